This design comes from an exercise in tuning for small area, a short achievable clock period and few clock cycles on the open sky130 flow, not from production work. Where RTL was checked, it was by simulation tests only, not by an equivalence proof against the original. The runs stand in the order in which they began. Some may have run side by side, so a run need not build on the results above it, and the first need not be the original design. Not every run is shown, and edits may drop behaviour that the tests do not exercise. No functional check of the RTL was part of runs 2 to 7 and 9.

===== design/flow/config.mk =====
export PLATFORM = sky130hd
export DESIGN_NAME = hostlink_framer
export DESIGN_NICKNAME = hostlink_framer
export VERILOG_FILES = /design/flow/design.v
export SDC_FILE = /design/flow/constraint.sdc
export NUM_CORES = 4
export LEC_CHECK = 0
export CAP_MARGIN = 20
export CORE_MARGIN = 2
export CORE_UTILIZATION = 40
export SLEW_MARGIN = 20

===== design/flow/run.sh =====
#!/bin/bash
# synth_recipe.tcl (not shown) runs the flow's synth.tcl, then flattens the netlist and writes it again
# the make line also repeats each setting of config.mk as NAME=value (left out here)
make -C /OpenROAD-flow-scripts/flow DESIGN_CONFIG=/design/flow/config.mk WORK_HOME=/design/flow/orfs CLKGATE_MAP_FILE= SYNTH_SCRIPT=/design/flow/synth_recipe.tcl finish

===== design/flow/design.v =====
module hostlink_framer (
    input  wire       clk,
    input  wire       rst,         
    input  wire       in_valid,
    input  wire [7:0] in_data,
    output wire       in_ready,
    output reg        out_valid,
    output reg  [7:0] out_data,
    output reg        out_first,
    output reg        out_last
);
    localparam CAP = 258;          
    localparam S_LEN  = 3'd0;      
    localparam S_WAIT = 3'd1;      
    localparam S_SCAN = 3'd2;      
    localparam S_DEC  = 3'd3;      
    localparam S_OUT  = 3'd4;      
    function [8:0] next_ptr(input [8:0] p);
        next_ptr = (p == CAP - 1) ? 9'd0 : p + 9'd1;
    endfunction
    reg [7:0] mem [0:CAP-1];
    reg [8:0] head;                
    reg [8:0] tail;                
    reg [8:0] count;               
    reg [2:0] state;
    reg [8:0] need;                
    reg [8:0] ptr;                 
    reg [8:0] left;                
    reg [7:0] acc;                 
    reg [8:0] rd_addr;
    wire [7:0] rd_data = mem[rd_addr];
    always @(*) begin
        case (state)
            S_LEN:   rd_addr = next_ptr(head);
            S_SCAN:  rd_addr = ptr;
            default: rd_addr = head;
        endcase
    end
    assign in_ready = (count != CAP);
    wire push = in_valid && in_ready;
    wire pop  = (state == S_OUT) || (state == S_DEC && acc != 8'd0);
    always @(posedge clk) begin
        if (push)
            mem[tail] <= in_data;
    end
    always @(posedge clk) begin
        if (rst) begin
            head      <= 9'd0;
            tail      <= 9'd0;
            count     <= 9'd0;
            state     <= S_LEN;
            need      <= 9'd0;
            ptr       <= 9'd0;
            left      <= 9'd0;
            acc       <= 8'd0;
            out_valid <= 1'b0;
            out_data  <= 8'd0;
            out_first <= 1'b0;
            out_last  <= 1'b0;
        end else begin
            if (push)
                tail <= next_ptr(tail);
            if (pop)
                head <= next_ptr(head);
            count <= count + {8'd0, push} - {8'd0, pop};
            out_valid <= 1'b0;
            out_first <= 1'b0;
            out_last  <= 1'b0;
            case (state)
                S_LEN: begin
                    if (count >= 9'd2) begin
                        need  <= 9'd3 + {1'b0, rd_data};
                        state <= S_WAIT;
                    end
                end
                S_WAIT: begin
                    if (count >= need) begin
                        ptr   <= head;
                        left  <= need;
                        acc   <= 8'd0;
                        state <= S_SCAN;
                    end
                end
                S_SCAN: begin
                    acc  <= acc ^ rd_data;
                    ptr  <= next_ptr(ptr);
                    left <= left - 9'd1;
                    if (left == 9'd1)
                        state <= S_DEC;
                end
                S_DEC: begin
                    if (acc == 8'd0) begin
                        left  <= need;
                        state <= S_OUT;
                    end else begin
                        state <= S_LEN;    
                    end
                end
                S_OUT: begin
                    out_valid <= 1'b1;
                    out_data  <= rd_data;
                    out_first <= (left == need);
                    out_last  <= (left == 9'd1);
                    left      <= left - 9'd1;
                    if (left == 9'd1)
                        state <= S_LEN;
                end
                default: state <= S_LEN;
            endcase
        end
    end
endmodule

===== design/flow/constraint.sdc =====
create_clock -name core_clock -period 10.0 [get_ports {clk}]
set_input_delay 2.0000 -clock core_clock [delete_from_list [all_inputs] [get_ports {clk}]]
set_output_delay 2.0000 -clock core_clock [all_outputs]
set_load 0.01 [all_outputs]

==> results of run 1 <==
[path summary, 6_finish.rpt]
check | endpoint | slack, ns | depth (start not counted)
setup / recovery | need[6] | 2.66 | 17
hold / removal | out_data[7] | 0.50 | 2
setup reg to reg | need[6] | 2.66 | 17
hold reg to reg | out_data[7] | 0.50 | 2
[cells by family after synthesis]
family,share of synthesized area
compound gates,0.115
xor+xnor,0.00406
fa+ha+maj,0.00560
buf+inv,0.0304
flops,0.717
mux,0.00844
simple gates,0.119
[per-stage QoR]
| step | instance area, um2 | setup slack [ns] |
|---|---|---|
| 3_3_place_gp | 91600 | 3.10 |
| 4_1_cts | 98300 | 3.07 |
| 5_1_grt | 98300 | 2.64 |
| 3_5_place_dp | 91700 | 3.10 |
| 2_1_floorplan | 88500 | 5.61 |
| 6_report | 98300 | 2.66 |
[synthesized netlist by cell type (29+ instances only)]
library cell / n
buf_4: 42
a32oi_1: 61
and3_1: 370
nand3_1: 211
nor2_1: 403
edfxtp_1: 2064
buf_2: 219
clkbuf_1: 194
nor3_1: 55
inv_1: 33
o21ai_0: 119
a21oi_1: 167
a211oi_1: 391
a31oi_1: 187
buf_6: 29
ha_1: 38
mux2i_1: 69
a311oi_1: 165
nand2_1: 1188
dfxtp_1: 76
o22ai_1: 36
[metal layers]
| layer | part of all wire | routed length, um | global-route usage | vias up |
|---|---|---|---|---|
| met5 | 0.00044 | 134 | 0 | - |
| met4 | 0.060 | 18300 | 0.137 | 14 |
| met3 | 0.12 | 36000 | 0.0612 | 755 |
| met2 | 0.44 | 134000 | 0.395 | 4048 |
| met1 | 0.38 | 117000 | 0.365 | 30600 |
| li1 | - | - | - | 25200 |
[state kept, by name (all words and copies together), names as in the netlist]
register	flops
out_first	1
acc	8
out_valid	1
out_last	1
left	9
ptr	9
need	9
head	9
mem	2064
state	3
count	9
out_data	8
tail	9
[worst max-delay path: stages, from the launching register on]
cell,delay (ns)
dfxtp_1,0.60
ha_1,0.24
or4b_1,0.63
o211ai_4,0.71
nand2_8,0.64
buf_12,0.42
nand2_1,0.25
a32o_1,0.21
o22ai_1,0.12
o311ai_0,0.78
or3b_1,0.47
o311ai_2,0.80
ha_1,0.34
inv_1,0.07
o31ai_2,0.06
nor4_2,0.08
xor2_1,0.17
a211oi_1,0.24
[cell type report]
cell class | instances | area, um2
diodes | 4 | 10.0
clock buffers | 276 | 5650
clock inverters | 115 | 996
fillers | 19500 | 121000
inverters | 33 | 124
multi-input cells | 3913 | 22600
flip-flops and latches | 2140 | 63500
well taps | 2958 | 3700
repair buffers | 182 | 1760
[layout by cell type (no fill, tap or decap), types with 119 or more instances in the layout]
cell type,count
edfxtp_1,2064
nand2_1,1183
nor2_1,393
a211oi_1,388
and3_1,370
clkbuf_16,217
nand3_1,211
a31oi_1,186
a21oi_1,167
a311oi_1,165
buf_4,133
o21ai_0,119
==> results.ini, run 1 <==
[synth]
ys.flop_type = edfxtp_1
yosys_warnings = 1
synth_area_leaders = edfxtp_1 70%, nand2_1 5.0%, a211oi_1 3.3%, and3_1 2.6%, dfxtp_1 1.7%
ys_ff_latch = 2140
syn_nets = 6646
netlist_instances = 6596
syn_area_um2 = 88500
synth_top_cell_area_share = 0.700
async_flop_share = 0
synth_top_cell_by_area = edfxtp_1
synth_edf_count = 2064
ys_seq_area_frac = 0.717
ys_types = 104
syn_area_per_cell_um2 = 13.4

[die]
num_io_pins = 23
dieArea_um2 = 225000
die_y_um = 474
initial_core_util = 0.403
core_um2 = 220000
die_x_um = 474
rows = 172

[sta]
finalSetupTns_ns = 0
finalHoldViolations = 0
rsz0062_at_grt = false
period_share = 0.734
tightestPinTransition_ns = 1.30
fin_skew_ns = 0.0427
holdWs_ns = 0.495
drv_slew = 0
finalCriticalPeriod_ns = 7.34
max-slew-margin-rel = 0.131
setup_viol = 0
clock.fmax_mhz = 136

[clock_network]
cts_buffers = 214
path_clk_slew_ns = 0.06
cts_sinks = 2140
tritoncts = done
postCtsSetupRepairBufs = 0
postCtsHoldBufs = 0
post_cts_resized = 0
htreeDepth = 4
clk_latency_ns = 0.89
cts.path.max_buffers = 3
root_buffer = clkbuf_16

[grt]
grt_pass1_vias = 55700
grtUsageTotal = 0.266
antenna_found_initial = 14
grt_max_degree = 186
overflow = 0
grt_pass1_wl_um = 429000

[critical_path]
r2r_start = head[0]
arrival_ns = 8.11
path_class = reg -> reg
start_kind = flop
required_ns = 10.77
cp-startpoint = head[0]
crit_path_end_kind = flop
worstPathMaxFanout = 148

[final_layout]
fin_cells = 9621
area_growth_pct = 11.1
final_util = 0.448
nets = 6534
drive_gt1_frac = 0.0805

[min_path]
min-delay-start = out_data[7]
worstHoldPathType = reg -> reg

[drt]
routed_wl_um = 306000
drt_iter0_markers = 9539
drc = 0
dr.pass1.iters = 6
vias = 60600
via_per_inst = 6.30
ant_nets = 0
wire_per_inst_um = 31.8

[flow_run]
max_cap_viol_count = 0

[placed_design]
dp_hpwl_um = 181000
finalWeightedCongestion = 0.944
port_buffers = 22
placedCellCount = 9226

[outcome]
status = complete, no violations

Testbench counts, summed over its fixed seeds: cycles 689,740.
Power of run 1 is not shown: the default activity estimate is doubtful for this run.
==> inputs of run 2 (changes only) <==
==> design/flow/design.v (replaced) <==
module hostlink_framer (
    input  wire       clk,
    input  wire       rst,         
    input  wire       in_valid,
    input  wire [7:0] in_data,
    output wire       in_ready,
    output reg        out_valid,
    output reg  [7:0] out_data,
    output reg        out_first,
    output reg        out_last
);
    reg [7:0] mem0 [0:127];        
    reg [7:0] mem1 [0:127];        
    reg        rdy;
    reg        s0v;                
    reg  [7:0] s0d;
    reg  [9:0] tail;               
    reg  [7:0] R;                  
    assign in_ready = rdy;
    wire       acc = in_valid & rdy;
    wire [7:0] wq  = R ^ s0d;
    always @(posedge clk) begin
        s0d <= in_data;
        if (s0v) begin
            if (tail[0]) mem1[tail[7:1]] <= wq;
            else         mem0[tail[7:1]] <= wq;
        end
    end
    reg        pv;                 
    reg  [9:0] pa2;                
    reg  [7:0] pL;                 
    reg  [7:0] pfb;                
    reg  [7:0] pq1;                
    reg        obusy;
    reg        ophase;             
    reg  [9:0] oaddr;
    reg  [7:0] ocnt;
    reg  [7:0] oprev;
    wire       ord = obusy & ophase;     
    wire       ob  = oaddr[0];
    localparam C_Q0 = 3'd0, C_Q1 = 3'd1, C_E = 3'd2, C_END = 3'd3, C_CMP = 3'd4;
    reg  [2:0] cst;
    reg  [9:0] p;                  
    reg  [7:0] B;                  
    reg  [7:0] q0;                 
    reg  [7:0] q1;                 
    reg  [9:0] e;                  
    reg  [9:0] cidx;               
    reg        eq;                 
    wire [6:0] a0 = (ord & ~ob) ? oaddr[7:1] : cidx[7:1];
    wire [6:0] a1 = (ord &  ob) ? oaddr[7:1] : cidx[7:1];
    wire [7:0] d0 = mem0[a0];
    wire [7:0] d1 = mem1[a1];
    wire [7:0] odat = ob ? d1 : d0;
    wire [7:0] cdat = cidx[0] ? d1 : d0;
    wire [9:0] cdist = tail - cidx;
    wire       cwritten = (cdist != 10'd0) & ~cdist[9];
    wire       cfree = ~(ord & (ob == cidx[0]));
    wire       cgo = cwritten & cfree;
    wire       otake = pv & ~obusy;
    wire [9:0] oldest = obusy ? oaddr :
                        pv    ? pa2   :
                        (cst == C_Q0) ? p :
                        (cst == C_Q1) ? p + 10'd1 : p + 10'd2;
    wire [9:0] used = tail + {9'd0, s0v} - oldest;
    always @(posedge clk) begin
        if (rst) begin
            rdy       <= 1'b0;
            s0v       <= 1'b0;
            tail      <= 10'd0;
            R         <= 8'd0;
            pv        <= 1'b0;
            obusy     <= 1'b0;
            ophase    <= 1'b0;
            cst       <= C_Q0;
            p         <= 10'd0;
            B         <= 8'd0;
            cidx      <= 10'd0;
            out_valid <= 1'b0;
            out_first <= 1'b0;
            out_last  <= 1'b0;
        end else begin
            s0v <= acc;
            if (s0v) begin
                R    <= wq;
                tail <= tail + 10'd1;
            end
            rdy <= acc ? (used < 10'd255) : (used < 10'd256);
            out_valid <= 1'b0;
            out_first <= 1'b0;
            out_last  <= 1'b0;
            if (obusy & ~ophase) begin
                out_valid <= 1'b1;
                out_data  <= ocnt;
                ophase    <= 1'b1;
            end else if (ord) begin
                out_valid <= 1'b1;
                out_data  <= odat ^ oprev;
                oprev     <= odat;
                oaddr     <= oaddr + 10'd1;
                ocnt      <= ocnt - 8'd1;
                if (ocnt == 8'd0) begin
                    out_last <= 1'b1;
                    obusy    <= 1'b0;
                end
            end
            if (otake) begin
                out_valid <= 1'b1;
                out_first <= 1'b1;
                out_data  <= pfb;
                obusy     <= 1'b1;
                ophase    <= 1'b0;
                oaddr     <= pa2;
                ocnt      <= pL;
                oprev     <= pq1;
                pv        <= 1'b0;
            end
            case (cst)
                C_Q0: if (cgo) begin
                    q0   <= cdat;
                    cidx <= p + 10'd1;
                    cst  <= C_Q1;
                end
                C_Q1: if (cgo) begin
                    q1   <= cdat;
                    cst  <= C_E;
                end
                C_E: begin
                    e    <= p + 10'd2 + {2'd0, q0 ^ q1};
                    cidx <= p + 10'd2 + {2'd0, q0 ^ q1};
                    cst  <= C_END;
                end
                C_END: if (cgo) begin
                    eq   <= (cdat == B);
                    cst  <= C_CMP;
                end
                C_CMP: begin
                    if (eq) begin
                        if (~pv | otake) begin
                            pv   <= 1'b1;
                            pa2  <= p + 10'd2;
                            pL   <= q0 ^ q1;
                            pfb  <= q0 ^ B;
                            pq1  <= q1;
                            p    <= e + 10'd1;
                            cidx <= e + 10'd1;
                            cst  <= C_Q0;
                        end
                    end else begin
                        p    <= p + 10'd1;
                        B    <= q0;
                        q0   <= q1;
                        cidx <= p + 10'd2;
                        cst  <= C_Q1;
                    end
                end
                default: cst <= C_Q0;
            endcase
        end
    end
endmodule
==> run 2 against run 1 <==
  * Flip-flop and latch count is 68 higher
  * Die area rose by 4.0%
  * Clock-buffer cell count shrank 10
  * Final cell count shrank 2.4%
  * Critical path type unchanged
  * Utilization fell by 0.23 points
  * Clock skew increased by 0.0085 ns
  * Fmax increased by 11%
  * Design area is 3.9% higher
  * Global-route usage fell by 3.3 points
  * Setup slack improved by 0.72 ns
  * Synthesized cell count is 5.7% lower
==> results.ini, run 2 <==
[outcome]
status = complete, no violations  ; unchanged

[final_layout]
mostFrequentLayoutCell = edfxtp_1  ; unchanged
drive_gt1_frac = 0.103  ; was 0.0805
fin_cells = 9393  ; was 9621
mostFrequentLayoutCells = 2143 x edfxtp_1, 884 x nand2_1, 478 x mux2i_1, 437 x nor2_1, 276 x nand3_1  ; was 2064 x edfxtp_1, 1183 x nand2_1, 393 x nor2_1, 388 x a211oi_1, 370 x and3_1
nets = 6254  ; was 6534
post-route-cell-area_um2 = 102000  ; was 98300 um2
antenna_cells = 0  ; was 4
area_growth_pct = 10.9  ; was 11.1%

[sta]
tightestPinTransition_ns = 1.22  ; was 1.30 ns
finalHoldViolations = 0  ; unchanged
rsz0062_at_grt = false  ; unchanged
clock.fmax_mhz = 151  ; was 136 MHz
fin_skew_ns = 0.0511  ; was 0.0427 ns
finalCriticalPeriod_ns = 6.62  ; was 7.34 ns
max-slew-margin-rel = 0.183  ; was 0.131
setup_viol = 0  ; unchanged
holdWs_ns = 0.487  ; was 0.495 ns
drv_slew = 0  ; unchanged
finalSetupTns_ns = 0  ; unchanged
period_share = 0.662  ; was 0.734

[flow_run]
max_cap_viol_count = 0  ; unchanged

[drt]
met1_length_um = 112000  ; was 117000 um
met3_length_um = 26800  ; was 36000 um
vias = 56400  ; was 60600
drc = 0  ; unchanged
via_per_inst = 6.00  ; was 6.30
drt_iter0_markers = 7556  ; was 9539
top_layer = met5  ; unchanged
ant_nets = 0  ; unchanged
routed_wl_um = 279000  ; was 306000 um
wl_met2_um = 128000  ; was 134000 um
wire_per_inst_um = 29.7  ; was 31.8 um
dr.pass1.iters = 8  ; was 6

[synth]
synth.top_cells.by_count = 2143 x edfxtp_1, 885 x nand2_1, 486 x mux2i_1, 454 x nor2_1, 277 x nand3_1  ; was 2064 x edfxtp_1, 1188 x nand2_1, 403 x nor2_1, 391 x a211oi_1, 370 x and3_1
synth_top_cell_area_share = 0.699  ; was 0.700
netlist_instances = 6218  ; was 6596
ys_types = 98  ; was 104
ys.flop_type = edfxtp_1  ; unchanged
synth_area_leaders = edfxtp_1 70%, mux2i_1 5.3%, nand2_1 3.6%, mux4_2 3.1%, nor2_1 1.9%  ; was edfxtp_1 70%, nand2_1 5.0%, a211oi_1 3.3%, and3_1 2.6%, dfxtp_1 1.7%
ys_ff_latch = 2208  ; was 2140
synth_edf_count = 2143  ; was 2064
synth_top_cell_by_area = edfxtp_1  ; unchanged
syn_area_um2 = 92100  ; was 88500 um2
syn_nets = 6275  ; was 6646
synth_most_common_cell = edfxtp_1  ; unchanged
syn_area_per_cell_um2 = 14.8  ; was 13.4 um2
async_flop_share = 0  ; unchanged
ys_seq_area_frac = 0.713  ; was 0.717
yosys_warnings = 1  ; unchanged

[critical_path]
path_class = reg -> reg  ; unchanged
arrival_ns = 7.22  ; was 8.11 ns
path_buf_inv = 2  ; unchanged
cpMostUsedCell = buf_4  ; was ha_1
crit_path_end_kind = flop  ; unchanged
slowest_stage = and3b_2  ; was o311ai_2
required_ns = 10.60  ; was 10.77 ns
crit_chain = and3b_2 > buf_4 > mux2_8 > buf_4 > nor2_1 > a311oi_1 > a32o_1 > nor3_1 > o211ai_1 > o32ai_1 > xor2_1 > a31oi_1  ; was ha_1 > or4b_1 > o211ai_4 > nand2_8 > buf_12 > nand2_1 > a32o_1 > o22ai_1 > o311ai_0 > or3b_1 > o311ai_2 > ha_1 > inv_1 > o31ai_2 > nor4_2 > xor2_1 > a211oi_1
cpPeakStageDelay_ns = 0.85  ; was 0.80 ns
start_kind = flop  ; unchanged
critPathTopFamily = simple AND/OR/NAND/NOR gates  ; was compound AO/OA/AOI/OAI gates
worstPathMaxFanout = 76  ; was 148

[clock_network]
postCtsSetupRepairBufs = 0  ; unchanged
tritoncts = done  ; unchanged
root_buffer = clkbuf_16  ; unchanged
cts_buffers = 213  ; was 214
path_clk_slew_ns = 0.06  ; about the same
cts.path.max_buffers = 3  ; unchanged
postCtsHoldBufs = 0  ; unchanged
post_cts_resized = 0  ; unchanged
htreeDepth = 4  ; unchanged
cts_sinks = 2208  ; was 2140
clk_latency_ns = 0.87  ; was 0.89 ns

[die]
dieArea_um2 = 234000  ; was 225000 um2
rows = 176  ; was 172
num_io_pins = 23  ; unchanged
initial_core_util = 0.401  ; was 0.403
die_x_um = 484  ; was 474 um
die_y_um = 484  ; was 474 um
core_um2 = 229000  ; was 220000 um2

[grt]
antenna_found_initial = 2  ; was 14
grt_pass1_vias = 54300  ; was 55700
overflow = 0  ; unchanged
grt_max_degree = 186  ; unchanged
grt_pass1_wl_um = 399000  ; was 429000 um
grtUsageTotal = 0.233  ; was 0.266

[placed_design]
placed_area_um2 = 95500  ; was 91700 um2
finalWeightedCongestion = 0.916  ; was 0.944
placedCellCount = 9005  ; was 9226
dp_hpwl_um = 174000  ; was 181000 um
port_buffers = 22  ; unchanged

[min_path]
worstHoldPathType = reg -> reg  ; unchanged

## run 2: worst paths after layout
kind	to	cells past startpoint	start	slack [ns]
setup / recovery	out_data[4]	12	ophase	3.38
hold / removal	cidx[9]	2	cidx[9]	0.49
setup reg to reg	out_data[4]	12	ophase	3.38
hold reg to reg	cidx[9]	2	cidx[9]	0.49
## run 2: area by class of cell
cell class | instances | area (um2)
fill | 20200 | 127000
sequential | 2208 | 65700
multi-input combinational | 3553 | 24500
clock buffer | 266 | 5580
tap | 3026 | 3790
timing repair buffer | 153 | 1380
clock inverter | 119 | 991
inverter | 68 | 256
## run 2: tightest hold or removal path, cell delays in order, from the launching register on
cell and delay (ns):
dfxtp_1 0.32, nand2_1 0.06, mux2i_1 0.06
## run 2: cell families after synthesis
logic type               synth area share
XOR/XNOR                           0.0119
flip-flops                          0.713
buffers and inverters              0.0253
AND/OR/NAND/NOR                    0.0884
adder cells (fa/ha/maj)           0.00649
multiplexers                       0.0882
AO/OA/AOI/OAI                      0.0669
## run 2: layer usage
layer  vias to the layer above  global-route usage
met5                         -                   0
met4                         6              0.0888
met3                       580              0.0487
met2                      3027               0.364
met1                     28900               0.319
li1                      23900                   -
## run 2: per-stage QoR
step,utilization,worst slack (ns)
after floorplan,-,1.56
after global placement,0.416,3.72
after detailed placement,0.416,3.69
after CTS,0.445,3.68
after global routing,0.445,3.42
final,0.445,3.38
Power of run 2 is not shown: the default activity estimate is doubtful for this run.
==> inputs of run 3 (changes only) <==
==> design/flow/design.v (replaced) <==
module hostlink_framer (
    input  wire       clk,
    input  wire       rst,         
    input  wire       in_valid,
    input  wire [7:0] in_data,
    output wire       in_ready,
    output reg        out_valid,
    output reg  [7:0] out_data,
    output reg        out_first,
    output reg        out_last
);
    reg [7:0] mem0 [0:127];        
    reg [7:0] mem1 [0:127];        
    reg        rdy;
    reg        s0v;                
    reg  [7:0] s0d;
    reg  [9:0] tail;               
    reg  [7:0] R;                  
    assign in_ready = rdy;
    wire       acc = in_valid & rdy;
    wire [7:0] wq  = R ^ s0d;      
    always @(posedge clk) begin
        s0d <= in_data;
        if (s0v) begin
            if (tail[0]) mem1[tail[7:1]] <= wq;
            else         mem0[tail[7:1]] <= wq;
        end
    end
    reg  [6:0] A0, A1;
    reg  [7:0] D0, D1;
    reg  [7:0] r0, r1;
    integer k;
    always @(*) begin
        r0 = 8'd0;
        r1 = 8'd0;
        for (k = 0; k < 128; k = k + 1) begin
            r0 = r0 | (mem0[k] & {8{A0 == k}});
            r1 = r1 | (mem1[k] & {8{A1 == k}});
        end
    end
    always @(posedge clk) begin
        D0 <= r0;
        D1 <= r1;
    end
    reg        pv;                 
    reg  [9:0] pa2;                
    reg  [7:0] pL;                 
    reg  [7:0] pfb;                
    reg  [7:0] pq1;                
    localparam T_NONE = 2'd0, T_FB = 2'd1, T_L = 2'd2, T_MEM = 2'd3;
    reg  [1:0] ist;                
    reg  [9:0] oi;                 
    reg  [7:0] ocnt;               
    reg  [7:0] cfb, cL, cq1;       
    reg  [1:0] mty, ety;           
    reg        mlast, elast;
    reg        mbank, ebank;
    reg  [7:0] oprev;
    wire       omem  = (ist == 2'd2);        
    wire       otake = pv & (ist == 2'd0);
    reg  [9:0] p;                  
    reg  [7:0] B;                  
    reg  [7:0] q0, q1, q2, q3;     
    reg  [2:0] nq;                 
    reg  [1:0] fin;                
    reg  [9:0] nf;                 
    reg  [9:0] er;                 
    reg        ev;
    reg        endf;               
    reg        vwait;              
    reg        mcf, mce, mcb;      
    reg        dcf, dce, dcb;      
    reg        bres, beq;          
    reg  [9:0] ef;                 
    reg        efv;
    wire [7:0] cdat = dcb ? D1 : D0;
    wire       cres = dce | bres;
    wire       ceq  = dce ? (cdat == B) : beq;
    wire       cok  = cres & ceq;            
    wire       cbad = cres & ~ceq;           
    wire       hfree = ~pv | otake;
    wire       cacc = (cok | vwait) & hfree;  
    wire [9:0] er1   = er + 10'd1;
    wire [9:0] edist = tail - er;
    wire       ewr   = (edist != 10'd0) & ~edist[9];
    wire       eis   = s0v & (edist == 10'd0);
    wire [9:0] fdist = tail - nf;
    wire       fwr   = (fdist != 10'd0) & ~fdist[9];
    wire       fis   = s0v & (fdist == 10'd0);
    wire [9:0] xdist = tail - ef;
    wire       xwr   = (xdist != 10'd0) & ~xdist[9];
    wire       xis   = s0v & (xdist == 10'd0);
    wire       vwr   = (edist != 10'd0) & (edist != 10'd1) & ~edist[9];
    wire       vis   = s0v & (edist == 10'd1);
    wire       ebok  = ~(omem & (oi[0] == er[0]));
    wire       fbok  = ~(omem & (oi[0] == nf[0]));
    wire       xbok  = ~(omem & (oi[0] == ef[0]));
    wire       vbok  = ~(omem & (oi[0] == er1[0]));
    wire [2:0] qf    = {1'b0, fin} + nq;
    wire       busy  = cok | vwait | cres;
    wire       bx    = cbad & efv & xis;
    wire       iss_x = cbad & efv & ~xis & xwr & xbok;
    wire       bv    = cacc & vis;
    wire       iss_v = cacc & ~vis & vwr & vbok;
    wire       be    = ev & ~endf & ~busy & eis;
    wire       iss_e = ev & ~endf & ~busy & ~eis & ewr & ebok;
    wire       bf    = ~busy & (fin == 2'd0) & (nq < 3'd4) & fis;
    wire       iss_f = ~cacc & ~cok & ~vwait & ~iss_x & ~iss_e & ~bf
                       & (qf < 3'd4) & fwr & fbok;
    wire       c_iss = iss_x | iss_v | iss_e | iss_f;
    wire [9:0] cidx  = iss_x ? ef : iss_v ? er1 : iss_e ? er : nf;
    wire       chg   = cbad | cacc | ((dcf | bf) & (nq == 3'd1 | nq == 3'd2));
    wire [7:0] fdat  = dcf ? cdat : wq;      
    wire [9:0] c_old = (qf >= 3'd2) ? p + 10'd2 : (qf == 3'd1) ? p + 10'd1 : p;
    wire [9:0] oldest = (ist != 2'd0) ? oi : pv ? pa2 : c_old;
    wire [9:0] used   = tail + {9'd0, s0v} - oldest;
    always @(posedge clk) begin
        if (omem & ~oi[0])
            A0 <= oi[7:1];
        else if (c_iss & ~cidx[0])
            A0 <= cidx[7:1];
        if (omem & oi[0])
            A1 <= oi[7:1];
        else if (c_iss & cidx[0])
            A1 <= cidx[7:1];
    end
    always @(posedge clk) begin
        if (rst) begin
            rdy       <= 1'b0;
            s0v       <= 1'b0;
            tail      <= 10'd0;
            R         <= 8'd0;
            pv        <= 1'b0;
            ist       <= 2'd0;
            mty       <= T_NONE;
            ety       <= T_NONE;
            p         <= 10'd0;
            B         <= 8'd0;
            nq        <= 3'd0;
            fin       <= 2'd0;
            nf        <= 10'd0;
            ev        <= 1'b0;
            efv       <= 1'b0;
            endf      <= 1'b0;
            vwait     <= 1'b0;
            mcf       <= 1'b0;
            mce       <= 1'b0;
            dcf       <= 1'b0;
            dce       <= 1'b0;
            bres      <= 1'b0;
            out_valid <= 1'b0;
            out_first <= 1'b0;
            out_last  <= 1'b0;
        end else begin
            s0v <= acc;
            if (s0v) begin
                R    <= wq;
                tail <= tail + 10'd1;
            end
            rdy <= acc ? (used < 10'd255) : (used < 10'd256);
            mty   <= T_NONE;
            mlast <= 1'b0;
            mbank <= oi[0];
            if (otake) begin
                mty  <= T_FB;
                cfb  <= pfb;
                cL   <= pL;
                cq1  <= pq1;
                oi   <= pa2;
                ocnt <= pL;
                ist  <= 2'd1;
                pv   <= 1'b0;
            end else if (ist == 2'd1) begin
                mty <= T_L;
                ist <= 2'd2;
            end else if (ist == 2'd2) begin
                mty   <= T_MEM;
                mlast <= (ocnt == 8'd0);
                oi    <= oi + 10'd1;
                ocnt  <= ocnt - 8'd1;
                if (ocnt == 8'd0)
                    ist <= 2'd0;
            end
            ety   <= mty;
            elast <= mlast;
            ebank <= mbank;
            out_valid <= (ety != T_NONE);
            out_first <= (ety == T_FB);
            out_last  <= (ety == T_MEM) & elast;
            case (ety)
                T_FB:  out_data <= cfb;
                T_L:   begin out_data <= cL; oprev <= cq1; end
                T_MEM: begin
                    out_data <= (ebank ? D1 : D0) ^ oprev;
                    oprev    <= ebank ? D1 : D0;
                end
                default: ;
            endcase
            mcf  <= iss_f | iss_v;
            mce  <= iss_e | iss_x;
            mcb  <= cidx[0];
            dcf  <= mcf;
            dce  <= mce;
            dcb  <= mcb;
            bres <= bx | be;
            ef   <= p + 10'd3 + {2'd0, q1 ^ q2};
            efv  <= (nq >= 3'd3) & ~chg;
            if (cacc) begin
                pv    <= 1'b1;
                pa2   <= p + 10'd2;
                pL    <= q0 ^ q1;
                pfb   <= q0 ^ B;
                pq1   <= q1;
                p     <= er1;
                ev    <= 1'b0;
                endf  <= 1'b0;
                vwait <= 1'b0;
                dcf   <= 1'b0;
                if (bv) begin
                    q0  <= wq;
                    nq  <= 3'd1;
                    fin <= 2'd0;
                    nf  <= er + 10'd2;
                end else if (iss_v) begin
                    nq  <= 3'd0;
                    fin <= 2'd1;
                    nf  <= er + 10'd2;
                end else begin
                    nq  <= 3'd0;
                    fin <= 2'd0;
                    nf  <= er1;
                end
            end else begin
                if (cok)
                    vwait <= 1'b1;
                if (cbad) begin
                    p    <= p + 10'd1;
                    B    <= q0;
                    q0   <= q1;
                    q1   <= (dcf & (nq == 3'd2)) ? cdat : q2;
                    q2   <= (dcf & (nq == 3'd3)) ? cdat : q3;
                    q3   <= cdat;
                    nq   <= nq - 3'd1 + {2'd0, dcf};
                    endf <= bx | iss_x;
                    ev   <= (nq >= 3'd3);
                    er   <= p + 10'd3 + {2'd0, q1 ^ q2};
                    if (bx)
                        beq <= (wq == q0);
                end else begin
                    if (dcf | bf) begin
                        case (nq[1:0])
                            2'd0: q0 <= fdat;
                            2'd1: q1 <= fdat;
                            2'd2: q2 <= fdat;
                            default: q3 <= fdat;
                        endcase
                    end
                    nq <= nq + {2'd0, dcf | bf};
                    if ((dcf | bf) & (nq == 3'd1)) begin
                        ev <= 1'b1;
                        er <= p + 10'd2 + {2'd0, q0 ^ fdat};
                    end else if (~ev & (nq >= 3'd2)) begin
                        ev <= 1'b1;
                        er <= p + 10'd2 + {2'd0, q0 ^ q1};
                    end
                    if (iss_e | be)
                        endf <= 1'b1;
                    if (be)
                        beq <= (wq == B);
                end
                fin <= fin + {1'b0, iss_f} - {1'b0, dcf};
                if (iss_f | bf)
                    nf <= nf + 10'd1;
            end
        end
    end
endmodule
==> run 3 against run 2 <==
  * Still clean on timing, DRC and antenna
  * Flip-flop and latch count is 101 higher
  * Wire length is 48% higher
  * Critical path depth is 10 higher
  * Critical path type unchanged
  * Critical endpoint is now er[8]
==> results.ini, run 3 <==
[sta]
tightestPinTransition_ns = 1.47  ; was 1.22 ns
period_share = 0.586  ; was 0.662
finalCriticalPeriod_ns = 5.86  ; was 6.62 ns
fin_skew_ns = 0.0992  ; was 0.0511 ns
max-slew-margin-rel = 0.0189  ; was 0.183
setup_viol = 0  ; unchanged
rsz0062_at_grt = false  ; unchanged
finalHoldViolations = 0  ; unchanged
clock.fmax_mhz = 171  ; was 151 MHz
finalSetupTns_ns = 0  ; unchanged
drv_slew = 0  ; unchanged

[synth]
syn_nets = 5633  ; was 6275
syn_area_um2 = 89400  ; was 92100 um2
synth.top_cells.by_count = 2213 x edfxtp_1, 671 x nor2_1, 372 x a221oi_1, 369 x a22o_1, 299 x a22oi_1  ; was 2143 x edfxtp_1, 885 x nand2_1, 486 x mux2i_1, 454 x nor2_1, 277 x nand3_1
ys_seq_area_frac = 0.765  ; was 0.713
yosys_warnings = 1  ; unchanged
synth_top_cell_by_area = edfxtp_1  ; unchanged
synth_comb_area_leader = compound AO/OA/AOI/OAI gates  ; was simple AND/OR/NAND/NOR gates
yosys.area_share.simple = 0.0667  ; was 0.0884
ys_types = 81  ; was 98
muxShareOfSynthArea = 0.00803  ; was 0.0882
ys_ff_latch = 2309  ; was 2208
ys.flop_type = edfxtp_1  ; unchanged
synthAdderAreaFrac = 0.0134  ; was 0.00649
syn_area_per_cell_um2 = 16.2  ; was 14.8 um2
synth_top_cell_area_share = 0.743  ; was 0.699
synth_area_leaders = edfxtp_1 74%, a221oi_1 3.6%, a22o_1 3.6%, nor2_1 2.8%, a22oi_1 2.5%  ; was edfxtp_1 70%, mux2i_1 5.3%, nand2_1 3.6%, mux4_2 3.1%, nor2_1 1.9%
netlist_instances = 5529  ; was 6218
synth_xor_area_frac = 0.0167  ; was 0.0119
async_flop_share = 0  ; unchanged
synth_edf_count = 2213  ; was 2143
synth-compound-area-share = 0.121  ; was 0.0669
synth_most_common_cell = edfxtp_1  ; unchanged

[die]
num_io_pins = 23  ; unchanged
dieArea_um2 = 227000  ; was 234000 um2
initial_core_util = 0.402  ; was 0.401
die_y_um = 477  ; was 484 um
rows = 173  ; was 176
core_um2 = 222000  ; was 229000 um2
die_x_um = 477  ; was 484 um

[clock_network]
postCtsHoldBufs = 0  ; unchanged
tritoncts = done  ; unchanged
cts.path.max_buffers = 3  ; unchanged
path_clk_slew_ns = 0.06  ; about the same
post_cts_resized = 0  ; unchanged
cts_buffers = 229  ; was 213
root_buffer = clkbuf_16  ; unchanged
cts_sinks = 2309  ; was 2208
clk_latency_ns = 0.92  ; was 0.87 ns
postCtsSetupRepairBufs = 0  ; unchanged
htreeDepth = 4  ; unchanged

[placed_design]
dp_hpwl_um = 280000  ; was 174000 um
port_buffers = 22  ; unchanged
placed_area_um2 = 96500  ; was 95500 um2
finalWeightedCongestion = 1.12  ; was 0.916

[outcome]
status = complete, no violations  ; unchanged

[critical_path]
worstPathMaxFanout = 15  ; was 76
cpPeakStageDelay_ns = 0.77  ; was 0.85 ns
start_kind = flop  ; unchanged
path_class = reg -> reg  ; unchanged
crit_path_end_kind = flop  ; unchanged
crit_chain = ha_1 > nor2b_1 > o21a_1 > or4_1 > a21o_1 > nor2_1 > o2111ai_1 > a21oi_1 > nand3_1 > mux2_2 > ha_1 > inv_1 > fa_1 > inv_1 > a21oi_1 > o21ai_0 > a21o_1 > a21o_1 > a21o_1 > a21oi_1 > xor2_1 > a21oi_1  ; was and3b_2 > buf_4 > mux2_8 > buf_4 > nor2_1 > a311oi_1 > a32o_1 > nor3_1 > o211ai_1 > o32ai_1 > xor2_1 > a31oi_1
arrival_ns = 6.46  ; was 7.22 ns
slowest_stage = dfxtp_1  ; was and3b_2
required_ns = 10.60  ; about the same

[drt]
wire_per_inst_um = 44.8  ; was 29.7 um
dr.pass1.iters = 8  ; unchanged
drt_iter0_markers = 13400  ; was 7556
drc = 0  ; unchanged
routed_wl_um = 414000  ; was 279000 um
via_per_inst = 6.87  ; was 6.00
vias = 63500  ; was 56400
ant_nets = 0  ; unchanged

[final_layout]
post-route-cell-area_um2 = 104000  ; was 102000 um2
mostFrequentLayoutCell = edfxtp_1  ; unchanged
drive_gt1_frac = 0.166  ; was 0.103
fill_cells = 19100  ; was 20200
register_area_um2 = 68400  ; was 65700 um2
multiInputGateArea_um2 = 20900  ; was 24500 um2
mostFrequentLayoutCells = 2213 x edfxtp_1, 456 x nor2_1, 385 x buf_4, 369 x a22o_1, 368 x a221oi_1  ; was 2143 x edfxtp_1, 884 x nand2_1, 478 x mux2i_1, 437 x nor2_1, 276 x nand3_1
nets = 6157  ; was 6254
area_growth_pct = 16.8  ; was 10.9%

[grt]
antenna_found_initial = 25  ; was 2
grtUsageTotal = 0.354  ; was 0.233
grt_pass1_vias = 57500  ; was 54300
grt_pass1_wl_um = 537000  ; was 399000 um
overflow = 0  ; unchanged
grt_max_degree = 146  ; was 186

[min_path]
worstHoldPathType = reg -> reg  ; unchanged

[flow_run]
max_cap_viol_count = 0  ; unchanged

run 3: changes by cell type after synthesis, moves of 99 or more:
cell | before | now
buf_2 | 119 | 4
nand3_1 | 277 | 122
nand4_1 | 54 | 153
a22o_1 | 6 | 369
a211oi_1 | 142 | 16
a22oi_1 | 40 | 299
nand2_1 | 885 | 169
mux4_2 | 125 | 0
nor2_1 | 454 | 671
mux2i_1 | 486 | 41
a221oi_1 | 16 | 372
run 3: final timing paths:
path | from | to | slack (ns) | depth (start not counted)
worst max-delay path | tail[1] | er[8] | 4.14 | 22
worst min-delay path | pfb[2] | cfb[2] | 0.42 | 0
worst max register to register | tail[1] | er[8] | 4.14 | 22
worst min register to register | pfb[2] | cfb[2] | 0.42 | 0
run 3: through the flow:
step	setup WS, ns	cells	util	hold WS, ns
after floorplan	2.91	5529	-	0.400
after global placement	4.16	8776	0.433	0.405
after detailed placement	4.18	8784	0.434	0.405
after CTS	4.15	9214	0.468	0.419
after global routing	3.60	9229	0.470	0.424
final	4.14	9241	0.470	0.420
run 3: cell type report:
type	instances	area share
Antenna cell	14	0.000336
Clock buffer	272	0.0572
Clock inverter	158	0.0161
Inverter	84	0.00352
Multi-Input combinational cell	3001	0.200
Sequential cell	2309	0.655
Tap cell	2975	0.0357
Timing Repair Buffer	428	0.0319
run 3: layer usage:
| metal | vias up | GRT usage | share of wire | wire (um) |
|---|---|---|---|---|
| met3 | 1395 | 0.174 | 0.17 | 71400 |
| met5 | - | 0.00756 | 0.0013 | 554 |
| met4 | 30 | 0.213 | 0.076 | 31400 |
| met1 | 32000 | 0.448 | 0.35 | 144000 |
| li1 | 23700 | - | - | - |
| met2 | 6270 | 0.485 | 0.40 | 166000 |
run 3: logic make-up (layout without fill, tap and decap cells):
kind of cell,Yosys count,in the layout
AOI/OAI and AO/OA,1364,1364
xor gates and xnor gates,171,171
adders and majority gates,93,93
buffers and inverters,219,942
DFF,2309,2309
muxes,66,66
other,0,14
and+or+nand+nor,1307,1307
run 3: worst max-delay path, delay by kind of cell (launching register included):
family / cells / cell delay, ns
and+or+nand+nor: 4 / 1.17
DFF: 1 / 0.77
muxes: 1 / 0.41
buffers and inverters: 2 / 0.13
adders and majority gates: 3 / 0.75
AOI/OAI and AO/OA: 11 / 2.17
xor gates and xnor gates: 1 / 0.16
Power of run 3 is not shown: the default activity estimate is doubtful for this run.
==> inputs of run 4 (changes only) <==
--- a/design/flow/design.v
+++ b/design/flow/design.v
@@ -66,13 +66,14 @@
     reg  [9:0] nf;                 
     reg  [9:0] er;                 
     reg        ev;
+    reg  [9:0] ef;                 
     reg        endf;               
     reg        vwait;              
     reg        mcf, mce, mcb;      
     reg        dcf, dce, dcb;      
     reg        bres, beq;          
-    reg  [9:0] ef;                 
-    reg        efv;
+    reg  [9:0] oldr;               
+    reg  [9:0] dp, de, dx, dn;
     wire [7:0] cdat = dcb ? D1 : D0;
     wire       cres = dce | bres;
     wire       ceq  = dce ? (cdat == B) : beq;
@@ -80,24 +81,26 @@
     wire       cbad = cres & ~ceq;           
     wire       hfree = ~pv | otake;
     wire       cacc = (cok | vwait) & hfree;  
+    wire       efv  = (nq >= 3'd3);
     wire [9:0] er1   = er + 10'd1;
-    wire [9:0] edist = tail - er;
+    wire [9:0] er2   = er + 10'd2;
+    wire [9:0] edist = de;
+    wire [9:0] fdist = dn;
+    wire [9:0] xdist = dx;
     wire       ewr   = (edist != 10'd0) & ~edist[9];
-    wire       eis   = s0v & (edist == 10'd0);
-    wire [9:0] fdist = tail - nf;
+    wire       eis   = (edist == 10'd1);     
+    wire       vwr   = (edist != 10'd0) & (edist != 10'd1) & ~edist[9];
+    wire       vis   = (edist == 10'd2);     
     wire       fwr   = (fdist != 10'd0) & ~fdist[9];
-    wire       fis   = s0v & (fdist == 10'd0);
-    wire [9:0] xdist = tail - ef;
+    wire       fis   = (fdist == 10'd1);
     wire       xwr   = (xdist != 10'd0) & ~xdist[9];
-    wire       xis   = s0v & (xdist == 10'd0);
-    wire       vwr   = (edist != 10'd0) & (edist != 10'd1) & ~edist[9];
-    wire       vis   = s0v & (edist == 10'd1);
+    wire       xis   = (xdist == 10'd1);
     wire       ebok  = ~(omem & (oi[0] == er[0]));
+    wire       vbok  = ~(omem & (oi[0] != er[0]));
     wire       fbok  = ~(omem & (oi[0] == nf[0]));
     wire       xbok  = ~(omem & (oi[0] == ef[0]));
-    wire       vbok  = ~(omem & (oi[0] == er1[0]));
     wire [2:0] qf    = {1'b0, fin} + nq;
-    wire       busy  = cok | vwait | cres;
+    wire       busy  = cres | vwait;
     wire       bx    = cbad & efv & xis;
     wire       iss_x = cbad & efv & ~xis & xwr & xbok;
     wire       bv    = cacc & vis;
@@ -105,15 +108,68 @@
     wire       be    = ev & ~endf & ~busy & eis;
     wire       iss_e = ev & ~endf & ~busy & ~eis & ewr & ebok;
     wire       bf    = ~busy & (fin == 2'd0) & (nq < 3'd4) & fis;
-    wire       iss_f = ~cacc & ~cok & ~vwait & ~iss_x & ~iss_e & ~bf
+    wire       iss_f = ~busy & ~(ev & ~endf & (eis | (ewr & ebok))) & ~bf
                        & (qf < 3'd4) & fwr & fbok;
     wire       c_iss = iss_x | iss_v | iss_e | iss_f;
-    wire [9:0] cidx  = iss_x ? ef : iss_v ? er1 : iss_e ? er : nf;
-    wire       chg   = cbad | cacc | ((dcf | bf) & (nq == 3'd1 | nq == 3'd2));
-    wire [7:0] fdat  = dcf ? cdat : wq;      
-    wire [9:0] c_old = (qf >= 3'd2) ? p + 10'd2 : (qf == 3'd1) ? p + 10'd1 : p;
+    wire [9:0] cidx  = ({10{iss_x}} & ef) | ({10{iss_v}} & er1) |
+                       ({10{iss_e}} & er) | ({10{iss_f}} & nf);
+    wire       fa   = dcf | bf;
+    wire [7:0] fdat = dcf ? cdat : R;
+    wire [7:0] n0 = (fa & (nq == 3'd0)) ? fdat : q0;
+    wire [7:0] n1 = (fa & (nq == 3'd1)) ? fdat : q1;
+    wire [7:0] n2 = (fa & (nq == 3'd2)) ? fdat : q2;
+    wire [7:0] n3 = (fa & (nq == 3'd3)) ? fdat : q3;
+    wire [2:0] nqa = nq + {2'd0, fa};        
+    wire [7:0] s1 = (dcf & (nq == 3'd2)) ? fdat : q2;    
+    wire [7:0] s2 = (dcf & (nq == 3'd3)) ? fdat : q3;
+    wire [7:0] s3 = fdat;
+    wire [2:0] nqs = nq - 3'd1 + {2'd0, dcf};
+    wire [9:0] erq_n = p + 10'd2 + {2'd0, q0 ^ fdat};
+    wire [9:0] erq_s = p + 10'd3 + {2'd0, q1 ^ s1};
+    wire [9:0] ef_n2 = p + 10'd3 + {2'd0, q1 ^ fdat};
+    wire [9:0] ef_n3 = p + 10'd3 + {2'd0, q1 ^ q2};
+    wire [9:0] ef_n  = (nq == 3'd2) ? ef_n2 : ef_n3;
+    wire [9:0] ef_s  = p + 10'd4 + {2'd0, s1 ^ s2};
+    wire       set_x  = cbad & efv;                        
+    wire       set_s  = cbad & ~efv & dcf & (nq == 3'd2);  
+    wire       set_n  = ~busy & ~ev & fa & (nq == 3'd1);   
+    wire [9:0] er_n   = ({10{set_x}} & ef) | ({10{set_s}} & erq_s) |
+                        ({10{set_n}} & erq_n);
+    wire [9:0] ef_nx  = cbad ? ef_s : ef_n;
+    wire [9:0] S     = {9'd0, s0v};
+    wire [9:0] dpS   = dp + S;
+    wire [9:0] deS   = de + S;
+    wire [9:0] dxS   = dx + S;
+    wire [9:0] dnS   = dn + S;
+    wire [9:0] de_s  = dpS - 10'd3 - {2'd0, q1 ^ s1};
+    wire [9:0] de_n  = dpS - 10'd2 - {2'd0, q0 ^ fdat};
+    wire [9:0] dx_n2 = dpS - 10'd3 - {2'd0, q1 ^ fdat};
+    wire [9:0] dx_n3 = dpS - 10'd3 - {2'd0, q1 ^ q2};
+    wire [9:0] dx_s  = dpS - 10'd4 - {2'd0, s1 ^ s2};
+    wire [9:0] dx_nn = (nq == 3'd2) ? dx_n2 : dx_n3;
+    wire       set_k  = ~(set_x | set_s | set_n);
+    wire [9:0] de_nx = ({10{set_x}} & dxS) | ({10{set_s}} & de_s) |
+                       ({10{set_n}} & de_n) | ({10{set_k}} & deS);
+    wire [9:0] dx_nx = cbad ? dx_s : dx_nn;
+    wire [9:0] deS1  = deS - 10'd1;
+    wire [9:0] deS2  = deS - 10'd2;
+    wire [9:0] dpS1  = dpS - 10'd1;
+    wire [9:0] dnS1  = dnS - 10'd1;
+    wire [9:0] p1    = p + 10'd1;
+    wire [9:0] p_n   = ({10{cacc}} & er1) | ({10{cbad}} & p1) |
+                       ({10{~cacc & ~cbad}} & p);
+    wire [9:0] nf1   = nf + 10'd1;
+    wire       nfi   = iss_f | bf;
+    wire       vgo   = bv | iss_v;
+    wire [9:0] nf_n  = ({10{cacc & vgo}} & er2) | ({10{cacc & ~vgo}} & er1) |
+                       ({10{~cacc & nfi}} & nf1) | ({10{~cacc & ~nfi}} & nf);
+    wire [9:0] dp_n  = ({10{cacc}} & deS1) | ({10{cbad}} & dpS1) |
+                       ({10{~cacc & ~cbad}} & dpS);
+    wire [9:0] dn_n  = ({10{cacc & vgo}} & deS2) | ({10{cacc & ~vgo}} & deS1) |
+                       ({10{~cacc & nfi}} & dnS1) | ({10{~cacc & ~nfi}} & dnS);
+    wire [9:0] c_old = (qf >= 3'd2) ? p + 10'd2 : (qf == 3'd1) ? p1 : p;
     wire [9:0] oldest = (ist != 2'd0) ? oi : pv ? pa2 : c_old;
-    wire [9:0] used   = tail + {9'd0, s0v} - oldest;
+    wire [9:0] used   = tail + {9'd0, s0v} - oldr;
     always @(posedge clk) begin
         if (omem & ~oi[0])
             A0 <= oi[7:1];
@@ -130,6 +186,7 @@
             s0v       <= 1'b0;
             tail      <= 10'd0;
             R         <= 8'd0;
+            oldr      <= 10'd0;
             pv        <= 1'b0;
             ist       <= 2'd0;
             mty       <= T_NONE;
@@ -139,8 +196,9 @@
             nq        <= 3'd0;
             fin       <= 2'd0;
             nf        <= 10'd0;
+            dp        <= 10'd0;
+            dn        <= 10'd0;
             ev        <= 1'b0;
-            efv       <= 1'b0;
             endf      <= 1'b0;
             vwait     <= 1'b0;
             mcf       <= 1'b0;
@@ -157,7 +215,8 @@
                 R    <= wq;
                 tail <= tail + 10'd1;
             end
-            rdy <= acc ? (used < 10'd255) : (used < 10'd256);
+            oldr <= oldest;
+            rdy  <= acc ? (used < 10'd255) : (used < 10'd256);
             mty   <= T_NONE;
             mlast <= 1'b0;
             mbank <= oi[0];
@@ -199,78 +258,58 @@
             mcf  <= iss_f | iss_v;
             mce  <= iss_e | iss_x;
             mcb  <= cidx[0];
-            dcf  <= mcf;
+            dcf  <= mcf & ~cacc;
             dce  <= mce;
             dcb  <= mcb;
             bres <= bx | be;
-            ef   <= p + 10'd3 + {2'd0, q1 ^ q2};
-            efv  <= (nq >= 3'd3) & ~chg;
+            if (bx)
+                beq <= (R == q0);
+            else if (be)
+                beq <= (R == B);
+            p  <= p_n;
+            nf <= nf_n;
+            ef <= ef_nx;
+            if (set_x | set_s | set_n)
+                er <= er_n;
+            dp <= dp_n;
+            de <= de_nx;
+            dx <= dx_nx;
+            dn <= dn_n;
             if (cacc) begin
                 pv    <= 1'b1;
                 pa2   <= p + 10'd2;
                 pL    <= q0 ^ q1;
                 pfb   <= q0 ^ B;
                 pq1   <= q1;
-                p     <= er1;
                 ev    <= 1'b0;
                 endf  <= 1'b0;
                 vwait <= 1'b0;
-                dcf   <= 1'b0;
-                if (bv) begin
-                    q0  <= wq;
-                    nq  <= 3'd1;
-                    fin <= 2'd0;
-                    nf  <= er + 10'd2;
-                end else if (iss_v) begin
-                    nq  <= 3'd0;
-                    fin <= 2'd1;
-                    nf  <= er + 10'd2;
-                end else begin
-                    nq  <= 3'd0;
-                    fin <= 2'd0;
-                    nf  <= er1;
-                end
+                q0    <= R;
+                nq    <= {2'd0, bv};
+                fin   <= {1'b0, iss_v};
+            end else if (cbad) begin
+                B    <= q0;
+                q0   <= q1;
+                q1   <= s1;
+                q2   <= s2;
+                q3   <= s3;
+                nq   <= nqs;
+                ev   <= set_x | set_s;
+                endf <= bx | iss_x;
+                fin  <= fin - {1'b0, dcf};
             end else begin
                 if (cok)
                     vwait <= 1'b1;
-                if (cbad) begin
-                    p    <= p + 10'd1;
-                    B    <= q0;
-                    q0   <= q1;
-                    q1   <= (dcf & (nq == 3'd2)) ? cdat : q2;
-                    q2   <= (dcf & (nq == 3'd3)) ? cdat : q3;
-                    q3   <= cdat;
-                    nq   <= nq - 3'd1 + {2'd0, dcf};
-                    endf <= bx | iss_x;
-                    ev   <= (nq >= 3'd3);
-                    er   <= p + 10'd3 + {2'd0, q1 ^ q2};
-                    if (bx)
-                        beq <= (wq == q0);
-                end else begin
-                    if (dcf | bf) begin
-                        case (nq[1:0])
-                            2'd0: q0 <= fdat;
-                            2'd1: q1 <= fdat;
-                            2'd2: q2 <= fdat;
-                            default: q3 <= fdat;
-                        endcase
-                    end
-                    nq <= nq + {2'd0, dcf | bf};
-                    if ((dcf | bf) & (nq == 3'd1)) begin
-                        ev <= 1'b1;
-                        er <= p + 10'd2 + {2'd0, q0 ^ fdat};
-                    end else if (~ev & (nq >= 3'd2)) begin
-                        ev <= 1'b1;
-                        er <= p + 10'd2 + {2'd0, q0 ^ q1};
-                    end
-                    if (iss_e | be)
-                        endf <= 1'b1;
-                    if (be)
-                        beq <= (wq == B);
-                end
+                q0 <= n0;
+                q1 <= n1;
+                q2 <= n2;
+                q3 <= n3;
+                nq <= nqa;
+                if (set_n)
+                    ev <= 1'b1;
+                if (iss_e | be)
+                    endf <= 1'b1;
                 fin <= fin + {1'b0, iss_f} - {1'b0, dcf};
-                if (iss_f | bf)
-                    nf <= nf + 10'd1;
             end
         end
     end
==> run 4 against run 3 <==
  * The layout now fails its checks (max-slew violations)
  * Worst hold slack worse by 0.023 ns
  * Utilization down 0.17 points
  * Design area up 6.8%
  * Synthesized area up 7.3%
  * Register-to-register slack better by 0.59 ns
  * Clock-buffer cell count up 83
  * Setup slack better by 0.59 ns
  * Global-route usage up 3.2 points
  * First-iteration DRC count up 7.9%
==> results.ini, run 4 <==
[outcome]
status = finished with violations  ; was complete, no violations
so_faults = max-slew violations

[sta]
fin_skew_ns = 0.0904  ; was 0.0992 ns
period_share = 0.527  ; was 0.586
max-slew-margin-rel = -0.00326  ; was 0.0189
finalSetupTns_ns = 0  ; unchanged
clock.fmax_mhz = 190  ; was 171 MHz
finalCriticalPeriod_ns = 5.27  ; was 5.86 ns
finalHoldViolations = 0  ; unchanged
rsz0062_at_grt = false  ; unchanged
tightestPinTransition_ns = 1.50  ; was 1.47 ns
drv_slew = 11  ; was 0
setup_viol = 0  ; unchanged

[drt]
ant_nets = 0  ; unchanged
vias = 71400  ; was 63500
routed_wl_um = 482000  ; was 414000 um
via_per_inst = 6.97  ; was 6.87
drt_iter0_markers = 14400  ; was 13400
dr.pass1.iters = 7  ; was 8
drc = 0  ; unchanged
wire_per_inst_um = 47.0  ; was 44.8 um

[clock_network]
tritoncts = done  ; unchanged
htreeDepth = 5  ; was 4
clk_latency_ns = 0.98  ; was 0.92 ns
root_buffer = clkbuf_16  ; unchanged
post_cts_resized = 0  ; unchanged
postCtsSetupRepairBufs = 0  ; unchanged
cts_buffers = 278  ; was 229
postCtsHoldBufs = 0  ; unchanged
cts_sinks = 2356  ; was 2309
path_clk_slew_ns = 0.06  ; about the same
cts.path.max_buffers = 4  ; was 3

[critical_path]
worstPathMaxFanout = 22  ; was 15
slowest_stage = dfxtp_1  ; unchanged
crit_path_end_kind = flop  ; unchanged
arrival_ns = 5.88  ; was 6.46 ns
start_kind = flop  ; unchanged
crit_chain = nand3_1 > a21oi_1 > xnor2_1 > nand2_1 > o21a_1 > ha_1 > ha_1 > fa_1 > a21o_1 > a21oi_1 > o21bai_1 > a21oi_1 > o21ai_0 > xor2_1 > nand2_1 > o21ai_0  ; was ha_1 > nor2b_1 > o21a_1 > or4_1 > a21o_1 > nor2_1 > o2111ai_1 > a21oi_1 > nand3_1 > mux2_2 > ha_1 > inv_1 > fa_1 > inv_1 > a21oi_1 > o21ai_0 > a21o_1 > a21o_1 > a21o_1 > a21oi_1 > xor2_1 > a21oi_1
required_ns = 10.62  ; was 10.60 ns
r2r_start = dcf  ; was tail[1]
cpPeakStageDelay_ns = 0.99  ; was 0.77 ns
r2r_slack_ns = 4.73  ; was 4.14 ns
cpMostUsedCell = a21oi_1
reg2reg_to = dx[9]  ; was er[8]
path_class = reg -> reg  ; unchanged
cp-startpoint = dcf  ; was tail[1]
r2r_cells = 16  ; was 22

[final_layout]
mostFrequentLayoutCell = edfxtp_1  ; unchanged
mostFrequentLayoutCells = 2233 x edfxtp_1, 617 x a22oi_1, 534 x nor2_1, 378 x buf_4, 287 x clkbuf_16  ; was 2213 x edfxtp_1, 456 x nor2_1, 385 x buf_4, 369 x a22o_1, 368 x a221oi_1
area_growth_pct = 16.2  ; was 16.8%
nets = 7048  ; was 6157
drive_gt1_frac = 0.148  ; was 0.166

[synth]
netlist_instances = 6513  ; was 5529
ys_seq_area_frac = 0.725  ; was 0.765
async_flop_share = 0  ; unchanged
synth_top_cell_by_area = edfxtp_1  ; unchanged
ys_ff_latch = 2356  ; was 2309
ys.flop_type = edfxtp_1  ; unchanged
yosys_warnings = 1  ; unchanged
syn_area_per_cell_um2 = 14.7  ; was 16.2 um2
synth_edf_count = 2233  ; was 2213
synth.top_cells.by_count = 2233 x edfxtp_1, 721 x nor2_1, 617 x a22oi_1, 248 x nand2_1, 246 x clkbuf_1  ; was 2213 x edfxtp_1, 671 x nor2_1, 372 x a221oi_1, 369 x a22o_1, 299 x a22oi_1
synth_most_common_cell = edfxtp_1  ; unchanged
syn_nets = 6678  ; was 5633
synth_top_cell_area_share = 0.699  ; was 0.743
ys_types = 91  ; was 81
synth_area_leaders = edfxtp_1 70%, a22oi_1 4.8%, nor2_1 2.8%, dfxtp_1 2.6%, ha_1 1.9%  ; was edfxtp_1 74%, a221oi_1 3.6%, a22o_1 3.6%, nor2_1 2.8%, a22oi_1 2.5%
syn_area_um2 = 95900  ; was 89400 um2

[die]
core_um2 = 238000  ; was 222000 um2
initial_core_util = 0.403  ; was 0.402
die_y_um = 494  ; was 477 um
die_x_um = 494  ; was 477 um
num_io_pins = 23  ; unchanged
dieArea_um2 = 244000  ; was 227000 um2
rows = 179  ; was 173

[grt]
grt_pass1_wl_um = 624000  ; was 537000 um
grt_max_degree = 194  ; was 146
grt_pass1_vias = 65300  ; was 57500
overflow = 0  ; unchanged
grtUsageTotal = 0.386  ; was 0.354
antenna_found_initial = 31  ; was 25

[min_path]
min-delay-start = pq1[0]  ; was pfb[2]
min_to = cq1[0]  ; was cfb[2]
worstHoldPathCells = 0  ; unchanged
worstHoldPathType = reg -> reg  ; unchanged

[flow_run]
max_cap_viol_count = 0  ; unchanged

[placed_design]
finalWeightedCongestion = 1.11  ; was 1.12
port_buffers = 22  ; unchanged
dp_hpwl_um = 331000  ; was 280000 um

[run 4: cell types whose count changed in the layout (fill, tap and decap cells not counted), sizes merged, moves of 77 or more]
cell | previous run | this run
a22oi | 299 | 617
a221oi | 372 | 79
a22o | 369 | 108
o22ai | 8 | 113
a32oi | 3 | 93
clkbuf | 278 | 359
nand2 | 170 | 250
a222oi | 0 | 77
[run 4: critical path, delay by kind of cell (launching register included)]
| kind | cells | cell delay [ns] |
|---|---|---|
| AOI/OAI and AO/OA | 8 | 1.59 |
| xor gates and xnor gates | 2 | 0.33 |
| adders and majority gates | 3 | 0.97 |
| DFF | 1 | 0.99 |
| and+or+nand+nor | 3 | 1.11 |
[run 4: per-stage QoR]
stage	cells	setup WS [ns]	hold slack, ns	area, um2	utilization
5_1_grt	10200	4.47	0.401	111000	0.468
3_5_place_dp	9760	4.66	0.405	103000	0.431
4_1_cts	10200	4.63	0.397	111000	0.467
6_report	10300	4.73	0.397	112000	0.468
2_1_floorplan	6513	1.29	0.400	95900	-
3_3_place_gp	9755	4.71	0.401	102000	0.430
[run 4: routing by layer]
| metal | routed length [um] | vias to the layer above | global-route usage | share of wire |
|---|---|---|---|---|
| met4 | 32900 | 30 | 0.210 | 0.068 |
| li1 | - | 26800 | - | - |
| met1 | 174000 | 36300 | 0.500 | 0.36 |
| met2 | 197000 | 6889 | 0.538 | 0.41 |
| met5 | 204 | - | 0.000587 | 0.00042 |
| met3 | 77900 | 1415 | 0.174 | 0.16 |
[run 4: logic make-up (layout without fill, tap and decap cells)]
group | Yosys count | after routing | synth area share
other cells | 0 | 12 | 0
mux | 72 | 72 | 0.00797
simple gates | 1551 | 1551 | 0.0762
flops | 2356 | 2356 | 0.725
compound gates | 1641 | 1641 | 0.126
xor+xnor | 282 | 282 | 0.0257
fa+ha+maj | 154 | 154 | 0.0209
buf+inv | 457 | 1015 | 0.0186
[run 4: layout make-up]
type	count	area, um2
clock buffers	355	7510
flip-flops and latches	2356	69500
well taps	3167	3960
repair buffers	415	3280
fillers	20900	127000
diodes	12	30.0
clock inverters	113	1110
multi-input cells	3700	25600
inverters	132	495
[run 4: worst max path at each step]
stage	endpoint	cells after the start
final	dx[9]	16
after CTS	de[1]	9
after global routing	ef[9]	17
after global placement	de[1]	9
after detailed placement	de[1]	9
after floorplan	mem0[0][7]	2
Power of run 4 is not shown: the default activity estimate is doubtful for this run.
==> inputs of run 5 (changes only) <==
--- a/design/flow/config.mk
+++ b/design/flow/config.mk
@@ -8,4 +8,5 @@
 export CAP_MARGIN = 20
 export CORE_MARGIN = 2
 export CORE_UTILIZATION = 40
+export SETUP_SLACK_MARGIN = 5
 export SLEW_MARGIN = 20
==> run 5 against run 4 <==
  * The run now finishes clean
  * Fmax up 2.0%
  * Largest cell class unchanged
  * Synthesized area unchanged
  * Global-route usage down 1.2 points
  * Flip-flop and latch count unchanged
  * Final cell count up 0.29%
  * Utilization about the same
  * Via count about the same
  * Wire length down 3.1%
  * Register-to-register slack better by 0.10 ns
  * Clock-buffer cell count down 6
==> results.ini, run 5 <==
[outcome]
status = complete, no violations  ; was finished with violations

[sta]
finalHoldViolations = 0  ; unchanged
period_share = 0.516  ; was 0.527
finalCriticalPeriod_ns = 5.16  ; was 5.27 ns
tightestPinTransition_ns = 1.35  ; was 1.50 ns
setup_viol = 0  ; unchanged
clock.fmax_mhz = 194  ; was 190 MHz
finalSetupTns_ns = 0  ; unchanged
max-slew-margin-rel = 0.0997  ; was -0.00326
rsz0062_at_grt = true  ; was false
fin_skew_ns = 0.0618  ; was 0.0904 ns
drv_slew = 0  ; was 11

[critical_path]
start_kind = flop  ; unchanged
crit_path_end_kind = flop  ; unchanged
required_ns = 10.75  ; was 10.62 ns
reg2reg_to = D0[5]  ; was dx[9]
cpPeakStageDelay_ns = 0.90  ; was 0.99 ns
crit_chain = or4b_2 > nor2_1 > buf_4 > a32oi_1 > o21ai_0 > or4_1 > nor3_1 > nand4_1 > or3_1  ; was nand3_1 > a21oi_1 > xnor2_1 > nand2_1 > o21a_1 > ha_1 > ha_1 > fa_1 > a21o_1 > a21oi_1 > o21bai_1 > a21oi_1 > o21ai_0 > xor2_1 > nand2_1 > o21ai_0
endpoint = D0[5]  ; was dx[9]
arrival_ns = 5.92  ; was 5.88 ns
r2r_cells = 9  ; was 16
slowest_stage = edfxtp_1  ; was dfxtp_1
r2r_start = A0[0]  ; was dcf
path_class = reg -> reg  ; unchanged
worstPathMaxFanout = 25  ; was 22
r2r_slack_ns = 4.84  ; was 4.73 ns
cp-startpoint = A0[0]  ; was dcf

[flow_run]
max_cap_viol_count = 0  ; unchanged

[synth]
ys.flop_type = edfxtp_1  ; unchanged
syn_area_per_cell_um2 = 14.7  ; unchanged
yosys_warnings = 1  ; unchanged
ys_types = 91  ; unchanged
synth_area_leaders = edfxtp_1 70%, a22oi_1 4.8%, nor2_1 2.8%, dfxtp_1 2.6%, ha_1 1.9%  ; unchanged
syn_nets = 6678  ; unchanged
syn_area_um2 = 95900  ; unchanged
ys_seq_area_frac = 0.725  ; unchanged
synth.top_cells.by_count = 2233 x edfxtp_1, 721 x nor2_1, 617 x a22oi_1, 248 x nand2_1, 246 x clkbuf_1  ; unchanged
ys_ff_latch = 2356  ; unchanged
synth_top_cell_by_area = edfxtp_1  ; unchanged
synth_edf_count = 2233  ; unchanged
netlist_instances = 6513  ; unchanged
async_flop_share = 0  ; unchanged
synth_most_common_cell = edfxtp_1  ; unchanged
synth_top_cell_area_share = 0.699  ; unchanged

[min_path]
worstHoldPathType = reg -> reg  ; unchanged

[grt]
antenna_found_initial = 36  ; was 31
grt_max_degree = 189  ; was 194
grt_pass1_wl_um = 608000  ; was 624000 um
grt_pass1_vias = 65100  ; was 65300
grtUsageTotal = 0.374  ; was 0.386
overflow = 0  ; unchanged

[die]
num_io_pins = 23  ; unchanged
initial_core_util = 0.403  ; unchanged
rows = 179  ; unchanged
die_x_um = 494  ; unchanged
core_um2 = 238000  ; unchanged
dieArea_um2 = 244000  ; unchanged
die_y_um = 494  ; unchanged

[drt]
routed_wl_um = 467000  ; was 482000 um
vias = 71300  ; was 71400
ant_nets = 0  ; unchanged
drc = 0  ; unchanged
drt_iter0_markers = 14800  ; was 14400
dr.pass1.iters = 10  ; was 7
wire_per_inst_um = 45.4  ; was 47.0 um
via_per_inst = 6.94  ; was 6.97

[final_layout]
mostFrequentLayoutCells = 2233 x edfxtp_1, 617 x a22oi_1, 523 x nor2_1, 389 x buf_4, 284 x clkbuf_16  ; was 2233 x edfxtp_1, 617 x a22oi_1, 534 x nor2_1, 378 x buf_4, 287 x clkbuf_16
nets = 7050  ; was 7048
mostFrequentLayoutCell = edfxtp_1  ; unchanged
drive_gt1_frac = 0.151  ; was 0.148
post-route-cell-area_um2 = 112000  ; about the same
area_growth_pct = 16.2  ; about the same

[clock_network]
htreeDepth = 5  ; unchanged
cts.path.max_buffers = 4  ; unchanged
root_buffer = clkbuf_16  ; unchanged
cts_buffers = 274  ; was 278
cts_sinks = 2356  ; unchanged
post_cts_resized = 5  ; was 0
clk_latency_ns = 0.98  ; about the same
postCtsSetupRepairBufs = 0  ; unchanged
tritoncts = done  ; unchanged
postCtsHoldBufs = 0  ; unchanged
path_clk_slew_ns = 0.06  ; about the same

[placed_design]
placed_area_um2 = 103000  ; about the same
port_buffers = 22  ; unchanged
dp_hpwl_um = 321000  ; was 331000 um
finalWeightedCongestion = 1.08  ; was 1.11

-- run 5: cell counts after synthesis --
Identical to the previous run, type by type.
-- run 5: worst max-delay path, delay by kind of cell, from the launching register on --
family	cells	cell delay, ns
simple gates	6	2.94
buf+inv	1	0.27
compound gates	2	0.85
flops	1	0.90
-- run 5: per-stage QoR --
step	utilization	std cells	setup slack (ns)	hold slack [ns]
3_5_place_dp	0.432	9773	4.70	0.405
5_1_grt	0.468	10200	4.94	0.422
3_3_place_gp	0.431	9766	4.69	0.403
4_1_cts	0.467	10200	5.15	0.396
6_report	0.468	10300	4.84	0.401
2_1_floorplan	-	6513	5.60	0.400
-- run 5: metal layers --
metal	vias to the layer above	global-route usage	wire (um)
met4	26	0.207	32600
met1	36000	0.478	166000
li1	26800	-	-
met3	1532	0.178	77300
met5	-	0	157
met2	7000	0.521	191000
-- run 5: cell type report --
class	count	area, um2
multi-input combinational	3700	25700
clock inverter	116	1050
timing repair buffer	421	3310
tap	3167	3960
clock buffer	349	7380
inverter	132	495
fill	20900	127000
sequential	2356	69500
antenna	39	97.6
-- run 5: worst min-delay path by stage --
stage	end	from	cells after the start	slack, ns
3_5_place_dp	cq1[6]	pq1[6]	0	0.40
2_1_floorplan	cfb[0]	pfb[0]	0	0.40
4_1_cts	cq1[6]	pq1[6]	0	0.40
5_1_grt	cq1[2]	pq1[2]	0	0.42
3_3_place_gp	cq1[7]	pq1[7]	0	0.40
6_report	ebank	mbank	0	0.40
-- run 5: cell families after synthesis --
logic type / after synthesis / share of synthesized area
compound gates: 1641 / 0.126
xor+xnor: 282 / 0.0257
fa+ha+maj: 154 / 0.0209
buf+inv: 457 / 0.0186
flops: 2356 / 0.725
mux: 72 / 0.00797
simple gates: 1551 / 0.0762
Power of run 5 is not shown: the default activity estimate is doubtful for this run.
==> inputs of run 6 (changes only) <==
--- a/design/flow/design.v
+++ b/design/flow/design.v
@@ -11,6 +11,9 @@
 );
     reg [7:0] mem0 [0:127];        
     reg [7:0] mem1 [0:127];        
+    reg        rst_r;
+    always @(posedge clk)
+        rst_r <= rst;
     reg        rdy;
     reg        s0v;                
     reg  [7:0] s0d;
@@ -73,7 +76,6 @@
     reg        dcf, dce, dcb;      
     reg        bres, beq;          
     reg  [9:0] oldr;               
-    reg  [9:0] dp, de, dx, dn;
     wire [7:0] cdat = dcb ? D1 : D0;
     wire       cres = dce | bres;
     wire       ceq  = dce ? (cdat == B) : beq;
@@ -84,9 +86,9 @@
     wire       efv  = (nq >= 3'd3);
     wire [9:0] er1   = er + 10'd1;
     wire [9:0] er2   = er + 10'd2;
-    wire [9:0] edist = de;
-    wire [9:0] fdist = dn;
-    wire [9:0] xdist = dx;
+    wire [9:0] edist = tail - er;
+    wire [9:0] fdist = tail - nf;
+    wire [9:0] xdist = tail - ef;
     wire       ewr   = (edist != 10'd0) & ~edist[9];
     wire       eis   = (edist == 10'd1);     
     wire       vwr   = (edist != 10'd0) & (edist != 10'd1) & ~edist[9];
@@ -136,25 +138,6 @@
     wire [9:0] er_n   = ({10{set_x}} & ef) | ({10{set_s}} & erq_s) |
                         ({10{set_n}} & erq_n);
     wire [9:0] ef_nx  = cbad ? ef_s : ef_n;
-    wire [9:0] S     = {9'd0, s0v};
-    wire [9:0] dpS   = dp + S;
-    wire [9:0] deS   = de + S;
-    wire [9:0] dxS   = dx + S;
-    wire [9:0] dnS   = dn + S;
-    wire [9:0] de_s  = dpS - 10'd3 - {2'd0, q1 ^ s1};
-    wire [9:0] de_n  = dpS - 10'd2 - {2'd0, q0 ^ fdat};
-    wire [9:0] dx_n2 = dpS - 10'd3 - {2'd0, q1 ^ fdat};
-    wire [9:0] dx_n3 = dpS - 10'd3 - {2'd0, q1 ^ q2};
-    wire [9:0] dx_s  = dpS - 10'd4 - {2'd0, s1 ^ s2};
-    wire [9:0] dx_nn = (nq == 3'd2) ? dx_n2 : dx_n3;
-    wire       set_k  = ~(set_x | set_s | set_n);
-    wire [9:0] de_nx = ({10{set_x}} & dxS) | ({10{set_s}} & de_s) |
-                       ({10{set_n}} & de_n) | ({10{set_k}} & deS);
-    wire [9:0] dx_nx = cbad ? dx_s : dx_nn;
-    wire [9:0] deS1  = deS - 10'd1;
-    wire [9:0] deS2  = deS - 10'd2;
-    wire [9:0] dpS1  = dpS - 10'd1;
-    wire [9:0] dnS1  = dnS - 10'd1;
     wire [9:0] p1    = p + 10'd1;
     wire [9:0] p_n   = ({10{cacc}} & er1) | ({10{cbad}} & p1) |
                        ({10{~cacc & ~cbad}} & p);
@@ -163,10 +146,6 @@
     wire       vgo   = bv | iss_v;
     wire [9:0] nf_n  = ({10{cacc & vgo}} & er2) | ({10{cacc & ~vgo}} & er1) |
                        ({10{~cacc & nfi}} & nf1) | ({10{~cacc & ~nfi}} & nf);
-    wire [9:0] dp_n  = ({10{cacc}} & deS1) | ({10{cbad}} & dpS1) |
-                       ({10{~cacc & ~cbad}} & dpS);
-    wire [9:0] dn_n  = ({10{cacc & vgo}} & deS2) | ({10{cacc & ~vgo}} & deS1) |
-                       ({10{~cacc & nfi}} & dnS1) | ({10{~cacc & ~nfi}} & dnS);
     wire [9:0] c_old = (qf >= 3'd2) ? p + 10'd2 : (qf == 3'd1) ? p1 : p;
     wire [9:0] oldest = (ist != 2'd0) ? oi : pv ? pa2 : c_old;
     wire [9:0] used   = tail + {9'd0, s0v} - oldr;
@@ -181,7 +160,7 @@
             A1 <= cidx[7:1];
     end
     always @(posedge clk) begin
-        if (rst) begin
+        if (rst_r) begin
             rdy       <= 1'b0;
             s0v       <= 1'b0;
             tail      <= 10'd0;
@@ -196,8 +175,6 @@
             nq        <= 3'd0;
             fin       <= 2'd0;
             nf        <= 10'd0;
-            dp        <= 10'd0;
-            dn        <= 10'd0;
             ev        <= 1'b0;
             endf      <= 1'b0;
             vwait     <= 1'b0;
@@ -255,6 +232,10 @@
                 end
                 default: ;
             endcase
+            if (rst) begin
+                rdy       <= 1'b0;
+                out_valid <= 1'b0;
+            end
             mcf  <= iss_f | iss_v;
             mce  <= iss_e | iss_x;
             mcb  <= cidx[0];
@@ -271,10 +252,6 @@
             ef <= ef_nx;
             if (set_x | set_s | set_n)
                 er <= er_n;
-            dp <= dp_n;
-            de <= de_nx;
-            dx <= dx_nx;
-            dn <= dn_n;
             if (cacc) begin
                 pv    <= 1'b1;
                 pa2   <= p + 10'd2;
==> design/flow/flow/run.sh (new file) <==
#!/bin/bash
# Own flow: the standard layout (standard.sh, the unchanged ORFS flow
# with the standard flow's config.mk and SDC), with timing repair asked to keep a larger
# setup margin, so the resizer works towards a shorter clock period than the
# 10 ns constraint. The constraint, clock period and everything else are
# the standard flow's own. Each tool's full output goes to flow_make.log here; ORFS's
# per-step logs stay under orfs/logs.
set -euo pipefail
MARGIN=$(cat flow/margin.txt)
bash standard.sh SETUP_SLACK_MARGIN="$MARGIN" finish > flow_make.log 2>&1
test -f out/final.def
==> design/flow/flow/margin.txt (new file) <==
6.4
==> design/flow/standard.sh (new file) <==
#!/bin/bash
# synth_recipe.tcl (not shown) runs the flow's synth.tcl, then flattens the netlist and writes it again
# the make line also repeats each setting of config.mk as NAME=value (left out here)
make -C /OpenROAD-flow-scripts/flow DESIGN_CONFIG=/design/flow/config.mk WORK_HOME=/design/flow/orfs CLKGATE_MAP_FILE= SYNTH_SCRIPT=/design/flow/synth_recipe.tcl "${@:-finish}"
--- a/design/flow/config.mk
+++ b/design/flow/config.mk
@@ -8,5 +8,4 @@
 export CAP_MARGIN = 20
 export CORE_MARGIN = 2
 export CORE_UTILIZATION = 40
-export SETUP_SLACK_MARGIN = 5
-export SLEW_MARGIN = 20
+export SLEW_MARGIN = 30
removed: design/flow/run.sh
==> run 6 against run 5 <==
  * Register-to-register slack better by 1.2 ns
  * Sequential share of layout area about the same
  * Critical path depth up 11
  * Global-route usage up 1.1 points
  * Non-clock buffer count up 206
  * Flip-flop and latch count down 37
  * Critical path type unchanged
==> results.ini, run 6 <==
[critical_path]
slowest_stage = or4b_1  ; was edfxtp_1
start_kind = flop  ; unchanged
cpMostUsedCell = ha_4
path_class = reg -> reg  ; unchanged
crit_path_end_kind = flop  ; unchanged
required_ns = 10.73  ; was 10.75 ns
worstPathMaxFanout = 3  ; was 25
crit_chain = ha_4 > inv_2 > fa_2 > buf_4 > nand2_1 > or4b_1 > nand3_1 > o211ai_2 > nor4_4 > mux2i_2 > and3_4 > inv_4 > ha_4 > inv_2 > ha_4 > xnor2_2 > nor2_1 > a21oi_2 > xnor2_1 > nor2_1  ; was or4b_2 > nor2_1 > buf_4 > a32oi_1 > o21ai_0 > or4_1 > nor3_1 > nand4_1 > or3_1
r2r_slack_ns = 6.01  ; was 4.84 ns
arrival_ns = 4.72  ; was 5.92 ns
cpPeakStageDelay_ns = 0.48  ; was 0.90 ns

[drt]
drc = 0  ; unchanged
dr.pass1.iters = 9  ; was 10
drt_iter0_markers = 12600  ; was 14800
routed_wl_um = 454000  ; was 467000 um
ant_nets = 0  ; unchanged
wire_per_inst_um = 46.6  ; was 45.4 um
vias = 66000  ; was 71300
via_per_inst = 6.78  ; was 6.94

[sta]
clock.fmax_mhz = 251  ; was 194 MHz
finalSetupTns_ns = 0  ; unchanged
tightestPinTransition_ns = 1.25  ; was 1.35 ns
max-slew-margin-rel = 0.167  ; was 0.0997
finalCriticalPeriod_ns = 3.99  ; was 5.16 ns
period_share = 0.399  ; was 0.516
fin_skew_ns = 0.0671  ; was 0.0618 ns
holdWs_ns = 0.415  ; was 0.401 ns
drv_slew = 0  ; unchanged
rsz0062_at_grt = true  ; unchanged
fin_ws_ns = 6.01  ; was 4.84 ns
finalHoldViolations = 0  ; unchanged
setup_viol = 0  ; unchanged

[clock_network]
clk_latency_ns = 0.91  ; was 0.98 ns
cts_sinks = 2319  ; was 2356
cts.path.max_buffers = 3  ; was 4
postCtsHoldBufs = 0  ; unchanged
tritoncts = done  ; unchanged
path_clk_slew_ns = 0.06  ; about the same
htreeDepth = 4  ; was 5
cts_buffers = 234  ; was 274
root_buffer = clkbuf_16  ; unchanged

[outcome]
status = complete, no violations  ; unchanged

[die]
die_x_um = 482  ; was 494 um
core_um2 = 227000  ; was 238000 um2
num_io_pins = 23  ; unchanged
dieArea_um2 = 232000  ; was 244000 um2
die_y_um = 482  ; was 494 um
rows = 175  ; was 179
initial_core_util = 0.402  ; was 0.403

[final_layout]
fin_cells = 9737  ; was 10300
drive_gt1_frac = 0.226  ; was 0.151
mostFrequentLayoutCell = edfxtp_1  ; unchanged
nets = 6642  ; was 7050
mostFrequentLayoutCells = 2213 x edfxtp_1, 539 x buf_4, 418 x nor2_1, 391 x a22o_1, 358 x a221oi_1  ; was 2233 x edfxtp_1, 617 x a22oi_1, 523 x nor2_1, 389 x buf_4, 284 x clkbuf_16
area_growth_pct = 20.7  ; was 16.2%
register_area_um2 = 68600  ; was 69500 um2
fill_cells = 19300  ; was 20900
multiInputGateArea_um2 = 24600  ; was 25700 um2

[placed_design]
port_buffers = 22  ; unchanged
dp_hpwl_um = 312000  ; was 321000 um
placedCellCount = 9156  ; was 9773
finalWeightedCongestion = 1.11  ; was 1.08
place_ws_ns = 5.10  ; was 4.70 ns

[grt]
grt_pass1_vias = 60900  ; was 65100
grt_max_degree = 181  ; was 189
antenna_found_initial = 26  ; was 36
grtUsageTotal = 0.386  ; was 0.374
grt_pass1_wl_um = 587000  ; was 608000 um
overflow = 0  ; unchanged

[synth]
netlist_instances = 5802  ; was 6513
syn_area_um2 = 91200  ; was 95900 um2
ys_seq_area_frac = 0.752  ; was 0.725
synth.top_cells.by_count = 2213 x edfxtp_1, 690 x nor2_1, 399 x a221oi_1, 391 x a22o_1, 254 x a22oi_1  ; was 2233 x edfxtp_1, 721 x nor2_1, 617 x a22oi_1, 248 x nand2_1, 246 x clkbuf_1
synth_top_cell_by_area = edfxtp_1  ; unchanged
synth_edf_count = 2213  ; was 2233
ys_ff_latch = 2319  ; was 2356
ys_types = 78  ; was 91
syn_area_per_cell_um2 = 15.7  ; was 14.7 um2
yosys_warnings = 1  ; unchanged
syn_nets = 5930  ; was 6678
synth_area_leaders = edfxtp_1 73%, a221oi_1 3.8%, a22o_1 3.8%, nor2_1 2.8%, dfxtp_1 2.3%  ; was edfxtp_1 70%, a22oi_1 4.8%, nor2_1 2.8%, dfxtp_1 2.6%, ha_1 1.9%
ys.flop_type = edfxtp_1  ; unchanged
synth_top_cell_area_share = 0.728  ; was 0.699
synth_most_common_cell = edfxtp_1  ; unchanged
async_flop_share = 0  ; unchanged

[flow_run]
max_cap_viol_count = 0  ; unchanged

[min_path]
worstHoldPathType = reg -> reg  ; unchanged

[run 6: cell types whose count changed after synthesis, moves of 42 or more]
cell and change:
a22oi_1 -363, a221oi_1 +320, a22o_1 +283, clkbuf_1 -109, o22ai_1 -101, a32oi_1 -91
a222oi_1 -74, nand2_1 -63, xnor2_1 -59, a21oi_1 -50, nand4_1 +47, buf_2 -42
[run 6: final cells by class]
class / instances / area share
Inverter: 100 / 0.00355
Timing Repair Buffer: 627 / 0.0468
Sequential cell: 2319 / 0.623
Clock inverter: 133 / 0.0120
Clock buffer: 301 / 0.0565
Tap cell: 3009 / 0.0342
Antenna cell: 16 / 0.000364
Multi-Input combinational cell: 3232 / 0.223
[run 6: repair_timing]
item / 4_1_cts / 5_1_grt
setup buffers: 80 / 35
endpoints found under the setup margin: 351 / 151
resized for setup: 247 / 148
gates cloned: 5 / 0
pin swaps: 68 / 79
[run 6: kinds of logic (layout without fill, tap and decap cells)]
| logic type | Yosys count | after routing | synth area share |
|---|---|---|---|
| flops | 2319 | 2319 | 0.752 |
| other cells | 0 | 16 | 0 |
| mux | 66 | 66 | 0.00743 |
| simple gates | 1382 | 1383 | 0.0694 |
| buf+inv | 252 | 1161 | 0.0105 |
| xor+xnor | 190 | 190 | 0.0182 |
| fa+ha+maj | 117 | 117 | 0.0168 |
| compound gates | 1476 | 1476 | 0.126 |
[run 6: per-stage QoR]
stage	utilization	instance area, um2
2_1_floorplan	-	91600
5_1_grt	0.485	110000
3_5_place_dp	0.439	99600
6_report	0.485	110000
4_1_cts	0.480	109000
3_3_place_gp	0.436	99100
[run 6: metal layers]
metal | wire length, um | track usage | part of all wire | vias up
met1 | 157000 | 0.474 | 0.35 | 33700
met3 | 61700 | 0.139 | 0.14 | 1501
met4 | 42600 | 0.287 | 0.094 | 20
met5 | 161 | 0 | 0.00035 | -
li1 | - | - | - | 25100
met2 | 192000 | 0.557 | 0.42 | 5710
[run 6: worst paths after layout]
path | startpoint | endpoint | cells after the start
setup reg to reg | er[0] | fin[1] | 20
hold reg to reg | mce | dce | 1
hold / removal | mce | dce | 1
setup / recovery | er[0] | fin[1] | 20
[run 6: critical path: cells and delay by family (launching register included)]
| family | cells | cell delay (ns) |
|---|---|---|
| and+or+nand+nor | 7 | 1.44 |
| xor gates and xnor gates | 2 | 0.30 |
| AOI/OAI and AO/OA | 2 | 0.28 |
| buffers and inverters | 4 | 0.27 |
| DFF | 1 | 0.47 |
| muxes | 1 | 0.28 |
| adders and majority gates | 4 | 0.81 |
Power of run 6 is not shown: the default activity estimate is doubtful for this run.
==> inputs of run 7 (changes only) <==
--- a/design/flow/design.v
+++ b/design/flow/design.v
@@ -76,6 +76,7 @@
     reg        dcf, dce, dcb;      
     reg        bres, beq;          
     reg  [9:0] oldr;               
+    reg  [9:0] dp, de, dx, dn;
     wire [7:0] cdat = dcb ? D1 : D0;
     wire       cres = dce | bres;
     wire       ceq  = dce ? (cdat == B) : beq;
@@ -86,9 +87,9 @@
     wire       efv  = (nq >= 3'd3);
     wire [9:0] er1   = er + 10'd1;
     wire [9:0] er2   = er + 10'd2;
-    wire [9:0] edist = tail - er;
-    wire [9:0] fdist = tail - nf;
-    wire [9:0] xdist = tail - ef;
+    wire [9:0] edist = de;
+    wire [9:0] fdist = dn;
+    wire [9:0] xdist = dx;
     wire       ewr   = (edist != 10'd0) & ~edist[9];
     wire       eis   = (edist == 10'd1);     
     wire       vwr   = (edist != 10'd0) & (edist != 10'd1) & ~edist[9];
@@ -138,6 +139,25 @@
     wire [9:0] er_n   = ({10{set_x}} & ef) | ({10{set_s}} & erq_s) |
                         ({10{set_n}} & erq_n);
     wire [9:0] ef_nx  = cbad ? ef_s : ef_n;
+    wire [9:0] S     = {9'd0, s0v};
+    wire [9:0] dpS   = dp + S;
+    wire [9:0] deS   = de + S;
+    wire [9:0] dxS   = dx + S;
+    wire [9:0] dnS   = dn + S;
+    wire [9:0] de_s  = dpS - 10'd3 - {2'd0, q1 ^ s1};
+    wire [9:0] de_n  = dpS - 10'd2 - {2'd0, q0 ^ fdat};
+    wire [9:0] dx_n2 = dpS - 10'd3 - {2'd0, q1 ^ fdat};
+    wire [9:0] dx_n3 = dpS - 10'd3 - {2'd0, q1 ^ q2};
+    wire [9:0] dx_s  = dpS - 10'd4 - {2'd0, s1 ^ s2};
+    wire [9:0] dx_nn = (nq == 3'd2) ? dx_n2 : dx_n3;
+    wire       set_k  = ~(set_x | set_s | set_n);
+    wire [9:0] de_nx = ({10{set_x}} & dxS) | ({10{set_s}} & de_s) |
+                       ({10{set_n}} & de_n) | ({10{set_k}} & deS);
+    wire [9:0] dx_nx = cbad ? dx_s : dx_nn;
+    wire [9:0] deS1  = deS - 10'd1;
+    wire [9:0] deS2  = deS - 10'd2;
+    wire [9:0] dpS1  = dpS - 10'd1;
+    wire [9:0] dnS1  = dnS - 10'd1;
     wire [9:0] p1    = p + 10'd1;
     wire [9:0] p_n   = ({10{cacc}} & er1) | ({10{cbad}} & p1) |
                        ({10{~cacc & ~cbad}} & p);
@@ -146,6 +166,10 @@
     wire       vgo   = bv | iss_v;
     wire [9:0] nf_n  = ({10{cacc & vgo}} & er2) | ({10{cacc & ~vgo}} & er1) |
                        ({10{~cacc & nfi}} & nf1) | ({10{~cacc & ~nfi}} & nf);
+    wire [9:0] dp_n  = ({10{cacc}} & deS1) | ({10{cbad}} & dpS1) |
+                       ({10{~cacc & ~cbad}} & dpS);
+    wire [9:0] dn_n  = ({10{cacc & vgo}} & deS2) | ({10{cacc & ~vgo}} & deS1) |
+                       ({10{~cacc & nfi}} & dnS1) | ({10{~cacc & ~nfi}} & dnS);
     wire [9:0] c_old = (qf >= 3'd2) ? p + 10'd2 : (qf == 3'd1) ? p1 : p;
     wire [9:0] oldest = (ist != 2'd0) ? oi : pv ? pa2 : c_old;
     wire [9:0] used   = tail + {9'd0, s0v} - oldr;
@@ -175,6 +199,8 @@
             nq        <= 3'd0;
             fin       <= 2'd0;
             nf        <= 10'd0;
+            dp        <= 10'd0;
+            dn        <= 10'd0;
             ev        <= 1'b0;
             endf      <= 1'b0;
             vwait     <= 1'b0;
@@ -252,6 +278,10 @@
             ef <= ef_nx;
             if (set_x | set_s | set_n)
                 er <= er_n;
+            dp <= dp_n;
+            de <= de_nx;
+            dx <= dx_nx;
+            dn <= dn_n;
             if (cacc) begin
                 pv    <= 1'b1;
                 pa2   <= p + 10'd2;
==> run 7 against run 6 <==
  * Non-clock buffer count fell by 11
  * First-iteration DRC count rose by 17%
  * Flip-flop and latch count rose by 38
  * Via count rose by 10%
  * Design area rose by 6.0%
  * Clock-buffer cell count rose by 48
  * Clock skew rose by 0.0095 ns
  * Highest routed layer unchanged
  * Critical path type unchanged
  * Fmax rose by 4.0%
  * Worst hold slack got worse by 0.0089 ns
  * Utilization rose by 0.11 points
==> results.ini, run 7 <==
[outcome]
status = complete, no violations  ; unchanged

[synth]
synth_edf_count = 2233  ; was 2213
synth_top_cell_by_area = edfxtp_1  ; unchanged
synth_xor_area_frac = 0.0256  ; was 0.0182
synth_area_leaders = edfxtp_1 70%, a22oi_1 5.3%, nor2_1 2.9%, dfxtp_1 2.6%, ha_1 1.9%  ; was edfxtp_1 73%, a221oi_1 3.8%, a22o_1 3.8%, nor2_1 2.8%, dfxtp_1 2.3%
synth.top_cells.by_count = 2233 x edfxtp_1, 746 x nor2_1, 675 x a22oi_1, 307 x nand2_1, 226 x a21oi_1  ; was 2213 x edfxtp_1, 690 x nor2_1, 399 x a221oi_1, 391 x a22o_1, 254 x a22oi_1
netlist_instances = 6620  ; was 5802
syn_nets = 6785  ; was 5930
ys.flop_type = edfxtp_1  ; unchanged
synth_top_cell_area_share = 0.696  ; was 0.728
ys_ff_latch = 2357  ; was 2319
yosys_warnings = 1  ; unchanged
yosys.area_share.simple = 0.0784  ; was 0.0694
async_flop_share = 0  ; unchanged
ys_types = 94  ; was 78
synth-compound-area-share = 0.126  ; about the same
syn_area_per_cell_um2 = 14.6  ; was 15.7 um2
muxShareOfSynthArea = 0.00788  ; was 0.00743
syn_area_um2 = 96400  ; was 91200 um2
synthAdderAreaFrac = 0.0208  ; was 0.0168
synth_most_common_cell = edfxtp_1  ; unchanged
synth_comb_area_leader = compound AO/OA/AOI/OAI gates  ; unchanged
ys_seq_area_frac = 0.722  ; was 0.752

[clock_network]
cts_sinks = 2357  ; was 2319
cts.path.max_buffers = 4  ; was 3
tritoncts = done  ; unchanged
root_buffer = clkbuf_16  ; unchanged
htreeDepth = 5  ; was 4
cts_buffers = 274  ; was 234
path_clk_slew_ns = 0.06  ; about the same
postCtsHoldBufs = 0  ; unchanged
clk_latency_ns = 1.00  ; was 0.91 ns

[drt]
routed_wl_um = 497000  ; was 454000 um
wl_met2_um = 204000  ; was 192000 um
wire_per_inst_um = 46.9  ; was 46.6 um
top_layer = met5  ; unchanged
met3_length_um = 74800  ; was 61700 um
vias = 72900  ; was 66000
via_per_inst = 6.88  ; was 6.78
drt_iter0_markers = 14700  ; was 12600
ant_nets = 0  ; unchanged
drc = 0  ; unchanged
met1_length_um = 178000  ; was 157000 um
dr.pass1.iters = 12  ; was 9

[sta]
max-slew-margin-rel = 0.200  ; was 0.167
drv_slew = 0  ; unchanged
finalCriticalPeriod_ns = 3.84  ; was 3.99 ns
period_share = 0.384  ; was 0.399
rsz0062_at_grt = true  ; unchanged
fin_skew_ns = 0.0766  ; was 0.0671 ns
finalHoldViolations = 0  ; unchanged
clock.fmax_mhz = 261  ; was 251 MHz
tightestPinTransition_ns = 1.20  ; was 1.25 ns
setup_viol = 0  ; unchanged
finalSetupTns_ns = 0  ; unchanged

[die]
initial_core_util = 0.401  ; was 0.402
rows = 180  ; was 175
die_y_um = 495  ; was 482 um
die_x_um = 495  ; was 482 um
core_um2 = 240000  ; was 227000 um2
dieArea_um2 = 245000  ; was 232000 um2
num_io_pins = 23  ; unchanged

[grt]
grtUsageTotal = 0.394  ; was 0.386
antenna_found_initial = 51  ; was 26
overflow = 0  ; unchanged
grt_max_degree = 178  ; was 181
grt_pass1_vias = 66100  ; was 60900
grt_pass1_wl_um = 635000  ; was 587000 um

[placed_design]
finalWeightedCongestion = 1.14  ; was 1.11
dp_hpwl_um = 337000  ; was 312000 um
port_buffers = 22  ; unchanged

[critical_path]
crit_path_end_kind = flop  ; unchanged
worstPathMaxFanout = 22  ; was 3
arrival_ns = 4.56  ; was 4.72 ns
path_class = reg -> reg  ; unchanged
required_ns = 10.72  ; was 10.73 ns
r2r_slack_ns = 6.16  ; was 6.01 ns
start_kind = flop  ; unchanged

[final_layout]
nets = 7349  ; was 6642
mostFrequentLayoutCells = 2233 x edfxtp_1, 642 x a22oi_1, 505 x nor2_1, 484 x buf_4, 295 x nand2_1  ; was 2213 x edfxtp_1, 539 x buf_4, 418 x nor2_1, 391 x a22o_1, 358 x a221oi_1
area_growth_pct = 21.1  ; was 20.7%
mostFrequentLayoutCell = edfxtp_1  ; unchanged
fill_cells = 20800  ; was 19300
drive_gt1_frac = 0.216  ; was 0.226

[min_path]
worstHoldPathType = reg -> reg  ; unchanged

[flow_run]
max_cap_viol_count = 0  ; unchanged

-- run 7: changes by cell type after synthesis, sizes merged, moves of 55 or more --
cell    delta
a21oi     +85
o22ai    +119
xnor2     +55
nor2      +58
a222oi    +58
a22oi    +421
buf      +113
a32oi    +117
a22o     -311
nand2    +124
clkbuf    +65
a221oi   -348
-- run 7: path summary, 6_finish.rpt --
check             startpoint      to  cells past startpoint
setup / recovery       A1[5]   D1[2]                     11
setup reg to reg       A1[5]   D1[2]                     11
hold reg to reg       pfb[0]  cfb[0]                      0
hold / removal        pfb[0]  cfb[0]                      0
-- run 7: layer usage --
metal | global-route usage | up-vias
met1 | 0.505 | 36800
met3 | 0.155 | 1638
li1 | - | 27500
met4 | 0.253 | 31
met2 | 0.553 | 6880
met5 | 0.00274 | -
-- run 7: what timing repair did --
action | 4_1_cts | 5_1_grt
pin swaps | 75 | 105
hold endpoints to repair | 0 | 0
setup buffers | 81 | 89
gates cloned | 7 | 9
setup endpoints to repair | 370 | 208
resized for setup | 358 | 187
-- run 7: logic make-up after synthesis --
logic type / after synthesis
DFF: 2357
AOI/OAI and AO/OA: 1680
and+or+nand+nor: 1618
buffers and inverters: 456
xor gates and xnor gates: 282
adders and majority gates: 154
muxes: 73
-- run 7: layout make-up --
cell class                      instances  area (um2)  share of cell area
Multi-Input combinational cell       3809       28400               0.243
Timing Repair Buffer                  616        5760              0.0494
Clock inverter                        123        1180              0.0101
Inverter                              126         473             0.00405
Antenna cell                           28        70.1            0.000600
Clock buffer                          349        7300              0.0626
Sequential cell                      2357       69600               0.596
Tap cell                             3185        3990              0.0341
-- run 7: through the flow --
step / util / std cells / hold slack, ns / setup WS [ns] / instance area [um2]
after floorplan: - / 6620 / 0.400 / 6.40 / 96500
after global placement: 0.429 / 9890 / 0.406 / 4.31 / 103000
after detailed placement: 0.432 / 9903 / 0.405 / 4.47 / 104000
after CTS: 0.478 / 10500 / 0.412 / 6.16 / 115000
after global routing: 0.486 / 10600 / 0.420 / 6.13 / 117000
final: 0.486 / 10600 / 0.406 / 6.16 / 117000
-- run 7: worst max-delay path, cell delays in order (launching register included) --
cell and delay (ns):
edfxtp_1 0.47, buf_12 0.23, buf_8 0.22, or3b_2 0.16, clkbuf_8 0.35, nor2_1 0.08
buf_4 0.23, a22oi_2 0.34, o211ai_1 0.20, or4_4 0.58, nor4_4 0.41, nand4_1 0.34
Power of run 7 is not shown: the default activity estimate is doubtful for this run.
==> inputs of run 8 (changes only) <==
--- a/design/flow/design.v
+++ b/design/flow/design.v
@@ -19,6 +19,7 @@
     reg  [7:0] s0d;
     reg  [9:0] tail;               
     reg  [7:0] R;                  
+    reg  [9:0] tl1, tl2;           
     assign in_ready = rdy;
     wire       acc = in_valid & rdy;
     wire [7:0] wq  = R ^ s0d;      
@@ -76,7 +77,6 @@
     reg        dcf, dce, dcb;      
     reg        bres, beq;          
     reg  [9:0] oldr;               
-    reg  [9:0] dp, de, dx, dn;
     wire [7:0] cdat = dcb ? D1 : D0;
     wire       cres = dce | bres;
     wire       ceq  = dce ? (cdat == B) : beq;
@@ -87,17 +87,17 @@
     wire       efv  = (nq >= 3'd3);
     wire [9:0] er1   = er + 10'd1;
     wire [9:0] er2   = er + 10'd2;
-    wire [9:0] edist = de;
-    wire [9:0] fdist = dn;
-    wire [9:0] xdist = dx;
+    wire [9:0] edist = tail - er;
+    wire [9:0] fdist = tail - nf;
+    wire [9:0] xdist = tail - ef;
     wire       ewr   = (edist != 10'd0) & ~edist[9];
-    wire       eis   = (edist == 10'd1);     
+    wire       eis   = (er == tl1);          
     wire       vwr   = (edist != 10'd0) & (edist != 10'd1) & ~edist[9];
-    wire       vis   = (edist == 10'd2);     
+    wire       vis   = (er == tl2);          
     wire       fwr   = (fdist != 10'd0) & ~fdist[9];
-    wire       fis   = (fdist == 10'd1);
+    wire       fis   = (nf == tl1);
     wire       xwr   = (xdist != 10'd0) & ~xdist[9];
-    wire       xis   = (xdist == 10'd1);
+    wire       xis   = (ef == tl1);
     wire       ebok  = ~(omem & (oi[0] == er[0]));
     wire       vbok  = ~(omem & (oi[0] != er[0]));
     wire       fbok  = ~(omem & (oi[0] == nf[0]));
@@ -111,53 +111,39 @@
     wire       be    = ev & ~endf & ~busy & eis;
     wire       iss_e = ev & ~endf & ~busy & ~eis & ewr & ebok;
     wire       bf    = ~busy & (fin == 2'd0) & (nq < 3'd4) & fis;
-    wire       iss_f = ~busy & ~(ev & ~endf & (eis | (ewr & ebok))) & ~bf
-                       & (qf < 3'd4) & fwr & fbok;
+    wire       pend_e = ev & ~endf & ~eis;
+    wire       iss_f = ~busy & ~pend_e & ~bf & (qf < 3'd4) & fwr & fbok;
     wire       c_iss = iss_x | iss_v | iss_e | iss_f;
-    wire [9:0] cidx  = ({10{iss_x}} & ef) | ({10{iss_v}} & er1) |
-                       ({10{iss_e}} & er) | ({10{iss_f}} & nf);
+    wire [9:0] cidx  = busy ? (cbad ? ef : er1) : (pend_e ? er : nf);
     wire       fa   = dcf | bf;
     wire [7:0] fdat = dcf ? cdat : R;
     wire [7:0] n0 = (fa & (nq == 3'd0)) ? fdat : q0;
     wire [7:0] n1 = (fa & (nq == 3'd1)) ? fdat : q1;
     wire [7:0] n2 = (fa & (nq == 3'd2)) ? fdat : q2;
     wire [7:0] n3 = (fa & (nq == 3'd3)) ? fdat : q3;
-    wire [2:0] nqa = nq + {2'd0, fa};        
+    wire [2:0] nq1 = nq + 3'd1;
+    wire [2:0] nqa = fa ? nq1 : nq;          
+    wire [1:0] finp = fin + 2'd1;
+    wire [1:0] finm = fin - 2'd1;
+    wire [1:0] fin_n = (iss_f & ~dcf) ? finp : (~iss_f & dcf) ? finm : fin;
     wire [7:0] s1 = (dcf & (nq == 3'd2)) ? fdat : q2;    
     wire [7:0] s2 = (dcf & (nq == 3'd3)) ? fdat : q3;
     wire [7:0] s3 = fdat;
     wire [2:0] nqs = nq - 3'd1 + {2'd0, dcf};
     wire [9:0] erq_n = p + 10'd2 + {2'd0, q0 ^ fdat};
-    wire [9:0] erq_s = p + 10'd3 + {2'd0, q1 ^ s1};
+    wire [9:0] erq_s = p + 10'd3 + {2'd0, q1 ^ fdat};    
     wire [9:0] ef_n2 = p + 10'd3 + {2'd0, q1 ^ fdat};
     wire [9:0] ef_n3 = p + 10'd3 + {2'd0, q1 ^ q2};
     wire [9:0] ef_n  = (nq == 3'd2) ? ef_n2 : ef_n3;
-    wire [9:0] ef_s  = p + 10'd4 + {2'd0, s1 ^ s2};
+    wire [9:0] ef_s3 = p + 10'd4 + {2'd0, q2 ^ fdat};
+    wire [9:0] ef_s4 = p + 10'd4 + {2'd0, q2 ^ q3};
+    wire [9:0] ef_s  = (nq == 3'd3) ? ef_s3 : ef_s4;
     wire       set_x  = cbad & efv;                        
     wire       set_s  = cbad & ~efv & dcf & (nq == 3'd2);  
     wire       set_n  = ~busy & ~ev & fa & (nq == 3'd1);   
     wire [9:0] er_n   = ({10{set_x}} & ef) | ({10{set_s}} & erq_s) |
                         ({10{set_n}} & erq_n);
     wire [9:0] ef_nx  = cbad ? ef_s : ef_n;
-    wire [9:0] S     = {9'd0, s0v};
-    wire [9:0] dpS   = dp + S;
-    wire [9:0] deS   = de + S;
-    wire [9:0] dxS   = dx + S;
-    wire [9:0] dnS   = dn + S;
-    wire [9:0] de_s  = dpS - 10'd3 - {2'd0, q1 ^ s1};
-    wire [9:0] de_n  = dpS - 10'd2 - {2'd0, q0 ^ fdat};
-    wire [9:0] dx_n2 = dpS - 10'd3 - {2'd0, q1 ^ fdat};
-    wire [9:0] dx_n3 = dpS - 10'd3 - {2'd0, q1 ^ q2};
-    wire [9:0] dx_s  = dpS - 10'd4 - {2'd0, s1 ^ s2};
-    wire [9:0] dx_nn = (nq == 3'd2) ? dx_n2 : dx_n3;
-    wire       set_k  = ~(set_x | set_s | set_n);
-    wire [9:0] de_nx = ({10{set_x}} & dxS) | ({10{set_s}} & de_s) |
-                       ({10{set_n}} & de_n) | ({10{set_k}} & deS);
-    wire [9:0] dx_nx = cbad ? dx_s : dx_nn;
-    wire [9:0] deS1  = deS - 10'd1;
-    wire [9:0] deS2  = deS - 10'd2;
-    wire [9:0] dpS1  = dpS - 10'd1;
-    wire [9:0] dnS1  = dnS - 10'd1;
     wire [9:0] p1    = p + 10'd1;
     wire [9:0] p_n   = ({10{cacc}} & er1) | ({10{cbad}} & p1) |
                        ({10{~cacc & ~cbad}} & p);
@@ -166,28 +152,20 @@
     wire       vgo   = bv | iss_v;
     wire [9:0] nf_n  = ({10{cacc & vgo}} & er2) | ({10{cacc & ~vgo}} & er1) |
                        ({10{~cacc & nfi}} & nf1) | ({10{~cacc & ~nfi}} & nf);
-    wire [9:0] dp_n  = ({10{cacc}} & deS1) | ({10{cbad}} & dpS1) |
-                       ({10{~cacc & ~cbad}} & dpS);
-    wire [9:0] dn_n  = ({10{cacc & vgo}} & deS2) | ({10{cacc & ~vgo}} & deS1) |
-                       ({10{~cacc & nfi}} & dnS1) | ({10{~cacc & ~nfi}} & dnS);
     wire [9:0] c_old = (qf >= 3'd2) ? p + 10'd2 : (qf == 3'd1) ? p1 : p;
     wire [9:0] oldest = (ist != 2'd0) ? oi : pv ? pa2 : c_old;
     wire [9:0] used   = tail + {9'd0, s0v} - oldr;
     always @(posedge clk) begin
-        if (omem & ~oi[0])
-            A0 <= oi[7:1];
-        else if (c_iss & ~cidx[0])
-            A0 <= cidx[7:1];
-        if (omem & oi[0])
-            A1 <= oi[7:1];
-        else if (c_iss & cidx[0])
-            A1 <= cidx[7:1];
+        A0 <= (omem & ~oi[0]) ? oi[7:1] : cidx[7:1];
+        A1 <= (omem &  oi[0]) ? oi[7:1] : cidx[7:1];
     end
     always @(posedge clk) begin
         if (rst_r) begin
             rdy       <= 1'b0;
             s0v       <= 1'b0;
             tail      <= 10'd0;
+            tl1       <= 10'h3ff;
+            tl2       <= 10'h3fe;
             R         <= 8'd0;
             oldr      <= 10'd0;
             pv        <= 1'b0;
@@ -199,8 +177,6 @@
             nq        <= 3'd0;
             fin       <= 2'd0;
             nf        <= 10'd0;
-            dp        <= 10'd0;
-            dn        <= 10'd0;
             ev        <= 1'b0;
             endf      <= 1'b0;
             vwait     <= 1'b0;
@@ -217,6 +193,8 @@
             if (s0v) begin
                 R    <= wq;
                 tail <= tail + 10'd1;
+                tl1  <= tl1 + 10'd1;
+                tl2  <= tl2 + 10'd1;
             end
             oldr <= oldest;
             rdy  <= acc ? (used < 10'd255) : (used < 10'd256);
@@ -278,10 +256,6 @@
             ef <= ef_nx;
             if (set_x | set_s | set_n)
                 er <= er_n;
-            dp <= dp_n;
-            de <= de_nx;
-            dx <= dx_nx;
-            dn <= dn_n;
             if (cacc) begin
                 pv    <= 1'b1;
                 pa2   <= p + 10'd2;
@@ -303,7 +277,7 @@
                 nq   <= nqs;
                 ev   <= set_x | set_s;
                 endf <= bx | iss_x;
-                fin  <= fin - {1'b0, dcf};
+                fin  <= dcf ? finm : fin;
             end else begin
                 if (cok)
                     vwait <= 1'b1;
@@ -316,7 +290,7 @@
                     ev <= 1'b1;
                 if (iss_e | be)
                     endf <= 1'b1;
-                fin <= fin + {1'b0, iss_f} - {1'b0, dcf};
+                fin <= fin_n;
             end
         end
     end
==> design/flow/flow/margin.txt (replaced) <==
6.6
==> run 8 against run 7 <==
  * Sequential share of layout area rose by 1.8 points
  * Design area decreased by 3.8%
  * Flip-flop and latch count decreased by 18
  * Critical endpoint is now D0[7]
  * Highest routed layer unchanged
==> results.ini, run 8 <==
[outcome]
status = complete, no violations  ; unchanged

[critical_path]
r2r_cells = 9  ; was 11
r2r_start = A0[2]  ; was A1[5]
required_ns = 10.79  ; was 10.72 ns
crit_path_end_kind = flop  ; unchanged
arrival_ns = 4.37  ; was 4.56 ns
cp-startpoint = A0[2]  ; was A1[5]
worstPathMaxFanout = 14  ; was 22
start_kind = flop  ; unchanged
path_class = reg -> reg  ; unchanged

[final_layout]
mostFrequentLayoutCells = 2199 x edfxtp_1, 508 x a22oi_1, 504 x buf_4, 435 x nor2_1, 282 x clkbuf_16  ; was 2233 x edfxtp_1, 642 x a22oi_1, 505 x nor2_1, 484 x buf_4, 295 x nand2_1
nets = 6887  ; was 7349
register_area_um2 = 68900  ; was 69600 um2
fill_cells = 19600  ; was 20800
drive_gt1_frac = 0.221  ; was 0.216
mostFrequentLayoutCell = edfxtp_1  ; unchanged
area_growth_pct = 21.2  ; was 21.1%
multiInputGateArea_um2 = 25600  ; was 28400 um2

[sta]
max-slew-margin-rel = 0.227  ; was 0.200
setup_viol = 0  ; unchanged
clock.fmax_mhz = 279  ; was 261 MHz
finalCriticalPeriod_ns = 3.59  ; was 3.84 ns
period_share = 0.359  ; was 0.384
finalHoldViolations = 0  ; unchanged
tightestPinTransition_ns = 1.16  ; was 1.20 ns
rsz0062_at_grt = true  ; unchanged
drv_slew = 0  ; unchanged
finalSetupTns_ns = 0  ; unchanged
fin_skew_ns = 0.0697  ; was 0.0766 ns

[clock_network]
postCtsHoldBufs = 0  ; unchanged
cts.path.max_buffers = 4  ; unchanged
clk_latency_ns = 0.97  ; was 1.00 ns
cts_buffers = 274  ; unchanged
tritoncts = done  ; unchanged
cts_sinks = 2339  ; was 2357
path_clk_slew_ns = 0.06  ; about the same
root_buffer = clkbuf_16  ; unchanged
htreeDepth = 5  ; unchanged

[drt]
drt_iter0_markers = 13800  ; was 14700
via_per_inst = 6.97  ; was 6.88
wire_per_inst_um = 48.8  ; was 46.9 um
ant_nets = 0  ; unchanged
vias = 69700  ; was 72900
dr.pass1.iters = 9  ; was 12
drc = 0  ; unchanged
routed_wl_um = 488000  ; was 497000 um

[synth]
synth.top_cells.by_count = 2199 x edfxtp_1, 724 x nor2_1, 515 x a22oi_1, 238 x a22o_1, 237 x nand2_1  ; was 2233 x edfxtp_1, 746 x nor2_1, 675 x a22oi_1, 307 x nand2_1, 226 x a21oi_1
synth_edf_count = 2199  ; was 2233
ys_ff_latch = 2339  ; was 2357
synth_top_cell_by_area = edfxtp_1  ; unchanged
async_flop_share = 0  ; unchanged
syn_nets = 6214  ; was 6785
ys.flop_type = edfxtp_1  ; unchanged
ys_seq_area_frac = 0.743  ; was 0.722
synth_area_leaders = edfxtp_1 71%, a22oi_1 4.2%, dfxtp_1 3.0%, nor2_1 2.9%, a22o_1 2.3%  ; was edfxtp_1 70%, a22oi_1 5.3%, nor2_1 2.9%, dfxtp_1 2.6%, ha_1 1.9%
ys_types = 74  ; was 94
yosys_warnings = 1  ; unchanged
synth_most_common_cell = edfxtp_1  ; unchanged
syn_area_per_cell_um2 = 15.2  ; was 14.6 um2
netlist_instances = 6088  ; was 6620
synth_top_cell_area_share = 0.713  ; was 0.696
syn_area_um2 = 92600  ; was 96400 um2

[grt]
overflow = 0  ; unchanged
grt_max_degree = 185  ; was 178
grtUsageTotal = 0.407  ; was 0.394
grt_pass1_vias = 63800  ; was 66100
grt_pass1_wl_um = 629000  ; was 635000 um
antenna_found_initial = 43  ; was 51

[min_path]
worstHoldPathType = reg -> reg  ; unchanged
min-delay-start = mbank  ; was pfb[0]
worstHoldPathCells = 0  ; unchanged

[die]
dieArea_um2 = 235000  ; was 245000 um2
die_y_um = 485  ; was 495 um
initial_core_util = 0.403  ; was 0.401
core_um2 = 230000  ; was 240000 um2
rows = 176  ; was 180
num_io_pins = 23  ; unchanged
die_x_um = 485  ; was 495 um

[placed_design]
port_buffers = 22  ; unchanged
dp_hpwl_um = 336000  ; was 337000 um
finalWeightedCongestion = 1.13  ; was 1.14

[flow_run]
max_cap_viol_count = 0  ; unchanged

-- run 8: cell types whose count changed in the layout (fill, tap and decap cells not counted), moves of 26 or more --
| cell | before | now |
|---|---|---|
| edfxtp_1 | 2233 | 2199 |
| a21oi_1 | 185 | 142 |
| inv_1 | 116 | 83 |
| a32oi_1 | 115 | 4 |
| a22oi_2 | 33 | 7 |
| ha_1 | 129 | 96 |
| o22ai_1 | 125 | 44 |
| a221oi_1 | 39 | 188 |
| nor2_1 | 505 | 435 |
| nand4_1 | 95 | 151 |
| nand2_1 | 295 | 215 |
| a22o_1 | 78 | 236 |
| a22oi_1 | 642 | 508 |
| nor2_4 | 85 | 113 |
-- run 8: what timing repair did --
action	in CTS	in global routing
resized for setup	265	172
setup buffers	53	51
endpoints found under the setup margin	594	667
pin swaps	36	76
endpoints found under the hold margin	0	0
gates cloned	1	1
-- run 8: worst max-delay path, stage by stage, from the launching register on --
cell,delay (ns)
dfxtp_4,0.41
nor2b_1,0.23
nand2_1,0.10
buf_4,0.27
nor2_2,0.24
a22oi_2,0.40
nand4_1,0.59
nor4_4,0.53
nand3_2,0.20
or4_1,0.46
-- run 8: area by class of cell --
cell class / count / share of cell area
clock inverter: 111 / 0.0106
sequential: 2339 / 0.614
timing repair buffer: 595 / 0.0446
inverter: 92 / 0.00314
tap: 3026 / 0.0337
antenna: 27 / 0.000602
clock buffer: 348 / 0.0655
multi-input combinational: 3459 / 0.228
-- run 8: kinds of logic (layout without fill, tap and decap cells) --
group | count (synthesis) | count (layout) | synth area share
flip-flops | 2339 | 2339 | 0.743
AO/OA/AOI/OAI | 1511 | 1511 | 0.123
XOR/XNOR | 256 | 256 | 0.0242
other | 0 | 27 | 0
multiplexers | 63 | 63 | 0.00697
adder cells (fa/ha/maj) | 115 | 115 | 0.0163
buffers and inverters | 290 | 1146 | 0.0119
AND/OR/NAND/NOR | 1514 | 1514 | 0.0747
-- run 8: routing by layer --
layer / vias to the layer above / part of all wire / routed length, um / track usage
met5: - / 0.00047 / 231 / 0
met4: 28 / 0.11 / 51500 / 0.337
met3: 1987 / 0.13 / 65600 / 0.144
met2: 6712 / 0.42 / 203000 / 0.581
met1: 35100 / 0.34 / 168000 / 0.495
li1: 25900 / - / - / -
-- run 8: stage by stage --
stage	setup WS [ns]	hold WS (ns)	instances	cell area [um2]	util
2_1_floorplan	6.49	0.400	6088	92900	-
3_3_place_gp	5.59	0.401	9382	100000	0.435
3_5_place_dp	5.59	0.405	9396	101000	0.438
4_1_cts	6.35	0.361	9909	111000	0.481
5_1_grt	6.41	0.410	9971	112000	0.488
6_report	6.41	0.376	9997	112000	0.488
-- run 8: worst paths after layout --
| check | end | slack, ns |
|---|---|---|
| worst max-delay path | D0[7] | 6.41 |
| worst min-delay path | ebank | 0.38 |
| worst max register to register | D0[7] | 6.41 |
| worst min register to register | ebank | 0.38 |
Testbench counts for the RTL of run 8, summed over its fixed seeds: cycles 174,672.
Power of run 8 is not shown: the default activity estimate is doubtful for this run.
==> inputs of run 9 (changes only) <==
--- a/design/flow/design.v
+++ b/design/flow/design.v
@@ -9,8 +9,8 @@
     output reg        out_first,
     output reg        out_last
 );
-    reg [7:0] mem0 [0:127];        
-    reg [7:0] mem1 [0:127];        
+    wire [7:0] mem0 [0:127];
+    wire [7:0] mem1 [0:127];
     reg        rst_r;
     always @(posedge clk)
         rst_r <= rst;
@@ -23,14 +23,27 @@
     assign in_ready = rdy;
     wire       acc = in_valid & rdy;
     wire [7:0] wq  = R ^ s0d;      
-    always @(posedge clk) begin
+    reg  [3:0] Ta;
+    reg  [7:0] Tb, Tc;
+    always @(posedge clk)
         s0d <= in_data;
-        if (s0v) begin
-            if (tail[0]) mem1[tail[7:1]] <= wq;
-            else         mem0[tail[7:1]] <= wq;
+    genvar g;
+    generate
+        for (g = 0; g < 256; g = g + 1) begin : slot
+            reg [7:0] q;
+            always @(posedge clk)
+                if (s0v & Ta[g % 4] & Tb[(g / 4) % 8] & Tc[g / 32])
+                    q <= wq;
+            if (g % 2 == 0) begin : b0
+                assign mem0[g / 2] = q;
+            end else begin : b1
+                assign mem1[g / 2] = q;
+            end
         end
-    end
-    reg  [6:0] A0, A1;
+    endgenerate
+    reg  [3:0] A0a, A1a;
+    reg  [3:0] A0b, A1b;
+    reg  [7:0] A0c, A1c;
     reg  [7:0] D0, D1;
     reg  [7:0] r0, r1;
     integer k;
@@ -38,8 +51,8 @@
         r0 = 8'd0;
         r1 = 8'd0;
         for (k = 0; k < 128; k = k + 1) begin
-            r0 = r0 | (mem0[k] & {8{A0 == k}});
-            r1 = r1 | (mem1[k] & {8{A1 == k}});
+            r0 = r0 | (mem0[k] & {8{A0a[k % 4] & A0b[(k / 4) % 4] & A0c[k / 16]}});
+            r1 = r1 | (mem1[k] & {8{A1a[k % 4] & A1b[(k / 4) % 4] & A1c[k / 16]}});
         end
     end
     always @(posedge clk) begin
@@ -155,15 +168,24 @@
     wire [9:0] c_old = (qf >= 3'd2) ? p + 10'd2 : (qf == 3'd1) ? p1 : p;
     wire [9:0] oldest = (ist != 2'd0) ? oi : pv ? pa2 : c_old;
     wire [9:0] used   = tail + {9'd0, s0v} - oldr;
+    wire [6:0] a0n = (omem & ~oi[0]) ? oi[7:1] : cidx[7:1];
+    wire [6:0] a1n = (omem &  oi[0]) ? oi[7:1] : cidx[7:1];
     always @(posedge clk) begin
-        A0 <= (omem & ~oi[0]) ? oi[7:1] : cidx[7:1];
-        A1 <= (omem &  oi[0]) ? oi[7:1] : cidx[7:1];
+        A0a <= 4'd1 << a0n[1:0];
+        A0b <= 4'd1 << a0n[3:2];
+        A0c <= 8'd1 << a0n[6:4];
+        A1a <= 4'd1 << a1n[1:0];
+        A1b <= 4'd1 << a1n[3:2];
+        A1c <= 8'd1 << a1n[6:4];
     end
     always @(posedge clk) begin
         if (rst_r) begin
             rdy       <= 1'b0;
             s0v       <= 1'b0;
             tail      <= 10'd0;
+            Ta        <= 4'd1;
+            Tb        <= 8'd1;
+            Tc        <= 8'd1;
             tl1       <= 10'h3ff;
             tl2       <= 10'h3fe;
             R         <= 8'd0;
@@ -193,6 +215,11 @@
             if (s0v) begin
                 R    <= wq;
                 tail <= tail + 10'd1;
+                Ta   <= {Ta[2:0], Ta[3]};
+                if (Ta[3])
+                    Tb <= {Tb[6:0], Tb[7]};
+                if (Ta[3] & Tb[7])
+                    Tc <= {Tc[6:0], Tc[7]};
                 tl1  <= tl1 + 10'd1;
                 tl2  <= tl2 + 10'd1;
             end
==> run 9 against run 8 <==
  * Clock skew decreased by 0.0042 ns
  * Synthesized area increased by 3.7%
  * Die area increased by 3.6%
  * Setup slack got worse by 0.28 ns
  * Register-to-register slack got worse by 0.28 ns
  * Clock-buffer cell count decreased by 67
  * Final cell count decreased by 0.67%
  * Flip-flop and latch count increased by 38
==> results.ini, run 9 <==
[sta]
period_share = 0.386  ; was 0.359
fin_skew_ns = 0.0655  ; was 0.0697 ns
drv_slew = 0  ; unchanged
max-slew-margin-rel = 0.202  ; was 0.227
tightestPinTransition_ns = 1.20  ; was 1.16 ns
finalSetupTns_ns = 0  ; unchanged
clock.fmax_mhz = 259  ; was 279 MHz
finalCriticalPeriod_ns = 3.86  ; was 3.59 ns
finalHoldViolations = 0  ; unchanged
setup_viol = 0  ; unchanged
rsz0062_at_grt = true  ; unchanged

[die]
dieArea_um2 = 244000  ; was 235000 um2
core_um2 = 238000  ; was 230000 um2
die_y_um = 494  ; was 485 um
num_io_pins = 23  ; unchanged
rows = 179  ; was 176
die_x_um = 494  ; was 485 um
initial_core_util = 0.403  ; about the same

[clock_network]
root_buffer = clkbuf_16  ; unchanged
htreeDepth = 4  ; was 5
cts_sinks = 2377  ; was 2339
clk_latency_ns = 0.93  ; was 0.97 ns
cts_buffers = 238  ; was 274
tritoncts = done  ; unchanged
cts.path.max_buffers = 3  ; was 4
path_clk_slew_ns = 0.07  ; was 0.06 ns

[critical_path]
worstPathMaxFanout = 26  ; was 14
crit_path_end_kind = flop  ; unchanged
arrival_ns = 4.48  ; was 4.37 ns
r2r_cells = 8  ; was 9
path_class = reg -> reg  ; unchanged
start_kind = flop  ; unchanged
required_ns = 10.62  ; was 10.79 ns

[synth]
async_flop_share = 0  ; unchanged
ys_types = 83  ; was 74
yosys_warnings = 1  ; unchanged
syn_area_per_cell_um2 = 14.8  ; was 15.2 um2
ys_seq_area_frac = 0.725  ; was 0.743
ys.flop_type = edfxtp_1  ; unchanged
synth_most_common_cell = edfxtp_1  ; unchanged
synth_area_leaders = edfxtp_1 69%, dfxtp_1 3.7%, a22oi_1 3.3%, and3_1 3.0%, a22o_1 1.9%  ; was edfxtp_1 71%, a22oi_1 4.2%, dfxtp_1 3.0%, nor2_1 2.9%, a22o_1 2.3%
synth_top_cell_area_share = 0.688  ; was 0.713
synth.top_cells.by_count = 2199 x edfxtp_1, 462 x and3_1, 444 x clkbuf_1, 419 x a22oi_1, 298 x nand2_1  ; was 2199 x edfxtp_1, 724 x nor2_1, 515 x a22oi_1, 238 x a22o_1, 237 x nand2_1
syn_area_um2 = 96000  ; was 92600 um2
netlist_instances = 6481  ; was 6088
ys_ff_latch = 2377  ; was 2339
syn_nets = 6607  ; was 6214
synth_top_cell_by_area = edfxtp_1  ; unchanged
synth_edf_count = 2199  ; unchanged

[grt]
grt_pass1_vias = 63900  ; was 63800
grtUsageTotal = 0.353  ; was 0.407
grt_pass1_wl_um = 583000  ; was 629000 um
grt_max_degree = 181  ; was 185
overflow = 0  ; unchanged
antenna_found_initial = 43  ; unchanged

[flow_run]
max_cap_viol_count = 0  ; unchanged

[final_layout]
largest-register = slot.q
mostFrequentLayoutCell = edfxtp_1  ; unchanged
drive_gt1_frac = 0.143  ; was 0.221
largest_register_ffs = 2048
nets = 6664  ; was 6887
mostFrequentLayoutCells = 2199 x edfxtp_1, 416 x a22oi_1, 410 x and3_1, 296 x nand2_1, 255 x buf_4  ; was 2199 x edfxtp_1, 508 x a22oi_1, 504 x buf_4, 435 x nor2_1, 282 x clkbuf_16
area_growth_pct = 14.8  ; was 21.2%
final_util = 0.463  ; was 0.488

[drt]
via_per_inst = 7.15  ; was 6.97
ant_nets = 0  ; unchanged
vias = 71000  ; was 69700
routed_wl_um = 444000  ; was 488000 um
wire_per_inst_um = 44.7  ; was 48.8 um
drt_iter0_markers = 16400  ; was 13800
dr.pass1.iters = 12  ; was 9
drc = 0  ; unchanged

[placed_design]
dp_hpwl_um = 290000  ; was 336000 um
port_buffers = 22  ; unchanged
finalWeightedCongestion = 1.14  ; was 1.13

[min_path]
worstHoldPathCells = 0  ; unchanged
worstHoldPathType = reg -> reg  ; unchanged

[outcome]
status = complete, no violations  ; unchanged

## run 9: changes by cell type after synthesis, moves of 29 or more
cell,previous run,this run
a221oi_1,223,163
a22o_1,238,205
a22oi_1,515,419
a32o_1,1,42
a32oi_1,5,132
and2_1,15,47
and3_1,30,462
buf_1,23,52
clkbuf_1,169,444
dfxtp_1,140,178
nand2_1,237,298
nor2_1,724,239
o22ai_1,46,14
## run 9: layout make-up
type	instances	area [um2]
diodes	26	65.1
clock buffers	281	6220
clock inverters	158	1690
fillers	20600	128000
inverters	108	415
multi-input cells	3484	25300
flip-flops and latches	2377	69700
well taps	3167	3960
repair buffers	329	2880
## run 9: worst max-delay path, stage by stage (launching register included)
cell and delay (ns):
dfxtp_1 0.31, buf_4 0.23, nand2_1 0.46, nor2_1 0.34, a222oi_1 0.75, and3_1 0.34, nand4_1 0.34, nor4_2 0.35
nand4_1 0.41
## run 9: cells by family after synthesis
| family | share of synthesized area |
|---|---|
| flip-flops | 0.725 |
| AO/OA/AOI/OAI | 0.121 |
| AND/OR/NAND/NOR | 0.0830 |
| buffers and inverters | 0.0247 |
| XOR/XNOR | 0.0234 |
| adder cells (fa/ha/maj) | 0.0157 |
| multiplexers | 0.00770 |
## run 9: repair_timing
item / 4_1_cts / 5_1_grt
gates resized for setup: 195 / 113
gates cloned: 1 / 5
endpoints found under the setup margin: 252 / 153
pin swaps: 22 / 60
hold buffers: 0 / 0
setup buffers: 38 / 42
## run 9: layer usage
metal	global-route usage	routed length, um	share of wire	vias to the layer above
li1	-	-	-	26000
met1	0.438	149000	0.33	34900
met2	0.486	177000	0.40	7976
met3	0.167	77000	0.17	2098
met4	0.237	41400	0.093	28
met5	0.00724	388	0.00087	-
## run 9: through the flow
stage	cell area (um2)	instances	setup WS [ns]	hold slack [ns]
2_1_floorplan	96200	6481	6.50	0.400
3_3_place_gp	100000	9358	4.87	0.405
3_5_place_dp	100000	9367	5.20	0.405
4_1_cts	109000	9845	6.35	0.420
5_1_grt	110000	9905	6.36	0.423
6_report	110000	9930	6.14	0.421
## run 9: final timing paths
check	from	end	slack, ns
worst max-delay path	A1b[2]	D1[3]	6.14
worst min-delay path	pq1[6]	cq1[6]	0.42
worst max register to register	A1b[2]	D1[3]	6.14
worst min register to register	pq1[6]	cq1[6]	0.42
Power of run 9 is not shown: the default activity estimate is doubtful for this run.
==> inputs of run 10 (changes only) <==
==> design/flow/design.v: back to that of run 8 <==
--- a/design/flow/config.mk
+++ b/design/flow/config.mk
@@ -8,4 +8,6 @@
 export CAP_MARGIN = 20
 export CORE_MARGIN = 2
 export CORE_UTILIZATION = 40
+export CTS_CLUSTER_DIAMETER = 100
+export CTS_CLUSTER_SIZE = 25
 export SLEW_MARGIN = 30
==> run 10 against run 9 <==
  * Critical path depth is 1 higher
  * Register-to-register slack gained 0.13 ns
  * Fmax increased by 3.6%
  * Final cell count shrank 1.9%
  * First-iteration DRC count down 20%
  * Clock skew hardly changed
  * Synthesized area down 3.5%
  * Sequential share of layout area increased by 1.1 points
  * Worst hold slack improved by 0.0044 ns
  * Clock-buffer cell count decreased by 105
  * Setup slack improved by 0.13 ns
  * Synthesized cell count decreased by 6.1%
  * Critical path type unchanged
  * Largest cell class unchanged
==> results.ini, run 10 <==
[synth]
netlist_instances = 6088  ; was 6481
ys_types = 74  ; was 83
ys_ff_latch = 2339  ; was 2377
yosys_warnings = 1  ; unchanged
syn_area_um2 = 92600  ; was 96000 um2
syn_area_per_cell_um2 = 15.2  ; was 14.8 um2
synth_most_common_cell = edfxtp_1  ; unchanged
synth_top_cell_area_share = 0.713  ; was 0.688
synth_area_leaders = edfxtp_1 71%, a22oi_1 4.2%, dfxtp_1 3.0%, nor2_1 2.9%, a22o_1 2.3%  ; was edfxtp_1 69%, dfxtp_1 3.7%, a22oi_1 3.3%, and3_1 3.0%, a22o_1 1.9%
synth_edf_count = 2199  ; unchanged
syn_nets = 6214  ; was 6607
synth_top_cell_by_area = edfxtp_1  ; unchanged
synth.top_cells.by_count = 2199 x edfxtp_1, 724 x nor2_1, 515 x a22oi_1, 238 x a22o_1, 237 x nand2_1  ; was 2199 x edfxtp_1, 462 x and3_1, 444 x clkbuf_1, 419 x a22oi_1, 298 x nand2_1
ys.flop_type = edfxtp_1  ; unchanged
async_flop_share = 0  ; unchanged
ys_seq_area_frac = 0.743  ; was 0.725

[clock_network]
cts.path.max_buffers = 3  ; unchanged
cts_buffers = 110  ; was 238
root_buffer = clkbuf_16  ; unchanged
htreeDepth = 3  ; was 4
cts_sinks = 2339  ; was 2377
postCtsHoldBufs = 0  ; unchanged
clk_latency_ns = 0.86  ; was 0.93 ns
tritoncts = done  ; unchanged
path_clk_slew_ns = 0.11  ; was 0.07 ns

[drt]
met3_length_um = 66300  ; was 77000 um
routed_wl_um = 484000  ; was 444000 um
vias = 68000  ; was 71000
ant_nets = 0  ; unchanged
drc = 0  ; unchanged
top_layer = met5  ; unchanged
via_per_inst = 6.98  ; was 7.15
wl_met2_um = 203000  ; was 177000 um
wire_per_inst_um = 49.6  ; was 44.7 um
drt_iter0_markers = 13200  ; was 16400
met1_length_um = 165000  ; was 149000 um
dr.pass1.iters = 6  ; was 12

[sta]
finalCriticalPeriod_ns = 3.73  ; was 3.86 ns
drv_slew = 0  ; unchanged
finalSetupTns_ns = 0  ; unchanged
setup_viol = 0  ; unchanged
max-slew-margin-rel = 0.236  ; was 0.202
fin_skew_ns = 0.0654  ; was 0.0655 ns
period_share = 0.373  ; was 0.386
tightestPinTransition_ns = 1.15  ; was 1.20 ns
finalHoldViolations = 0  ; unchanged
clock.fmax_mhz = 268  ; was 259 MHz
rsz0062_at_grt = true  ; unchanged

[critical_path]
start_kind = flop  ; unchanged
path_class = reg -> reg  ; unchanged
required_ns = 10.64  ; was 10.62 ns
r2r_cells = 9  ; was 8
crit_path_end_kind = flop  ; unchanged
reg2reg_to = D0[5]  ; was D1[3]
slowest_stage = or4_4  ; was a222oi_1
crit_chain = nor2_1 > nand2_4 > nor2_1 > buf_4 > a22oi_1 > nand4_1 > or4_4 > nor4_4 > nand3_1  ; was buf_4 > nand2_1 > nor2_1 > a222oi_1 > and3_1 > nand4_1 > nor4_2 > nand4_1
cpPeakStageDelay_ns = 0.75  ; about the same
r2r_start = A0[1]  ; was A1b[2]
r2r_slack_ns = 6.27  ; was 6.14 ns
cpMostUsedCell = nor2_1  ; was nand4_1
arrival_ns = 4.37  ; was 4.48 ns
worstPathMaxFanout = 14  ; was 26

[min_path]
worstHoldPathType = reg -> reg  ; unchanged
min_to = cq1[0]  ; was cq1[6]
worstHoldPathCells = 0  ; unchanged
min-delay-start = pq1[0]  ; was pq1[6]

[die]
dieArea_um2 = 235000  ; was 244000 um2
die_y_um = 485  ; was 494 um
core_um2 = 230000  ; was 238000 um2
num_io_pins = 23  ; unchanged
initial_core_util = 0.403  ; about the same
die_x_um = 485  ; was 494 um
rows = 176  ; was 179

[placed_design]
port_buffers = 22  ; unchanged
dp_hpwl_um = 336000  ; was 290000 um
finalWeightedCongestion = 1.13  ; was 1.14

[flow_run]
max_cap_viol_count = 0  ; unchanged

[final_layout]
area_growth_pct = 15.6  ; was 14.8%
nets = 6735  ; was 6664
mostFrequentLayoutCell = edfxtp_1  ; unchanged
mostFrequentLayoutCells = 2199 x edfxtp_1, 509 x buf_4, 506 x a22oi_1, 439 x nor2_1, 235 x a22o_1  ; was 2199 x edfxtp_1, 416 x a22oi_1, 410 x and3_1, 296 x nand2_1, 255 x buf_4
drive_gt1_frac = 0.197  ; was 0.143

[grt]
grtUsageTotal = 0.402  ; was 0.353
overflow = 0  ; unchanged
grt_pass1_wl_um = 620000  ; was 583000 um
grt_pass1_vias = 62000  ; was 63900
antenna_found_initial = 42  ; was 43
grt_max_degree = 185  ; was 181

[outcome]
status = complete, no violations  ; unchanged

## run 10: timing repair
| action | CTS | global route |
|---|---|---|
| setup endpoints to repair | 592 | 677 |
| pin swaps | 32 | 71 |
| gates resized for setup | 252 | 184 |
| hold endpoints to repair | 0 | 0 |
| cloned | 1 | 1 |
| setup buffers | 59 | 57 |
## run 10: layout make-up
type | instances | area [um2]
Multi-Input combinational cell | 3459 | 25500
Sequential cell | 2339 | 68900
Clock buffer | 176 | 3080
Tap cell | 3026 | 3790
Clock inverter | 23 | 255
Inverter | 92 | 353
Timing Repair Buffer | 607 | 5110
Fill cell | 20100 | 123000
Antenna cell | 24 | 60.1
## run 10: cell families after synthesis
family / count (synthesis) / share of synthesized area
AND/OR/NAND/NOR: 1514 / 0.0747
buffers and inverters: 290 / 0.0119
flip-flops: 2339 / 0.743
AO/OA/AOI/OAI: 1511 / 0.123
adder cells (fa/ha/maj): 115 / 0.0163
multiplexers: 63 / 0.00697
XOR/XNOR: 256 / 0.0242
## run 10: through the flow
step	utilization	hold slack (ns)	instance area, um2	std cells	setup WS (ns)
after floorplan	-	0.400	92900	6088	6.49
after global placement	0.435	0.401	100000	9382	5.59
after detailed placement	0.438	0.405	101000	9396	5.59
after CTS	0.459	0.426	106000	9655	6.37
after global routing	0.465	0.436	107000	9724	6.35
final	0.465	0.425	107000	9746	6.27
## run 10: per-layer routing
metal / vias to the layer above / track usage
met1: 34500 / 0.488
met4: 18 / 0.321
met2: 6340 / 0.579
met3: 1714 / 0.145
li1: 25500 / -
met5: - / 0.000204
## run 10: worst max-delay path by stage
stage,startpoint,to,slack (ns),depth (start not counted)
2_1_floorplan,R[3],mem0[0][3],6.49,2
3_3_place_gp,A0[2],D0[5],5.59,8
3_5_place_dp,A0[2],D0[5],5.59,8
4_1_cts,s0v,mem0[19][7],6.37,5
5_1_grt,A0[6],D0[7],6.35,10
6_report,A0[1],D0[5],6.27,9
## run 10: critical path, delay by kind of cell (launching register included)
kind                   cells  cell delay [ns]
buffers and inverters      1             0.22
AO/OA/AOI/OAI              1             0.21
AND/OR/NAND/NOR            7             2.60
flip-flops                 1             0.47
Testbench counts for the RTL of run 10, summed over its fixed seeds: cycles 174,672.
Power of run 10 is not shown: the default activity estimate is doubtful for this run.
==> inputs of run 11 (changes only) <==
--- a/design/flow/config.mk
+++ b/design/flow/config.mk
@@ -7,7 +7,7 @@
 export LEC_CHECK = 0
 export CAP_MARGIN = 20
 export CORE_MARGIN = 2
-export CORE_UTILIZATION = 40
+export CORE_UTILIZATION = 50
 export CTS_CLUSTER_DIAMETER = 100
 export CTS_CLUSTER_SIZE = 25
 export SLEW_MARGIN = 30
==> run 11 against run 10 <==
  * Synthesized area did not move
  * Die area fell by 20%
  * Fmax fell by 2.3%
  * Via count rose by 1.2%
  * Register-to-register slack got worse by 0.09 ns
  * Highest routed layer unchanged
==> results.ini, run 11 <==
[final_layout]
mostFrequentLayoutCells = 2199 x edfxtp_1, 546 x buf_4, 505 x a22oi_1, 443 x nor2_1, 237 x a22o_1  ; was 2199 x edfxtp_1, 509 x buf_4, 506 x a22oi_1, 439 x nor2_1, 235 x a22o_1
nets = 6776  ; was 6735
drive_gt1_frac = 0.201  ; was 0.197
final_util = 0.581  ; was 0.465
mostFrequentLayoutCell = edfxtp_1  ; unchanged
area_growth_pct = 15.2  ; was 15.6%
fill_cells = 14500  ; was 20100
post-route-cell-area_um2 = 107000  ; about the same

[drt]
vias = 68800  ; was 68000
dr.pass1.iters = 6  ; unchanged
drc = 0  ; unchanged
ant_nets = 0  ; unchanged
routed_wl_um = 469000  ; was 484000 um
drt_iter0_markers = 13700  ; was 13200
via_per_inst = 7.46  ; was 6.98
wire_per_inst_um = 50.9  ; was 49.6 um

[die]
dieArea_um2 = 189000  ; was 235000 um2
rows = 157  ; was 176
die_y_um = 434  ; was 485 um
core_um2 = 184000  ; was 230000 um2
die_x_um = 434  ; was 485 um
num_io_pins = 23  ; unchanged
initial_core_util = 0.504  ; was 0.403

[critical_path]
path_class = reg -> reg  ; unchanged
start_kind = flop  ; unchanged
crit_path_end_kind = flop  ; unchanged
required_ns = 10.86  ; was 10.64 ns
arrival_ns = 4.67  ; was 4.37 ns
worstPathMaxFanout = 7  ; was 14

[sta]
drv_slew = 0  ; unchanged
rsz0062_at_grt = true  ; unchanged
clock.fmax_mhz = 262  ; was 268 MHz
finalCriticalPeriod_ns = 3.82  ; was 3.73 ns
fin_skew_ns = 0.102  ; was 0.0654 ns
period_share = 0.382  ; was 0.373
max-slew-margin-rel = 0.0161  ; was 0.236
finalHoldViolations = 0  ; unchanged
fin_ws_ns = 6.18  ; was 6.27 ns
setup_viol = 0  ; unchanged
finalSetupTns_ns = 0  ; unchanged
tightestPinTransition_ns = 1.47  ; was 1.15 ns

[clock_network]
path_clk_slew_ns = 0.11  ; about the same
tritoncts = done  ; unchanged
cts_buffers = 106  ; was 110
postCtsHoldBufs = 0  ; unchanged
clk_latency_ns = 0.92  ; was 0.86 ns
root_buffer = clkbuf_16  ; unchanged
cts_sinks = 2339  ; unchanged
htreeDepth = 3  ; unchanged
cts.path.max_buffers = 3  ; unchanged

[synth]
synth.top_cells.by_count = 2199 x edfxtp_1, 724 x nor2_1, 515 x a22oi_1, 238 x a22o_1, 237 x nand2_1  ; unchanged
synth_top_cell_by_area = edfxtp_1  ; unchanged
syn_area_per_cell_um2 = 15.2  ; unchanged
synth_area_leaders = edfxtp_1 71%, a22oi_1 4.2%, dfxtp_1 3.0%, nor2_1 2.9%, a22o_1 2.3%  ; unchanged
netlist_instances = 6088  ; unchanged
ys_types = 74  ; unchanged
ys_seq_area_frac = 0.743  ; unchanged
async_flop_share = 0  ; unchanged
ys.flop_type = edfxtp_1  ; unchanged
synth_top_cell_area_share = 0.713  ; unchanged
synth_most_common_cell = edfxtp_1  ; unchanged
syn_area_um2 = 92600  ; unchanged
ys_ff_latch = 2339  ; unchanged
yosys_warnings = 1  ; unchanged
synth_edf_count = 2199  ; unchanged
syn_nets = 6214  ; unchanged

[placed_design]
port_buffers = 22  ; unchanged
place_ws_ns = 5.36  ; was 5.59 ns
finalWeightedCongestion = 1.17  ; was 1.13
dp_hpwl_um = 326000  ; was 336000 um
placed_area_um2 = 99800  ; was 101000 um2

[grt]
grtUsageTotal = 0.491  ; was 0.402
grt_pass1_wl_um = 598000  ; was 620000 um
grt_pass1_vias = 61200  ; was 62000
grt_max_degree = 187  ; was 185
antenna_found_initial = 30  ; was 42
overflow = 0  ; unchanged

[min_path]
worstHoldPathType = reg -> reg  ; unchanged

[flow_run]
max_cap_viol_count = 0  ; unchanged

[outcome]
status = complete, no violations  ; unchanged

-- run 11: cell count changes in the layout (fill, tap and decap cells not counted), moves of 8 or more --
cell and delta:
a21oi_1 +16, nand2_1 -9, buf_4 +37, nor2_2 +33, nor2_4 -37, nand3_4 +8
a21oi_2 -14
-- run 11: per-stage QoR --
stage | std cells | hold WS, ns
finish | 9213 | 0.422
global route | 9195 | 0.428
CTS | 9062 | 0.425
detailed placement | 8809 | 0.405
global placement | 8793 | 0.402
floorplan | 6088 | 0.400
-- run 11: kinds of logic after synthesis --
family          share of synthesized area
buf+inv                            0.0119
xor+xnor                           0.0242
compound gates                      0.123
flops                               0.743
simple gates                       0.0747
mux                               0.00697
fa+ha+maj                          0.0163
-- run 11: worst max-delay path: stages, from the launching register on --
cell       delay [ns]
dfxtp_4          0.37
buf_4            0.17
nor2_2           0.43
nand2_4          0.24
buf_4            0.20
nor2_2           1.10
a222oi_1         0.45
o2111ai_1        0.31
nor4_1           0.12
buf_4            0.18
nand3_1          0.10
or3_1            0.10
-- run 11: final timing paths --
check                            start      to  slack (ns)  depth (start not counted)
worst min register to register  pq1[5]  cq1[5]        0.42                          0
worst max register to register   A0[1]   D0[6]        6.18                         11
worst max-delay path             A0[1]   D0[6]        6.18                         11
worst min-delay path            pq1[5]  cq1[5]        0.42                          0
-- run 11: metal layers --
metal	up-vias	global-route usage	wire length [um]
met4	28	0.444	54800
li1	25500	-	-
met2	6873	0.694	194000
met5	-	0.00359	272
met1	34400	0.588	152000
met3	1941	0.176	67600
-- run 11: layout make-up --
type                            instances  area (um2)  area share
Multi-Input combinational cell       3459       25500       0.239
Sequential cell                      2339       68900       0.646
Tap cell                             2464        3080      0.0289
Timing Repair Buffer                  652        5610      0.0526
Inverter                               92         360     0.00338
Antenna cell                           19        47.5    0.000446
Clock buffer                          173        2950      0.0276
Clock inverter                         15         204     0.00191
-- run 11: timing repair --
action / 4_1_cts / 5_1_grt
setup buffers: 64 / 116
pin swaps: 44 / 80
cloned: 1 / 4
resized for setup: 309 / 178
setup endpoints to repair: 784 / 244
hold endpoints to repair: 0 / 0
Power of run 11 is not shown: the default activity estimate is doubtful for this run.
==> inputs of run 12 (changes only) <==
--- a/design/flow/config.mk
+++ b/design/flow/config.mk
@@ -7,7 +7,7 @@
 export LEC_CHECK = 0
 export CAP_MARGIN = 20
 export CORE_MARGIN = 2
-export CORE_UTILIZATION = 50
+export CORE_UTILIZATION = 45
 export CTS_CLUSTER_DIAMETER = 100
 export CTS_CLUSTER_SIZE = 25
-export SLEW_MARGIN = 30
+export SLEW_MARGIN = 25
==> run 12 against run 11 <==
  * Highest routed layer unchanged
  * Clock skew decreased by 0.048 ns
  * Critical path type unchanged
  * Global-route usage decreased by 2.0 points
  * Wire length increased by 7.1%
  * Utilization decreased by 5.1 points
  * First-iteration DRC count up 4.5%
  * Still clean
  * Critical path depth decreased by 1
  * Flip-flop and latch count stayed put
  * Register-to-register slack got worse by 0.05 ns
==> results.ini, run 12 <==
[die]
dieArea_um2 = 209000  ; was 189000 um2
die_x_um = 458  ; was 434 um
initial_core_util = 0.453  ; was 0.504
core_um2 = 205000  ; was 184000 um2
num_io_pins = 23  ; unchanged
die_y_um = 458  ; was 434 um
rows = 166  ; was 157

[synth]
syn_area_per_cell_um2 = 15.2  ; unchanged
yosys_warnings = 1  ; unchanged
netlist_instances = 6088  ; unchanged
synth_edf_count = 2199  ; unchanged
ys_ff_latch = 2339  ; unchanged
synth_top_cell_area_share = 0.713  ; unchanged
synth_area_leaders = edfxtp_1 71%, a22oi_1 4.2%, dfxtp_1 3.0%, nor2_1 2.9%, a22o_1 2.3%  ; unchanged
muxShareOfSynthArea = 0.00697  ; unchanged
syn_nets = 6214  ; unchanged
synth_top_cell_by_area = edfxtp_1  ; unchanged
ys.flop_type = edfxtp_1  ; unchanged
synth_xor_area_frac = 0.0242  ; unchanged
ys_types = 74  ; unchanged
async_flop_share = 0  ; unchanged
synthAdderAreaFrac = 0.0163  ; unchanged
syn_area_um2 = 92600  ; unchanged
synth.top_cells.by_count = 2199 x edfxtp_1, 724 x nor2_1, 515 x a22oi_1, 238 x a22o_1, 237 x nand2_1  ; unchanged
ys_seq_area_frac = 0.743  ; unchanged
yosys.area_share.simple = 0.0747  ; unchanged
synth_comb_area_leader = compound AO/OA/AOI/OAI gates  ; unchanged
synth_most_common_cell = edfxtp_1  ; unchanged
synth-compound-area-share = 0.123  ; unchanged

[sta]
fin_skew_ns = 0.0540  ; was 0.102 ns
holdWs_ns = 0.430  ; was 0.422 ns
finalHoldViolations = 0  ; unchanged
drv_slew = 0  ; unchanged
tightestPinTransition_ns = 1.32  ; was 1.47 ns
max-slew-margin-rel = 0.123  ; was 0.0161
finalSetupTns_ns = 0  ; unchanged
finalCriticalPeriod_ns = 3.87  ; was 3.82 ns
period_share = 0.387  ; was 0.382
setup_viol = 0  ; unchanged
rsz0062_at_grt = true  ; unchanged
clock.fmax_mhz = 258  ; was 262 MHz

[critical_path]
crit_path_end_kind = flop  ; unchanged
r2r_start = A0[0]  ; was A0[1]
reg2reg_to = D0[7]  ; was D0[6]
path_class = reg -> reg  ; unchanged
r2r_slack_ns = 6.13  ; was 6.18 ns
worstPathMaxFanout = 7  ; unchanged
r2r_cells = 10  ; was 11
arrival_ns = 4.57  ; was 4.67 ns
start_kind = flop  ; unchanged
required_ns = 10.70  ; was 10.86 ns

[final_layout]
area_growth_pct = 17.0  ; was 15.2%
nets = 6847  ; was 6776
mostFrequentLayoutCell = edfxtp_1  ; unchanged
drive_gt1_frac = 0.218  ; was 0.201
fill_cells = 16900  ; was 14500
mostFrequentLayoutCells = 2199 x edfxtp_1, 594 x buf_4, 497 x a22oi_1, 430 x nor2_1, 235 x a22o_1  ; was 2199 x edfxtp_1, 546 x buf_4, 505 x a22oi_1, 443 x nor2_1, 237 x a22o_1

[outcome]
status = complete, no violations  ; unchanged

[clock_network]
cts_sinks = 2339  ; unchanged
clk_latency_ns = 0.86  ; was 0.92 ns
tritoncts = done  ; unchanged
root_buffer = clkbuf_16  ; unchanged
cts_buffers = 110  ; was 106
path_clk_slew_ns = 0.10  ; was 0.11 ns
cts.path.max_buffers = 3  ; unchanged
htreeDepth = 3  ; unchanged

[drt]
vias = 69200  ; was 68800
routed_wl_um = 503000  ; was 469000 um
via_per_inst = 7.26  ; was 7.46
drc = 0  ; unchanged
ant_nets = 0  ; unchanged
drt_iter0_markers = 14300  ; was 13700
wire_per_inst_um = 52.7  ; was 50.9 um
dr.pass1.iters = 9  ; was 6

[min_path]
min-delay-start = mlast  ; was pq1[5]
worstHoldPathCells = 0  ; unchanged
worstHoldPathType = reg -> reg  ; unchanged
min_to = elast  ; was cq1[5]

[grt]
overflow = 0  ; unchanged
grt_pass1_wl_um = 638000  ; was 598000 um
antenna_found_initial = 48  ; was 30
grt_pass1_vias = 62200  ; was 61200
grt_max_degree = 183  ; was 187
grtUsageTotal = 0.470  ; was 0.491

[placed_design]
dp_hpwl_um = 349000  ; was 326000 um
finalWeightedCongestion = 1.12  ; was 1.17
port_buffers = 22  ; unchanged

[flow_run]
max_cap_viol_count = 0  ; unchanged

-- run 12: logic make-up (layout without fill, tap and decap cells) --
group / count (synthesis) / in the layout
xor gates and xnor gates: 256 / 256
buffers and inverters: 290 / 1020
other: 0 / 31
muxes: 63 / 63
adders and majority gates: 115 / 115
and+or+nand+nor: 1514 / 1515
DFF: 2339 / 2339
AOI/OAI and AO/OA: 1511 / 1511
-- run 12: layout make-up --
class                   instances  area [um2]  area share
repair buffers                718        6250      0.0577
flip-flops and latches       2339       68900       0.636
diodes                         31        77.6    0.000716
clock buffers                 186        3110      0.0287
well taps                    2688        3360      0.0310
inverters                      92         360     0.00333
clock inverters                24         318     0.00293
multi-input cells            3460       25900       0.239
-- run 12: worst max-delay path by stage --
| stage | from | to | slack [ns] | cells after the start |
|---|---|---|---|---|
| after global placement | A0[2] | D0[7] | 4.21 | 10 |
| after global routing | A0[5] | D0[7] | 6.29 | 11 |
| final | A0[0] | D0[7] | 6.13 | 10 |
| after floorplan | R[3] | mem0[0][3] | 6.49 | 2 |
| after detailed placement | A0[0] | D0[7] | 4.87 | 11 |
| after CTS | tail[7] | mem0[79][6] | 6.39 | 4 |
-- run 12: critical path, cell delays in order (launching register included) --
cell,delay [ns]
dfxtp_4,0.39
nor2b_1,0.22
nand2_4,0.17
nor2_1,0.05
buf_4,0.18
a22o_1,0.39
a221oi_4,0.32
nand4_1,0.46
nor3_4,0.72
o2111ai_2,0.26
or4_4,0.53
-- run 12: routing by layer --
layer	track usage	wire [um]
met5	0.000459	172
met4	0.428	58600
met3	0.163	67600
met2	0.673	210000
met1	0.558	166000
-- run 12: what timing repair did --
action | in CTS | in global routing
resized for setup | 357 | 225
endpoints found under the setup margin | 1073 | 575
gates cloned | 6 | 3
setup buffers | 95 | 101
pin swaps | 50 | 92
hold buffers | 0 | 0
-- run 12: through the flow --
stage / worst slack, ns / cells / utilization / area (um2)
2_1_floorplan: 6.49 / 6088 / - / 92900
3_3_place_gp: 4.21 / 9070 / 0.488 / 99900
3_5_place_dp: 4.87 / 9082 / 0.490 / 100000
4_1_cts: 6.39 / 9393 / 0.519 / 106000
5_1_grt: 6.29 / 9508 / 0.529 / 108000
6_report: 6.13 / 9538 / 0.529 / 108000
Power of run 12 is not shown: the default activity estimate is doubtful for this run.
==> inputs of run 13 (changes only) <==
==> design/flow/flow/margin.txt (replaced) <==
6.2
--- a/design/flow/config.mk
+++ b/design/flow/config.mk
@@ -7,7 +7,7 @@
 export LEC_CHECK = 0
 export CAP_MARGIN = 20
 export CORE_MARGIN = 2
-export CORE_UTILIZATION = 45
+export CORE_UTILIZATION = 40
 export CTS_CLUSTER_DIAMETER = 100
 export CTS_CLUSTER_SIZE = 25
-export SLEW_MARGIN = 25
+export SLEW_MARGIN = 30
==> run 13 against run 12 <==
  * Still clean on timing, DRC and antenna
  * Global-route usage is 5.1 points lower
  * Flip-flop and latch count stayed put
  * Setup slack worse by 0.34 ns
  * Utilization is 7.1 points lower
  * Clock-buffer cell count is 39 lower
  * Register-to-register slack worse by 0.34 ns
  * Critical path type unchanged
  * Critical endpoint is now D0[5]
  * Highest routed layer unchanged
==> results.ini, run 13 <==
[clock_network]
clk_latency_ns = 0.89  ; was 0.86 ns
htreeDepth = 3  ; unchanged
path_clk_slew_ns = 0.10  ; about the same
cts.path.max_buffers = 3  ; unchanged
root_buffer = clkbuf_16  ; unchanged
postCtsHoldBufs = 0  ; unchanged
tritoncts = done  ; unchanged
cts_sinks = 2339  ; unchanged
cts_buffers = 112  ; was 110

[synth]
netlist_instances = 6088  ; unchanged
syn_area_per_cell_um2 = 15.2  ; unchanged
synth_area_leaders = edfxtp_1 71%, a22oi_1 4.2%, dfxtp_1 3.0%, nor2_1 2.9%, a22o_1 2.3%  ; unchanged
synth.top_cells.by_count = 2199 x edfxtp_1, 724 x nor2_1, 515 x a22oi_1, 238 x a22o_1, 237 x nand2_1  ; unchanged
ys_seq_area_frac = 0.743  ; unchanged
ys_types = 74  ; unchanged
ys.flop_type = edfxtp_1  ; unchanged
yosys_warnings = 1  ; unchanged
synth_top_cell_area_share = 0.713  ; unchanged
syn_nets = 6214  ; unchanged
syn_area_um2 = 92600  ; unchanged
ys_ff_latch = 2339  ; unchanged
synth_most_common_cell = edfxtp_1  ; unchanged
async_flop_share = 0  ; unchanged
synth_top_cell_by_area = edfxtp_1  ; unchanged
synth_edf_count = 2199  ; unchanged

[critical_path]
start_kind = flop  ; unchanged
crit_path_end_kind = flop  ; unchanged
path_class = reg -> reg  ; unchanged
r2r_cells = 9  ; was 10
arrival_ns = 4.86  ; was 4.57 ns
r2r_start = A0[4]  ; was A0[0]
r2r_slack_ns = 5.79  ; was 6.13 ns
worstPathMaxFanout = 19  ; was 7
reg2reg_to = D0[5]  ; was D0[7]
required_ns = 10.64  ; was 10.70 ns

[die]
num_io_pins = 23  ; unchanged
die_x_um = 485  ; was 458 um
core_um2 = 230000  ; was 205000 um2
die_y_um = 485  ; was 458 um
rows = 176  ; was 166
dieArea_um2 = 235000  ; was 209000 um2
initial_core_util = 0.403  ; was 0.453

[placed_design]
finalWeightedCongestion = 1.08  ; was 1.12
place_ws_ns = 4.96  ; was 4.87 ns
port_buffers = 22  ; unchanged
dp_hpwl_um = 355000  ; was 349000 um
placedCellCount = 9422  ; was 9082

[sta]
setup_viol = 0  ; unchanged
finalSetupTns_ns = 0  ; unchanged
max-slew-margin-rel = 0.0751  ; was 0.123
fin_skew_ns = 0.0572  ; was 0.0540 ns
clock.fmax_mhz = 237  ; was 258 MHz
tightestPinTransition_ns = 1.39  ; was 1.32 ns
period_share = 0.421  ; was 0.387
finalCriticalPeriod_ns = 4.21  ; was 3.87 ns
drv_slew = 0  ; unchanged
fin_ws_ns = 5.79  ; was 6.13 ns
rsz0062_at_grt = true  ; unchanged
finalHoldViolations = 0  ; unchanged

[final_layout]
final_util = 0.458  ; was 0.529
nets = 6666  ; was 6847
fin_cells = 9652  ; was 9538
mostFrequentLayoutCells = 2199 x edfxtp_1, 510 x a22oi_1, 476 x buf_4, 439 x nor2_1, 238 x a22o_1  ; was 2199 x edfxtp_1, 594 x buf_4, 497 x a22oi_1, 430 x nor2_1, 235 x a22o_1
mostFrequentLayoutCell = edfxtp_1  ; unchanged
drive_gt1_frac = 0.168  ; was 0.218
area_growth_pct = 13.8  ; was 17.0%

[grt]
grtUsageTotal = 0.419  ; was 0.470
antenna_found_initial = 42  ; was 48
grt_pass1_vias = 61400  ; was 62200
grt_pass1_wl_um = 641000  ; was 638000 um
grt_max_degree = 154  ; was 183
overflow = 0  ; unchanged

[drt]
wire_per_inst_um = 52.1  ; was 52.7 um
vias = 67400  ; was 69200
dr.pass1.iters = 8  ; was 9
ant_nets = 0  ; unchanged
drt_iter0_markers = 12700  ; was 14300
via_per_inst = 6.99  ; was 7.26
routed_wl_um = 503000  ; about the same
drc = 0  ; unchanged

[outcome]
status = complete, no violations  ; unchanged

[flow_run]
max_cap_viol_count = 0  ; unchanged

[min_path]
min_to = dcb  ; was elast
worstHoldPathCells = 0  ; unchanged
min-delay-start = mcb  ; was mlast
worstHoldPathType = reg -> reg  ; unchanged

-- run 13: routing by layer --
metal,global-route usage,part of all wire,up-vias
met5,0,0.00028,-
met4,0.342,0.10,20
met3,0.121,0.12,1444
met2,0.611,0.43,5917
met1,0.519,0.35,34700
li1,-,-,25300
-- run 13: worst max-delay path by stage --
stage | startpoint | end | slack, ns
floorplan | R[3] | mem0[0][3] | 6.23
global placement | A0[2] | D0[5] | 4.48
detailed placement | A0[2] | D0[5] | 4.96
CTS | A0[6] | D0[5] | 6.01
global route | A0[3] | D0[5] | 6.03
finish | A0[4] | D0[5] | 5.79
-- run 13: layout make-up --
cell class | count | area (um2)
clock buffers | 147 | 3010
inverters | 92 | 349
fillers | 20100 | 125000
clock inverters | 29 | 362
repair buffers | 536 | 4320
diodes | 24 | 60.1
multi-input cells | 3459 | 24700
flip-flops and latches | 2339 | 68900
well taps | 3026 | 3790
-- run 13: repair_timing --
action	in CTS	in global routing
pin swaps	5	12
gates resized for setup	82	61
setup endpoints to repair	168	95
setup buffers	15	8
-- run 13: logic make-up after synthesis --
| family | after synthesis | share of synthesized area |
|---|---|---|
| flip-flops | 2339 | 0.743 |
| AND/OR/NAND/NOR | 1514 | 0.0747 |
| AO/OA/AOI/OAI | 1511 | 0.123 |
| buffers and inverters | 290 | 0.0119 |
| XOR/XNOR | 256 | 0.0242 |
| adder cells (fa/ha/maj) | 115 | 0.0163 |
| multiplexers | 63 | 0.00697 |
-- run 13: per-stage QoR --
stage	area, um2	hold slack [ns]
floorplan	92800	0.400
global placement	100000	0.404
detailed placement	101000	0.407
CTS	105000	0.393
global route	105000	0.404
finish	105000	0.404
-- run 13: worst max-delay path, stage by stage, from the launching register on --
cell     delay [ns]
dfxtp_2        0.47
or3b_2         0.18
buf_6          0.30
nor2_2         0.14
buf_4          0.25
a22oi_1        0.45
nand4_1        0.43
or4_1          0.77
nor4_4         0.67
nand3_2        0.28
Power of run 13 is not shown: the default activity estimate is doubtful for this run.

-- static timing again, ports no longer ideal --
How much do the figures lean on ideal ports? The routed layouts below were timed once more, with nothing changed but the port constraints.
Step 1 (the two cells are an assumption about what drives the block):
set clk [get_ports {clk}]
set_driving_cell -lib_cell sky130_fd_sc_hd__clkbuf_16 $clk
set_driving_cell -lib_cell sky130_fd_sc_hd__buf_2 [delete_from_list [all_inputs] $clk]
Step 2 also shifts input and output timing later by t, the mid clock arrival at the registers, as if the neighbouring blocks saw the same clock.
Three values: ideal ports, drivers, drivers and shift; two values: the first two.
| run | t, ns | slack for setup (ns) | worst setup path at the end | pins driven straight from the clock port |
|---|---|---|---|---|
| run 1 | 0.962 | 2.657 / 2.657 / 2.657 | register to register | 1 |
| run 2 | 0.942 | 3.375 / 3.375 / 3.375 | register to register | 1 |
| run 3 | 0.964 | 4.139 / 4.139 / 4.139 | register to register | 1 |
| run 4 | 1.028 | 4.734 / 4.734 / 4.734 | register to register | 1 |
| run 5 | 1.050 | 4.838 / 4.838 / 4.838 | register to register | 1 |
| run 6 | 0.964 | 6.012 / 6.012 / 6.012 | register to register | 1 |
| run 7 | 1.028 | 6.163 / 6.163 / 6.163 | register to register | 1 |
| run 8 | 1.024 | 6.414 / 6.414 / 6.414 | register to register | 1 |
| run 9 | 1.006 | 6.137 / 6.137 / 6.137 | register to register | 1 |
| run 10 | 0.924 | 6.271 / 6.271 / 6.271 | register to register | 1 |
| run 11 | 0.965 | 6.183 / 6.183 / 6.183 | register to register | 1 |
| run 12 | 0.934 | 6.129 / 6.129 / 6.129 | register to register | 1 |
| run 13 | 0.944 | 5.786 / 5.786 / 5.786 | register to register | 1 |
